Background: an optimization exercise with open tools, aiming at small area and a short achievable clock period. Do not read the settings as production practice. Where RTL was checked, it was by simulation tests only, not by an equivalence proof against the original. Order is by start time. A run may have started before the one above it ended, and the first run may already hold edits. Some runs may be left out. An edit can pass the tests and still lose a function that they never use. The RTL of runs 2, 3, 8, 9, 14 and 15 was laid out without a check of its function. Power and IR drop assume default switching activity.

--- run.sh ---
#!/bin/bash
# synth_recipe.tcl (not shown) runs the flow's synth.tcl, then flattens the netlist and writes it again
# the make line also repeats each setting of config.mk as NAME=value (left out here)
make -C /OpenROAD-flow-scripts/flow DESIGN_CONFIG=/design/flow/config.mk WORK_HOME=/design/flow/orfs CLKGATE_MAP_FILE= SYNTH_SCRIPT=/design/flow/synth_recipe.tcl finish
--- config.mk ---
export PLATFORM = sky130hd
export DESIGN_NAME = pelcod_packer
export DESIGN_NICKNAME = pelcod_packer
export VERILOG_FILES = /design/flow/design.v
export SDC_FILE = /design/flow/constraint.sdc
export NUM_CORES = 4
export LEC_CHECK = 0
export CAP_MARGIN = 20
export CORE_MARGIN = 2
export CORE_UTILIZATION = 40
export SLEW_MARGIN = 20
--- constraint.sdc ---
create_clock -name core_clock -period 25.0 [get_ports {clk}]
set_input_delay 5.0000 -clock core_clock [delete_from_list [all_inputs] [get_ports {clk}]]
set_output_delay 5.0000 -clock core_clock [all_outputs]
set_load 0.01 [all_outputs]
--- design.v ---
module pelcod_scaler (
    input  wire [1:0] ta,        
    input  wire [1:0] tb,        
    input  wire [1:0] tc,        
    input  wire [1:0] c1,        
    input  wire       neg,       
    input  wire [1:0] add,       
    input  wire       c2,        
    output wire [1:0] y,         
    output wire [1:0] c1_o,
    output wire       c2_o
);
    wire [2:0] s0 = ta[0] + tb[0] + tc[0] + c1;
    wire [2:0] s1 = ta[1] + tb[1] + tc[1] + s0[2:1];
    wire       q0 = s0[0] ^ neg;
    wire       q1 = s1[0] ^ neg;
    wire [1:0] u0 = add[0] + q0 + c2;
    wire [1:0] u1 = add[1] + q1 + u0[1];
    assign y    = {u1[0], u0[0]};
    assign c1_o = s1[2:1];
    assign c2_o = u1[1];
endmodule
module pelcod_packer #(
    parameter RAW_MAX = 8
) (
    input  wire       clk,
    input  wire       rst,              
    input  wire [7:0] addr_i,           
    input  wire       sink_present_i,
    input  wire       cmd_valid,
    output wire       cmd_ready,
    input  wire [4:0] cmd_op,
    input  wire [31:0] cmd_arg,
    input  wire       raw_valid,
    output wire       raw_ready,
    input  wire [7:0] raw_data,
    input  wire       raw_last,
    input  wire       raw_none,
    output wire       snk_valid,
    input  wire       snk_ready,
    output wire [7:0] snk_data,
    output wire       snk_first,
    output wire       snk_last,
    output wire       snk_empty,
    input  wire       snk_done,
    input  wire       snk_fail,
    input  wire [7:0] snk_err,
    output wire       st_valid,
    output reg  [2:0] st_code,
    output wire [7:0] st_err
);
    reg        s_idle, s_dec, s_raw, s_chk, s_send, s_wait, s_stat;
    reg [63:0] ring;             
    reg [4:0]  op_q;
    reg [7:0]  addr_q;
    reg [7:0]  ck;               
    reg [7:0]  out_q;            
    reg [3:0]  j;                
    reg [2:0]  p;                
    reg        vq, f_first, f_last, f_empty, rr_q;
    reg        sact, sdone;
    reg [4:0]  d;                
    reg signed [5:0] r;          
    reg [1:0]  c1;
    reg        c2, cmpa, cmpb;
    reg        zf, sf, lof, sgn;
    assign cmd_ready = s_idle;
    assign raw_ready = rr_q;
    assign st_valid  = s_stat;
    assign snk_valid = vq;
    assign snk_data  = out_q;
    assign st_err    = out_q;
    assign snk_first = f_first;
    assign snk_last  = f_last;
    assign snk_empty = f_empty;
    wire op_s6     = (op_q >= 5'h01) && (op_q <= 5'h08);
    wire op_d1s6   = op_s6 && (op_q != 5'h03) && (op_q != 5'h04);
    wire op_d2s6   = op_s6 && (op_q != 5'h01) && (op_q != 5'h02);
    wire op_preset = (op_q >= 5'h10) && (op_q <= 5'h12);
    wire op_posu   = (op_q == 5'h13) || (op_q == 5'h14);
    wire op_zoomu  = (op_q == 5'h15);
    wire op_pan    = (op_q == 5'h19);
    wire op_tilt   = (op_q == 5'h1A);
    wire op_zoom   = (op_q == 5'h1B);
    wire op_float  = op_pan || op_tilt || op_zoom;
    wire op_raw    = (op_q == 5'h1C);
    wire op_ill    = (op_q == 5'h0F) || (op_q >= 5'h1D);
    reg [7:0] c1b, c2b;
    always @(*) begin
        c1b = 8'h00;
        c2b = 8'h00;
        case (op_q)
            5'h01: c2b = 8'h04;
            5'h02: c2b = 8'h02;
            5'h03: c2b = 8'h08;
            5'h04: c2b = 8'h10;
            5'h05: c2b = 8'h0C;
            5'h06: c2b = 8'h0A;
            5'h07: c2b = 8'h14;
            5'h08: c2b = 8'h12;
            5'h09: c2b = 8'h20;
            5'h0A: c2b = 8'h40;
            5'h0B: c1b = 8'h01;
            5'h0C: c2b = 8'h80;
            5'h0D: c1b = 8'h02;
            5'h0E: c1b = 8'h04;
            5'h10: c2b = 8'h03;
            5'h11: c2b = 8'h05;
            5'h12: c2b = 8'h07;
            5'h13: c2b = 8'h4B;
            5'h14: c2b = 8'h4D;
            5'h15: c2b = 8'h4F;
            5'h16: c2b = 8'h51;
            5'h17: c2b = 8'h53;
            5'h18: c2b = 8'h55;
            5'h19: c2b = 8'h4B;
            5'h1A: c2b = 8'h4D;
            5'h1B: c2b = 8'h4F;
            default: ;
        endcase
    end
    wire [31:0] ad;
    genvar g;
    generate
        for (g = 0; g < 8; g = g + 1) begin : g_ad
            assign ad[2*g]      = ring[8*((g+1)%8) + 0];
            assign ad[2*g+1]    = ring[8*((g+1)%8) + 1];
            assign ad[16+2*g]   = ring[8*((g+1)%8) + 2];
            assign ad[16+2*g+1] = ring[8*((g+1)%8) + 3];
        end
    endgenerate
    wire [7:0]  ex     = ad[30:23];
    wire        fr_z   = (ad[22:0] == 23'd0);
    wire        ex_z   = (ex == 8'd0);
    wire        is_nan = (ex == 8'hFF) && !fr_z;
    wire        hidden = !ex_z;
    wire        lo16nz = (ad[15:0] != 16'd0);
    wire        hi16nz = (ad[31:16] != 16'd0);
    wire        win_pt = (ex >= 8'd119) && (ex <= 8'd135);
    wire        win_z  = (ex >= 8'd110) && (ex <= 8'd126);
    wire [5:0]  r_pt   = 6'd20 - ex[5:0];       
    wire [5:0]  r_z    = 6'd6  - ex[5:0];       
    function [1:0] dig;
        input [4:0] k;
        input [1:0] l01;
        input [1:0] l23;
        dig = k[4] ? 2'b00 : (k[3] ? l23 : l01);
    endfunction
    wire [4:0] dm1 = d - 5'd1;
    wire [4:0] dm2 = d - 5'd2;
    wire [4:0] dm8 = d - 5'd8;
    wire [1:0] dg0 = dig(d,   ring[1:0],   ring[3:2]);
    wire [1:0] dg1 = dig(dm1, ring[57:56], ring[59:58]);
    wire [1:0] dg2 = dig(dm2, ring[49:48], ring[51:50]);
    wire [1:0] dg8 = dig(dm8, ring[1:0],   ring[3:2]);
    wire       mode25 = op_pan || op_tilt;
    wire       tpos   = op_tilt && !sgn;
    wire       tneg   = op_tilt && sgn;
    wire [1:0] ta = op_zoom ? dg8 : dg0;
    wire [1:0] tb = mode25 ? {dg1[0], dg2[1]} : op_zoom ? ~dg0 : 2'b00;
    wire [1:0] tc = mode25 ? {dg2[1], dg2[0]} : 2'b00;
    localparam [15:0] K36 = 16'd36000;
    localparam [15:0] K9  = 16'd9000;
    localparam [15:0] K27 = 16'd27001;
    wire [5:0] j0 = 6'd0 - r;
    wire [5:0] j1 = 6'd1 - r;
    wire       v0 = r[5] || (r == 6'sd0);
    wire       v1 = (r[5] || (r == 6'sd0) || (r == 6'sd1)) && (r != -6'sd15);
    wire       add0 = (r == 6'sd1) || (tpos && v0 && K36[j0[3:0]]);
    wire       add1 = (r == 6'sd2) || (tpos && v1 && K36[j1[3:0]]);
    wire [1:0] yb;
    wire [1:0] c1n;
    wire       c2n;
    pelcod_scaler u_scaler (
        .ta(ta), .tb(tb), .tc(tc), .c1(c1), .neg(tpos),
        .add({add1, add0}), .c2(c2),
        .y(yb), .c1_o(c1n), .c2_o(c2n)
    );
    wire [15:0] ka = tneg ? K9 : K36;
    wire ka0 = ka[j0[3:0]];
    wire ka1 = ka[j1[3:0]];
    wire kb0 = K27[j0[3:0]];
    wire kb1 = K27[j1[3:0]];
    wire cmpa_m = v0 ? ((yb[0] & ~ka0) | (~(yb[0] ^ ka0) & cmpa)) : cmpa;
    wire cmpa_n = v1 ? ((yb[1] & ~ka1) | (~(yb[1] ^ ka1) & cmpa_m)) : cmpa_m;
    wire cmpb_m = v0 ? ((yb[0] & ~kb0) | (~(yb[0] ^ kb0) & cmpb)) : cmpb;
    wire cmpb_n = v1 ? ((yb[1] & ~kb1) | (~(yb[1] ^ kb1) & cmpb_m)) : cmpb_m;
    wire       s_last = (r == -6'sd14) || (r == -6'sd15);
    wire       w4  = sact && (r[0] ? v1 : v0);
    wire       w5  = sact && (r[0] ? v0 : v1);
    wire       y4  = r[0] ? yb[1] : yb[0];
    wire       y5  = r[0] ? yb[0] : yb[1];
    wire al_d1 = (r[3:1] == {3{r[0]}});
    wire al_d2 = (r[2:1] == {2{r[0]}}) && (r[3] != r[0]);
    wire [7:0] dstr;
    generate
        for (g = 0; g < 4; g = g + 1) begin : g_dstr
            assign dstr[2*g]   = r[0] ? ring[8*(3+g) + 4] : ring[8*(4+g) + 4];
            assign dstr[2*g+1] = ring[8*(4+g) + 5];
        end
    endgenerate
    function [7:0] dval;
        input       hi;
        input [7:0] s;
        reg   [15:0] k;
        reg          use_k;
        begin
            use_k = 1'b1;
            k     = 16'd0;
            if (op_s6) begin
                if (hi ? op_d1s6 : op_d2s6) begin
                    k = 16'h3F3F; use_k = sf;
                end
            end else if (op_preset) begin
                k = 16'h00FF; use_k = sf;
            end else if (op_posu) begin
                k = 16'd35999; use_k = sf | cmpa;
            end else if (op_zoomu) begin
                k = 16'hFFFF; use_k = sf;
            end else if (op_pan) begin
                if (zf) k = 16'd0;
                else begin k = 16'd35999; use_k = sf | cmpa; end
            end else if (op_tilt && sgn) begin
                if (zf) k = 16'd0;
                else begin k = 16'd9000; use_k = sf | cmpa; end
            end else if (op_tilt) begin
                if (zf) k = 16'd0;
                else if (sf) k = 16'd35999;
                else if (lof) k = 16'd27000;
                else if (cmpa) k = 16'd35999;
                else if (!cmpb) k = 16'd27000;
                else use_k = 1'b0;
            end else if (op_zoom) begin
                if (zf) k = 16'd0;
                else begin k = 16'hFFFF; use_k = sf; end
            end
            dval = use_k ? (hi ? k[15:8] : k[7:0]) : s;
        end
    endfunction
    wire [7:0] d1v = dval(1'b1, dstr);
    wire [7:0] d2v = dval(1'b0, dstr);
    wire xfer = vq && snk_ready;
    wire free = !vq || snk_ready;
    reg  [7:0] nb;
    reg        cond;
    always @(*) begin
        nb   = ring[7:0];
        cond = (p == 3'd1);
        if (!op_raw) begin
            case (j)
                4'd6: begin nb = ck;  cond = (p == 3'd6); end
                4'd5: begin nb = c1b; cond = (p == 3'd6); end
                4'd4: begin nb = c2b; cond = (p == 3'd6); end
                4'd3: begin nb = d1v; cond = sdone && (op_s6 ? al_d2 : al_d1); end
                4'd2: begin nb = d2v; cond = sdone && al_d2; end
                default: begin nb = ck; cond = 1'b1; end
            endcase
        end
    end
    wire load   = s_send && free && (j != 4'd0) && cond && !(xfer && f_last);
    wire accum  = load && !op_raw && (j >= 4'd2) && (j <= 4'd5);
    wire raw_fire = s_raw && rr_q && raw_valid;
    wire raw_end  = raw_fire && (raw_none || raw_last);
    reg [63:0] ring_n;
    integer q, l;
    always @(*) begin
        for (q = 0; q < 7; q = q + 1)
            for (l = 0; l < 8; l = l + 1)
                ring_n[8*q + l] = ring[8*(q+1) + l];
        for (l = 0; l < 8; l = l + 1)
            ring_n[56 + l] = ring[l];
        if (s_raw && rr_q)
            ring_n[63:56] = raw_data;
        if (w4) ring_n[60] = y4;
        if (w5) ring_n[61] = y5;
        if (s_dec) begin
            ring_n[8*4 + 2] = 1'b0; ring_n[8*4 + 3] = 1'b0;
            ring_n[8*5 + 2] = 1'b0; ring_n[8*5 + 3] = 1'b0;
            ring_n[8*6 + 2] = 1'b0; ring_n[8*6 + 3] = 1'b0;
            ring_n[8*7 + 2] = 1'b0; ring_n[8*7 + 3] = 1'b0;
            ring_n[8*3 + 3] = hidden;
        end
        if (s_idle) begin
            for (q = 0; q < 8; q = q + 1) begin
                ring_n[8*((q+1)%8) + 0] = cmd_arg[2*q];
                ring_n[8*((q+1)%8) + 1] = cmd_arg[2*q+1];
                ring_n[8*((q+1)%8) + 2] = cmd_arg[16+2*q];
                ring_n[8*((q+1)%8) + 3] = cmd_arg[16+2*q+1];
            end
        end
    end
    always @(posedge clk) begin
        ring <= ring_n;
    end
    always @(posedge clk) begin
        p <= p + 3'd1;
        if (s_idle) begin
            op_q <= cmd_op;
            ck   <= addr_q;
        end
        if (sact) begin
            c1   <= c1n;
            c2   <= c2n;
            cmpa <= cmpa_n;
            cmpb <= cmpb_n;
            d    <= d + 5'd1;
            if (s_last) begin
                sact  <= 1'b0;
                sdone <= 1'b1;
            end
        end
        if (sact || sdone)
            r <= r - 6'sd2;
        if (s_dec) begin
            d    <= op_zoom ? 5'd8 : 5'd0;
            c1   <= {1'b0, op_zoom && !lo16nz};
            c2   <= op_tilt && !ad[31];
            cmpa <= 1'b1;
            cmpb <= 1'b1;
            sgn  <= ad[31];
            sdone <= 1'b0;
            sact  <= !op_ill && !op_raw && !(op_float && is_nan);
            if ((op_pan || op_tilt) && win_pt)
                r <= r_pt;
            else if (op_zoom && win_z)
                r <= r_z;
            else
                r <= 6'sd0;
            zf  <= 1'b0;
            sf  <= 1'b0;
            lof <= 1'b0;
            if (op_s6)
                sf <= ad[7] | ad[6];
            else if (op_preset)
                sf <= hi16nz | (ad[15:8] != 8'd0);
            else if (op_posu || op_zoomu)
                sf <= hi16nz;
            else if (op_pan) begin
                zf <= ad[31] || (ex <= 8'd118);
                sf <= !ad[31] && (ex >= 8'd136);
            end else if (op_tilt) begin
                if (ad[31]) begin
                    zf <= (ex <= 8'd118);
                    sf <= (ex >= 8'd134);
                end else begin
                    zf  <= ex_z && fr_z;
                    sf  <= (ex <= 8'd118);
                    lof <= (ex >= 8'd134);
                end
            end else if (op_zoom) begin
                zf <= ad[31] || (ex <= 8'd109);
                sf <= !ad[31] && (ex >= 8'd127);
            end
            if (op_ill) begin
                st_code <= 3'd1;
                out_q   <= 8'd0;
            end else if (op_raw) begin
                j <= 4'd0;
            end else if (op_float && is_nan) begin
                st_code <= 3'd2;
                out_q   <= 8'd0;
            end
        end
        if (s_raw) begin
            if (rr_q && (j == 4'd0))
                out_q <= raw_data;           
            if (raw_fire) begin
                if (raw_none)
                    j <= 4'd0;
                else
                    j <= j + 4'd1;
                p <= raw_last ? (j[2:0] + 3'd1) : 3'd1;
            end
        end
        if (s_chk) begin
            if (!sink_present_i) begin
                st_code <= 3'd3;
                out_q   <= 8'd0;
            end else begin
                vq      <= 1'b1;
                f_first <= 1'b1;
                if (op_raw) begin
                    f_last  <= (j <= 4'd1);
                    f_empty <= (j == 4'd0);
                    if (j != 4'd0)
                        j <= j - 4'd1;
                end else begin
                    out_q   <= 8'hFF;
                    f_last  <= 1'b0;
                    f_empty <= 1'b0;
                    j       <= 4'd6;
                    p       <= 3'd1;
                end
            end
        end
        if (s_send) begin
            if (load) begin
                out_q   <= nb;
                vq      <= 1'b1;
                f_first <= 1'b0;
                f_last  <= (j == 4'd1);
                f_empty <= 1'b0;
                j       <= j - 4'd1;
                p       <= 3'd1;
            end else if (xfer) begin
                vq <= 1'b0;
            end
            if (accum)
                ck <= ck + nb;
        end
        if (s_wait) begin
            out_q <= snk_fail ? snk_err : 8'd0;
            if (snk_done)
                st_code <= snk_fail ? 3'd4 : 3'd0;
        end
        rr_q   <= (s_dec && op_raw) ||
                  (s_raw && !raw_end && ((j == 4'd0) || raw_fire || (p == 3'd0)));
        s_idle <= (s_idle && !cmd_valid) || s_stat;
        s_dec  <= s_idle && cmd_valid;
        s_raw  <= (s_dec && op_raw) || (s_raw && !raw_end);
        s_chk  <= (s_dec && !op_ill && !op_raw && !(op_float && is_nan)) || raw_end;
        s_send <= (s_chk && sink_present_i) || (s_send && !(xfer && f_last));
        s_wait <= (s_send && xfer && f_last) || (s_wait && !snk_done);
        s_stat <= (s_dec && (op_ill || (op_float && is_nan))) ||
                  (s_chk && !sink_present_i) || (s_wait && snk_done);
        if (rst) begin
            addr_q <= addr_i;
            s_idle <= 1'b1;
            s_dec  <= 1'b0;
            s_raw  <= 1'b0;
            s_chk  <= 1'b0;
            s_send <= 1'b0;
            s_wait <= 1'b0;
            s_stat <= 1'b0;
            rr_q   <= 1'b0;
            vq     <= 1'b0;
            sact   <= 1'b0;
            sdone  <= 1'b0;
        end
    end
endmodule
==> results.toml, run 1 <==
[timing]
setup_violations = 0
skew_ns = 0.0182
hold_viol = 0
slew-limit-headroom_pct = 27.2
maxSlewViolCount = 0
rsz0062_at_grt = "no"
min_period_ns = 6.86
setup_slack_ns = 18.14
tightestPinTransition_ns = 1.06
fin_crit_sh_pct = 27.4
setup_tns_ns = 0
max_freq_mhz = 146

[floorplan]
dieHeight_um = 150
die_w_um = 150
dieArea_um2 = 22600
rows = 53
start_util_pct = 40.8
pin_count = 97
coreArea_um2 = 21000

[power_and_ir_drop]
combPwrFrac_pct = 33.3
p_int_mw = 0.554
clkPwrFrac_pct = 28.8
peakVddDrop_v = 0.0000471
swShare_pct = 35.4
leakage_nw = 3.92
p_per_area_nw_per_um2 = 84.3
p_seq_share_pct = 37.9
netSwitchingPower_mw = 0.303

[clock_network]
cts_max_path_buffers = 2
cts_buffers = 17
ctsRootBufferMaster = "clkbuf_16"
cts_tree = "done"
path_clk_slew_ns = 0.06
htreeDepth = 4
ctsResizeCount = 0
clock_latency_ns = 0.44
postCtsSetupBuffers = 0
holdBufCountCts = 0
cts_sinks = 148

[job]
max_cap_viol_count = 0

[detailed_routing]
drt_iter0_drc = 656
routed_wl_um = 24000
vias_per_cell = 5.72
routed_wire_length_per_instance_um = 18.4
vias = 7461
ant_nets = 0
drc = 0
first_pass_iters = 5

[cells_and_area]
fin_cells = 1304
areaGrowthSynthToFinish_pct = 18.6
final_util_pct = 48.4
antenna_cells = 0
drive_above_1_share_pct = 7.87
num-nets-final = 1133
stdcell_area_um2 = 10200

[global_route]
use_met2_pct = 32.4
gr-total-overflow = 0
met3_usage_pct = 4.33
antenna_found_initial = 0
grt.met1_usage_pct = 31.8
grt_max_degree = 58
busiest_layer = "met2"
grt_usage_pct = 21.6
grt_pass1_vias = 6946
grt_pass1_wl_um = 38100

[worst_setup_path]
setup.worst_path.start_class = "input pin"
cp-end-kind = "register"
max_stage_delay_ns = 0.53
critical_path_required_ns = 25.31
crit_chain = "clkdlybuf4s50_1 -> inv_1 -> o21ai_0 -> and3_1 -> o211ai_1 -> o21a_1 -> nand2_1 -> nor2_1 -> a221o_1"
crit_slowest_cell = "clkdlybuf4s50_1"
crit_arrival_ns = 7.17
rrSetupSlack_ns = 19.58
crit_fanout = 17
crit_type = "input pin to register"

[placement]
port_buffers = 96
dpl.cell_count = 1271
placed_cell_area_um2 = 9600
dp_slack_ns = 17.59
gp_congestion = 0.922
hpwl_um = 17800

[worst_hold_path]
hp-class = "register to register"

[yosys]
ys_ff_latch = 148
yosys.area.top_type_share_pct = 27.5
ys_types = 76
synth_enable_flop_cells = 30
synth-seq-area-share_pct = 38.0
async_flop_share_pct = 0
yosys-top-cells-area = "dfxtp_1 (28%), edfxtp_1 (11%), ha_1 (5.7%)"
synth.avg_cell_area_um2 = 8.91
ys.flop_type = "dfxtp_1"
post-synth-top-count-cell = "dfxtp_1"
netlist_instances = 963
synth_warnings = 1
yosys.area.top_type = "dfxtp_1"
synth_common_cells = "dfxtp_1 (118), nor2_1 (80), nand2_1 (69), o21ai_0 (65), a21oi_1 (52)"
synth_area_um2 = 8580
syn-num-nets = 1080

[outcome]
run_status = "finished clean"
-- through the flow --
stage / power, mW / hold slack, ns
floorplan: 0.516 / 0.310
global route: 0.908 / 0.324
CTS: 0.859 / 0.324
global placement: 0.610 / 0.311
finish: 0.857 / 0.322
detailed placement: 0.611 / 0.314
-- metal layers --
metal	vias up	wire length, um
met2	238	10500
met4	0	342
met5	-	0
met1	3550	11700
li1	3651	-
met3	22	1480
-- flip-flops by register name (all words and copies together) (netlist names), 2 cells and up --
name and flops:
ck 8, out_q 8, c1b 3, d 5, r 6, p 3
st_code 3, c1 2, addr_q 8, j 4, ring 64, c2b 8
op_q 5
-- power groups by stage --
stage	Clock [mW]	Sequential (mW)	Combinational, mW
final	0.247	0.325	0.286
after global routing	0.262	0.330	0.316
after CTS	0.251	0.324	0.284
after detailed placement	0	0.329	0.282
after global placement	0	0.329	0.282
after floorplan	0	0.309	0.207
-- kinds of logic (layout without fill, tap and decap cells) --
| family | count (synthesis) | after routing | synth area share (%) |
|---|---|---|---|
| AOI/OAI and AO/OA | 280 | 280 | 22.1 |
| xor gates and xnor gates | 28 | 28 | 2.86 |
| adders and majority gates | 48 | 48 | 7.56 |
| buffers and inverters | 105 | 171 | 5.37 |
| DFF | 148 | 148 | 38.0 |
| muxes | 52 | 52 | 6.49 |
| and+or+nand+nor | 302 | 302 | 17.5 |
-- final timing paths --
check                  from        to  depth (start not counted)
hold / removal     ring[30]  ring[22]                          0
setup / recovery  snk_ready  out_q[3]                          9
setup reg to reg    op_q[4]      cmpb                         20
hold reg to reg    ring[30]  ring[22]                          0
-- placed cells by master (no fill, tap or decap), drive strengths merged, types with 7 or more instances in the layout --
| cell | synthesis | routed |
|---|---|---|
| mux2i | 23 | 23 |
| a221oi | 13 | 13 |
| xnor2 | 19 | 19 |
| o21a | 7 | 7 |
| nor2 | 80 | 80 |
| xor2 | 9 | 9 |
| nor2b | 11 | 11 |
| a31oi | 20 | 20 |
| clkbuf | 39 | 19 |
| and3 | 7 | 7 |
| or3 | 9 | 9 |
| o31ai | 9 | 9 |
| nor4 | 9 | 9 |
| a211oi | 16 | 16 |
| o211ai | 12 | 12 |
| nand4 | 12 | 12 |
| nand3 | 29 | 29 |
| a21oi | 52 | 52 |
| a22oi | 11 | 11 |
| o22ai | 7 | 7 |
| inv | 36 | 43 |
| mux2 | 29 | 29 |
| and2 | 13 | 13 |
| dfxtp | 118 | 118 |
| o21ai | 67 | 67 |
| a22o | 11 | 11 |
| nor3 | 28 | 28 |
| clkdlybuf4s50 | 0 | 96 |
| ha | 39 | 39 |
| nand2 | 69 | 69 |
| nand2b | 9 | 9 |
| edfxtp | 30 | 30 |
| a21o | 10 | 10 |
| fa | 7 | 7 |
-- worst max-delay path, delay by kind of cell --
| family | cells | cell delay (ns) |
|---|---|---|
| compound gates | 4 | 0.98 |
| simple gates | 3 | 0.60 |
| buf+inv | 2 | 0.58 |
-- layout make-up --
cell class	count	area (um2)
fillers	2025	10900
multi-input cells	710	4850
flip-flops and latches	148	3260
repair buffers	101	998
clock buffers	19	453
well taps	275	344
inverters	38	143
clock inverters	13	115
==> run 2, diff against run 1 <==
--- a/design.v
+++ b/design.v
@@ -58,8 +58,8 @@
     reg [3:0]  j;                
     reg [2:0]  p;                
     reg        vq, f_first, f_last, f_empty, rr_q;
+    reg        ld;               
     reg        sact, sdone;
-    reg [4:0]  d;                
     reg signed [5:0] r;          
     reg [1:0]  c1;
     reg        c2, cmpa, cmpb;
@@ -85,40 +85,28 @@
     wire op_float  = op_pan || op_tilt || op_zoom;
     wire op_raw    = (op_q == 5'h1C);
     wire op_ill    = (op_q == 5'h0F) || (op_q >= 5'h1D);
-    reg [7:0] c1b, c2b;
-    always @(*) begin
-        c1b = 8'h00;
-        c2b = 8'h00;
-        case (op_q)
-            5'h01: c2b = 8'h04;
-            5'h02: c2b = 8'h02;
-            5'h03: c2b = 8'h08;
-            5'h04: c2b = 8'h10;
-            5'h05: c2b = 8'h0C;
-            5'h06: c2b = 8'h0A;
-            5'h07: c2b = 8'h14;
-            5'h08: c2b = 8'h12;
-            5'h09: c2b = 8'h20;
-            5'h0A: c2b = 8'h40;
-            5'h0B: c1b = 8'h01;
-            5'h0C: c2b = 8'h80;
-            5'h0D: c1b = 8'h02;
-            5'h0E: c1b = 8'h04;
-            5'h10: c2b = 8'h03;
-            5'h11: c2b = 8'h05;
-            5'h12: c2b = 8'h07;
-            5'h13: c2b = 8'h4B;
-            5'h14: c2b = 8'h4D;
-            5'h15: c2b = 8'h4F;
-            5'h16: c2b = 8'h51;
-            5'h17: c2b = 8'h53;
-            5'h18: c2b = 8'h55;
-            5'h19: c2b = 8'h4B;
-            5'h1A: c2b = 8'h4D;
-            5'h1B: c2b = 8'h4F;
-            default: ;
-        endcase
-    end
+    function [7:0] opv;
+        input [4:0] o;
+        input [4:0] k;
+        input [7:0] v;
+        opv = (o == k) ? v : 8'h00;
+    endfunction
+    wire [7:0] c1b = opv(op_q, 5'h0B, 8'h01) | opv(op_q, 5'h0D, 8'h02) |
+                     opv(op_q, 5'h0E, 8'h04);
+    wire [7:0] c2b = opv(op_q, 5'h01, 8'h04) | opv(op_q, 5'h02, 8'h02) |
+                     opv(op_q, 5'h03, 8'h08) | opv(op_q, 5'h04, 8'h10) |
+                     opv(op_q, 5'h05, 8'h0C) | opv(op_q, 5'h06, 8'h0A) |
+                     opv(op_q, 5'h07, 8'h14) | opv(op_q, 5'h08, 8'h12) |
+                     opv(op_q, 5'h09, 8'h20) | opv(op_q, 5'h0A, 8'h40) |
+                     opv(op_q, 5'h0C, 8'h80) |
+                     opv(op_q, 5'h10, 8'h03) | opv(op_q, 5'h11, 8'h05) |
+                     opv(op_q, 5'h12, 8'h07) |
+                     opv(op_q, 5'h13, 8'h4B) | opv(op_q, 5'h14, 8'h4D) |
+                     opv(op_q, 5'h15, 8'h4F) |
+                     opv(op_q, 5'h16, 8'h51) | opv(op_q, 5'h17, 8'h53) |
+                     opv(op_q, 5'h18, 8'h55) |
+                     opv(op_q, 5'h19, 8'h4B) | opv(op_q, 5'h1A, 8'h4D) |
+                     opv(op_q, 5'h1B, 8'h4F);
     wire [31:0] ad;
     genvar g;
     generate
@@ -140,25 +128,16 @@
     wire        win_z  = (ex >= 8'd110) && (ex <= 8'd126);
     wire [5:0]  r_pt   = 6'd20 - ex[5:0];       
     wire [5:0]  r_z    = 6'd6  - ex[5:0];       
-    function [1:0] dig;
-        input [4:0] k;
-        input [1:0] l01;
-        input [1:0] l23;
-        dig = k[4] ? 2'b00 : (k[3] ? l23 : l01);
-    endfunction
-    wire [4:0] dm1 = d - 5'd1;
-    wire [4:0] dm2 = d - 5'd2;
-    wire [4:0] dm8 = d - 5'd8;
-    wire [1:0] dg0 = dig(d,   ring[1:0],   ring[3:2]);
-    wire [1:0] dg1 = dig(dm1, ring[57:56], ring[59:58]);
-    wire [1:0] dg2 = dig(dm2, ring[49:48], ring[51:50]);
-    wire [1:0] dg8 = dig(dm8, ring[1:0],   ring[3:2]);
+    wire [1:0] cur = ring[1:0];
+    wire [1:0] nxt = ring[3:2];
+    wire [1:0] h1  = ring[63:62];
+    wire [1:0] h2  = ring[55:54];
     wire       mode25 = op_pan || op_tilt;
     wire       tpos   = op_tilt && !sgn;
     wire       tneg   = op_tilt && sgn;
-    wire [1:0] ta = op_zoom ? dg8 : dg0;
-    wire [1:0] tb = mode25 ? {dg1[0], dg2[1]} : op_zoom ? ~dg0 : 2'b00;
-    wire [1:0] tc = mode25 ? {dg2[1], dg2[0]} : 2'b00;
+    wire [1:0] ta = cur;
+    wire [1:0] tb = mode25 ? {h1[0], h2[1]} : op_zoom ? ~nxt : 2'b00;
+    wire [1:0] tc = mode25 ? {h2[1], h2[0]} : 2'b00;
     localparam [15:0] K36 = 16'd36000;
     localparam [15:0] K9  = 16'd9000;
     localparam [15:0] K27 = 16'd27001;
@@ -237,8 +216,7 @@
             dval = use_k ? (hi ? k[15:8] : k[7:0]) : s;
         end
     endfunction
-    wire [7:0] d1v = dval(1'b1, dstr);
-    wire [7:0] d2v = dval(1'b0, dstr);
+    wire [7:0] dv = dval(j[0], dstr);
     wire xfer = vq && snk_ready;
     wire free = !vq || snk_ready;
     reg  [7:0] nb;
@@ -251,15 +229,17 @@
                 4'd6: begin nb = ck;  cond = (p == 3'd6); end
                 4'd5: begin nb = c1b; cond = (p == 3'd6); end
                 4'd4: begin nb = c2b; cond = (p == 3'd6); end
-                4'd3: begin nb = d1v; cond = sdone && (op_s6 ? al_d2 : al_d1); end
-                4'd2: begin nb = d2v; cond = sdone && al_d2; end
+                4'd3: begin nb = dv; cond = sdone && (op_s6 ? al_d2 : al_d1); end
+                4'd2: begin nb = dv; cond = sdone && al_d2; end
                 default: begin nb = ck; cond = 1'b1; end
             endcase
         end
     end
-    wire load   = s_send && free && (j != 4'd0) && cond && !(xfer && f_last);
+    wire pre    = s_send && (j != 4'd0) && cond;
+    wire load   = pre && (!vq || snk_ready);
     wire accum  = load && !op_raw && (j >= 4'd2) && (j <= 4'd5);
-    wire raw_fire = s_raw && rr_q && raw_valid;
+    wire cap      = s_raw && ((j == 4'd0) || (p == 3'd1));
+    wire raw_fire = cap && raw_valid;
     wire raw_end  = raw_fire && (raw_none || raw_last);
     reg [63:0] ring_n;
     integer q, l;
@@ -269,8 +249,13 @@
                 ring_n[8*q + l] = ring[8*(q+1) + l];
         for (l = 0; l < 8; l = l + 1)
             ring_n[56 + l] = ring[l];
-        if (s_raw && rr_q)
+        if (cap)
             ring_n[63:56] = raw_data;
+        if (sact) begin
+            ring_n[57:56] = ring[3:2];
+            ring_n[59:58] = 2'b00;
+            ring_n[63:62] = ring[1:0];
+        end
         if (w4) ring_n[60] = y4;
         if (w5) ring_n[61] = y5;
         if (s_dec) begin
@@ -279,8 +264,10 @@
             ring_n[8*6 + 2] = 1'b0; ring_n[8*6 + 3] = 1'b0;
             ring_n[8*7 + 2] = 1'b0; ring_n[8*7 + 3] = 1'b0;
             ring_n[8*3 + 3] = hidden;
+            ring_n[63:62]   = 2'b00;
         end
-        if (s_idle) begin
+        if (ld) begin
+            ring_n[63:62] = 2'b00;
             for (q = 0; q < 8; q = q + 1) begin
                 ring_n[8*((q+1)%8) + 0] = cmd_arg[2*q];
                 ring_n[8*((q+1)%8) + 1] = cmd_arg[2*q+1];
@@ -294,16 +281,16 @@
     end
     always @(posedge clk) begin
         p <= p + 3'd1;
-        if (s_idle) begin
+        if (ld) begin
             op_q <= cmd_op;
             ck   <= addr_q;
+            sact <= 1'b0;
         end
         if (sact) begin
             c1   <= c1n;
             c2   <= c2n;
             cmpa <= cmpa_n;
             cmpb <= cmpb_n;
-            d    <= d + 5'd1;
             if (s_last) begin
                 sact  <= 1'b0;
                 sdone <= 1'b1;
@@ -312,7 +299,6 @@
         if (sact || sdone)
             r <= r - 6'sd2;
         if (s_dec) begin
-            d    <= op_zoom ? 5'd8 : 5'd0;
             c1   <= {1'b0, op_zoom && !lo16nz};
             c2   <= op_tilt && !ad[31];
             cmpa <= 1'b1;
@@ -362,7 +348,7 @@
             end
         end
         if (s_raw) begin
-            if (rr_q && (j == 4'd0))
+            if (j == 4'd0)
                 out_q <= raw_data;           
             if (raw_fire) begin
                 if (raw_none)
@@ -373,24 +359,21 @@
             end
         end
         if (s_chk) begin
-            if (!sink_present_i) begin
-                st_code <= 3'd3;
-                out_q   <= 8'd0;
+            st_code <= 3'd3;
+            vq      <= sink_present_i;
+            f_first <= 1'b1;
+            if (op_raw) begin
+                out_q   <= out_q & {8{sink_present_i}};
+                f_last  <= (j <= 4'd1);
+                f_empty <= (j == 4'd0);
+                if (j != 4'd0)
+                    j <= j - 4'd1;
             end else begin
-                vq      <= 1'b1;
-                f_first <= 1'b1;
-                if (op_raw) begin
-                    f_last  <= (j <= 4'd1);
-                    f_empty <= (j == 4'd0);
-                    if (j != 4'd0)
-                        j <= j - 4'd1;
-                end else begin
-                    out_q   <= 8'hFF;
-                    f_last  <= 1'b0;
-                    f_empty <= 1'b0;
-                    j       <= 4'd6;
-                    p       <= 3'd1;
-                end
+                out_q   <= {8{sink_present_i}};
+                f_last  <= 1'b0;
+                f_empty <= 1'b0;
+                j       <= 4'd6;
+                p       <= 3'd1;
             end
         end
         if (s_send) begin
@@ -409,13 +392,15 @@
                 ck <= ck + nb;
         end
         if (s_wait) begin
-            out_q <= snk_fail ? snk_err : 8'd0;
-            if (snk_done)
-                st_code <= snk_fail ? 3'd4 : 3'd0;
+            out_q   <= snk_fail ? snk_err : 8'd0;
+            st_code <= {snk_fail, 2'b00};
         end
         rr_q   <= (s_dec && op_raw) ||
                   (s_raw && !raw_end && ((j == 4'd0) || raw_fire || (p == 3'd0)));
         s_idle <= (s_idle && !cmd_valid) || s_stat;
+        ld     <= (s_idle && !cmd_valid) || s_stat ||
+                  (s_dec && (op_ill || (op_float && is_nan))) ||
+                  (s_chk && !sink_present_i) || (s_wait && snk_done);
         s_dec  <= s_idle && cmd_valid;
         s_raw  <= (s_dec && op_raw) || (s_raw && !raw_end);
         s_chk  <= (s_dec && !op_ill && !op_raw && !(op_float && is_nan)) || raw_end;
@@ -426,6 +411,7 @@
         if (rst) begin
             addr_q <= addr_i;
             s_idle <= 1'b1;
+            ld     <= 1'b1;
             s_dec  <= 1'b0;
             s_raw  <= 1'b0;
             s_chk  <= 1'b0;
==> flow/run.sh (new file) <==
#!/bin/bash
# Standard layout, with small port buffers instead of delay cells.
export BUFFER_PORTS_ARGS="-buffer_cell sky130_fd_sc_hd__buf_2"
bash standard.sh > standard.log 2>&1
==> standard.sh (new file) <==
#!/bin/bash
# synth_recipe.tcl (not shown) runs the flow's synth.tcl, then flattens the netlist and writes it again
# the make line also repeats each setting of config.mk as NAME=value (left out here)
make -C /OpenROAD-flow-scripts/flow DESIGN_CONFIG=/design/flow/config.mk WORK_HOME=/design/flow/orfs CLKGATE_MAP_FILE= SYNTH_SCRIPT=/design/flow/synth_recipe.tcl "${@:-finish}"
--- a/config.mk
+++ b/config.mk
@@ -5,7 +5,9 @@
 export SDC_FILE = /design/flow/constraint.sdc
 export NUM_CORES = 4
 export LEC_CHECK = 0
+export ABC_AREA = 1
 export CAP_MARGIN = 20
 export CORE_MARGIN = 2
-export CORE_UTILIZATION = 40
+export CORE_UTILIZATION = 70
+export CTS_BUF_LIST = sky130_fd_sc_hd__clkbuf_8
 export SLEW_MARGIN = 20
removed: run.sh
==> run 2 against run 1 <==
Critical path depth unchanged; still clean on timing, DRC and antenna; routed wire length decreased by 7.5%; critical endpoint is now ck[5]; cell count increased by 5.5%; worst hold slack better by 0.0083 ns; global-route usage grew 15 points; sequential share of layout area increased by 1.0 points; largest cell class unchanged.
==> results.toml, run 2 <==
[cells_and_area]
areaGrowthSynthToFinish_pct = 10.9
antenna_cells = 0
layout_commonest_cell = "nand2_1"
drive_above_1_share_pct = 13.6
num-nets-final = 1333
fin_cells = 1376
largest-register = "ring"
largest_reg_flops = 64
mostFrequentLayoutCells = "nand2_1 (296), inv_1 (146), nor2_1 (120), dfxtp_1 (106), o21ai_0 (101)"

[worst_setup_path]
reg2reg_depth = 16
reg2reg_from = "op_q[4]"
cp-end-kind = "register"
path_buf_inv = 3
max_stage_delay_ns = 0.34
critical_path_required_ns = 25.40
cp_num_cells = 9
critPathTopFamily = "simple AND/OR/NAND/NOR gates"
rrSetupSlack_ns = 19.94
crit_arrival_ns = 6.58
crit_type = "input pin to register"
crit_chain = "buf_2 -> o21ai_0 -> nor3_1 -> nand2_2 -> inv_2 -> nand2_2 -> inv_1 -> nand3b_1 -> o21ai_0"
crit_slowest_cell = "inv_2"
r2r_end = "cmpa"
crit_fanout = 16
setup.worst_path.start_class = "input pin"

[clock_network]
htreeDepth = 4
cts_tree = "done"
postCtsSetupBuffers = 0
holdBufCountCts = 0
ctsRootBufferMaster = "clkbuf_8"
clock_latency_ns = 0.47
cts_sinks = 133
cts_max_path_buffers = 2
cts_buffers = 17
path_clk_slew_ns = 0.09
ctsResizeCount = 0

[timing]
tightestPinTransition_ns = 0.834
skew_ns = 0.0154
hold_viol = 0
maxSlewViolCount = 0
setup_tns_ns = 0
min_period_ns = 6.18
setup_violations = 0
hold_slack_ns = 0.330
setup_slack_ns = 18.82
fin_crit_sh_pct = 24.7
max_freq_mhz = 162
rsz0062_at_grt = "no"
slew-limit-headroom_pct = 44.2

[detailed_routing]
first_pass_iters = 6
drt_iter0_drc = 1122
drc = 0
ant_nets = 0
routed_wl_um = 22200
routed_wire_length_per_instance_um = 16.1
vias = 8137
vias_per_cell = 5.91

[placement]
dp_slack_ns = 18.39
dpl.cell_count = 1344
port_buffers = 96
hpwl_um = 16100
gp_congestion = 1.02

[power_and_ir_drop]
leakage_nw = 4.37
finalPower_mw = 0.797
peakVddDrop_v = 0.000104
p_per_area_nw_per_um2 = 90.3

[yosys]
synth-xor-area-share_pct = 1.54
synth-simple-area-share_pct = 29.3
netlist_instances = 1144
synth_enable_flop_cells = 26
yosys.area.top_type_share_pct = 26.9
async_flop_share_pct = 0
ys_types = 55
synth_fa_ha_area_share_pct = 6.79
ys_ff_latch = 133
synth.avg_cell_area_um2 = 6.96
yosys-top-cells-area = "dfxtp_1 (27%), nand2_1 (14%), edfxtp_1 (9.8%)"
synth-seq-area-share_pct = 36.7
yosys.area.top_type = "dfxtp_1"
synth_common_cells = "nand2_1 (296), inv_1 (146), nor2_1 (120), dfxtp_1 (107), o21ai_0 (101)"
synth_warnings = 1
post-synth-top-count-cell = "nand2_1"
synth_comb_area_leader = "simple AND/OR/NAND/NOR gates"
yosys-mux-area-fraction_pct = 0.126
synth_area_um2 = 7960
ys.flop_type = "dfxtp_1"
synth-compound-area-share_pct = 15.7
syn-num-nets = 1254

[floorplan]
rows = 38
start_util_pct = 72.5
dieHeight_um = 111
coreArea_um2 = 11000
dieArea_um2 = 12200
pin_count = 97
die_w_um = 111

[global_route]
grt_pass1_wl_um = 36400
met3_usage_pct = 8.40
busiest_layer = "met2"
antenna_found_initial = 0
grt_pass1_vias = 7505
grt_usage_pct = 36.9
grt.met1_usage_pct = 49.4
grt_max_degree = 62
use_met2_pct = 59.1
gr-total-overflow = 0

[worst_hold_path]
hp-class = "register to register"
whs_path_depth = 0
min_from = "ring[23]"
hold_path_end = "ring[15]"

[job]
max_cap_viol_count = 0

[outcome]
run_status = "finished clean"
run 2: through the flow:
stage	cell area, um2	utilization (%)
final	8820	80.3
after global routing	8820	80.3
after CTS	8820	80.3
after detailed placement	8440	76.8
after global placement	8440	76.8
after floorplan	7960	-
run 2: worst max path at each step:
stage / end / start / slack [ns]
finish: ck[5] / snk_ready / 18.82
global route: ck[5] / snk_ready / 18.69
CTS: ck[5] / snk_ready / 18.87
detailed placement: ck[5] / snk_ready / 18.39
global placement: ck[5] / snk_ready / 18.45
floorplan: ck[2] / snk_ready / 18.99
run 2: power breakdown:
group,switching [mW],internal (mW)
combinational,0.212,0.120
sequential,0.0326,0.254
clock,0.0949,0.0838
total,0.340,0.457
run 2: area by class of cell:
| cell class | instances | area [um2] |
|---|---|---|
| multi-input combinational | 815 | 4250 |
| sequential | 133 | 2920 |
| fill | 844 | 2160 |
| inverter | 158 | 593 |
| timing repair buffer | 98 | 495 |
| clock buffer | 18 | 248 |
| tap | 140 | 175 |
| clock inverter | 14 | 138 |
run 2: worst reg2reg max path, cell delays in order (launching register included):
cell      delay, ns
edfxtp_1       0.81
inv_2          0.30
nor3_4         0.41
inv_1          0.18
o22ai_1        0.21
ha_1           0.15
inv_1          0.05
fa_1           0.39
inv_1          0.08
fa_1           0.44
fa_1           0.54
xnor2_1        0.16
fa_1           0.56
inv_1          0.09
ha_1           0.29
o21ai_0        0.17
a32oi_1        0.11
run 2: per-layer routing:
layer	part of all wire (%)	up-vias
li1	-	3910
met4	2.8	0
met5	0	-
met1	41	3727
met2	46	438
met3	10	62
run 2: cell families (layout without fill, tap and decap cells):
| kind of cell | after synthesis | count (layout) |
|---|---|---|
| AND/OR/NAND/NOR | 545 | 545 |
| AO/OA/AOI/OAI | 216 | 216 |
| buffers and inverters | 196 | 288 |
| flip-flops | 133 | 133 |
| adder cells (fa/ha/maj) | 39 | 39 |
| XOR/XNOR | 14 | 14 |
| multiplexers | 1 | 1 |
==> run 3, diff against run 2 <==
==> flow/run.sh (replaced) <==
#!/bin/bash
# Standard layout, with small port buffers instead of delay cells.
export BUFFER_PORTS_ARGS="-buffer_cell sky130_fd_sc_hd__buf_1"
bash standard.sh > standard.log 2>&1
--- a/config.mk
+++ b/config.mk
@@ -9,5 +9,4 @@
 export CAP_MARGIN = 20
 export CORE_MARGIN = 2
 export CORE_UTILIZATION = 70
-export CTS_BUF_LIST = sky130_fd_sc_hd__clkbuf_8
 export SLEW_MARGIN = 20
==> run 3 against run 2 <==
Routed wire length grew 6.8%; synthesized cell count is the same; critical path depth is the same; area after synthesis is the same; clock skew shrank 0.0026 ns; maximum frequency shrank 3.3%; still clean on timing, DRC and antenna; cell count is the same; largest power group unchanged; die area is the same; critical path type unchanged; critical endpoint is now ck[7]; via count grew 2.0%; register-to-register slack lost 0.02 ns; sequential share of layout area shrank 0.33 points.
==> results.toml, run 3 <==
[outcome]
run_status = "finished clean"

[power_and_ir_drop]
p_per_area_nw_per_um2 = 97.9
finalPower_mw = 0.873
swShare_pct = 41.6
netSwitchingPower_mw = 0.363
combPwrFrac_pct = 38.2
p_int_mw = 0.510
leakage_nw = 4.18
peakVddDrop_v = 0.000137
clkPwrFrac_pct = 28.8
p_seq_share_pct = 33.0

[global_route]
grt_pass1_vias = 7666
gr-total-overflow = 0
antenna_found_initial = 0
grt_max_degree = 62
grt_pass1_wl_um = 38600
grt_usage_pct = 39.1

[detailed_routing]
drt_iter0_drc = 1207
vias = 8300
routed_wl_um = 23700
routed_wire_length_per_instance_um = 17.2
first_pass_iters = 6
ant_nets = 0
vias_per_cell = 6.03
drc = 0

[timing]
maxSlewViolCount = 0
hold_viol = 0
min_period_ns = 6.39
skew_ns = 0.0128
hold_slack_ns = 0.329
tightestPinTransition_ns = 1.10
rsz0062_at_grt = "no"
setup_tns_ns = 0
setup_violations = 0
fin_crit_sh_pct = 25.6
max_freq_mhz = 156
slew-limit-headroom_pct = 26.9

[clock_network]
path_clk_slew_ns = 0.07
clock_latency_ns = 0.44
htreeDepth = 4
holdBufCountCts = 0
ctsRootBufferMaster = "clkbuf_16"
postCtsSetupBuffers = 0
cts_tree = "done"
cts_buffers = 17
cts_sinks = 133
cts_max_path_buffers = 2
ctsResizeCount = 0

[floorplan]
dieArea_um2 = 12200
dieHeight_um = 111
start_util_pct = 72.5
coreArea_um2 = 11000
rows = 38
die_w_um = 111
pin_count = 97

[worst_hold_path]
hp-class = "register to register"

[cells_and_area]
areaGrowthSynthToFinish_pct = 12.0
num-nets-final = 1333
largest-register = "ring"
drive_above_1_share_pct = 5.83
layout_commonest_cell = "nand2_1"
final_util_pct = 81.1
mostFrequentLayoutCells = "nand2_1 (296), inv_1 (146), nor2_1 (120), dfxtp_1 (106), o21ai_0 (101)"
largest_reg_flops = 64
antenna_cells = 0

[worst_setup_path]
setup.worst_path.start_class = "input pin"
crit_arrival_ns = 6.77
crit_fanout = 16
cp-end-kind = "register"
crit_type = "input pin to register"
critical_path_required_ns = 25.38

[yosys]
yosys-mux-area-fraction_pct = 0.126
yosys.area.top_type_share_pct = 26.9
async_flop_share_pct = 0
synth_warnings = 1
yosys-top-cells-area = "dfxtp_1 (27%), nand2_1 (14%), edfxtp_1 (9.8%)"
synth.avg_cell_area_um2 = 6.96
synth-simple-area-share_pct = 29.3
synth_fa_ha_area_share_pct = 6.79
synth-compound-area-share_pct = 15.7
synth_common_cells = "nand2_1 (296), inv_1 (146), nor2_1 (120), dfxtp_1 (107), o21ai_0 (101)"
synth-seq-area-share_pct = 36.7
synth-xor-area-share_pct = 1.54
syn-num-nets = 1254
ys.flop_type = "dfxtp_1"
ys_types = 55
yosys.area.top_type = "dfxtp_1"
post-synth-top-count-cell = "nand2_1"
synth_enable_flop_cells = 26
synth_comb_area_leader = "simple AND/OR/NAND/NOR gates"
synth_area_um2 = 7960
netlist_instances = 1144
ys_ff_latch = 133

[placement]
gp_congestion = 0.964
port_buffers = 96
hpwl_um = 16500

[job]
max_cap_viol_count = 0
==> run 3: cell types whose count changed in the layout (fill, tap and decap cells not counted), sizes merged <==
cell,before,now
clkbuf,18,19
clkinvlp,0,2
bufinv,1,0
inv,162,164
clkinv,9,5
==> run 3: kinds of logic after synthesis <==
kind of cell | Yosys count
AND/OR/NAND/NOR | 545
AO/OA/AOI/OAI | 216
buffers and inverters | 196
flip-flops | 133
adder cells (fa/ha/maj) | 39
XOR/XNOR | 14
multiplexers | 1
==> run 3: worst paths after layout <==
| kind | endpoint | slack, ns | depth (start not counted) | start |
|---|---|---|---|---|
| setup / recovery | ck[7] | 18.61 | 9 | snk_ready |
| hold / removal | ring[6] | 0.33 | 0 | ring[14] |
| setup reg to reg | cmpa | 19.92 | 16 | op_q[4] |
| hold reg to reg | ring[6] | 0.33 | 0 | ring[14] |
==> run 3: power by group through the flow <==
| stage | combinational (mW) | sequential [mW] | clock (mW) |
|---|---|---|---|
| floorplan | 0.237 | 0.284 | 0 |
| global placement | 0.302 | 0.289 | 0 |
| detailed placement | 0.312 | 0.290 | 0 |
| CTS | 0.325 | 0.286 | 0.250 |
| global route | 0.372 | 0.292 | 0.260 |
| finish | 0.334 | 0.288 | 0.251 |
==> run 3: metrics by stage <==
stage	worst slack (ns)	instances	area, um2
finish	18.61	1376	8910
floorplan	18.99	1144	7960
CTS	18.69	1376	8910
detailed placement	18.37	1344	8320
global placement	18.42	1344	8320
global route	18.45	1376	8910
==> run 3: critical path, stage by stage <==
cell	delay [ns]
buf_1	0.16
o21ai_0	0.11
nor3_1	0.22
nand2_2	0.24
inv_2	0.34
nand2_2	0.25
inv_1	0.22
nand3_1	0.13
nand2_1	0.09
==> run 3: per-layer routing <==
metal,vias to the layer above,track usage (%),share of wire (%)
met2,572,62.0,46
li1,3900,-,-
met1,3742,52.5,41
met3,86,7.68,10
met4,0,16.3,3.9
met5,-,0,0
==> run 3: final cells by class <==
cell class,instances,area [um2]
Tap cell,140,175
Clock buffer,19,464
Clock inverter,13,129
Fill cell,771,2070
Multi-Input combinational cell,815,4250
Sequential cell,133,2920
Timing Repair Buffer,98,375
Inverter,158,593
==> run 4, diff against run 3 <==
--- a/design.v
+++ b/design.v
@@ -59,6 +59,8 @@
     reg [2:0]  p;                
     reg        vq, f_first, f_last, f_empty, rr_q;
     reg        ld;               
+    reg        pre_q;            
+    reg        acc_q;            
     reg        sact, sdone;
     reg signed [5:0] r;          
     reg [1:0]  c1;
@@ -145,8 +147,6 @@
     wire [5:0] j1 = 6'd1 - r;
     wire       v0 = r[5] || (r == 6'sd0);
     wire       v1 = (r[5] || (r == 6'sd0) || (r == 6'sd1)) && (r != -6'sd15);
-    wire       add0 = (r == 6'sd1) || (tpos && v0 && K36[j0[3:0]]);
-    wire       add1 = (r == 6'sd2) || (tpos && v1 && K36[j1[3:0]]);
     wire [1:0] yb;
     wire [1:0] c1n;
     wire       c2n;
@@ -158,6 +158,8 @@
     wire [15:0] ka = tneg ? K9 : K36;
     wire ka0 = ka[j0[3:0]];
     wire ka1 = ka[j1[3:0]];
+    wire       add0 = (r == 6'sd1) || (tpos && v0 && ka0);
+    wire       add1 = (r == 6'sd2) || (tpos && v1 && ka1);
     wire kb0 = K27[j0[3:0]];
     wire kb1 = K27[j1[3:0]];
     wire cmpa_m = v0 ? ((yb[0] & ~ka0) | (~(yb[0] ^ ka0) & cmpa)) : cmpa;
@@ -218,26 +220,42 @@
     endfunction
     wire [7:0] dv = dval(j[0], dstr);
     wire xfer = vq && snk_ready;
-    wire free = !vq || snk_ready;
     reg  [7:0] nb;
-    reg        cond;
     always @(*) begin
-        nb   = ring[7:0];
-        cond = (p == 3'd1);
+        nb = ring[7:0];
         if (!op_raw) begin
             case (j)
-                4'd6: begin nb = ck;  cond = (p == 3'd6); end
-                4'd5: begin nb = c1b; cond = (p == 3'd6); end
-                4'd4: begin nb = c2b; cond = (p == 3'd6); end
-                4'd3: begin nb = dv; cond = sdone && (op_s6 ? al_d2 : al_d1); end
-                4'd2: begin nb = dv; cond = sdone && al_d2; end
-                default: begin nb = ck; cond = 1'b1; end
+                4'd5: nb = c1b;
+                4'd4: nb = c2b;
+                4'd3: nb = dv;
+                4'd2: nb = dv;
+                default: nb = ck;
             endcase
         end
     end
-    wire pre    = s_send && (j != 4'd0) && cond;
-    wire load   = pre && (!vq || snk_ready);
-    wire accum  = load && !op_raw && (j >= 4'd2) && (j <= 4'd5);
+    wire load  = pre_q && (!vq || snk_ready);
+    wire acc_n = load && !op_raw && (j >= 4'd2) && (j <= 4'd5);
+    wire       send_n  = (s_chk && sink_present_i) || (s_send && !(xfer && f_last));
+    wire [3:0] j_n     = s_chk ? (op_raw ? ((j != 4'd0) ? j - 4'd1 : 4'd0) : 4'd6)
+                               : (load ? j - 4'd1 : j);
+    wire [2:0] p_n     = ((s_chk && !op_raw) || load) ? 3'd1 : p + 3'd1;
+    wire       sdone_n = (sact && s_last) || sdone;
+    wire [5:0] r_n     = (sact || sdone) ? r - 6'sd2 : r;
+    wire al_d1_n = (r_n[3:1] == {3{r_n[0]}});
+    wire al_d2_n = (r_n[2:1] == {2{r_n[0]}}) && (r_n[3] != r_n[0]);
+    reg  cond_n;
+    always @(*) begin
+        cond_n = (p_n == 3'd1);
+        if (!op_raw) begin
+            case (j_n)
+                4'd3: cond_n = sdone_n && (op_s6 ? al_d2_n : al_d1_n);
+                4'd2: cond_n = sdone_n && al_d2_n;
+                4'd1: cond_n = !acc_n;
+                default: cond_n = (p_n == 3'd6);
+            endcase
+        end
+    end
+    wire pre_n = send_n && (j_n != 4'd0) && cond_n;
     wire cap      = s_raw && ((j == 4'd0) || (p == 3'd1));
     wire raw_fire = cap && raw_valid;
     wire raw_end  = raw_fire && (raw_none || raw_last);
@@ -281,6 +299,10 @@
     end
     always @(posedge clk) begin
         p <= p + 3'd1;
+        pre_q <= pre_n;
+        acc_q <= acc_n;
+        if (acc_q)
+            ck <= ck + out_q;
         if (ld) begin
             op_q <= cmd_op;
             ck   <= addr_q;
@@ -388,8 +410,6 @@
             end else if (xfer) begin
                 vq <= 1'b0;
             end
-            if (accum)
-                ck <= ck + nb;
         end
         if (s_wait) begin
             out_q   <= snk_fail ? snk_err : 8'd0;
@@ -420,6 +440,7 @@
             s_stat <= 1'b0;
             rr_q   <= 1'b0;
             vq     <= 1'b0;
+            pre_q  <= 1'b0;
             sact   <= 1'b0;
             sdone  <= 1'b0;
         end
==> flow/run.sh (replaced) <==
#!/bin/bash
# Standard layout, with small port buffers instead of delay cells.
export BUFFER_PORTS_ARGS="-buffer_cell sky130_fd_sc_hd__buf_2"
bash standard.sh > standard.log 2>&1
--- a/config.mk
+++ b/config.mk
@@ -9,4 +9,5 @@
 export CAP_MARGIN = 20
 export CORE_MARGIN = 2
 export CORE_UTILIZATION = 70
+export CTS_BUF_LIST = sky130_fd_sc_hd__clkbuf_8
 export SLEW_MARGIN = 20
==> run 4 against run 3 <==
Still clean on timing, DRC and antenna; area after synthesis decreased by 1.4%; synthesized cell count decreased by 4.3%; maximum frequency down 4.7%; cell count shrank 3.6%; total power is 20% lower; routed wire length is 7.2% lower; non-clock buffer count did not move; design area is 1.8% lower; core utilization is 0.74 points lower; combinational power decreased by 35%; largest cell class unchanged; highest routed layer unchanged.
==> results.toml, run 4 <==
[timing]
skew_ns = 0.0106
max_freq_mhz = 149
tightestPinTransition_ns = 0.806
hold_viol = 0
slew-limit-headroom_pct = 46.3
setup_slack_ns = 18.29
setup_violations = 0
setup_tns_ns = 0
rsz0062_at_grt = "no"
min_period_ns = 6.71
maxSlewViolCount = 0
fin_crit_sh_pct = 26.8

[cells_and_area]
areaGrowthSynthToFinish_pct = 11.5
drive_above_1_share_pct = 13.0
mostFrequentLayoutCells = "nand2_1 (284), inv_1 (128), nor2_1 (103), dfxtp_1 (103), buf_2 (96)"
antenna_cells = 0
largest_reg_flops = 64
num-nets-final = 1281
layout_commonest_cell = "nand2_1"
largest-register = "ring"

[detailed_routing]
drt_iter0_drc = 929
vias = 7840
routed_wire_length_per_instance_um = 16.6
vias_per_cell = 5.91
first_pass_iters = 5
drc = 0
routed_wl_um = 22000
ant_nets = 0

[yosys]
synth.avg_cell_area_um2 = 7.17
post-synth-top-count-cell = "nand2_1"
yosys.area.top_type = "dfxtp_1"
synth_enable_flop_cells = 31
synth_warnings = 1
synth_area_um2 = 7850
yosys.area.top_type_share_pct = 26.5
ys_types = 53
synth-seq-area-share_pct = 38.4
async_flop_share_pct = 0
netlist_instances = 1095
ys_ff_latch = 135
yosys-top-cells-area = "dfxtp_1 (27%), nand2_1 (14%), edfxtp_1 (12%)"
ys.flop_type = "dfxtp_1"
syn-num-nets = 1202
synth_common_cells = "nand2_1 (284), inv_1 (124), dfxtp_1 (104), nor2_1 (103), o21ai_0 (88)"

[worst_setup_path]
crit_chain = "buf_2 -> o21ai_1 -> inv_1 -> nand2_1 -> inv_1 -> a211oi_1 -> a21oi_1 -> nand2_1 -> nand2_1"
crit_top_cell = "nand2_1"
setup.worst_path.start_class = "input pin"
reg2reg_from = "op_q[4]"
crit_type = "input pin to register"
max_stage_delay_ns = 0.56
r2r_end = "ring[61]"
reg2reg_depth = 14
crit_slowest_cell = "nand2_1"
rrSetupSlack_ns = 20.03
crit_fanout = 21
critical_path_required_ns = 25.36
cp-end-kind = "register"
crit_arrival_ns = 7.07

[floorplan]
pin_count = 97
rows = 38
dieHeight_um = 110
start_util_pct = 72.1
die_w_um = 110
dieArea_um2 = 12100
coreArea_um2 = 10900

[clock_network]
ctsResizeCount = 0
postCtsSetupBuffers = 0
ctsRootBufferMaster = "clkbuf_8"
htreeDepth = 4
cts_buffers = 17
cts_max_path_buffers = 2
cts_tree = "done"
cts_sinks = 135
path_clk_slew_ns = 0.08
holdBufCountCts = 0
clock_latency_ns = 0.46

[power_and_ir_drop]
p_seq_share_pct = 41.5
netSwitchingPower_mw = 0.254
leakage_nw = 4.28
peakVddDrop_v = 0.0000633
combPwrFrac_pct = 31.4
swShare_pct = 36.5
p_int_mw = 0.442
p_per_area_nw_per_um2 = 79.5
clkPwrFrac_pct = 27.1

[placement]
hpwl_um = 16400
port_buffers = 96
gp_congestion = 0.987
dp_slack_ns = 17.93

[worst_hold_path]
hold_path_end = "ring[23]"
min_from = "ring[31]"
hp-class = "register to register"
whs_path_depth = 0

[global_route]
grt_pass1_vias = 7322
gr-total-overflow = 0
antenna_found_initial = 0
grt_max_degree = 67
grt_pass1_wl_um = 34900
grt_usage_pct = 37.9

[outcome]
run_status = "finished clean"

[job]
max_cap_viol_count = 0
-- run 4: cell type report --
type / count / area, um2
repair buffers: 98 / 495
clock buffers: 19 / 262
fillers: 823 / 2130
inverters: 136 / 510
multi-input cells: 786 / 4150
well taps: 140 / 175
clock inverters: 13 / 153
flip-flops and latches: 135 / 3010
-- run 4: cell families after synthesis --
logic type | Yosys count | synth area share [%]
flip-flops | 135 | 38.4
AO/OA/AOI/OAI | 214 | 16.0
multiplexers | 1 | 0.128
adder cells (fa/ha/maj) | 36 | 6.41
AND/OR/NAND/NOR | 513 | 27.8
buffers and inverters | 174 | 8.81
XOR/XNOR | 22 | 2.45
-- run 4: power groups by stage --
stage,clock network (mW),logic [mW],registers [mW]
after floorplan,0,0.161,0.280
after global placement,0,0.204,0.291
after detailed placement,0,0.211,0.291
after CTS,0.189,0.214,0.287
after global routing,0.198,0.246,0.291
final,0.189,0.218,0.289
-- run 4: critical path: cells and delay by family --
family                 cells  cell delay (ns)
AOI/OAI and AO/OA          3             0.76
and+or+nand+nor            3             0.71
buffers and inverters      3             0.60
-- run 4: worst max path at each step --
stage | from | endpoint | slack [ns] | cells after the start
2_1_floorplan | snk_ready | out_q[7] | 18.69 | 9
3_3_place_gp | snk_ready | out_q[0] | 17.98 | 9
3_5_place_dp | snk_ready | out_q[6] | 17.93 | 9
4_1_cts | snk_ready | out_q[0] | 18.38 | 9
5_1_grt | snk_ready | out_q[6] | 18.07 | 9
6_report | snk_ready | out_q[0] | 18.29 | 9
-- run 4: layer usage --
layer | up-vias | global-route usage [%] | wire [um]
met3 | 55 | 9.66 | 2190
li1 | 3788 | - | -
met5 | - | 0 | 0
met1 | 3612 | 49.7 | 9260
met2 | 385 | 58.7 | 9800
met4 | 0 | 17.7 | 764
-- run 4: stage by stage --
step / power [mW] / area [um2] / instances / hold slack (ns) / utilization (%)
2_1_floorplan: 0.441 / 7850 / 1095 / 0.310 / -
3_3_place_gp: 0.495 / 8340 / 1295 / 0.312 / 76.6
4_1_cts: 0.690 / 8750 / 1327 / 0.329 / 80.4
6_report: 0.696 / 8750 / 1327 / 0.328 / 80.4
3_5_place_dp: 0.502 / 8340 / 1295 / 0.313 / 76.6
5_1_grt: 0.735 / 8750 / 1327 / 0.333 / 80.4
==> run 5, diff against run 4 <==
==> run.sh (new file) <==
#!/bin/bash
# synth_recipe.tcl (not shown) runs the flow's synth.tcl, then flattens the netlist and writes it again
# the make line also repeats each setting of config.mk as NAME=value (left out here)
make -C /OpenROAD-flow-scripts/flow DESIGN_CONFIG=/design/flow/config.mk WORK_HOME=/design/flow/orfs CLKGATE_MAP_FILE= SYNTH_SCRIPT=/design/flow/synth_recipe.tcl finish
removed: flow/run.sh
removed: standard.sh
==> run 5 against run 4 <==
Critical path depth unchanged; area after synthesis unchanged; core utilization increased by 4.3 points; critical endpoint is now out_q[4]; worst hold slack improved by 0.0049 ns; first-iteration DRC count increased by 25%; largest power group unchanged; largest cell class unchanged; still clean; sequential power about the same.
==> results.toml, run 5 <==
[outcome]
run_status = "finished clean"

[clock_network]
cts_max_path_buffers = 2
path_clk_slew_ns = 0.09
ctsResizeCount = 0
htreeDepth = 4
clock_latency_ns = 0.48
holdBufCountCts = 0
cts_sinks = 135
cts_buffers = 17
cts_tree = "done"
ctsRootBufferMaster = "clkbuf_8"
postCtsSetupBuffers = 0

[yosys]
ys_ff_latch = 135
yosys-top-cells-area = "dfxtp_1 (27%), nand2_1 (14%), edfxtp_1 (12%)"
netlist_instances = 1095
synth_warnings = 1
yosys.area.top_type = "dfxtp_1"
async_flop_share_pct = 0
synth_common_cells = "nand2_1 (284), inv_1 (124), dfxtp_1 (104), nor2_1 (103), o21ai_0 (88)"
synth-seq-area-share_pct = 38.4
syn-num-nets = 1202
post-synth-top-count-cell = "nand2_1"
yosys.area.top_type_share_pct = 26.5
synth_area_um2 = 7850
ys.flop_type = "dfxtp_1"
synth_enable_flop_cells = 31
synth.avg_cell_area_um2 = 7.17
ys_types = 53

[timing]
rsz0062_at_grt = "no"
setup_violations = 0
tightestPinTransition_ns = 0.895
hold_slack_ns = 0.333
fin_crit_sh_pct = 28.3
hold_viol = 0
setup_tns_ns = 0
skew_ns = 0.0186
slew-limit-headroom_pct = 40.2
max_freq_mhz = 142
min_period_ns = 7.06
maxSlewViolCount = 0

[worst_setup_path]
critical_path_required_ns = 25.37
crit_type = "input pin to register"
cp-end-kind = "register"
crit_top_cell = "nand2_1"
reg2reg_depth = 14
crit_chain = "clkdlybuf4s50_1 -> o21ai_1 -> inv_1 -> nand2_1 -> inv_1 -> a211oi_1 -> a21oi_1 -> nand2_1 -> nand2_1"
startpoint = "snk_ready"
r2r_end = "ring[61]"
crit_arrival_ns = 7.44
worstSetupEndpoint = "out_q[4]"
rrSetupSlack_ns = 19.95
max_stage_delay_ns = 0.58
reg2reg_from = "op_q[4]"
crit_slowest_cell = "nand2_1"
setup.worst_path.start_class = "input pin"
crit_fanout = 21

[cells_and_area]
antenna_cells = 0
layout_commonest_cell = "nand2_1"
mostFrequentLayoutCells = "nand2_1 (284), inv_1 (125), nor2_1 (103), dfxtp_1 (103), clkdlybuf4s50_1 (96)"
num-nets-final = 1281
multi_input_comb_area_um2 = 4150
final_util_pct = 84.7
largest-register = "ring"
drive_above_1_share_pct = 5.14
areaGrowthSynthToFinish_pct = 17.5
regArea_um2 = 3010
fill_cells = 647
stdcell_area_um2 = 9220
largest_reg_flops = 64

[job]
max_cap_viol_count = 0

[global_route]
grt_pass1_vias = 7699
gr-total-overflow = 0
grt_max_degree = 67
grt_pass1_wl_um = 37100
grt_usage_pct = 40.7
antenna_found_initial = 0

[placement]
gp_congestion = 1.01
hpwl_um = 17800
placed_cell_area_um2 = 8820
port_buffers = 96

[floorplan]
pin_count = 97
dieArea_um2 = 12100
dieHeight_um = 110
start_util_pct = 72.1
coreArea_um2 = 10900
rows = 38
die_w_um = 110

[power_and_ir_drop]
leakage_nw = 4.24
peakVddDrop_v = 0.0000674
p_per_area_nw_per_um2 = 77.7

[detailed_routing]
vias = 8147
routed_wire_length_per_instance_um = 18.0
vias_per_cell = 6.14
first_pass_iters = 8
ant_nets = 0
routed_wl_um = 23900
drt_iter0_drc = 1165
drc = 0

[worst_hold_path]
hp-class = "register to register"
==> run 5: power breakdown <==
group | internal [mW] | leakage, nW | switching (mW)
Sequential | 0.256 | 1.17 | 0.0348
Clock | 0.0910 | 0.211 | 0.0967
Combinational | 0.0974 | 2.86 | 0.141
Total | 0.444 | 4.24 | 0.272
==> run 5: stage by stage <==
step,instances,worst slack (ns),total power [mW]
after floorplan,1095,18.69,0.441
after global placement,1295,17.64,0.509
after detailed placement,1295,17.56,0.522
after CTS,1327,18.03,0.707
after global routing,1327,17.73,0.752
final,1327,17.94,0.717
==> run 5: worst min-delay path by stage <==
stage / start / endpoint / slack (ns) / cells past startpoint
global placement: ring[20] / ring[12] / 0.31 / 0
finish: ring[46] / ring[38] / 0.33 / 0
detailed placement: ring[20] / ring[12] / 0.31 / 0
CTS: ring[21] / ring[13] / 0.33 / 0
floorplan: ring[20] / ring[12] / 0.31 / 0
global route: ring[21] / ring[13] / 0.34 / 0
==> run 5: layout make-up <==
type | count | share of cell area, %
clock inverter | 15 | 1.80
tap | 140 | 1.90
timing repair buffer | 98 | 10.6
multi-input combinational | 786 | 45.0
sequential | 135 | 32.7
clock buffer | 17 | 2.54
inverter | 136 | 5.54
==> run 5: metal layers <==
metal  up-vias  track usage (%)  part of all wire, %
met2       560             65.1                   46
met5         -                0                    0
met4         0             21.7                  4.6
met3        91             10.6                   12
met1      3700             50.3                   38
li1       3796                -                    -
==> run 5: cells by family after synthesis <==
| group | synth area share [%] |
|---|---|
| and+or+nand+nor | 27.8 |
| AOI/OAI and AO/OA | 16.0 |
| buffers and inverters | 8.81 |
| DFF | 38.4 |
| adders and majority gates | 6.41 |
| xor gates and xnor gates | 2.45 |
| muxes | 0.128 |
==> run 5: critical path: cells and delay by family <==
family                 cells  cell delay [ns]
AO/OA/AOI/OAI              3             0.79
AND/OR/NAND/NOR            3             0.70
buffers and inverters      3             0.95
==> run 6, diff against run 5 <==
==> flow/run.sh (new file) <==
#!/bin/bash
# Standard layout, with small port buffers instead of delay cells.
export BUFFER_PORTS_ARGS="-buffer_cell sky130_fd_sc_hd__buf_2"
bash standard.sh > standard.log 2>&1
==> standard.sh (new file) <==
#!/bin/bash
# synth_recipe.tcl (not shown) runs the flow's synth.tcl, then flattens the netlist and writes it again
# the make line also repeats each setting of config.mk as NAME=value (left out here)
make -C /OpenROAD-flow-scripts/flow DESIGN_CONFIG=/design/flow/config.mk WORK_HOME=/design/flow/orfs CLKGATE_MAP_FILE= SYNTH_SCRIPT=/design/flow/synth_recipe.tcl "${@:-finish}"
--- a/config.mk
+++ b/config.mk
@@ -5,7 +5,7 @@
 export SDC_FILE = /design/flow/constraint.sdc
 export NUM_CORES = 4
 export LEC_CHECK = 0
-export ABC_AREA = 1
+export ABC_AREA = 0
 export CAP_MARGIN = 20
 export CORE_MARGIN = 2
 export CORE_UTILIZATION = 70
removed: run.sh
==> run 6 against run 5 <==
Sequential cell count is the same; total power down 4.8%; register-to-register slack worse by 0.53 ns; combinational power is 7% lower; still clean on timing, DRC and antenna; synthesized cell count shrank 14%; die area grew 2.8%; worst hold slack improved by 0.0014 ns; core utilization decreased by 6.8 points; cell count down 13%; critical endpoint unchanged.
==> results.toml, run 6 <==
[yosys]
ys.flop_type = "dfxtp_1"
synth_enable_flop_cells = 31
async_flop_share_pct = 0
synth_warnings = 1
ys_ff_latch = 135
yosys-top-cells-area = "dfxtp_1 (26%), edfxtp_1 (12%), o21ai_0 (4.8%)"
synth_common_cells = "dfxtp_1 (104), nand2_1 (92), nor2_1 (81), o21ai_0 (78), a21oi_1 (63)"
synth-seq-area-share_pct = 37.3
synth_area_um2 = 8080
syn-num-nets = 1054
yosys.area.top_type_share_pct = 25.8
synth.avg_cell_area_um2 = 8.53
ys_types = 79
yosys.area.top_type = "dfxtp_1"
post-synth-top-count-cell = "dfxtp_1"
netlist_instances = 947

[worst_setup_path]
rrSetupSlack_ns = 19.42
crit_slowest_cell = "and3_1"
r2r_end = "cmpa"
crit_fanout = 16
reg2reg_depth = 19
crit_arrival_ns = 6.92
critical_path_required_ns = 25.33
max_stage_delay_ns = 0.61
crit_type = "input pin to register"
cp-end-kind = "register"
reg2reg_from = "op_q[2]"
crit_chain = "buf_2 -> nand2b_1 -> and3_1 -> nand2_1 -> a211oi_1 -> o21ai_0 -> o32a_1"
startpoint = "snk_ready"
worstSetupEndpoint = "out_q[4]"
setup.worst_path.start_class = "input pin"

[outcome]
run_status = "finished clean"

[cells_and_area]
largest_reg_flops = 64
areaGrowthSynthToFinish_pct = 9.23
layout_commonest_cell = "dfxtp_1"
drive_above_1_share_pct = 17.3
num-nets-final = 1111
largest-register = "ring"
mostFrequentLayoutCells = "dfxtp_1 (103), buf_2 (96), nand2_1 (92), nor2_1 (81), o21ai_0 (77)"
antenna_cells = 0

[clock_network]
path_clk_slew_ns = 0.08
cts_tree = "done"
htreeDepth = 4
clock_latency_ns = 0.45
ctsResizeCount = 0
cts_max_path_buffers = 2
ctsRootBufferMaster = "clkbuf_8"
cts_buffers = 17
cts_sinks = 135
postCtsSetupBuffers = 0
holdBufCountCts = 0

[timing]
min_period_ns = 6.59
setup_violations = 0
setup_slack_ns = 18.41
fin_crit_sh_pct = 26.4
skew_ns = 0.0168
max_freq_mhz = 152
rsz0062_at_grt = "no"
hold_viol = 0
tightestPinTransition_ns = 0.972
maxSlewViolCount = 0
slew-limit-headroom_pct = 35.1
setup_tns_ns = 0

[placement]
hpwl_um = 17900
gp_congestion = 1.03
dp_slack_ns = 18.04
port_buffers = 96

[power_and_ir_drop]
p_per_area_nw_per_um2 = 77.3
leakage_nw = 3.55
peakVddDrop_v = 0.0000614

[floorplan]
rows = 39
dieHeight_um = 111
dieArea_um2 = 12400
die_w_um = 111
pin_count = 97
start_util_pct = 71.3
coreArea_um2 = 11300

[detailed_routing]
drc = 0
ant_nets = 0
drt_iter0_drc = 1385
first_pass_iters = 8
vias_per_cell = 6.92
vias = 8024
routed_wire_length_per_instance_um = 21.8
routed_wl_um = 25300

[worst_hold_path]
hp-class = "register to register"

[job]
max_cap_viol_count = 0

[global_route]
antenna_found_initial = 0
grt_usage_pct = 40.7
grt_pass1_wl_um = 40200
gr-total-overflow = 0
grt_max_degree = 43
grt_pass1_vias = 7686
[run 6: changes by cell type in the layout (fill, tap and decap cells not counted), moves of 10 or more]
| cell | delta |
|---|---|
| nand3_1 | -33 |
| mux2i_1 | +16 |
| mux2_2 | +25 |
| clkdlybuf4s50_1 | -96 |
| nand2_1 | -192 |
| inv_1 | -81 |
| or3_1 | +13 |
| nor2_1 | -22 |
| o21ai_0 | -11 |
| buf_2 | +96 |
| xnor2_1 | +10 |
| nand2b_1 | +18 |
| nand4_1 | -15 |
| nor2b_1 | +13 |
[run 6: final cells by class]
cell class	count	area [um2]
clock buffers	17	234
clock inverters	14	113
fillers	762	2500
inverters	42	158
multi-input cells	704	4580
flip-flops and latches	135	3010
well taps	143	179
repair buffers	104	541
[run 6: report_power, final]
group,switching (mW),leakage (nW),internal (mW)
combinational,0.127,2.19,0.0957
sequential,0.0371,1.17,0.256
clock,0.0891,0.191,0.0773
[run 6: stage by stage]
step / instances / hold slack [ns] / instance area [um2] / util (%) / power [mW]
2_1_floorplan: 947 / 0.310 / 8080 / - / 0.447
3_3_place_gp: 1128 / 0.310 / 8480 / 74.9 / 0.494
3_5_place_dp: 1128 / 0.314 / 8480 / 74.9 / 0.508
4_1_cts: 1159 / 0.336 / 8820 / 77.9 / 0.674
5_1_grt: 1159 / 0.331 / 8820 / 77.9 / 0.714
6_report: 1159 / 0.335 / 8820 / 77.9 / 0.682
[run 6: worst max-delay path, delay by kind of cell]
| family | cells | cell delay [ns] |
|---|---|---|
| AO/OA/AOI/OAI | 3 | 0.72 |
| buffers and inverters | 1 | 0.12 |
| AND/OR/NAND/NOR | 3 | 1.06 |
[run 6: kinds of logic after synthesis]
family	share of synthesized area, %
AND/OR/NAND/NOR	20.0
AO/OA/AOI/OAI	21.5
flip-flops	37.3
buffers and inverters	5.93
multiplexers	5.92
adder cells (fa/ha/maj)	6.48
XOR/XNOR	2.93
[run 6: worst min path at each step]
stage          cells past startpoint       end  startpoint  slack, ns
6_report                           0   ring[5]    ring[13]       0.33
5_1_grt                            0   ring[6]    ring[14]       0.33
4_1_cts                            0   ring[5]    ring[13]       0.34
3_5_place_dp                       0  ring[55]    ring[63]       0.31
3_3_place_gp                       0  ring[55]    ring[63]       0.31
2_1_floorplan                      0  ring[12]    ring[20]       0.31
[run 6: layer usage]
layer | vias up | track usage (%) | share of wire (%)
li1 | 3538 | - | -
met1 | 3742 | 52.7 | 38
met2 | 636 | 66.3 | 46
met3 | 108 | 8.98 | 11
met4 | 0 | 17.3 | 4.3
met5 | - | 0 | 0
==> run 7, diff against run 6 <==
--- a/config.mk
+++ b/config.mk
@@ -5,7 +5,8 @@
 export SDC_FILE = /design/flow/constraint.sdc
 export NUM_CORES = 4
 export LEC_CHECK = 0
-export ABC_AREA = 0
+export ABC_AREA = 1
+export ABC_CLOCK_PERIOD_IN_PS = 2000
 export CAP_MARGIN = 20
 export CORE_MARGIN = 2
 export CORE_UTILIZATION = 70
==> run 7 against run 6 <==
Largest power group unchanged; sequential cell count stayed put; register-to-register slack better by 0.61 ns; largest cell class unchanged; critical endpoint is now out_q[0]; die area is 2.7% lower.
==> results.toml, run 7 <==
[outcome]
run_status = "finished clean"

[worst_setup_path]
r2r_end = "ring[61]"
reg2reg_depth = 14
setup.worst_path.start_class = "input pin"
reg2reg_from = "op_q[4]"
rrSetupSlack_ns = 20.03
cp-end-kind = "register"
crit_fanout = 21
crit_arrival_ns = 7.07
critical_path_required_ns = 25.36
crit_type = "input pin to register"

[yosys]
yosys.area.top_type_share_pct = 26.5
async_flop_share_pct = 0
synth_area_um2 = 7850
synth_common_cells = "nand2_1 (284), inv_1 (124), dfxtp_1 (104), nor2_1 (103), o21ai_0 (88)"
post-synth-top-count-cell = "nand2_1"
ys.flop_type = "dfxtp_1"
synth_enable_flop_cells = 31
synth.avg_cell_area_um2 = 7.17
ys_ff_latch = 135
synth-seq-area-share_pct = 38.4
yosys.area.top_type = "dfxtp_1"
synth_warnings = 1
netlist_instances = 1095
ys_types = 53
yosys-top-cells-area = "dfxtp_1 (27%), nand2_1 (14%), edfxtp_1 (12%)"
syn-num-nets = 1202

[power_and_ir_drop]
peakVddDrop_v = 0.0000633
leakage_nw = 4.28
finalPower_mw = 0.696
p_per_area_nw_per_um2 = 79.5

[timing]
rsz0062_at_grt = "no"
setup_slack_ns = 18.29
max_freq_mhz = 149
setup_tns_ns = 0
skew_ns = 0.0106
slew-limit-headroom_pct = 46.3
hold_viol = 0
fin_crit_sh_pct = 26.8
setup_violations = 0
min_period_ns = 6.71
maxSlewViolCount = 0
tightestPinTransition_ns = 0.806

[detailed_routing]
routed_wire_length_per_instance_um = 16.6
first_pass_iters = 5
vias = 7840
ant_nets = 0
drt_iter0_drc = 929
drc = 0
routed_wl_um = 22000
vias_per_cell = 5.91

[clock_network]
clock_latency_ns = 0.46
cts_tree = "done"
holdBufCountCts = 0
ctsResizeCount = 0
postCtsSetupBuffers = 0
path_clk_slew_ns = 0.08
ctsRootBufferMaster = "clkbuf_8"
cts_sinks = 135
htreeDepth = 4
cts_buffers = 17
cts_max_path_buffers = 2

[cells_and_area]
largest-register = "ring"
layout_commonest_cell = "nand2_1"
num-nets-final = 1281
largest_reg_flops = 64
areaGrowthSynthToFinish_pct = 11.5
mostFrequentLayoutCells = "nand2_1 (284), inv_1 (128), nor2_1 (103), dfxtp_1 (103), buf_2 (96)"
drive_above_1_share_pct = 13.0
fill_cells = 823
antenna_cells = 0

[worst_hold_path]
hold_path_end = "ring[23]"
hp-class = "register to register"
whs_path_depth = 0
min_from = "ring[31]"

[global_route]
gr-total-overflow = 0
grt_usage_pct = 37.9
grt_pass1_wl_um = 34900
antenna_found_initial = 0
grt_max_degree = 67
grt_pass1_vias = 7322

[floorplan]
die_w_um = 110
coreArea_um2 = 10900
dieHeight_um = 110
start_util_pct = 72.1
rows = 38
pin_count = 97
dieArea_um2 = 12100

[placement]
hpwl_um = 16400
port_buffers = 96
gp_congestion = 0.987
dp_slack_ns = 17.93

[job]
max_cap_viol_count = 0
==> run 7: cell types whose count changed after synthesis, sizes merged, moves of 17 or more <==
cell	change
buf	-17
nand2b	-18
mux2	-27
nand2	+196
nor2	+26
inv	+89
nand3	+35
==> run 7: kinds of logic after synthesis <==
| family | count (synthesis) | synth area share, % |
|---|---|---|
| AND/OR/NAND/NOR | 513 | 27.8 |
| AO/OA/AOI/OAI | 214 | 16.0 |
| buffers and inverters | 174 | 8.81 |
| flip-flops | 135 | 38.4 |
| adder cells (fa/ha/maj) | 36 | 6.41 |
| XOR/XNOR | 22 | 2.45 |
| multiplexers | 1 | 0.128 |
==> run 7: final cells by class <==
cell class              instances  area [um2]  area share (%)
multi-input cells             786        4150            47.3
flip-flops and latches        135        3010            34.4
inverters                     136         510            5.83
repair buffers                 98         495            5.66
clock buffers                  19         262            2.99
well taps                     140         175            2.00
clock inverters                13         153            1.74
==> run 7: layer usage <==
| metal | vias up | global-route usage (%) | part of all wire, % |
|---|---|---|---|
| met5 | - | 0 | 0 |
| met4 | 0 | 17.7 | 3.5 |
| met3 | 55 | 9.66 | 9.9 |
| met2 | 385 | 58.7 | 45 |
| met1 | 3612 | 49.7 | 42 |
| li1 | 3788 | - | - |
==> run 7: worst max path at each step <==
stage / start / endpoint / slack [ns] / depth (start not counted)
floorplan: snk_ready / out_q[7] / 18.69 / 9
global placement: snk_ready / out_q[0] / 17.98 / 9
detailed placement: snk_ready / out_q[6] / 17.93 / 9
CTS: snk_ready / out_q[0] / 18.38 / 9
global route: snk_ready / out_q[6] / 18.07 / 9
finish: snk_ready / out_q[0] / 18.29 / 9
==> run 7: metrics by stage <==
| step | std cells | utilization [%] | hold slack (ns) | cell area [um2] |
|---|---|---|---|---|
| 6_report | 1327 | 80.4 | 0.328 | 8750 |
| 4_1_cts | 1327 | 80.4 | 0.329 | 8750 |
| 5_1_grt | 1327 | 80.4 | 0.333 | 8750 |
| 3_3_place_gp | 1295 | 76.6 | 0.312 | 8340 |
| 3_5_place_dp | 1295 | 76.6 | 0.313 | 8340 |
| 2_1_floorplan | 1095 | - | 0.310 | 7850 |
==> run 7: critical path: stages <==
cell and delay [ns]:
buf_2 0.12, o21ai_1 0.37, inv_1 0.14, nand2_1 0.56, inv_1 0.34, a211oi_1 0.29
a21oi_1 0.10, nand2_1 0.10, nand2_1 0.05
==> run 7: power breakdown <==
part	internal, mW	switching (mW)
Clock	0.103	0.0855
Combinational	0.0825	0.136
Sequential	0.256	0.0330
Total	0.442	0.254
==> run 8, diff against run 7 <==
--- a/design.v
+++ b/design.v
@@ -46,7 +46,7 @@
     input  wire       snk_fail,
     input  wire [7:0] snk_err,
     output wire       st_valid,
-    output reg  [2:0] st_code,
+    output wire [2:0] st_code,
     output wire [7:0] st_err
 );
     reg        s_idle, s_dec, s_raw, s_chk, s_send, s_wait, s_stat;
@@ -75,6 +75,7 @@
     assign snk_first = f_first;
     assign snk_last  = f_last;
     assign snk_empty = f_empty;
+    assign st_code   = {f_empty, f_last, f_first};
     wire op_s6     = (op_q >= 5'h01) && (op_q <= 5'h08);
     wire op_d1s6   = op_s6 && (op_q != 5'h03) && (op_q != 5'h04);
     wire op_d2s6   = op_s6 && (op_q != 5'h01) && (op_q != 5'h02);
@@ -238,14 +239,14 @@
     wire       send_n  = (s_chk && sink_present_i) || (s_send && !(xfer && f_last));
     wire [3:0] j_n     = s_chk ? (op_raw ? ((j != 4'd0) ? j - 4'd1 : 4'd0) : 4'd6)
                                : (load ? j - 4'd1 : j);
-    wire [2:0] p_n     = ((s_chk && !op_raw) || load) ? 3'd1 : p + 3'd1;
+    wire [2:0] p_n     = (s_chk && !op_raw) ? 3'd1 : p + 3'd1;
     wire       sdone_n = (sact && s_last) || sdone;
     wire [5:0] r_n     = (sact || sdone) ? r - 6'sd2 : r;
     wire al_d1_n = (r_n[3:1] == {3{r_n[0]}});
     wire al_d2_n = (r_n[2:1] == {2{r_n[0]}}) && (r_n[3] != r_n[0]);
     reg  cond_n;
     always @(*) begin
-        cond_n = (p_n == 3'd1);
+        cond_n = ((p_n + j_n[2:0]) == 3'd0);
         if (!op_raw) begin
             case (j_n)
                 4'd3: cond_n = sdone_n && (op_s6 ? al_d2_n : al_d1_n);
@@ -360,12 +361,12 @@
                 sf <= !ad[31] && (ex >= 8'd127);
             end
             if (op_ill) begin
-                st_code <= 3'd1;
+                {f_empty, f_last, f_first} <= 3'd1;
                 out_q   <= 8'd0;
             end else if (op_raw) begin
                 j <= 4'd0;
             end else if (op_float && is_nan) begin
-                st_code <= 3'd2;
+                {f_empty, f_last, f_first} <= 3'd2;
                 out_q   <= 8'd0;
             end
         end
@@ -377,23 +378,20 @@
                     j <= 4'd0;
                 else
                     j <= j + 4'd1;
-                p <= raw_last ? (j[2:0] + 3'd1) : 3'd1;
+                p <= raw_last ? 3'd0 : 3'd1;
             end
         end
         if (s_chk) begin
-            st_code <= 3'd3;
             vq      <= sink_present_i;
             f_first <= 1'b1;
+            f_last  <= !sink_present_i || (op_raw && (j <= 4'd1));
+            f_empty <= sink_present_i && op_raw && (j == 4'd0);
             if (op_raw) begin
                 out_q   <= out_q & {8{sink_present_i}};
-                f_last  <= (j <= 4'd1);
-                f_empty <= (j == 4'd0);
                 if (j != 4'd0)
                     j <= j - 4'd1;
             end else begin
                 out_q   <= {8{sink_present_i}};
-                f_last  <= 1'b0;
-                f_empty <= 1'b0;
                 j       <= 4'd6;
                 p       <= 3'd1;
             end
@@ -404,16 +402,14 @@
                 vq      <= 1'b1;
                 f_first <= 1'b0;
                 f_last  <= (j == 4'd1);
-                f_empty <= 1'b0;
                 j       <= j - 4'd1;
-                p       <= 3'd1;
             end else if (xfer) begin
                 vq <= 1'b0;
             end
         end
         if (s_wait) begin
             out_q   <= snk_fail ? snk_err : 8'd0;
-            st_code <= {snk_fail, 2'b00};
+            {f_empty, f_last, f_first} <= {snk_fail, 2'b00};
         end
         rr_q   <= (s_dec && op_raw) ||
                   (s_raw && !raw_end && ((j == 4'd0) || raw_fire || (p == 3'd0)));
==> flow/run.sh (replaced) <==
#!/bin/bash
# Standard layout, with small port buffers instead of delay cells, and
# timing repair aimed at a tighter setup slack than the 25 ns clock needs.
export BUFFER_PORTS_ARGS="-buffer_cell sky130_fd_sc_hd__buf_2"
export SETUP_SLACK_MARGIN=19
bash standard.sh > standard.log 2>&1
--- a/config.mk
+++ b/config.mk
@@ -6,7 +6,6 @@
 export NUM_CORES = 4
 export LEC_CHECK = 0
 export ABC_AREA = 1
-export ABC_CLOCK_PERIOD_IN_PS = 2000
 export CAP_MARGIN = 20
 export CORE_MARGIN = 2
 export CORE_UTILIZATION = 70
==> run 8 against run 7 <==
Clock power hardly changed; maximum frequency is 7.9% higher; sequential cell count is 3 lower; area after synthesis is 2.2% higher; clock skew is 0.00090 ns higher; core utilization is 1.1 points higher; sequential power is 3% lower; die area is 2.1% higher; critical path type unchanged; largest cell class unchanged; combinational power is 6% higher; register-to-register slack better by 0.44 ns.
==> results.toml, run 8 <==
[worst_hold_path]
min_from = "ring[31]"
hold_path_end = "ring[23]"
whs_path_depth = 0
hp-class = "register to register"

[cells_and_area]
multi_input_comb_area_um2 = 4350
layout_commonest_cell = "nand2_1"
fill_cells = 799
num-nets-final = 1354
mostFrequentLayoutCells = "nand2_1 (298), inv_1 (139), nor2_1 (119), dfxtp_1 (88), buf_2 (86)"
areaGrowthSynthToFinish_pct = 15.0
antenna_cells = 0
largest-register = "ring"
drive_above_1_share_pct = 15.6
regArea_um2 = 2990
largest_reg_flops = 64

[timing]
hold_slack_ns = 0.325
min_period_ns = 6.22
max_freq_mhz = 161
tightestPinTransition_ns = 0.841
setup_violations = 0
fin_crit_sh_pct = 24.9
rsz0062_at_grt = "yes"
hold_viol = 0
maxSlewViolCount = 0
skew_ns = 0.0115
setup_tns_ns = 0
slew-limit-headroom_pct = 43.8

[clock_network]
ctsRootBufferMaster = "clkbuf_8"
cts_max_path_buffers = 2
path_clk_slew_ns = 0.07
holdBufCountCts = 0
cts_tree = "done"
cts_sinks = 132
cts_buffers = 17
clock_latency_ns = 0.47
htreeDepth = 4

[yosys]
ys_types = 55
yosys-top-cells-area = "dfxtp_1 (25%), nand2_1 (14%), edfxtp_1 (12%)"
synth-seq-area-share_pct = 36.8
netlist_instances = 1150
synth_common_cells = "nand2_1 (299), inv_1 (139), nor2_1 (120), dfxtp_1 (101), o21ai_0 (83)"
syn-num-nets = 1260
synth_warnings = 1
yosys-mux-area-fraction_pct = 0.499
synth-compound-area-share_pct = 14.5
yosys.area.top_type = "dfxtp_1"
synth_enable_flop_cells = 31
ys_ff_latch = 132
synth_fa_ha_area_share_pct = 6.83
synth_area_um2 = 8030
post-synth-top-count-cell = "nand2_1"
synth_comb_area_leader = "simple AND/OR/NAND/NOR gates"
async_flop_share_pct = 0
ys.flop_type = "dfxtp_1"
synth.avg_cell_area_um2 = 6.98
synth-simple-area-share_pct = 29.1
yosys.area.top_type_share_pct = 25.2
synth-xor-area-share_pct = 2.62

[outcome]
run_status = "finished clean"

[worst_setup_path]
path_buf_inv = 5
crit_arrival_ns = 6.61
crit_slowest_cell = "o21ai_1"
max_stage_delay_ns = 0.23
setup.worst_path.start_class = "input pin"
reg2reg_from = "op_q[4]"
crit_fanout = 4
critical_path_required_ns = 25.39
rrSetupSlack_ns = 20.47
crit_chain = "buf_8 -> o21ai_4 -> buf_12 -> buf_4 -> buf_4 -> o21ai_0 -> o21ai_1 -> nand3_1 -> buf_4 -> o31ai_1 -> nand3_1 -> a21boi_1"
r2r_end = "cmpa"
reg2reg_depth = 15
crit_top_cell = "buf_4"
critPathTopFamily = "compound AO/OA/AOI/OAI gates"
crit_type = "input pin to register"
cp-end-kind = "register"

[floorplan]
rows = 39
dieArea_um2 = 12300
dieHeight_um = 111
start_util_pct = 70.9
die_w_um = 111
pin_count = 97
coreArea_um2 = 11300

[detailed_routing]
vias_per_cell = 5.83
ant_nets = 0
drt_iter0_drc = 1095
routed_wire_length_per_instance_um = 16.2
first_pass_iters = 7
routed_wl_um = 22700
vias = 8164
drc = 0

[placement]
gp_congestion = 0.975
hpwl_um = 16300
port_buffers = 96

[global_route]
antenna_found_initial = 0
grt_max_degree = 67
grt_pass1_vias = 7696
gr-total-overflow = 0
grt_usage_pct = 37.0
grt_pass1_wl_um = 36500

[power_and_ir_drop]
leakage_nw = 4.50
p_per_area_nw_per_um2 = 76.2
peakVddDrop_v = 0.0000837
finalPower_mw = 0.703

[job]
max_cap_viol_count = 0
==> run 8: cell types whose count changed in the layout (fill, tap and decap cells not counted), moves of 10 or more <==
cell and delta:
dfxtp_1 -15, buf_2 -10, nor2_1 +16, nand2_1 +14, inv_1 +11, buf_4 +20
nand4_1 -10
==> run 8: cell families after synthesis <==
kind of cell / Yosys count
adder cells (fa/ha/maj): 39
AO/OA/AOI/OAI: 205
flip-flops: 132
XOR/XNOR: 24
AND/OR/NAND/NOR: 554
multiplexers: 4
buffers and inverters: 192
==> run 8: worst register-to-register path, cell delays in order, from the launching register on <==
cell and delay, ns:
edfxtp_1 0.74, nand3_1 0.32, nand2_1 0.22, nand2_1 0.13, nand2_1 0.08, ha_1 0.12, inv_1 0.05, fa_1 0.40
fa_1 0.48, fa_1 0.50, xnor2_1 0.16, fa_1 0.54, inv_1 0.08, ha_1 0.28, o21ai_0 0.18, a32oi_1 0.11
==> run 8: stage by stage <==
stage	setup slack [ns]	std cells	utilization (%)	instance area, um2
6_report	18.78	1400	81.6	9230
5_1_grt	18.73	1400	81.6	9230
4_1_cts	18.76	1388	80.0	9060
3_5_place_dp	18.03	1347	75.1	8500
3_3_place_gp	18.10	1347	75.1	8500
2_1_floorplan	18.53	1150	-	8040
==> run 8: worst max path at each step <==
stage	from	endpoint	slack, ns	cells past startpoint
finish	snk_ready	pre_q	18.78	12
global route	snk_ready	pre_q	18.73	12
CTS	snk_ready	pre_q	18.76	11
detailed placement	snk_ready	out_q[7]	18.03	8
global placement	snk_ready	out_q[6]	18.10	8
floorplan	snk_ready	pre_q	18.53	8
==> run 8: final cells by class <==
| cell class | instances | area share (%) |
|---|---|---|
| flip-flops and latches | 132 | 32.4 |
| inverters | 148 | 6.06 |
| well taps | 143 | 1.94 |
| repair buffers | 119 | 7.93 |
| multi-input cells | 826 | 47.1 |
| clock buffers | 18 | 2.68 |
| clock inverters | 14 | 1.88 |
==> run 8: where the power goes <==
group	switching (mW)	total [mW]	internal, mW
sequential	0.0280	0.279	0.251
clock	0.0896	0.192	0.103
combinational	0.141	0.232	0.0911
==> run 8: routing by layer <==
metal | track usage (%) | share of wire [%] | up-vias
li1 | - | - | 3944
met1 | 49.5 | 41 | 3655
met2 | 57.5 | 45 | 472
met3 | 8.42 | 10 | 93
met4 | 16.7 | 4.1 | 0
met5 | 0 | 0 | -
==> run 8: timing repair <==
| action | in CTS | in global routing |
|---|---|---|
| pin swaps | 6 | 7 |
| endpoints found under the hold margin | 0 | 0 |
| setup buffers | 9 | 12 |
| cloned | 0 | 0 |
| gates resized for setup | 25 | 20 |
| endpoints found under the setup margin | 35 | 31 |
==> run 9, diff against run 8 <==
--- a/config.mk
+++ b/config.mk
@@ -5,7 +5,7 @@
 export SDC_FILE = /design/flow/constraint.sdc
 export NUM_CORES = 4
 export LEC_CHECK = 0
-export ABC_AREA = 1
+export ABC_AREA = 0
 export CAP_MARGIN = 20
 export CORE_MARGIN = 2
 export CORE_UTILIZATION = 70
==> run 9 against run 8 <==
Still clean on timing, DRC and antenna; clock power barely moved; maximum frequency fell by 0.84%; total power rose by 3.1%; worst setup slack got worse by 0.053 ns; sequential power rose by 3%; largest power group unchanged.
==> results.toml, run 9 <==
[cells_and_area]
num-nets-final = 1130
drive_above_1_share_pct = 21.8
multi_input_comb_area_um2 = 4870
areaGrowthSynthToFinish_pct = 13.3
final_util_pct = 81.4
layout_commonest_cell = "nand2_1"
stdcell_area_um2 = 9290
mostFrequentLayoutCells = "nand2_1 (99), dfxtp_1 (90), buf_2 (87), o21ai_0 (72), nor2_1 (70)"
largest_reg_flops = 64
regArea_um2 = 2990
antenna_cells = 0
fill_cells = 754
largest-register = "ring"

[floorplan]
dieArea_um2 = 12600
coreArea_um2 = 11400
dieHeight_um = 112
rows = 39
pin_count = 97
start_util_pct = 71.8
die_w_um = 112

[detailed_routing]
ant_nets = 0
vias_per_cell = 6.73
drt_iter0_drc = 1338
routed_wire_length_per_instance_um = 20.5
drc = 0
vias = 7919
routed_wl_um = 24100
first_pass_iters = 8

[timing]
hold_viol = 0
setup_tns_ns = 0
fin_crit_sh_pct = 25.1
setup_violations = 0
max_freq_mhz = 159
min_period_ns = 6.27
tightestPinTransition_ns = 1.11
maxSlewViolCount = 0
skew_ns = 0.0212
slew-limit-headroom_pct = 25.9
rsz0062_at_grt = "yes"

[worst_setup_path]
crit_type = "input pin to register"
setup.worst_path.start_class = "input pin"
cp-end-kind = "register"
crit_slowest_cell = "fa_2"
max_stage_delay_ns = 0.42
crit_fanout = 6
crit_chain = "buf_6 -> nand2b_4 -> a211o_1 -> nand3_4 -> ha_4 -> fa_2 -> nor2_1 -> a21oi_2 -> a311oi_2"
crit_arrival_ns = 6.64
critical_path_required_ns = 25.37

[outcome]
run_status = "finished clean"

[clock_network]
cts_buffers = 17
htreeDepth = 4
holdBufCountCts = 0
ctsRootBufferMaster = "clkbuf_8"
cts_tree = "done"
cts_sinks = 132
cts_max_path_buffers = 2
path_clk_slew_ns = 0.08
clock_latency_ns = 0.47

[global_route]
grt_max_degree = 65
grt_pass1_vias = 7530
grt_pass1_wl_um = 37300
antenna_found_initial = 0
gr-total-overflow = 0
grt_usage_pct = 36.8

[power_and_ir_drop]
p_per_area_nw_per_um2 = 78.1
p_int_mw = 0.453
finalPower_mw = 0.725
peakVddDrop_v = 0.0000966
combPwrFrac_pct = 33.5
p_seq_share_pct = 39.7
leakage_nw = 3.78
netSwitchingPower_mw = 0.273
swShare_pct = 37.6
clkPwrFrac_pct = 26.8

[placement]
port_buffers = 96
gp_congestion = 0.987
placed_cell_area_um2 = 8630
hpwl_um = 16500

[yosys]
synth-seq-area-share_pct = 36.0
ys_ff_latch = 132
synth_enable_flop_cells = 31
synth_warnings = 1
synth.avg_cell_area_um2 = 8.56
ys.flop_type = "dfxtp_1"
post-synth-top-count-cell = "dfxtp_1"
synth_common_cells = "dfxtp_1 (101), nand2_1 (100), o21ai_0 (81), nor2_1 (70), a21oi_1 (58)"
synth_area_um2 = 8200
async_flop_share_pct = 0
syn-num-nets = 1068
yosys-top-cells-area = "dfxtp_1 (25%), edfxtp_1 (11%), o21ai_0 (4.9%)"
yosys.area.top_type = "dfxtp_1"
yosys.area.top_type_share_pct = 24.6
ys_types = 88
netlist_instances = 958

[job]
max_cap_viol_count = 0

[worst_hold_path]
hp-class = "register to register"
-- run 9: cell families after synthesis --
family	share of synthesized area, %
AO/OA/AOI/OAI	21.7
AND/OR/NAND/NOR	20.1
buffers and inverters	6.24
adder cells (fa/ha/maj)	7.05
flip-flops	36.0
multiplexers	5.41
XOR/XNOR	3.48
-- run 9: timing repair --
action	in CTS	in global routing
setup endpoints to repair	26	23
pin swaps	1	4
setup buffers	2	10
gates cloned	0	1
gates resized for setup	19	18
-- run 9: final cells by class --
cell class / count / area share, %
Clock buffer: 17 / 2.52
Sequential cell: 132 / 32.2
Clock inverter: 15 / 1.99
Multi-Input combinational cell: 713 / 52.4
Timing Repair Buffer: 114 / 7.27
Inverter: 42 / 1.70
Tap cell: 143 / 1.93
-- run 9: worst paths after layout --
path                                  to  slack (ns)  depth (start not counted)       from
worst max register to register      cmpb       19.40                         17    op_q[0]
worst min register to register  ring[21]        0.33                          0   ring[29]
worst min-delay path            ring[21]        0.33                          0   ring[29]
worst max-delay path               pre_q       18.73                          9  snk_ready
-- run 9: metal layers --
| metal | track usage [%] | part of all wire (%) | vias up |
|---|---|---|---|
| met1 | 49.6 | 40 | 3719 |
| met2 | 58.7 | 46 | 516 |
| li1 | - | - | 3595 |
| met5 | 0 | 0 | - |
| met4 | 13.7 | 3.1 | 0 |
| met3 | 8.15 | 11 | 89 |
-- run 9: critical path, delay by kind of cell --
kind / cells / cell delay, ns
adders and majority gates: 2 / 0.57
AOI/OAI and AO/OA: 3 / 0.58
and+or+nand+nor: 3 / 0.39
buffers and inverters: 1 / 0.10
-- run 9: power by group through the flow --
| stage | logic (mW) | registers [mW] | clock network (mW) |
|---|---|---|---|
| 2_1_floorplan | 0.177 | 0.274 | 0 |
| 3_3_place_gp | 0.209 | 0.286 | 0 |
| 3_5_place_dp | 0.222 | 0.288 | 0 |
| 4_1_cts | 0.229 | 0.285 | 0.193 |
| 5_1_grt | 0.265 | 0.291 | 0.202 |
| 6_report | 0.243 | 0.288 | 0.194 |
-- run 9: stage by stage --
step | worst slack (ns) | hold slack (ns) | std cells
4_1_cts | 18.75 | 0.331 | 1165
5_1_grt | 18.71 | 0.341 | 1176
2_1_floorplan | 18.53 | 0.310 | 958
3_3_place_gp | 18.30 | 0.312 | 1131
6_report | 18.73 | 0.332 | 1176
3_5_place_dp | 18.17 | 0.312 | 1131
==> run 10, diff against run 9 <==
--- a/design.v
+++ b/design.v
@@ -236,27 +236,33 @@
     end
     wire load  = pre_q && (!vq || snk_ready);
     wire acc_n = load && !op_raw && (j >= 4'd2) && (j <= 4'd5);
-    wire       send_n  = (s_chk && sink_present_i) || (s_send && !(xfer && f_last));
-    wire [3:0] j_n     = s_chk ? (op_raw ? ((j != 4'd0) ? j - 4'd1 : 4'd0) : 4'd6)
-                               : (load ? j - 4'd1 : j);
     wire [2:0] p_n     = (s_chk && !op_raw) ? 3'd1 : p + 3'd1;
     wire       sdone_n = (sact && s_last) || sdone;
     wire [5:0] r_n     = (sact || sdone) ? r - 6'sd2 : r;
     wire al_d1_n = (r_n[3:1] == {3{r_n[0]}});
     wire al_d2_n = (r_n[2:1] == {2{r_n[0]}}) && (r_n[3] != r_n[0]);
-    reg  cond_n;
-    always @(*) begin
-        cond_n = ((p_n + j_n[2:0]) == 3'd0);
-        if (!op_raw) begin
-            case (j_n)
-                4'd3: cond_n = sdone_n && (op_s6 ? al_d2_n : al_d1_n);
-                4'd2: cond_n = sdone_n && al_d2_n;
-                4'd1: cond_n = !acc_n;
-                default: cond_n = (p_n == 3'd6);
+    function pre_f;
+        input [3:0] jj;
+        input       acc;
+        begin
+            if (jj == 4'd0)
+                pre_f = 1'b0;
+            else if (op_raw)
+                pre_f = ((p_n + jj[2:0]) == 3'd0);
+            else case (jj)
+                4'd3:    pre_f = sdone_n && (op_s6 ? al_d2_n : al_d1_n);
+                4'd2:    pre_f = sdone_n && al_d2_n;
+                4'd1:    pre_f = !acc;
+                default: pre_f = (p_n == 3'd6);
             endcase
         end
-    end
-    wire pre_n = send_n && (j_n != 4'd0) && cond_n;
+    endfunction
+    wire [3:0] j_chk = op_raw ? ((j != 4'd0) ? j - 4'd1 : 4'd0) : 4'd6;
+    wire pre_c = pre_f(j_chk, 1'b0);
+    wire pre_l = pre_f(j - 4'd1, !op_raw && (j >= 4'd2) && (j <= 4'd5));
+    wire pre_w = pre_f(j, 1'b0);
+    wire pre_n = s_chk ? (sink_present_i && pre_c) :
+                 s_send ? (load ? pre_l : pre_w) : 1'b0;
     wire cap      = s_raw && ((j == 4'd0) || (p == 3'd1));
     wire raw_fire = cap && raw_valid;
     wire raw_end  = raw_fire && (raw_none || raw_last);
--- a/config.mk
+++ b/config.mk
@@ -5,7 +5,7 @@
 export SDC_FILE = /design/flow/constraint.sdc
 export NUM_CORES = 4
 export LEC_CHECK = 0
-export ABC_AREA = 0
+export ABC_AREA = 1
 export CAP_MARGIN = 20
 export CORE_MARGIN = 2
 export CORE_UTILIZATION = 70
==> run 10 against run 9 <==
Still clean; worst setup slack better by 0.25 ns; critical path depth down 8; die area grew 1.5%; total power decreased by 0.30%; critical endpoint is now snk_empty.
==> results.toml, run 10 <==
[floorplan]
start_util_pct = 72.3
coreArea_um2 = 11500
dieArea_um2 = 12800
dieHeight_um = 113
die_w_um = 113
pin_count = 97
rows = 39

[yosys]
synth-seq-area-share_pct = 35.5
post-synth-top-count-cell = "nand2_1"
yosys.area.top_type_share_pct = 24.3
netlist_instances = 1199
ys.flop_type = "dfxtp_1"
synth_comb_area_leader = "simple AND/OR/NAND/NOR gates"
synth-xor-area-share_pct = 1.68
ys_types = 56
synth_common_cells = "nand2_1 (324), inv_1 (164), nor2_1 (102), dfxtp_1 (101), o21ai_0 (96)"
yosys.area.top_type = "dfxtp_1"
synth_enable_flop_cells = 31
syn-num-nets = 1314
synth_fa_ha_area_share_pct = 7.51
synth.avg_cell_area_um2 = 6.94
ys_ff_latch = 132
async_flop_share_pct = 0
yosys-top-cells-area = "dfxtp_1 (24%), nand2_1 (15%), edfxtp_1 (11%)"
synth-compound-area-share_pct = 15.3
synth_warnings = 1
yosys-mux-area-fraction_pct = 0.361
synth_area_um2 = 8330
synth-simple-area-share_pct = 28.9

[clock_network]
clock_latency_ns = 0.47
htreeDepth = 4
cts_buffers = 17
holdBufCountCts = 0
cts_max_path_buffers = 2
cts_tree = "done"
path_clk_slew_ns = 0.08
ctsRootBufferMaster = "clkbuf_8"
cts_sinks = 132

[global_route]
grt_pass1_vias = 7884
use_met2_pct = 60.6
grt_max_degree = 69
grt_pass1_wl_um = 38100
met3_usage_pct = 6.64
busiest_layer = "met2"
gr-total-overflow = 0
antenna_found_initial = 0
grt_usage_pct = 37.7
grt.met1_usage_pct = 50.3

[worst_setup_path]
critPathTopFamily = "flip-flops"
crit_chain = "buf_2"
crit_type = "register to output pin"
setup.worst_path.start_class = "register"
cp-end-kind = "output pin"
max_stage_delay_ns = 0.39
critical_path_required_ns = 20.00
path_buf_inv = 1
crit_slowest_cell = "edfxtp_1"
crit_arrival_ns = 1.02
crit_fanout = 2

[placement]
hpwl_um = 17600
gp_congestion = 0.999
port_buffers = 96

[cells_and_area]
layout_commonest_cell = "nand2_1"
fill_cells = 841
areaGrowthSynthToFinish_pct = 10.7
mostFrequentLayoutCells = "nand2_1 (324), inv_1 (166), nor2_1 (101), o21ai_0 (95), buf_2 (93)"
num-nets-final = 1393
multi_input_comb_area_um2 = 4480
regArea_um2 = 2980
drive_above_1_share_pct = 13.6
largest_reg_flops = 64
final_util_pct = 80.1
antenna_cells = 0
largest-register = "ring"

[detailed_routing]
drt_iter0_drc = 1122
drc = 0
vias = 8592
routed_wire_length_per_instance_um = 16.9
vias_per_cell = 5.99
first_pass_iters = 9
ant_nets = 0
routed_wl_um = 24200

[timing]
max_freq_mhz = 166
setup_tns_ns = 0
fin_crit_sh_pct = 24.1
tightestPinTransition_ns = 0.851
skew_ns = 0.0160
min_period_ns = 6.02
slew-limit-headroom_pct = 43.0
maxSlewViolCount = 0
hold_viol = 0
setup_violations = 0
rsz0062_at_grt = "yes"

[worst_hold_path]
hp-class = "register to register"

[outcome]
run_status = "finished clean"

[power_and_ir_drop]
peakVddDrop_v = 0.0000683
p_per_area_nw_per_um2 = 78.4
leakage_nw = 4.65

[job]
max_cap_viol_count = 0
## run 10: changes by cell type in the layout (fill, tap and decap cells not counted), moves of 13 or more
| cell | delta |
|---|---|
| nor2b_1 | -15 |
| o21ai_0 | +23 |
| nor2_1 | +31 |
| nand2b_1 | -15 |
| nand3_1 | +48 |
| mux2_2 | -26 |
| inv_1 | +128 |
| xnor2_1 | -13 |
| nand2_1 | +225 |
## run 10: final timing paths
path                               start         to  slack, ns  cells after the start
worst max register to register   op_q[4]       cmpa      20.10                     17
worst min register to register  ring[63]   ring[55]       0.33                      0
worst min-delay path            ring[63]   ring[55]       0.33                      0
worst max-delay path             f_empty  snk_empty      18.98                      1
## run 10: layout make-up
class	instances	share of cell area (%)
Inverter	174	7.12
Tap cell	143	1.94
Multi-Input combinational cell	850	48.5
Sequential cell	132	32.4
Timing Repair Buffer	103	5.94
Clock buffer	18	2.69
Clock inverter	14	1.41
## run 10: cell families (layout without fill, tap and decap cells)
kind of cell	after synthesis	after routing
compound gates	224	224
fa+ha+maj	44	44
simple gates	563	563
flops	132	132
mux	3	3
buf+inv	217	309
xor+xnor	16	16
## run 10: report_power, final
part	total (mW)	switching, mW	internal [mW]	leakage [nW]
Combinational	0.269	0.172	0.0970	3.29
Clock	0.175	0.0926	0.0825	0.203
Sequential	0.279	0.0291	0.250	1.15
## run 10: repair_timing
action,CTS,global route
setup buffers,2,3
endpoints found under the setup margin,28,15
pin swaps,0,1
resized for setup,18,3
## run 10: per-layer routing
metal	part of all wire [%]	vias up
met5	0	-
met3	10	87
met2	45	580
met4	3.7	0
li1	-	4083
met1	41	3842
## run 10: through the flow
| stage | instance area (um2) | worst slack (ns) | cells | hold slack, ns | power, mW |
|---|---|---|---|---|---|
| finish | 9220 | 18.98 | 1434 | 0.331 | 0.723 |
| global route | 9220 | 18.97 | 1434 | 0.338 | 0.764 |
| CTS | 9190 | 18.98 | 1431 | 0.331 | 0.712 |
| detailed placement | 8760 | 18.38 | 1397 | 0.312 | 0.534 |
| global placement | 8760 | 18.43 | 1397 | 0.311 | 0.525 |
| floorplan | 8330 | 19.08 | 1199 | 0.310 | 0.466 |
## run 10: worst reg2reg max path: cells and delay by family (launching register included)
family,cells,cell delay (ns)
buffers and inverters,3,0.32
DFF,1,0.77
xor gates and xnor gates,1,0.18
and+or+nand+nor,5,0.87
adders and majority gates,6,2.30
AOI/OAI and AO/OA,2,0.31
==> run 11, diff against run 10 <==
--- a/design.v
+++ b/design.v
@@ -241,26 +241,20 @@
     wire [5:0] r_n     = (sact || sdone) ? r - 6'sd2 : r;
     wire al_d1_n = (r_n[3:1] == {3{r_n[0]}});
     wire al_d2_n = (r_n[2:1] == {2{r_n[0]}}) && (r_n[3] != r_n[0]);
-    function pre_f;
-        input [3:0] jj;
-        input       acc;
-        begin
-            if (jj == 4'd0)
-                pre_f = 1'b0;
-            else if (op_raw)
-                pre_f = ((p_n + jj[2:0]) == 3'd0);
-            else case (jj)
-                4'd3:    pre_f = sdone_n && (op_s6 ? al_d2_n : al_d1_n);
-                4'd2:    pre_f = sdone_n && al_d2_n;
-                4'd1:    pre_f = !acc;
-                default: pre_f = (p_n == 3'd6);
-            endcase
-        end
-    endfunction
-    wire [3:0] j_chk = op_raw ? ((j != 4'd0) ? j - 4'd1 : 4'd0) : 4'd6;
-    wire pre_c = pre_f(j_chk, 1'b0);
-    wire pre_l = pre_f(j - 4'd1, !op_raw && (j >= 4'd2) && (j <= 4'd5));
-    wire pre_w = pre_f(j, 1'b0);
+    wire [2:0] pj   = p + j[2:0];
+    wire       d1ok = sdone_n && (op_s6 ? al_d2_n : al_d1_n);
+    wire       d2ok = sdone_n && al_d2_n;
+    wire       pace = (p_n == 3'd6);
+    wire pre_l = op_raw ? ((j >= 4'd2) && (pj == 3'd0)) :
+                 (j == 4'd4) ? d1ok :
+                 (j == 4'd3) ? d2ok :
+                 (j >= 4'd5) ? pace : 1'b0;
+    wire pre_w = op_raw ? ((j >= 4'd1) && (pj == 3'd7)) :
+                 (j == 4'd3) ? d1ok :
+                 (j == 4'd2) ? d2ok :
+                 (j == 4'd1) ? 1'b1 :
+                 (j >= 4'd4) ? pace : 1'b0;
+    wire pre_c = op_raw && (j >= 4'd2) && (pj == 3'd0);
     wire pre_n = s_chk ? (sink_present_i && pre_c) :
                  s_send ? (load ? pre_l : pre_w) : 1'b0;
     wire cap      = s_raw && ((j == 4'd0) || (p == 3'd1));
==> flow/run.sh (replaced) <==
#!/bin/bash
# Standard layout with these changes:
#  - synthesis: no full/half-adder cell extraction, and abc on Yosys's
#    default script (flow/synth_pre.tcl); registers are unchanged;
#  - small port buffers instead of delay cells;
#  - timing repair aimed at a tighter setup slack than the 25 ns clock needs.
set -e
export BUFFER_PORTS_ARGS="-buffer_cell sky130_fd_sc_hd__buf_2"
export SETUP_SLACK_MARGIN=19
export ADDER_MAP_FILE=
cat flow/synth_pre.tcl synth_recipe.tcl > synth_abc.tcl
sed "s#SYNTH_SCRIPT=[^ ]*#SYNTH_SCRIPT=$PWD/synth_abc.tcl#" standard.sh > standard_abc.sh
bash standard_abc.sh > standard.log 2>&1
==> flow/synth_pre.tcl (new file) <==
# Prepended to the standard flow's synthesis script: abc maps with Yosys's own default
# script (the &nf mapper) instead of the flow's abc_area.script.  abc sees
# only the combinational logic, so the registers stay as the standard
# synthesis makes them.
proc abc {args} {
  set a {}
  set skip 0
  foreach x $args {
    if { $skip } { set skip 0; continue }
    if { $x eq "-script" } { set skip 1; continue }
    lappend a $x
  }
  yosys abc {*}$a
}
--- a/config.mk
+++ b/config.mk
@@ -8,6 +8,6 @@
 export ABC_AREA = 1
 export CAP_MARGIN = 20
 export CORE_MARGIN = 2
-export CORE_UTILIZATION = 70
+export CORE_UTILIZATION = 55
 export CTS_BUF_LIST = sky130_fd_sc_hd__clkbuf_8
 export SLEW_MARGIN = 20
==> run 11 against run 10 <==
Worst hold slack got worse by 0.0017 ns; total power shrank 11%; design area decreased by 11%; die area rose by 8.8%; area after synthesis is 14% lower; global-route usage is 7.6 points lower; cell count is 25% lower; via count shrank 21%; first-iteration DRC count decreased by 30%; register-to-register slack improved by 0.96 ns; clock skew fell by 0.0052 ns; critical endpoint unchanged.
==> results.toml, run 11 <==
[outcome]
run_status = "finished clean"

[timing]
hold_viol = 0
skew_ns = 0.0108
setup_tns_ns = 0
min_period_ns = 5.98
setup_slack_ns = 19.02
hold_slack_ns = 0.329
tightestPinTransition_ns = 0.978
maxSlewViolCount = 0
fin_crit_sh_pct = 23.9
max_freq_mhz = 167
setup_violations = 0
slew-limit-headroom_pct = 33.1
rsz0062_at_grt = "yes"

[cells_and_area]
mostFrequentLayoutCells = "nand2_1 (92), dfxtp_1 (90), buf_2 (90), nor2_1 (68), o21ai_0 (68)"
fin_cells = 1080
largest_reg_flops = 64
num-nets-final = 966
fill_cells = 1126
final_util_pct = 64.5
layout_commonest_cell = "nand2_1"
drive_above_1_share_pct = 21.0
stdcell_area_um2 = 8170
areaGrowthSynthToFinish_pct = 14.4
antenna_cells = 0
largest-register = "ring"

[worst_setup_path]
crit_type = "register to output pin"
r2r_end = "out_q[0]"
cp-end-kind = "output pin"
cp_num_cells = 1
reg2reg_depth = 10
reg2reg_from = "op_q[0]"
crit_chain = "buf_2"
max_stage_delay_ns = 0.38
critical_path_required_ns = 20.00
setup.worst_path.start_class = "register"
crit_fanout = 2
path_buf_inv = 1
critPathTopFamily = "flip-flops"
crit_arrival_ns = 0.98
rrSetupSlack_ns = 21.06
crit_slowest_cell = "edfxtp_1"

[placement]
hpwl_um = 14900
port_buffers = 96
dpl.cell_count = 1041
dp_slack_ns = 18.61
gp_congestion = 0.936
placed_cell_area_um2 = 7620

[floorplan]
start_util_pct = 56.3
dieArea_um2 = 13900
pin_count = 97
coreArea_um2 = 12700
die_w_um = 118
dieHeight_um = 118
rows = 41

[job]
max_cap_viol_count = 0

[yosys]
post-synth-top-count-cell = "dfxtp_1"
yosys.area.top_type = "dfxtp_1"
netlist_instances = 825
ys.flop_type = "dfxtp_1"
synth_warnings = 1
synth_area_um2 = 7140
synth_common_cells = "dfxtp_1 (101), nand2_1 (92), nor2_1 (69), o21ai_0 (68), a21oi_1 (47)"
ys_ff_latch = 132
synth_enable_flop_cells = 31
yosys-top-cells-area = "dfxtp_1 (28%), edfxtp_1 (13%), nand2_1 (4.8%)"
async_flop_share_pct = 0
ys_types = 74
synth-seq-area-share_pct = 41.4
syn-num-nets = 896
synth.avg_cell_area_um2 = 8.65
yosys.area.top_type_share_pct = 28.3

[global_route]
gr-total-overflow = 0
grt_max_degree = 61
grt_pass1_vias = 6304
grt_usage_pct = 30.1
antenna_found_initial = 0
grt_pass1_wl_um = 33000

[detailed_routing]
ant_nets = 0
routed_wl_um = 20800
drc = 0
routed_wire_length_per_instance_um = 19.3
drt_iter0_drc = 784
vias_per_cell = 6.25
vias = 6753
first_pass_iters = 6

[worst_hold_path]
hold_path_end = "ring[23]"
min_from = "ring[31]"
whs_path_depth = 0
hp-class = "register to register"

[clock_network]
htreeDepth = 4
ctsRootBufferMaster = "clkbuf_8"
path_clk_slew_ns = 0.08
cts_sinks = 132
holdBufCountCts = 0
cts_max_path_buffers = 2
cts_tree = "done"
cts_buffers = 17
clock_latency_ns = 0.46

[power_and_ir_drop]
finalPower_mw = 0.644
leakage_nw = 3.27
peakVddDrop_v = 0.0000632
p_per_area_nw_per_um2 = 78.9
==> run 11: changes by cell type in the layout (fill, tap and decap cells not counted), sizes merged, moves of 18 or more <==
cell and change:
inv -147, nand2 -241, ha -34, nor2 -39, nand3 -48, a21oi -19
xnor2 +18, mux2 +24, o21ai -25
==> run 11: worst max-delay path by stage <==
stage / start / end
after detailed placement: snk_ready / out_q[0]
after CTS: out_q[5] / snk_data[5]
final: f_empty / snk_empty
after global routing: f_empty / snk_empty
after floorplan: snk_ready / out_q[5]
after global placement: snk_ready / out_q[0]
==> run 11: cell type report <==
type / count / area (um2) / share of cell area [%]
multi-input combinational: 614 / 3860 / 47.2
sequential: 132 / 2990 / 36.6
timing repair buffer: 108 / 608 / 7.44
clock buffer: 19 / 262 / 3.20
tap: 172 / 215 / 2.63
clock inverter: 13 / 159 / 1.95
inverter: 22 / 82.6 / 1.01
==> run 11: layer usage <==
metal / vias to the layer above / global-route usage, % / wire length [um]
li1: 3176 / - / -
met5: - / 0 / 0
met1: 3197 / 42.4 / 9530
met2: 330 / 44.8 / 9190
met4: 0 / 11.6 / 529
met3: 50 / 6.93 / 1590
==> run 11: report_power, final <==
group	internal [mW]	leakage [nW]	switching, mW
sequential	0.249	1.15	0.0386
clock	0.0975	0.210	0.0950
combinational	0.0776	1.91	0.0864
==> run 11: logic make-up (layout without fill, tap and decap cells) <==
logic type / after synthesis / count (layout) / synth area share [%]
buf+inv: 79 / 162 / 4.75
flops: 132 / 132 / 41.4
simple gates: 293 / 293 / 20.1
fa+ha+maj: 8 / 8 / 1.19
compound gates: 242 / 242 / 22.1
mux: 27 / 27 / 4.21
xor+xnor: 44 / 44 / 6.38
==> run 11: repair_timing <==
action,in CTS,in global routing
cloned,0,0
setup buffers,4,3
resized for setup,19,6
setup endpoints to repair,21,18
pin swaps,0,0
==> run 12, diff against run 11 <==
==> flow/run.sh (replaced) <==
#!/bin/bash
# Standard layout with these changes:
#  - synthesis: no full/half-adder cell extraction, and abc maps with
#    flow/area.abc (flow/synth_pre.tcl); registers are unchanged;
#  - small port buffers instead of delay cells;
#  - timing repair aimed at a tighter setup slack than the 25 ns clock needs.
set -e
export BUFFER_PORTS_ARGS="-buffer_cell sky130_fd_sc_hd__buf_2"
export SETUP_SLACK_MARGIN=19
export ADDER_MAP_FILE=
export FLOW_ABC_SCRIPT=$PWD/flow/area.abc
cat flow/synth_pre.tcl synth_recipe.tcl > synth_abc.tcl
sed "s#SYNTH_SCRIPT=[^ ]*#SYNTH_SCRIPT=$PWD/synth_abc.tcl#" standard.sh > standard_abc.sh
bash standard_abc.sh > standard.log 2>&1
==> flow/area.abc (new file) <==
strash
&get -n
&fraig -x
&put
scorr
dc2
strash
&get -n
&dch -f
&nf
&put
strash
dch -f
amap
==> flow/synth_pre.tcl (replaced) <==
# Prepended to the standard flow's synthesis script: abc maps the combinational logic
# with flow/area.abc (area-oriented mapping) instead of the flow's
# abc_area.script.  abc sees only the combinational logic, so the
# registers stay as the standard synthesis makes them.
proc abc {args} {
  set a {}
  set skip 0
  foreach x $args {
    if { $skip } { set skip 0; continue }
    if { $x eq "-script" } { set skip 1; continue }
    lappend a $x
  }
  yosys abc -script $::env(FLOW_ABC_SCRIPT) {*}$a
}
--- a/config.mk
+++ b/config.mk
@@ -8,6 +8,6 @@
 export ABC_AREA = 1
 export CAP_MARGIN = 20
 export CORE_MARGIN = 2
-export CORE_UTILIZATION = 55
+export CORE_UTILIZATION = 65
 export CTS_BUF_LIST = sky130_fd_sc_hd__clkbuf_8
 export SLEW_MARGIN = 20
==> run 12 against run 11 <==
Maximum frequency decreased by 0.53%; via count increased by 7.1%; register-to-register slack got worse by 1.3 ns; sequential cell count unchanged; clock skew decreased by 0.00065 ns; synthesized cell count increased by 0.48%; routed wire length increased by 2.6%; die area decreased by 21%; critical path type unchanged.
==> results.toml, run 12 <==
[yosys]
synth-seq-area-share_pct = 44.5
async_flop_share_pct = 0
synth.avg_cell_area_um2 = 8.00
syn-num-nets = 900
yosys.area.top_type = "dfxtp_1"
ys_types = 48
yosys-top-cells-area = "dfxtp_1 (31%), edfxtp_1 (14%), nor2_1 (9.2%)"
synth_common_cells = "nor2_1 (163), dfxtp_1 (101), clkinv_1 (90), nand2_1 (72), o21ai_0 (71)"
synth_enable_flop_cells = 31
netlist_instances = 829
ys_ff_latch = 132
ys.flop_type = "dfxtp_1"
post-synth-top-count-cell = "nor2_1"
synth_warnings = 1
yosys.area.top_type_share_pct = 30.5
synth_area_um2 = 6630

[detailed_routing]
wl_met3_um = 2660
ant_nets = 0
routed_wl_um = 21400
met2_length_um = 9600
met1Wirelength_um = 8100
vias = 7232
routed_wire_length_per_instance_um = 19.6
drt_iter0_drc = 938
vias_per_cell = 6.64
first_pass_iters = 8
top_layer = "met4"
drc = 0

[timing]
skew_ns = 0.0102
setup_tns_ns = 0
min_period_ns = 6.02
maxSlewViolCount = 0
tightestPinTransition_ns = 0.843
rsz0062_at_grt = "yes"
slew-limit-headroom_pct = 43.7
setup_violations = 0
max_freq_mhz = 166
hold_viol = 0
fin_crit_sh_pct = 24.1

[floorplan]
start_util_pct = 67.5
rows = 36
dieArea_um2 = 11000
pin_count = 97
dieHeight_um = 105
die_w_um = 105
coreArea_um2 = 9820

[cells_and_area]
layout_commonest_cell = "nor2_1"
areaGrowthSynthToFinish_pct = 17.5
stdcell_area_um2 = 7790
largest_reg_flops = 64
largest-register = "ring"
antenna_cells = 0
fill_cells = 661
mostFrequentLayoutCells = "nor2_1 (162), buf_2 (90), clkinv_1 (89), dfxtp_1 (89)"
num-nets-final = 1014
drive_above_1_share_pct = 16.3

[worst_setup_path]
startpoint = "f_empty"
critical_path_required_ns = 20.00
rrSetupSlack_ns = 19.81
max_stage_delay_ns = 0.40
crit_fanout = 2
r2r_end = "cmpb"
reg2reg_from = "op_q[4]"
setup.worst_path.start_class = "register"
cp-end-kind = "output pin"
crit_slowest_cell = "edfxtp_1"
critPathTopFamily = "flip-flops"
crit_arrival_ns = 1.02
reg2reg_depth = 26
crit_type = "register to output pin"
worstSetupEndpoint = "st_code[2]"
path_buf_inv = 1
crit_chain = "buf_2"
cp_num_cells = 1

[clock_network]
cts_sinks = 132
htreeDepth = 4
clock_latency_ns = 0.47
cts_max_path_buffers = 2
cts_buffers = 17
cts_tree = "done"
path_clk_slew_ns = 0.08
holdBufCountCts = 0
ctsRootBufferMaster = "clkbuf_8"

[placement]
hpwl_um = 15600
placed_cell_area_um2 = 7240
gp_congestion = 0.968
port_buffers = 96

[power_and_ir_drop]
p_per_area_nw_per_um2 = 81.0
finalPower_mw = 0.631
leakage_nw = 2.95
peakVddDrop_v = 0.0000780

[global_route]
grt_pass1_vias = 6841
grt_max_degree = 47
grt_pass1_wl_um = 33700
grt_usage_pct = 38.8
gr-total-overflow = 0
antenna_found_initial = 0

[job]
max_cap_viol_count = 0

[outcome]
run_status = "finished clean"

[worst_hold_path]
hp-class = "register to register"
[run 12: cell types whose count changed after synthesis, moves of 11 or more]
cell / previous run / this run
nor2_1: 69 / 163
clkinv_1: 0 / 90
clkbuf_1: 42 / 0
o22a_1: 3 / 32
mux2_2: 24 / 0
xnor2_1: 24 / 1
inv_1: 22 / 0
nand2_1: 92 / 72
nor3_1: 17 / 33
nand3_1: 23 / 8
xor2_1: 15 / 0
and2_1: 12 / 0
o22ai_1: 8 / 19
[run 12: stage by stage]
stage	hold slack, ns	worst slack, ns	util [%]	cells
floorplan	0.310	19.04	-	829
global placement	0.310	18.76	73.8	1050
detailed placement	0.314	18.70	73.8	1050
CTS	0.331	18.97	78.8	1087
global route	0.338	18.96	79.3	1089
finish	0.326	18.98	79.3	1089
[run 12: logic make-up after synthesis]
family | Yosys count | synth area share [%]
buffers and inverters | 101 | 6.34
DFF | 132 | 44.5
and+or+nand+nor | 313 | 20.0
AOI/OAI and AO/OA | 282 | 29.0
xor gates and xnor gates | 1 | 0.132
[run 12: worst min-delay path by stage]
stage	end	start	depth (start not counted)
global route	ring[13]	ring[21]	0
finish	ring[5]	ring[13]	0
floorplan	ring[12]	ring[20]	0
CTS	ring[15]	ring[23]	0
detailed placement	ring[22]	ring[30]	0
global placement	ring[30]	ring[38]	0
[run 12: area by class of cell]
type                       count  area, um2  share of cell area, %
inverter                      90        339                   4.35
sequential                   132       2990                   38.4
clock buffer                  19        262                   3.36
multi-input combinational    596       3290                   42.3
tap                          133        166                   2.14
clock inverter                13        146                   1.88
timing repair buffer         106        593                   7.61
[run 12: report_power, final]
| part | switching, mW | internal, mW | leakage [nW] |
|---|---|---|---|
| logic | 0.101 | 0.0652 | 1.60 |
| clock network | 0.0917 | 0.0953 | 0.204 |
| registers | 0.0297 | 0.248 | 1.15 |
[run 12: timing repair]
action,in CTS,in global routing
setup endpoints to repair,22,12
hold endpoints to repair,0,0
setup buffers,5,2
resized for setup,21,6
[run 12: per-layer routing]
| layer | track usage (%) | vias to the layer above |
|---|---|---|
| li1 | - | 3293 |
| met1 | 48.9 | 3274 |
| met2 | 62.0 | 557 |
| met3 | 10.7 | 108 |
| met4 | 17.6 | 0 |
| met5 | 0 | - |
==> run 13, diff against run 12 <==
--- a/config.mk
+++ b/config.mk
@@ -8,6 +8,6 @@
 export ABC_AREA = 1
 export CAP_MARGIN = 20
 export CORE_MARGIN = 2
-export CORE_UTILIZATION = 65
+export CORE_UTILIZATION = 55
 export CTS_BUF_LIST = sky130_fd_sc_hd__clkbuf_8
 export SLEW_MARGIN = 20
==> run 13 against run 12 <==
Sequential power is essentially flat; worst hold slack gained 0.0055 ns; cell count grew 1.2%; synthesized cell count is the same; sequential share of layout area grew 0.29 points; clock skew is essentially flat; largest cell class unchanged; global-route usage shrank 6.8 points; first-iteration DRC count shrank 16%; die area grew 17%; still clean on timing, DRC and antenna; critical path depth is the same; critical path type unchanged.
==> results.toml, run 13 <==
[timing]
maxSlewViolCount = 0
rsz0062_at_grt = "yes"
fin_crit_sh_pct = 24.0
max_freq_mhz = 167
skew_ns = 0.0104
setup_violations = 0
tightestPinTransition_ns = 1.02
setup_tns_ns = 0
setup_slack_ns = 19.01
hold_viol = 0
min_period_ns = 5.99
slew-limit-headroom_pct = 31.3

[global_route]
use_met2_pct = 47.9
grt_pass1_vias = 6273
met3_usage_pct = 7.65
grt_pass1_wl_um = 31900
antenna_found_initial = 0
gr-total-overflow = 0
busiest_layer = "met2"
grt_max_degree = 48
grt.met1_usage_pct = 44.4
grt_usage_pct = 31.9

[detailed_routing]
routed_wl_um = 20400
vias = 6852
vias_per_cell = 6.22
ant_nets = 0
drt_iter0_drc = 789
drc = 0
routed_wire_length_per_instance_um = 18.5
first_pass_iters = 5

[worst_setup_path]
reg2reg_from = "op_q[4]"
setup.worst_path.start_class = "register"
cp-end-kind = "output pin"
crit_arrival_ns = 0.99
crit_slowest_cell = "edfxtp_1"
crit_chain = "buf_2"
crit_type = "register to output pin"
critical_path_required_ns = 20.00
critPathTopFamily = "flip-flops"
startpoint = "f_empty"
path_buf_inv = 1
max_stage_delay_ns = 0.38
crit_fanout = 2

[cells_and_area]
fill_cells = 1084
largest_reg_flops = 64
num-nets-final = 1013
stdcell_area_um2 = 7740
mostFrequentLayoutCells = "nor2_1 (162), buf_2 (90), clkinv_1 (89), dfxtp_1 (89)"
largest-register = "ring"
antenna_cells = 0
layout_commonest_cell = "nor2_1"
areaGrowthSynthToFinish_pct = 16.7
drive_above_1_share_pct = 16.2

[clock_network]
cts_max_path_buffers = 2
clock_latency_ns = 0.46
cts_tree = "done"
path_clk_slew_ns = 0.08
ctsRootBufferMaster = "clkbuf_8"
cts_sinks = 132
htreeDepth = 4
cts_buffers = 17

[yosys]
post-synth-top-count-cell = "nor2_1"
async_flop_share_pct = 0
synth_area_um2 = 6630
synth-seq-area-share_pct = 44.5
synth_enable_flop_cells = 31
syn-num-nets = 900
ys_ff_latch = 132
ys.flop_type = "dfxtp_1"
synth.avg_cell_area_um2 = 8.00
synth_warnings = 1
netlist_instances = 829
ys_types = 48
yosys-top-cells-area = "dfxtp_1 (31%), edfxtp_1 (14%), nor2_1 (9.2%)"
yosys.area.top_type_share_pct = 30.5
yosys.area.top_type = "dfxtp_1"
synth_common_cells = "nor2_1 (163), dfxtp_1 (101), clkinv_1 (90), nand2_1 (72), o21ai_0 (71)"

[floorplan]
die_w_um = 114
coreArea_um2 = 11900
dieArea_um2 = 12900
rows = 40
pin_count = 97
dieHeight_um = 114
start_util_pct = 55.7

[power_and_ir_drop]
combPwrFrac_pct = 26.8
finalPower_mw = 0.600
clkPwrFrac_pct = 27.2
leakage_nw = 2.92
p_int_mw = 0.383
p_seq_share_pct = 46.0
swShare_pct = 36.2
netSwitchingPower_mw = 0.217
p_per_area_nw_per_um2 = 77.6
peakVddDrop_v = 0.0000572

[placement]
placed_cell_area_um2 = 7270
dp_slack_ns = 18.70
port_buffers = 96
hpwl_um = 15100
gp_congestion = 0.910

[worst_hold_path]
min_from = "ring[38]"
hp-class = "register to register"

[job]
max_cap_viol_count = 0

[outcome]
run_status = "finished clean"
[run 13: cell types whose count changed in the layout (fill, tap and decap cells not counted)]
cell and change:
inv_8 +3, bufinv_16 -2, clkbuf_8 -2, inv_4 +2, buf_4 -1, clkinv_2 +1
clkinv_4 -1, clkinvlp_4 -1, dfxtp_2 -1, dfxtp_4 +1, o41ai_2 +1, o41ai_4 -1
[run 13: cells by family (layout without fill, tap and decap cells)]
group / after synthesis / in the layout / share of synthesized area, %
xor+xnor: 1 / 1 / 0.132
simple gates: 313 / 313 / 20.0
flops: 132 / 132 / 44.5
compound gates: 282 / 282 / 29.0
buf+inv: 101 / 227 / 6.34
[run 13: path summary, 6_finish.rpt]
check,end,slack (ns),cells past startpoint
max,snk_empty,19.01,1
min,ring[30],0.33,0
max reg2reg,cmpb,19.85,26
min reg2reg,ring[30],0.33,0
[run 13: layout make-up]
| cell class | instances | area [um2] | share of cell area (%) |
|---|---|---|---|
| tap | 147 | 184 | 2.38 |
| sequential | 132 | 2990 | 38.7 |
| multi-input combinational | 596 | 3280 | 42.4 |
| timing repair buffer | 105 | 586 | 7.57 |
| clock inverter | 15 | 120 | 1.55 |
| inverter | 90 | 340 | 4.40 |
| clock buffer | 17 | 234 | 3.02 |
[run 13: per-layer routing]
| metal | share of wire, % | wire length (um) |
|---|---|---|
| met1 | 44 | 8920 |
| met2 | 44 | 8950 |
| met3 | 9.3 | 1890 |
| met4 | 3.2 | 659 |
| met5 | 0 | 0 |
[run 13: per-stage QoR]
| stage | util (%) | hold WS (ns) | std cells |
|---|---|---|---|
| floorplan | - | 0.310 | 829 |
| CTS | 64.5 | 0.336 | 1102 |
| finish | 65.0 | 0.331 | 1102 |
| detailed placement | 61.0 | 0.315 | 1065 |
| global placement | 61.0 | 0.310 | 1065 |
| global route | 65.0 | 0.341 | 1102 |
[run 13: power by group through the flow]
| stage | Sequential, mW | Clock, mW | Combinational, mW |
|---|---|---|---|
| after floorplan | 0.272 | 0 | 0.109 |
| after global placement | 0.278 | 0 | 0.146 |
| after detailed placement | 0.278 | 0 | 0.149 |
| after CTS | 0.274 | 0.166 | 0.155 |
| after global routing | 0.279 | 0.176 | 0.179 |
| final | 0.276 | 0.164 | 0.161 |
[run 13: timing repair]
action,CTS,global route
setup buffers,5,0
endpoints found under the setup margin,21,16
resized for setup,17,12
hold buffers,0,0
==> run 14, diff against run 13 <==
--- a/design.v
+++ b/design.v
@@ -61,7 +61,7 @@
     reg        ld;               
     reg        pre_q;            
     reg        acc_q;            
-    reg        sact, sdone;
+    reg        sact;             
     reg signed [5:0] r;          
     reg [1:0]  c1;
     reg        c2, cmpa, cmpb;
@@ -237,8 +237,8 @@
     wire load  = pre_q && (!vq || snk_ready);
     wire acc_n = load && !op_raw && (j >= 4'd2) && (j <= 4'd5);
     wire [2:0] p_n     = (s_chk && !op_raw) ? 3'd1 : p + 3'd1;
-    wire       sdone_n = (sact && s_last) || sdone;
-    wire [5:0] r_n     = (sact || sdone) ? r - 6'sd2 : r;
+    wire       sdone_n = !sact || s_last;
+    wire [5:0] r_n     = r - 6'sd2;
     wire al_d1_n = (r_n[3:1] == {3{r_n[0]}});
     wire al_d2_n = (r_n[2:1] == {2{r_n[0]}}) && (r_n[3] != r_n[0]);
     wire [2:0] pj   = p + j[2:0];
@@ -309,25 +309,21 @@
             ck   <= addr_q;
             sact <= 1'b0;
         end
+        c1 <= c1n;
+        c2 <= c2n;
+        r  <= r - 6'sd2;
         if (sact) begin
-            c1   <= c1n;
-            c2   <= c2n;
             cmpa <= cmpa_n;
             cmpb <= cmpb_n;
-            if (s_last) begin
-                sact  <= 1'b0;
-                sdone <= 1'b1;
-            end
+            if (s_last)
+                sact <= 1'b0;
         end
-        if (sact || sdone)
-            r <= r - 6'sd2;
         if (s_dec) begin
             c1   <= {1'b0, op_zoom && !lo16nz};
             c2   <= op_tilt && !ad[31];
             cmpa <= 1'b1;
             cmpb <= 1'b1;
             sgn  <= ad[31];
-            sdone <= 1'b0;
             sact  <= !op_ill && !op_raw && !(op_float && is_nan);
             if ((op_pan || op_tilt) && win_pt)
                 r <= r_pt;
@@ -360,15 +356,13 @@
                 zf <= ad[31] || (ex <= 8'd109);
                 sf <= !ad[31] && (ex >= 8'd127);
             end
-            if (op_ill) begin
+            out_q <= 8'd0;
+            if (op_ill)
                 {f_empty, f_last, f_first} <= 3'd1;
-                out_q   <= 8'd0;
-            end else if (op_raw) begin
+            else if (op_raw)
                 j <= 4'd0;
-            end else if (op_float && is_nan) begin
+            else if (op_float && is_nan)
                 {f_empty, f_last, f_first} <= 3'd2;
-                out_q   <= 8'd0;
-            end
         end
         if (s_raw) begin
             if (j == 4'd0)
@@ -438,7 +432,6 @@
             vq     <= 1'b0;
             pre_q  <= 1'b0;
             sact   <= 1'b0;
-            sdone  <= 1'b0;
         end
     end
 endmodule
--- a/flow/run.sh
+++ b/flow/run.sh
@@ -5,7 +5,7 @@
 #  - small port buffers instead of delay cells;
 #  - timing repair aimed at a tighter setup slack than the 25 ns clock needs.
 set -e
-export BUFFER_PORTS_ARGS="-buffer_cell sky130_fd_sc_hd__buf_2"
+export BUFFER_PORTS_ARGS="-buffer_cell sky130_fd_sc_hd__buf_1"
 export SETUP_SLACK_MARGIN=19
 export ADDER_MAP_FILE=
 export FLOW_ABC_SCRIPT=$PWD/flow/area.abc
==> run 14 against run 13 <==
Still clean; die area is 0.17% lower; register-to-register slack better by 0.12 ns; area after synthesis decreased by 0.17%; count of clock-buffer cells in the layout unchanged; maximum frequency fell by 0.58%; critical path depth unchanged; worst setup slack got worse by 0.035 ns; total power decreased by 0.70%; sequential share of layout area is 0.28 points lower; combinational power is 8% lower; sequential cell count shrank 1; critical path type unchanged; critical endpoint unchanged; largest power group unchanged.
==> results.toml, run 14 <==
[outcome]
run_status = "finished clean"

[floorplan]
die_w_um = 114
start_util_pct = 55.8
rows = 40
dieHeight_um = 114
dieArea_um2 = 12900
coreArea_um2 = 11900
pin_count = 97

[cells_and_area]
num-nets-final = 1035
areaGrowthSynthToFinish_pct = 15.2
drive_above_1_share_pct = 8.19
layout_commonest_cell = "nor2_1"
largest-register = "ring"
mostFrequentLayoutCells = "nor2_1 (167), clkinv_1 (101), dfxtp_1 (92), buf_1 (72), nand2_1 (70)"
antenna_cells = 0
multi_input_comb_area_um2 = 3290
regArea_um2 = 2930
largest_reg_flops = 64
fill_cells = 1040

[placement]
gp_congestion = 0.984
port_buffers = 96
hpwl_um = 14900

[detailed_routing]
routed_wire_length_per_instance_um = 17.9
drc = 0
vias_per_cell = 6.11
vias = 6872
drt_iter0_drc = 703
ant_nets = 0
first_pass_iters = 6
routed_wl_um = 20100

[global_route]
gr-total-overflow = 0
grt_max_degree = 50
antenna_found_initial = 0
grt.met1_usage_pct = 44.4
use_met2_pct = 48.9
grt_pass1_vias = 6506
busiest_layer = "met2"
grt_pass1_wl_um = 32400
met3_usage_pct = 8.66
grt_usage_pct = 32.3

[clock_network]
holdBufCountCts = 0
cts_tree = "done"
path_clk_slew_ns = 0.09
cts_max_path_buffers = 2
clock_latency_ns = 0.46
htreeDepth = 4
cts_sinks = 131
ctsRootBufferMaster = "clkbuf_8"
cts_buffers = 17

[yosys]
synth.avg_cell_area_um2 = 7.78
synth_common_cells = "nor2_1 (168), dfxtp_1 (104), clkinv_1 (102), nand2_1 (71), a21oi_1 (60)"
syn-num-nets = 922
async_flop_share_pct = 0
post-synth-top-count-cell = "nor2_1"
ys_ff_latch = 131
ys_types = 50
yosys.area.top_type = "dfxtp_1"
yosys.area.top_type_share_pct = 31.5
synth-seq-area-share_pct = 43.7
synth_area_um2 = 6620
yosys-top-cells-area = "dfxtp_1 (31%), edfxtp_1 (12%), nor2_1 (9.5%)"
ys.flop_type = "dfxtp_1"
synth_enable_flop_cells = 27
synth_warnings = 1
netlist_instances = 851

[timing]
max_freq_mhz = 166
slew-limit-headroom_pct = 38.7
fin_crit_sh_pct = 24.1
skew_ns = 0.0115
hold_slack_ns = 0.329
maxSlewViolCount = 0
rsz0062_at_grt = "yes"
tightestPinTransition_ns = 0.919
min_period_ns = 6.02
hold_viol = 0
setup_tns_ns = 0
setup_violations = 0

[worst_hold_path]
hp-class = "register to register"
min_from = "ring[31]"

[power_and_ir_drop]
leakage_nw = 2.75
peakVddDrop_v = 0.0000726
p_per_area_nw_per_um2 = 78.2

[worst_setup_path]
critPathTopFamily = "flip-flops"
crit_arrival_ns = 1.02
crit_fanout = 2
startpoint = "f_empty"
critical_path_required_ns = 20.00
crit_slowest_cell = "edfxtp_1"
setup.worst_path.start_class = "register"
path_buf_inv = 1
reg2reg_from = "op_q[4]"
max_stage_delay_ns = 0.42
crit_chain = "clkbuf_2"
crit_type = "register to output pin"
cp-end-kind = "output pin"

[job]
max_cap_viol_count = 0
[run 14: changes by cell type in the layout (fill, tap and decap cells not counted), moves of 7 or more]
cell,delta
nor3_1,+19
clkbuf_2,+9
clkinv_1,+12
o32ai_1,+7
o21ai_0,-18
o221ai_1,-7
a21oi_1,+10
buf_2,-78
buf_1,+72
a22oi_1,-7
[run 14: layer usage]
layer	wire, um	share of wire, %
met1	9060	45
met2	9050	45
met3	1590	7.9
met4	421	2.1
met5	0	0
[run 14: what timing repair did]
action,CTS,global route
endpoints found under the setup margin,20,24
cloned,1,0
setup buffers,0,6
gates resized for setup,21,28
endpoints found under the hold margin,0,0
pin swaps,1,0
[run 14: cell type report]
| class | instances | share of cell area [%] |
|---|---|---|
| Sequential cell | 131 | 38.4 |
| Timing Repair Buffer | 104 | 6.15 |
| Clock inverter | 15 | 1.81 |
| Inverter | 102 | 5.04 |
| Multi-Input combinational cell | 608 | 43.1 |
| Clock buffer | 17 | 3.07 |
| Tap cell | 147 | 2.41 |
[run 14: path summary, 6_finish.rpt]
check                                 end  slack, ns  cells past startpoint
worst min-delay path             ring[23]       0.33                      0
worst min register to register   ring[23]       0.33                      0
worst max-delay path            snk_empty      18.98                      1
worst max register to register   ring[61]      19.97                     19
[run 14: where the power goes]
| part | switching (mW) | total (mW) | leakage [nW] | internal, mW |
|---|---|---|---|---|
| Combinational | 0.0926 | 0.148 | 1.42 | 0.0555 |
| Sequential | 0.0275 | 0.274 | 1.13 | 0.247 |
| Clock | 0.100 | 0.174 | 0.195 | 0.0738 |
[run 14: through the flow]
| step | setup WS, ns | total power [mW] | utilization (%) | instances | instance area [um2] |
|---|---|---|---|---|---|
| 2_1_floorplan | 18.92 | 0.375 | - | 851 | 6640 |
| 3_3_place_gp | 18.51 | 0.413 | 60.0 | 1085 | 7120 |
| 3_5_place_dp | 18.42 | 0.417 | 60.0 | 1085 | 7120 |
| 4_1_cts | 18.96 | 0.591 | 63.4 | 1118 | 7520 |
| 5_1_grt | 18.94 | 0.630 | 64.3 | 1124 | 7620 |
| 6_report | 18.98 | 0.596 | 64.3 | 1124 | 7620 |
[run 14: cells by family after synthesis]
kind of cell,after synthesis,synth area share (%)
compound gates,258,26.2
buf+inv,113,7.03
xor+xnor,2,0.265
flops,131,43.7
simple gates,347,22.7
==> run 15, diff against run 14 <==
--- a/flow/run.sh
+++ b/flow/run.sh
@@ -5,7 +5,7 @@
 #  - small port buffers instead of delay cells;
 #  - timing repair aimed at a tighter setup slack than the 25 ns clock needs.
 set -e
-export BUFFER_PORTS_ARGS="-buffer_cell sky130_fd_sc_hd__buf_1"
+export BUFFER_PORTS_ARGS="-buffer_cell sky130_fd_sc_hd__buf_2"
 export SETUP_SLACK_MARGIN=19
 export ADDER_MAP_FILE=
 export FLOW_ABC_SCRIPT=$PWD/flow/area.abc
--- a/config.mk
+++ b/config.mk
@@ -9,5 +9,5 @@
 export CAP_MARGIN = 20
 export CORE_MARGIN = 2
 export CORE_UTILIZATION = 55
-export CTS_BUF_LIST = sky130_fd_sc_hd__clkbuf_8
+export CTS_BUF_LIST = sky130_fd_sc_hd__clkbuf_4 sky130_fd_sc_hd__clkbuf_8
 export SLEW_MARGIN = 20
==> run 15 against run 14 <==
Worst setup slack worse by 0.0020 ns; clock skew is 0.0035 ns higher; sequential power hardly changed; die area stayed put; non-clock buffer count is 2 lower; register-to-register slack better by 0.10 ns; combinational power hardly changed; first-iteration DRC count is 31% higher; via count is 0.42% higher; routed wire length is 0.88% higher; sequential cell count stayed put.
==> results.toml, run 15 <==
[power_and_ir_drop]
p_per_area_nw_per_um2 = 79.7
p_seq_share_pct = 44.3
leakage_nw = 2.97
peakVddDrop_v = 0.0000579
netSwitchingPower_mw = 0.220
swShare_pct = 35.5
finalPower_mw = 0.620
clkPwrFrac_pct = 31.6
combPwrFrac_pct = 24.1
p_int_mw = 0.400

[cells_and_area]
antenna_cells = 0
drive_above_1_share_pct = 15.6
num-nets-final = 1033
largest_reg_flops = 64
mostFrequentLayoutCells = "nor2_1 (167), clkinv_1 (101), dfxtp_1 (91), buf_2 (90), nand2_1 (70)"
fill_cells = 1022
multi_input_comb_area_um2 = 3290
largest-register = "ring"
areaGrowthSynthToFinish_pct = 17.5
regArea_um2 = 2920
layout_commonest_cell = "nor2_1"

[job]
max_cap_viol_count = 0

[global_route]
grt_pass1_wl_um = 32600
grt_pass1_vias = 6577
antenna_found_initial = 0
grt_max_degree = 50
gr-total-overflow = 0
grt_usage_pct = 32.3

[worst_setup_path]
critical_path_required_ns = 20.00
reg2reg_from = "op_q[4]"
crit_slowest_cell = "edfxtp_1"
critPathTopFamily = "flip-flops"
rrSetupSlack_ns = 20.07
crit_chain = "buf_2"
crit_fanout = 2
reg2reg_depth = 19
crit_type = "register to output pin"
max_stage_delay_ns = 0.41
crit_arrival_ns = 1.02
r2r_end = "ring[61]"
cp-end-kind = "output pin"
path_buf_inv = 1
setup.worst_path.start_class = "register"

[floorplan]
rows = 40
pin_count = 97
dieHeight_um = 114
coreArea_um2 = 11900
start_util_pct = 55.8
die_w_um = 114
dieArea_um2 = 12900

[timing]
min_period_ns = 6.02
rsz0062_at_grt = "yes"
fin_crit_sh_pct = 24.1
setup_slack_ns = 18.98
slew-limit-headroom_pct = 42.7
hold_viol = 0
setup_tns_ns = 0
maxSlewViolCount = 0
max_freq_mhz = 166
skew_ns = 0.0150
setup_violations = 0
tightestPinTransition_ns = 0.849

[placement]
hpwl_um = 15100
port_buffers = 96
gp_congestion = 1.00
dp_slack_ns = 18.53

[yosys]
ys.flop_type = "dfxtp_1"
netlist_instances = 851
synth_enable_flop_cells = 27
synth-seq-area-share_pct = 43.7
synth.avg_cell_area_um2 = 7.78
yosys.area.top_type_share_pct = 31.5
synth_common_cells = "nor2_1 (168), dfxtp_1 (104), clkinv_1 (102), nand2_1 (71), a21oi_1 (60)"
async_flop_share_pct = 0
ys_types = 50
post-synth-top-count-cell = "nor2_1"
yosys.area.top_type = "dfxtp_1"
synth_warnings = 1
syn-num-nets = 922
ys_ff_latch = 131
yosys-top-cells-area = "dfxtp_1 (31%), edfxtp_1 (12%), nor2_1 (9.5%)"
synth_area_um2 = 6620

[detailed_routing]
drc = 0
drt_iter0_drc = 920
vias_per_cell = 6.15
ant_nets = 0
first_pass_iters = 5
routed_wire_length_per_instance_um = 18.1
routed_wl_um = 20300
vias = 6901

[worst_hold_path]
hold_path_end = "ring[21]"
min_from = "ring[29]"
whs_path_depth = 0
hp-class = "register to register"

[clock_network]
cts_buffers = 17
cts_tree = "done"
clock_latency_ns = 0.45
path_clk_slew_ns = 0.09
holdBufCountCts = 0
htreeDepth = 4
cts_sinks = 131
cts_max_path_buffers = 2
ctsRootBufferMaster = "clkbuf_8"

[outcome]
run_status = "finished clean"
-- run 15: worst max-delay path by stage --
stage | start | depth (start not counted) | end
6_report | f_empty | 1 | snk_empty
2_1_floorplan | snk_ready | 6 | j[3]
3_3_place_gp | snk_ready | 7 | j[3]
3_5_place_dp | snk_ready | 7 | j[3]
5_1_grt | f_empty | 1 | snk_empty
4_1_cts | f_empty | 1 | snk_empty
-- run 15: power by group through the flow --
| stage | registers [mW] | clock network [mW] | logic, mW |
|---|---|---|---|
| after floorplan | 0.270 | 0 | 0.104 |
| after global placement | 0.276 | 0 | 0.140 |
| after detailed placement | 0.277 | 0 | 0.143 |
| after CTS | 0.273 | 0.199 | 0.144 |
| after global routing | 0.278 | 0.208 | 0.167 |
| final | 0.275 | 0.196 | 0.149 |
-- run 15: final cells by class --
class	instances	area share, %
Clock buffer	17	3.01
Timing Repair Buffer	102	7.24
Inverter	102	4.94
Tap cell	147	2.37
Sequential cell	131	37.5
Multi-Input combinational cell	608	42.3
Clock inverter	15	2.66
-- run 15: metal layers --
metal | share of wire, % | global-route usage [%] | up-vias
li1 | - | - | 3313
met1 | 43 | 44.1 | 3185
met2 | 45 | 50.2 | 349
met3 | 9.1 | 7.28 | 54
met4 | 2.7 | 12.5 | 0
met5 | 0 | 0 | -
-- run 15: through the flow --
step / utilization [%] / hold WS (ns) / instances / cell area (um2)
after floorplan: - / 0.310 / 851 / 6640
after global placement: 61.0 / 0.311 / 1085 / 7240
after detailed placement: 61.0 / 0.314 / 1085 / 7240
after CTS: 64.9 / 0.330 / 1117 / 7690
after global routing: 65.5 / 0.342 / 1122 / 7770
final: 65.5 / 0.328 / 1122 / 7770
-- run 15: cell families (layout without fill, tap and decap cells) --
family / after synthesis / count (layout) / share of synthesized area, %
AOI/OAI and AO/OA: 258 / 258 / 26.2
xor gates and xnor gates: 2 / 2 / 0.265
buffers and inverters: 113 / 236 / 7.03
DFF: 131 / 131 / 43.7
and+or+nand+nor: 347 / 348 / 22.7
-- run 15: worst reg2reg max path, stage by stage, from the launching register on --
cell      delay (ns)
edfxtp_1        0.61
clkinv_1        0.43
nor2_1          0.42
clkinv_1        0.33
nor2_1          0.28
clkinv_1        0.24
a221oi_1        0.33
a41oi_1         0.10
nor2_1          0.22
nand2_1         0.08
o31ai_1         0.13
nor2_1          0.11
o21ai_0         0.28
nand2_1         0.13
o21ai_0         0.13
nor2_1          0.10
a21oi_1         0.32
clkinv_1        0.19
a221oi_1        0.32
a31o_1          0.14
-- run 15: what timing repair did --
action,4_1_cts,5_1_grt
setup buffers,0,4
endpoints found under the setup margin,18,23
cloned,0,1
pin swaps,0,1
resized for setup,11,10
==> run 16, diff against run 15 <==
--- a/design.v
+++ b/design.v
@@ -58,7 +58,7 @@
     reg [3:0]  j;                
     reg [2:0]  p;                
     reg        vq, f_first, f_last, f_empty, rr_q;
-    reg        ld;               
+    wire       ld;               
     reg        pre_q;            
     reg        acc_q;            
     reg        sact;             
@@ -67,6 +67,7 @@
     reg        c2, cmpa, cmpb;
     reg        zf, sf, lof, sgn;
     assign cmd_ready = s_idle;
+    assign ld        = s_idle || s_stat;
     assign raw_ready = rr_q;
     assign st_valid  = s_stat;
     assign snk_valid = vq;
@@ -408,9 +409,6 @@
         rr_q   <= (s_dec && op_raw) ||
                   (s_raw && !raw_end && ((j == 4'd0) || raw_fire || (p == 3'd0)));
         s_idle <= (s_idle && !cmd_valid) || s_stat;
-        ld     <= (s_idle && !cmd_valid) || s_stat ||
-                  (s_dec && (op_ill || (op_float && is_nan))) ||
-                  (s_chk && !sink_present_i) || (s_wait && snk_done);
         s_dec  <= s_idle && cmd_valid;
         s_raw  <= (s_dec && op_raw) || (s_raw && !raw_end);
         s_chk  <= (s_dec && !op_ill && !op_raw && !(op_float && is_nan)) || raw_end;
@@ -421,7 +419,6 @@
         if (rst) begin
             addr_q <= addr_i;
             s_idle <= 1'b1;
-            ld     <= 1'b1;
             s_dec  <= 1'b0;
             s_raw  <= 1'b0;
             s_chk  <= 1'b0;
--- a/flow/run.sh
+++ b/flow/run.sh
@@ -5,7 +5,7 @@
 #  - small port buffers instead of delay cells;
 #  - timing repair aimed at a tighter setup slack than the 25 ns clock needs.
 set -e
-export BUFFER_PORTS_ARGS="-buffer_cell sky130_fd_sc_hd__buf_2"
+export BUFFER_PORTS_ARGS="-buffer_cell sky130_fd_sc_hd__buf_1"
 export SETUP_SLACK_MARGIN=19
 export ADDER_MAP_FILE=
 export FLOW_ABC_SCRIPT=$PWD/flow/area.abc
--- a/config.mk
+++ b/config.mk
@@ -9,5 +9,5 @@
 export CAP_MARGIN = 20
 export CORE_MARGIN = 2
 export CORE_UTILIZATION = 55
-export CTS_BUF_LIST = sky130_fd_sc_hd__clkbuf_4 sky130_fd_sc_hd__clkbuf_8
+export CTS_BUF_LIST = sky130_fd_sc_hd__clkbuf_8
 export SLEW_MARGIN = 20
==> run 16 against run 15 <==
Still clean; sequential power hardly changed; sequential cell count shrank 1; first-iteration DRC count is 10% lower; cell count about the same; design area fell by 1.7%; worst hold slack gained 0.0023 ns; total power decreased by 1.8%; core utilization up 0.79 points; count of clock-buffer cells in the layout up 2; via count rose by 1.2%; critical path type unchanged; largest cell class unchanged.
==> results.toml, run 16 <==
[detailed_routing]
first_pass_iters = 7
met2_length_um = 9110
met1Wirelength_um = 8840
wl_met3_um = 2010
routed_wire_length_per_instance_um = 18.3
routed_wl_um = 20500
vias = 6984
drt_iter0_drc = 828
vias_per_cell = 6.23
drc = 0
ant_nets = 0
top_layer = "met4"

[cells_and_area]
layout_commonest_cell = "nor2_1"
areaGrowthSynthToFinish_pct = 17.0
num-nets-final = 1036
final_util_pct = 66.3
fin_cells = 1121
antenna_cells = 0
fill_cells = 1020
multi_input_comb_area_um2 = 3240
mostFrequentLayoutCells = "nor2_1 (175), clkinv_1 (97), dfxtp_1 (90), nand2_1 (71), buf_1 (70)"
largest_reg_flops = 64
drive_above_1_share_pct = 9.20
regArea_um2 = 2910
largest-register = "ring"

[timing]
fin_crit_sh_pct = 24.0
max_freq_mhz = 167
rsz0062_at_grt = "yes"
slew-limit-headroom_pct = 44.8
skew_ns = 0.0238
min_period_ns = 6.00
tightestPinTransition_ns = 0.826
maxSlewViolCount = 0
setup_tns_ns = 0
setup_violations = 0
hold_viol = 0

[worst_setup_path]
crit_fanout = 2
crit_chain = "clkbuf_2"
critical_path_required_ns = 20.00
critPathTopFamily = "flip-flops"
crit_slowest_cell = "edfxtp_1"
reg2reg_from = "op_q[1]"
crit_arrival_ns = 1.00
reg2reg_depth = 21
rrSetupSlack_ns = 20.28
cp-end-kind = "output pin"
r2r_end = "cmpa"
max_stage_delay_ns = 0.39
setup.worst_path.start_class = "register"
path_buf_inv = 1
crit_type = "register to output pin"

[global_route]
gr-total-overflow = 0
antenna_found_initial = 0
grt_pass1_wl_um = 33100
grt_pass1_vias = 6443
grt_max_degree = 49
grt_usage_pct = 33.1

[yosys]
synth-seq-area-share_pct = 44.0
ys.flop_type = "dfxtp_1"
yosys.area.top_type = "dfxtp_1"
yosys.area.top_type_share_pct = 31.6
synth_area_um2 = 6530
async_flop_share_pct = 0
post-synth-top-count-cell = "nor2_1"
synth_enable_flop_cells = 27
synth.avg_cell_area_um2 = 7.71
yosys-top-cells-area = "dfxtp_1 (32%), edfxtp_1 (12%), nor2_1 (10%)"
synth_warnings = 1
ys_types = 48
ys_ff_latch = 130
syn-num-nets = 918
synth_common_cells = "nor2_1 (177), dfxtp_1 (103), clkinv_1 (98), nand2_1 (71), a21oi_1 (62)"
netlist_instances = 847

[placement]
port_buffers = 96
gp_congestion = 0.970
dpl.cell_count = 1079
hpwl_um = 15100

[power_and_ir_drop]
peakVddDrop_v = 0.0000597
clkPwrFrac_pct = 30.8
p_seq_share_pct = 45.1
swShare_pct = 35.2
p_per_area_nw_per_um2 = 79.7
p_int_mw = 0.395
leakage_nw = 2.78
netSwitchingPower_mw = 0.214
combPwrFrac_pct = 24.0

[worst_hold_path]
hold_path_end = "ring[7]"
whs_path_depth = 0
min_from = "ring[15]"
hp-class = "register to register"

[clock_network]
cts_sinks = 130
ctsRootBufferMaster = "clkbuf_8"
cts_max_path_buffers = 2
cts_buffers = 17
htreeDepth = 4
clock_latency_ns = 0.48
path_clk_slew_ns = 0.08
cts_tree = "done"

[floorplan]
pin_count = 97
start_util_pct = 56.7
die_w_um = 113
coreArea_um2 = 11500
dieArea_um2 = 12800
rows = 39
dieHeight_um = 113

[outcome]
run_status = "finished clean"

[job]
max_cap_viol_count = 0
## run 16: layer usage
| layer | GRT usage, % | vias up |
|---|---|---|
| met5 | 0 | - |
| met4 | 11.6 | 0 |
| met3 | 8.41 | 53 |
| met2 | 51.5 | 387 |
| met1 | 45.1 | 3241 |
| li1 | - | 3303 |
## run 16: kinds of logic (layout without fill, tap and decap cells)
group	count (synthesis)	after routing	synth area share [%]
AOI/OAI and AO/OA	263	263	26.6
buffers and inverters	109	240	6.90
DFF	130	130	44.0
and+or+nand+nor	345	345	22.5
## run 16: how the worst max path moves through the flow
stage / from / to / slack (ns) / cells after the start
floorplan: snk_ready / j[3] / 18.98 / 8
global placement: snk_ready / j[3] / 18.56 / 9
detailed placement: snk_ready / j[3] / 18.55 / 9
CTS: f_empty / snk_empty / 18.99 / 1
global route: f_empty / snk_empty / 18.94 / 1
finish: f_empty / snk_empty / 19.00 / 1
## run 16: power by group through the flow
| stage | registers (mW) | logic (mW) | clock network [mW] |
|---|---|---|---|
| floorplan | 0.268 | 0.102 | 0 |
| global placement | 0.277 | 0.134 | 0 |
| detailed placement | 0.278 | 0.137 | 0 |
| CTS | 0.274 | 0.140 | 0.188 |
| global route | 0.278 | 0.164 | 0.197 |
| finish | 0.275 | 0.146 | 0.188 |
## run 16: repair_timing
item / 4_1_cts / 5_1_grt
pin swaps: 0 / 1
hold buffers: 0 / 0
setup buffers: 1 / 9
endpoints found under the setup margin: 25 / 23
resized for setup: 40 / 11
## run 16: through the flow
stage	setup slack (ns)	cell area, um2	total power [mW]	hold slack (ns)
CTS	18.99	7530	0.602	0.332
global route	18.94	7640	0.639	0.338
detailed placement	18.55	7050	0.415	0.313
floorplan	18.98	6560	0.371	0.310
global placement	18.56	7050	0.410	0.312
finish	19.00	7640	0.609	0.330
## run 16: final cells by class
type	count	share of cell area [%]
tap	143	2.34
timing repair buffer	110	6.83
inverter	98	4.88
sequential	130	38.1
multi-input combinational	608	42.5
clock buffer	19	3.42
clock inverter	13	1.95
==> run 17, diff against run 16 <==
--- a/flow/run.sh
+++ b/flow/run.sh
@@ -5,7 +5,7 @@
 #  - small port buffers instead of delay cells;
 #  - timing repair aimed at a tighter setup slack than the 25 ns clock needs.
 set -e
-export BUFFER_PORTS_ARGS="-buffer_cell sky130_fd_sc_hd__buf_1"
+export BUFFER_PORTS_ARGS="-buffer_cell sky130_fd_sc_hd__buf_2"
 export SETUP_SLACK_MARGIN=19
 export ADDER_MAP_FILE=
 export FLOW_ABC_SCRIPT=$PWD/flow/area.abc
==> run 17 against run 16 <==
Still clean; critical path depth unchanged; sequential cell count is the same; synthesized cell count did not move; count of clock-buffer cells in the layout down 1; combinational power is essentially flat; register-to-register slack worse by 0.19 ns; die area is the same.
==> results.toml, run 17 <==
[outcome]
run_status = "finished clean"

[worst_setup_path]
critPathTopFamily = "flip-flops"
setup.worst_path.start_class = "register"
path_buf_inv = 1
critical_path_required_ns = 20.00
max_stage_delay_ns = 0.39
crit_arrival_ns = 0.99
cp-end-kind = "output pin"
crit_chain = "buf_2"
crit_slowest_cell = "edfxtp_1"
crit_fanout = 2
crit_type = "register to output pin"

[cells_and_area]
layout_commonest_cell = "nor2_1"
regArea_um2 = 2900
num-nets-final = 1029
mostFrequentLayoutCells = "nor2_1 (175), clkinv_1 (97), buf_2 (96), dfxtp_1 (91), nand2_1 (71)"
fill_cells = 977
largest-register = "ring"
largest_reg_flops = 64
multi_input_comb_area_um2 = 3240
areaGrowthSynthToFinish_pct = 16.6
antenna_cells = 0
drive_above_1_share_pct = 15.4

[detailed_routing]
routed_wl_um = 20500
first_pass_iters = 5
ant_nets = 0
drc = 0
drt_iter0_drc = 887
vias = 6891
vias_per_cell = 6.19
routed_wire_length_per_instance_um = 18.4

[floorplan]
pin_count = 97
start_util_pct = 56.7
dieArea_um2 = 12800
dieHeight_um = 113
rows = 39
coreArea_um2 = 11500
die_w_um = 113

[yosys]
yosys.area.top_type_share_pct = 31.6
synth-seq-area-share_pct = 44.0
netlist_instances = 847
synth_warnings = 1
yosys.area.top_type = "dfxtp_1"
ys_ff_latch = 130
ys.flop_type = "dfxtp_1"
synth_area_um2 = 6530
synth.avg_cell_area_um2 = 7.71
synth_common_cells = "nor2_1 (177), dfxtp_1 (103), clkinv_1 (98), nand2_1 (71), a21oi_1 (62)"
yosys-top-cells-area = "dfxtp_1 (32%), edfxtp_1 (12%), nor2_1 (10%)"
async_flop_share_pct = 0
synth_enable_flop_cells = 27
ys_types = 48
post-synth-top-count-cell = "nor2_1"
syn-num-nets = 918

[clock_network]
cts_max_path_buffers = 2
cts_tree = "done"
cts_buffers = 17
ctsRootBufferMaster = "clkbuf_8"
path_clk_slew_ns = 0.08
htreeDepth = 4
cts_sinks = 130
clock_latency_ns = 0.45

[global_route]
grt_pass1_wl_um = 32800
grt_usage_pct = 32.6
grt_pass1_vias = 6571
gr-total-overflow = 0
antenna_found_initial = 0
grt_max_degree = 49

[timing]
slew-limit-headroom_pct = 25.8
hold_viol = 0
setup_tns_ns = 0
maxSlewViolCount = 0
max_freq_mhz = 167
hold_slack_ns = 0.325
fin_crit_sh_pct = 24.0
tightestPinTransition_ns = 1.11
rsz0062_at_grt = "yes"
setup_violations = 0
skew_ns = 0.0170
setup_slack_ns = 19.01
min_period_ns = 5.99

[placement]
dp_slack_ns = 18.59
port_buffers = 96
hpwl_um = 15200
gp_congestion = 0.948

[power_and_ir_drop]
leakage_nw = 2.94
finalPower_mw = 0.597
p_per_area_nw_per_um2 = 78.4
peakVddDrop_v = 0.0000489

[worst_hold_path]
hp-class = "register to register"

[job]
max_cap_viol_count = 0
[run 17: cell counts after synthesis]
Identical to the previous run, type by type.
[run 17: layout make-up]
type / instances / share of cell area [%]
Inverter: 98 / 4.90
Timing Repair Buffer: 103 / 7.00
Sequential cell: 130 / 38.1
Clock inverter: 14 / 1.86
Tap cell: 143 / 2.35
Clock buffer: 18 / 3.25
Multi-Input combinational cell: 608 / 42.5
[run 17: kinds of logic (layout without fill, tap and decap cells)]
kind of cell           count (synthesis)  in the layout  share of synthesized area (%)
buffers and inverters                109            233                           6.90
and+or+nand+nor                      345            345                           22.5
AOI/OAI and AO/OA                    263            263                           26.6
DFF                                  130            130                           44.0
[run 17: metrics by stage]
step / area (um2) / cells / util (%)
after floorplan: 6560 / 847 / -
after global placement: 7170 / 1079 / 62.3
after detailed placement: 7170 / 1079 / 62.3
after CTS: 7580 / 1111 / 65.8
after global routing: 7610 / 1114 / 66.1
final: 7610 / 1114 / 66.1
[run 17: power by group]
part           total, mW  leakage, nW  internal [mW]  switching, mW
sequential         0.275         1.12          0.245         0.0301
clock              0.177        0.207         0.0908         0.0859
combinational      0.146         1.61         0.0535         0.0921
[run 17: path summary, 6_finish.rpt]
| kind | startpoint | end | slack [ns] | cells past startpoint |
|---|---|---|---|---|
| setup / recovery | f_empty | st_code[2] | 19.01 | 1 |
| hold / removal | ring[12] | ring[4] | 0.32 | 0 |
| setup reg to reg | op_q[0] | cmpa | 20.09 | 21 |
| hold reg to reg | ring[12] | ring[4] | 0.32 | 0 |
[run 17: timing repair]
| item | 4_1_cts | 5_1_grt |
|---|---|---|
| setup endpoints to repair | 20 | 17 |
| hold buffers | 0 | 0 |
| pin swaps | 0 | 1 |
| setup buffers | 0 | 3 |
| resized for setup | 12 | 6 |
[run 17: per-layer routing]
layer | share of wire [%] | GRT usage [%] | vias to the layer above | routed length [um]
met4 | 3.1 | 13.5 | 0 | 638
met1 | 43 | 44.6 | 3153 | 8770
met2 | 45 | 50.5 | 379 | 9150
met5 | 0 | 0 | - | 0
met3 | 9.4 | 7.02 | 63 | 1930
li1 | - | - | 3296 | -
==> run 18, diff against run 17 <==
==> flow/run.sh (replaced) <==
#!/bin/bash
# Standard layout with these changes:
#  - synthesis: no full/half-adder cell extraction, and abc maps with
#    flow/area.abc (flow/synth_pre.tcl); registers are unchanged;
#  - small port buffers instead of delay cells;
#  - timing repair aimed at a tighter setup slack than the 25 ns clock needs;
#  - clock tree without the dummy loads CTS adds for balancing.
set -e
export BUFFER_PORTS_ARGS="-buffer_cell sky130_fd_sc_hd__buf_2"
export SETUP_SLACK_MARGIN=19
export ADDER_MAP_FILE=
export CTS_ARGS="-sink_clustering_enable -repair_clock_nets -buf_list sky130_fd_sc_hd__clkbuf_8 -dont_use_dummy_load"
export FLOW_ABC_SCRIPT=$PWD/flow/area.abc
cat flow/synth_pre.tcl synth_recipe.tcl > synth_abc.tcl
sed "s#SYNTH_SCRIPT=[^ ]*#SYNTH_SCRIPT=$PWD/synth_abc.tcl#" standard.sh > standard_abc.sh
bash standard_abc.sh > standard.log 2>&1
==> run 18 against run 17 <==
First-iteration DRC count shrank 15%; combinational power about the same; core utilization down 1.4 points; clock skew increased by 0.0078 ns; sequential cell count did not move; maximum frequency increased by 0.28%; worst setup slack improved by 0.017 ns; critical endpoint unchanged; largest power group unchanged.
==> results.toml, run 18 <==
[worst_setup_path]
crit_slowest_cell = "edfxtp_1"
critPathTopFamily = "flip-flops"
r2r_end = "cmpa"
max_stage_delay_ns = 0.38
worstSetupEndpoint = "st_code[2]"
reg2reg_from = "op_q[0]"
crit_chain = "buf_2"
crit_type = "register to output pin"
crit_arrival_ns = 0.97
reg2reg_depth = 21
startpoint = "f_empty"
critical_path_required_ns = 20.00
path_buf_inv = 1
crit_fanout = 2
cp_num_cells = 1
cp-end-kind = "output pin"
setup.worst_path.start_class = "register"
rrSetupSlack_ns = 20.13

[detailed_routing]
vias = 6847
first_pass_iters = 5
routed_wire_length_per_instance_um = 18.4
drt_iter0_drc = 751
drc = 0
ant_nets = 0
routed_wl_um = 20200
vias_per_cell = 6.23

[timing]
hold_viol = 0
rsz0062_at_grt = "yes"
setup_tns_ns = 0
tightestPinTransition_ns = 1.08
max_freq_mhz = 167
setup_violations = 0
min_period_ns = 5.97
slew-limit-headroom_pct = 27.5
fin_crit_sh_pct = 23.9
setup_slack_ns = 19.03
skew_ns = 0.0248
maxSlewViolCount = 0

[yosys]
yosys.area.top_type_share_pct = 31.6
ys.flop_type = "dfxtp_1"
post-synth-top-count-cell = "nor2_1"
yosys.area.top_type = "dfxtp_1"
synth.avg_cell_area_um2 = 7.71
syn-num-nets = 918
async_flop_share_pct = 0
ys_ff_latch = 130
synth-seq-area-share_pct = 44.0
synth_warnings = 1
yosys-top-cells-area = "dfxtp_1 (32%), edfxtp_1 (12%), nor2_1 (10%)"
synth_common_cells = "nor2_1 (177), dfxtp_1 (103), clkinv_1 (98), nand2_1 (71), a21oi_1 (62)"
netlist_instances = 847
synth_enable_flop_cells = 27
ys_types = 48
synth_area_um2 = 6530

[floorplan]
rows = 39
pin_count = 97
dieHeight_um = 113
dieArea_um2 = 12800
die_w_um = 113
coreArea_um2 = 11500
start_util_pct = 56.7

[cells_and_area]
drive_above_1_share_pct = 14.4
multi_input_comb_area_um2 = 3240
largest-register = "ring"
regArea_um2 = 2900
antenna_cells = 0
mostFrequentLayoutCells = "nor2_1 (175), clkinv_1 (97), buf_2 (96), dfxtp_1 (91), nand2_1 (71)"
areaGrowthSynthToFinish_pct = 14.1
fill_cells = 1005
num-nets-final = 1029
layout_commonest_cell = "nor2_1"
largest_reg_flops = 64

[power_and_ir_drop]
p_per_area_nw_per_um2 = 73.6
peakVddDrop_v = 0.0000517
leakage_nw = 2.85

[clock_network]
clock_latency_ns = 0.45
cts_tree = "done"
cts_max_path_buffers = 2
ctsRootBufferMaster = "clkbuf_8"
htreeDepth = 4
path_clk_slew_ns = 0.07
cts_sinks = 130
cts_buffers = 17

[placement]
gp_congestion = 0.948
hpwl_um = 15200
port_buffers = 96
dp_slack_ns = 18.59

[global_route]
grt_max_degree = 49
gr-total-overflow = 0
antenna_found_initial = 0
grt_pass1_vias = 6553
grt_pass1_wl_um = 32500
grt_usage_pct = 32.3

[job]
max_cap_viol_count = 0

[worst_hold_path]
hp-class = "register to register"

[outcome]
run_status = "finished clean"
## run 18: cell counts after synthesis
No cell type changed its count.
## run 18: how the worst min path moves through the flow
stage                   from        to  slack, ns  cells after the start
floorplan           ring[20]  ring[12]       0.31                      0
global placement    ring[29]  ring[21]       0.31                      0
detailed placement  ring[21]  ring[13]       0.31                      0
CTS                 ring[12]   ring[4]       0.32                      0
global route        ring[12]   ring[4]       0.32                      0
finish              ring[12]   ring[4]       0.31                      0
## run 18: power breakdown
part	total, mW	internal (mW)	switching, mW
combinational	0.144	0.0532	0.0911
clock	0.129	0.0597	0.0697
sequential	0.275	0.245	0.0301
## run 18: layer usage
layer	global-route usage, %	up-vias	wire [um]
met5	0	-	0
met4	13.7	0	522
met3	5.52	58	1780
met2	51.0	371	9060
met1	44.2	3142	8810
li1	-	3276	-
## run 18: worst reg2reg max path, stage by stage (launching register included)
cell      delay, ns
edfxtp_1       0.38
clkinv_1       0.14
nor2_1         0.29
clkinv_1       0.19
nor2_1         0.32
clkinv_1       0.32
nor2_1         0.24
nor2_1         0.09
a21oi_1        0.25
nor2_1         0.08
o21ai_0        0.33
nor2_1         0.11
a21oi_1        0.19
nor2_1         0.06
a21oi_1        0.21
nor2_1         0.08
a21oi_1        0.24
o21ai_0        0.17
o21ai_0        0.40
nor2_1         0.12
a222oi_1       0.29
o221ai_1       0.18
## run 18: kinds of logic (layout without fill, tap and decap cells)
| logic type | after synthesis | in the layout | synth area share [%] |
|---|---|---|---|
| simple gates | 345 | 345 | 22.5 |
| buf+inv | 109 | 218 | 6.90 |
| compound gates | 263 | 263 | 26.6 |
| flops | 130 | 130 | 44.0 |
## run 18: layout make-up
class | count | share of cell area (%)
Inverter | 98 | 5.00
Timing Repair Buffer | 103 | 7.15
Tap cell | 143 | 2.40
Clock buffer | 17 | 3.14
Multi-Input combinational cell | 608 | 43.5
Sequential cell | 130 | 38.9
## run 18: stage by stage
stage               utilization (%)  power (mW)  std cells  cell area [um2]  hold WS [ns]
finish                         64.7       0.549       1099             7450         0.313
global route                   64.7       0.577       1099             7450         0.319
CTS                            64.5       0.547       1096             7420         0.320
detailed placement             62.3       0.418       1079             7170         0.312
global placement               62.3       0.413       1079             7170         0.312
floorplan                         -       0.371        847             6560         0.310
## run 18: timing repair
| action | 4_1_cts | 5_1_grt |
|---|---|---|
| gates resized for setup | 11 | 4 |
| pin swaps | 0 | 1 |
| setup buffers | 0 | 3 |
| setup endpoints to repair | 20 | 11 |
| hold buffers | 0 | 0 |
==> run 19, diff against run 18 <==
--- a/flow/run.sh
+++ b/flow/run.sh
@@ -9,7 +9,7 @@
 export BUFFER_PORTS_ARGS="-buffer_cell sky130_fd_sc_hd__buf_2"
 export SETUP_SLACK_MARGIN=19
 export ADDER_MAP_FILE=
-export CTS_ARGS="-sink_clustering_enable -repair_clock_nets -buf_list sky130_fd_sc_hd__clkbuf_8 -dont_use_dummy_load"
+export CTS_ARGS="-sink_clustering_enable -repair_clock_nets -buf_list sky130_fd_sc_hd__clkbuf_8 -dont_use_dummy_load -sink_buffer_max_cap_derate 0.5"
 export FLOW_ABC_SCRIPT=$PWD/flow/area.abc
 cat flow/synth_pre.tcl synth_recipe.tcl > synth_abc.tcl
 sed "s#SYNTH_SCRIPT=[^ ]*#SYNTH_SCRIPT=$PWD/synth_abc.tcl#" standard.sh > standard_abc.sh
==> run 19 against run 18 <==
Total power unchanged; register-to-register slack about the same; critical path type unchanged; still clean; global-route usage unchanged; sequential share of layout area unchanged; count of clock-buffer cells in the layout unchanged; die area unchanged; clock power about the same; routed wire length unchanged; sequential cell count unchanged; via count unchanged.
==> results.toml, run 19 <==
[global_route]
gr-total-overflow = 0
grt_usage_pct = 32.3
grt_max_degree = 49
grt_pass1_wl_um = 32500
grt_pass1_vias = 6553
antenna_found_initial = 0

[detailed_routing]
vias = 6847
vias_per_cell = 6.23
drc = 0
routed_wl_um = 20200
first_pass_iters = 5
drt_iter0_drc = 751
routed_wire_length_per_instance_um = 18.4
ant_nets = 0

[worst_setup_path]
crit_fanout = 2
crit_chain = "buf_2"
crit_slowest_cell = "edfxtp_1"
setup.worst_path.start_class = "register"
crit_type = "register to output pin"
critical_path_required_ns = 20.00
path_buf_inv = 1
cp-end-kind = "output pin"
max_stage_delay_ns = 0.38
critPathTopFamily = "flip-flops"
crit_arrival_ns = 0.97

[outcome]
run_status = "finished clean"

[timing]
hold_viol = 0
hold_slack_ns = 0.313
setup_tns_ns = 0
maxSlewViolCount = 0
skew_ns = 0.0248
min_period_ns = 5.97
tightestPinTransition_ns = 1.08
max_freq_mhz = 167
rsz0062_at_grt = "yes"
slew-limit-headroom_pct = 27.5
setup_violations = 0
fin_crit_sh_pct = 23.9

[cells_and_area]
layout_commonest_cell = "nor2_1"
antenna_cells = 0
largest-register = "ring"
fin_cells = 1099
mostFrequentLayoutCells = "nor2_1 (175), clkinv_1 (97), buf_2 (96), dfxtp_1 (91), nand2_1 (71)"
drive_above_1_share_pct = 14.4
areaGrowthSynthToFinish_pct = 14.1
num-nets-final = 1029
largest_reg_flops = 64

[yosys]
yosys.area.top_type = "dfxtp_1"
synth_area_um2 = 6530
synth_warnings = 1
post-synth-top-count-cell = "nor2_1"
ys.flop_type = "dfxtp_1"
synth_common_cells = "nor2_1 (177), dfxtp_1 (103), clkinv_1 (98), nand2_1 (71), a21oi_1 (62)"
synth.avg_cell_area_um2 = 7.71
syn-num-nets = 918
netlist_instances = 847
synth_enable_flop_cells = 27
synth-seq-area-share_pct = 44.0
ys_types = 48
yosys.area.top_type_share_pct = 31.6
async_flop_share_pct = 0
yosys-top-cells-area = "dfxtp_1 (32%), edfxtp_1 (12%), nor2_1 (10%)"
ys_ff_latch = 130

[clock_network]
clock_latency_ns = 0.45
holdBufCountCts = 0
htreeDepth = 4
cts_max_path_buffers = 2
cts_tree = "done"
path_clk_slew_ns = 0.07
cts_buffers = 17
cts_sinks = 130
ctsRootBufferMaster = "clkbuf_8"

[placement]
dpl.cell_count = 1079
hpwl_um = 15200
gp_congestion = 0.948
port_buffers = 96

[power_and_ir_drop]
p_per_area_nw_per_um2 = 73.6
leakage_nw = 2.85
peakVddDrop_v = 0.0000517

[worst_hold_path]
hp-class = "register to register"

[floorplan]
coreArea_um2 = 11500
start_util_pct = 56.7
die_w_um = 113
rows = 39
pin_count = 97
dieHeight_um = 113
dieArea_um2 = 12800

[job]
max_cap_viol_count = 0
[run 19: cell counts after synthesis]
No cell type changed its count.
[run 19: stage by stage]
| step | power, mW | instance area, um2 | util, % | setup WS [ns] |
|---|---|---|---|---|
| 2_1_floorplan | 0.371 | 6560 | - | 18.98 |
| 4_1_cts | 0.547 | 7420 | 64.5 | 19.00 |
| 6_report | 0.549 | 7450 | 64.7 | 19.03 |
| 3_3_place_gp | 0.413 | 7170 | 62.3 | 18.60 |
| 5_1_grt | 0.577 | 7450 | 64.7 | 18.99 |
| 3_5_place_dp | 0.418 | 7170 | 62.3 | 18.59 |
[run 19: path summary, 6_finish.rpt]
check,endpoint,start,slack [ns],depth (start not counted)
worst min register to register,ring[4],ring[12],0.31,0
worst max register to register,cmpa,op_q[0],20.13,21
worst max-delay path,st_code[2],f_empty,19.03,1
worst min-delay path,ring[4],ring[12],0.31,0
[run 19: report_power, final]
group          switching [mW]  internal, mW  total [mW]
registers              0.0301         0.245       0.275
logic                  0.0911        0.0532       0.144
clock network          0.0697        0.0597       0.129
[run 19: cell type report]
cell class / count / area (um2)
inverter: 98 / 373
sequential: 130 / 2900
tap: 143 / 179
multi-input combinational: 608 / 3240
clock buffer: 17 / 234
fill: 1005 / 4060
timing repair buffer: 103 / 533
[run 19: routing by layer]
layer	vias to the layer above	GRT usage [%]	share of wire [%]
li1	3276	-	-
met1	3142	44.2	44
met2	371	51.0	45
met3	58	5.52	8.8
met4	0	13.7	2.6
met5	-	0	0
[run 19: cell families (layout without fill, tap and decap cells)]
kind of cell	Yosys count	in the layout	synth area share, %
buffers and inverters	109	218	6.90
AOI/OAI and AO/OA	263	263	26.6
DFF	130	130	44.0
and+or+nand+nor	345	345	22.5
[run 19: repair_timing]
action,CTS,global route
pin swaps,0,1
setup endpoints to repair,20,11
setup buffers,0,3
gates cloned,0,0
resized for setup,11,4
==> run 20, diff against run 19 <==
--- a/flow/run.sh
+++ b/flow/run.sh
@@ -9,7 +9,7 @@
 export BUFFER_PORTS_ARGS="-buffer_cell sky130_fd_sc_hd__buf_2"
 export SETUP_SLACK_MARGIN=19
 export ADDER_MAP_FILE=
-export CTS_ARGS="-sink_clustering_enable -repair_clock_nets -buf_list sky130_fd_sc_hd__clkbuf_8 -dont_use_dummy_load -sink_buffer_max_cap_derate 0.5"
+export CTS_ARGS="-sink_clustering_enable -repair_clock_nets -buf_list sky130_fd_sc_hd__clkbuf_8 -dont_use_dummy_load"
 export FLOW_ABC_SCRIPT=$PWD/flow/area.abc
 cat flow/synth_pre.tcl synth_recipe.tcl > synth_abc.tcl
 sed "s#SYNTH_SCRIPT=[^ ]*#SYNTH_SCRIPT=$PWD/synth_abc.tcl#" standard.sh > standard_abc.sh
--- a/config.mk
+++ b/config.mk
@@ -8,6 +8,6 @@
 export ABC_AREA = 1
 export CAP_MARGIN = 20
 export CORE_MARGIN = 2
-export CORE_UTILIZATION = 55
+export CORE_UTILIZATION = 60
 export CTS_BUF_LIST = sky130_fd_sc_hd__clkbuf_8
 export SLEW_MARGIN = 20
==> run 20 against run 19 <==
Register-to-register slack got worse by 0.08 ns; sequential cell count did not move; synthesized cell count did not move; sequential share of layout area fell by 0.079 points; clock power barely moved; first-iteration DRC count rose by 42%; total power rose by 0.47%; routed wire length rose by 1.0%; critical path depth did not move; critical endpoint is now snk_empty; largest cell class unchanged; largest power group unchanged.
==> results.toml, run 20 <==
[timing]
tightestPinTransition_ns = 1.18
max_freq_mhz = 167
hold_viol = 0
rsz0062_at_grt = "yes"
maxSlewViolCount = 0
slew-limit-headroom_pct = 20.9
min_period_ns = 6.00
fin_crit_sh_pct = 24.0
skew_ns = 0.0254
hold_slack_ns = 0.328
setup_tns_ns = 0
setup_violations = 0

[yosys]
synth-seq-area-share_pct = 44.0
synth_area_um2 = 6530
yosys.area.top_type_share_pct = 31.6
yosys.area.top_type = "dfxtp_1"
ys_types = 48
async_flop_share_pct = 0
synth_enable_flop_cells = 27
synth_common_cells = "nor2_1 (177), dfxtp_1 (103), clkinv_1 (98), nand2_1 (71), a21oi_1 (62)"
syn-num-nets = 918
post-synth-top-count-cell = "nor2_1"
synth_warnings = 1
yosys-top-cells-area = "dfxtp_1 (32%), edfxtp_1 (12%), nor2_1 (10%)"
synth.avg_cell_area_um2 = 7.71
ys_ff_latch = 130
netlist_instances = 847
ys.flop_type = "dfxtp_1"

[floorplan]
rows = 38
coreArea_um2 = 10700
die_w_um = 108
dieHeight_um = 108
start_util_pct = 60.8
dieArea_um2 = 11700
pin_count = 97

[placement]
port_buffers = 96
hpwl_um = 15300
gp_congestion = 0.934
placed_cell_area_um2 = 7180

[power_and_ir_drop]
p_seq_share_pct = 49.9
netSwitchingPower_mw = 0.193
swShare_pct = 35.1
leakage_nw = 2.86
combPwrFrac_pct = 26.2
clkPwrFrac_pct = 23.9
peakVddDrop_v = 0.0000620
p_per_area_nw_per_um2 = 73.9
p_int_mw = 0.358

[cells_and_area]
largest-register = "ring"
layout_commonest_cell = "nor2_1"
num-nets-final = 1031
antenna_cells = 0
largest_reg_flops = 64
areaGrowthSynthToFinish_pct = 14.2
stdcell_area_um2 = 7460
drive_above_1_share_pct = 14.4
final_util_pct = 69.4
mostFrequentLayoutCells = "nor2_1 (175), clkinv_1 (97), buf_2 (96), dfxtp_1 (93), nand2_1 (71)"

[clock_network]
cts_sinks = 130
cts_tree = "done"
ctsRootBufferMaster = "clkbuf_8"
cts_max_path_buffers = 2
htreeDepth = 4
clock_latency_ns = 0.46
cts_buffers = 17
path_clk_slew_ns = 0.06

[global_route]
met3_usage_pct = 9.34
busiest_layer = "met2"
grt_pass1_wl_um = 32200
grt_max_degree = 49
antenna_found_initial = 0
grt.met1_usage_pct = 45.3
use_met2_pct = 57.7
grt_pass1_vias = 6548
grt_usage_pct = 35.6
gr-total-overflow = 0

[detailed_routing]
vias_per_cell = 6.39
routed_wire_length_per_instance_um = 18.6
first_pass_iters = 7
ant_nets = 0
routed_wl_um = 20400
vias = 7012
drc = 0
drt_iter0_drc = 1069

[worst_setup_path]
crit_fanout = 2
crit_type = "register to output pin"
crit_slowest_cell = "edfxtp_1"
critical_path_required_ns = 20.00
startpoint = "f_empty"
reg2reg_from = "op_q[1]"
path_buf_inv = 1
setup.worst_path.start_class = "register"
cp-end-kind = "output pin"
max_stage_delay_ns = 0.40
critPathTopFamily = "flip-flops"
crit_arrival_ns = 1.00
crit_chain = "buf_2"

[worst_hold_path]
min_from = "ring[13]"
hp-class = "register to register"

[outcome]
run_status = "finished clean"

[job]
max_cap_viol_count = 0
-- run 20: cell count changes in the layout (fill, tap and decap cells not counted), sizes merged --
cell / delta
buf: +2
-- run 20: worst paths after layout --
path / endpoint / slack (ns) / depth (start not counted)
hold / removal: ring[5] / 0.33 / 0
hold reg to reg: ring[5] / 0.33 / 0
setup / recovery: snk_empty / 19.00 / 1
setup reg to reg: cmpa / 20.05 / 21
-- run 20: through the flow --
step | power (mW) | worst slack, ns | instances
after floorplan | 0.371 | 18.98 | 847
after global placement | 0.412 | 18.64 | 1077
after detailed placement | 0.418 | 18.59 | 1077
after CTS | 0.546 | 18.99 | 1094
after global routing | 0.577 | 18.98 | 1098
final | 0.551 | 19.00 | 1098
-- run 20: cell type report --
type | instances | area (um2)
fillers | 912 | 3280
flip-flops and latches | 130 | 2890
well taps | 140 | 175
repair buffers | 105 | 548
multi-input cells | 608 | 3240
inverters | 98 | 373
clock buffers | 17 | 234
-- run 20: cell families after synthesis --
group / Yosys count / share of synthesized area [%]
simple gates: 345 / 22.5
compound gates: 263 / 26.6
flops: 130 / 44.0
buf+inv: 109 / 6.90
-- run 20: repair_timing --
item                                   4_1_cts  5_1_grt
setup buffers                                0        4
setup endpoints to repair                   14       16
gates resized for setup                      6        7
hold buffers                                 0        0
pin swaps                                    0        1
endpoints found under the hold margin        0        0
-- run 20: metal layers --
layer | vias up | wire (um)
met5 | - | 0
met4 | 0 | 645
met3 | 64 | 1860
met2 | 437 | 9480
met1 | 3226 | 8380
li1 | 3285 | -
-- run 20: power groups by stage --
| stage | combinational (mW) | clock (mW) | sequential (mW) |
|---|---|---|---|
| global route | 0.160 | 0.138 | 0.279 |
| floorplan | 0.102 | 0 | 0.268 |
| global placement | 0.136 | 0 | 0.276 |
| finish | 0.144 | 0.132 | 0.275 |
| detailed placement | 0.140 | 0 | 0.278 |
| CTS | 0.141 | 0.130 | 0.274 |
-- run 20: worst reg2reg max path: stages (launching register included) --
cell,delay [ns]
edfxtp_1,0.39
clkinv_1,0.14
nor2_1,0.31
clkinv_1,0.20
nor2_1,0.30
clkinv_1,0.32
nor2_1,0.23
nor2_1,0.09
a21oi_1,0.27
nor2_1,0.09
o21ai_0,0.38
nor2_1,0.12
a21oi_1,0.21
nor2_1,0.06
a21oi_1,0.23
nor2_1,0.09
a21oi_1,0.23
o21ai_0,0.17
o21ai_0,0.41
nor2_1,0.11
a222oi_1,0.27
o221ai_1,0.17
==> run 21, diff against run 20 <==
--- a/config.mk
+++ b/config.mk
@@ -8,6 +8,6 @@
 export ABC_AREA = 1
 export CAP_MARGIN = 20
 export CORE_MARGIN = 2
-export CORE_UTILIZATION = 60
+export CORE_UTILIZATION = 50
 export CTS_BUF_LIST = sky130_fd_sc_hd__clkbuf_8
 export SLEW_MARGIN = 20
==> run 21 against run 20 <==
Still clean; first-iteration DRC count is 49% lower; combinational power about the same; cell count up 2.6%; area after synthesis unchanged; clock power hardly changed; design area up 0.50%.
==> results.toml, run 21 <==
[outcome]
run_status = "finished clean"

[yosys]
synth_common_cells = "nor2_1 (177), dfxtp_1 (103), clkinv_1 (98), nand2_1 (71), a21oi_1 (62)"
ys.flop_type = "dfxtp_1"
synth_fa_ha_area_share_pct = 0
synth_enable_flop_cells = 27
synth-compound-area-share_pct = 26.6
synth_warnings = 1
yosys.area.top_type = "dfxtp_1"
synth-simple-area-share_pct = 22.5
post-synth-top-count-cell = "nor2_1"
yosys-mux-area-fraction_pct = 0
synth_area_um2 = 6530
ys_types = 48
yosys.area.top_type_share_pct = 31.6
netlist_instances = 847
ys_ff_latch = 130
synth.avg_cell_area_um2 = 7.71
synth_comb_area_leader = "compound AO/OA/AOI/OAI gates"
synth-seq-area-share_pct = 44.0
synth-xor-area-share_pct = 0
syn-num-nets = 918
async_flop_share_pct = 0
yosys-top-cells-area = "dfxtp_1 (32%), edfxtp_1 (12%), nor2_1 (10%)"

[worst_setup_path]
critPathTopFamily = "flip-flops"
crit_slowest_cell = "edfxtp_1"
crit_fanout = 2
max_stage_delay_ns = 0.38
setup.worst_path.start_class = "register"
path_buf_inv = 1
crit_chain = "buf_2"
cp-end-kind = "output pin"
crit_type = "register to output pin"
critical_path_required_ns = 20.00
crit_arrival_ns = 0.98

[global_route]
grt_pass1_wl_um = 32400
grt_max_degree = 49
grt_usage_pct = 29.5
gr-total-overflow = 0
grt_pass1_vias = 6356
antenna_found_initial = 0

[timing]
maxSlewViolCount = 0
fin_crit_sh_pct = 23.9
skew_ns = 0.0382
hold_viol = 0
slew-limit-headroom_pct = 38.8
tightestPinTransition_ns = 0.915
min_period_ns = 5.98
max_freq_mhz = 167
setup_violations = 0
setup_tns_ns = 0
rsz0062_at_grt = "yes"

[placement]
gp_congestion = 0.935
hpwl_um = 15400
dpl.cell_count = 1108
port_buffers = 96

[cells_and_area]
antenna_cells = 0
drive_above_1_share_pct = 14.3
layout_commonest_cell = "nor2_1"
areaGrowthSynthToFinish_pct = 14.8
num-nets-final = 1028
mostFrequentLayoutCells = "nor2_1 (175), clkinv_1 (97), buf_2 (94), dfxtp_1 (92), nand2_1 (71)"
fill_cells = 1183
largest-register = "ring"
fin_cells = 1127
largest_reg_flops = 64

[clock_network]
holdBufCountCts = 0
path_clk_slew_ns = 0.09
cts_buffers = 17
cts_tree = "done"
htreeDepth = 4
cts_max_path_buffers = 2
ctsRootBufferMaster = "clkbuf_8"
clock_latency_ns = 0.46
cts_sinks = 130

[detailed_routing]
routed_wl_um = 20500
drc = 0
drt_iter0_drc = 541
vias = 6823
first_pass_iters = 5
vias_per_cell = 6.05
ant_nets = 0
routed_wire_length_per_instance_um = 18.2

[job]
max_cap_viol_count = 0

[floorplan]
dieArea_um2 = 14000
start_util_pct = 51.5
die_w_um = 118
dieHeight_um = 118
pin_count = 97
rows = 41
coreArea_um2 = 12700

[power_and_ir_drop]
p_per_area_nw_per_um2 = 72.9
peakVddDrop_v = 0.0000403
leakage_nw = 2.85

[worst_hold_path]
hp-class = "register to register"
## run 21: cells by family after synthesis
group | Yosys count
and+or+nand+nor | 345
AOI/OAI and AO/OA | 263
DFF | 130
buffers and inverters | 109
## run 21: final timing paths
| kind | start | to | slack, ns | cells after the start |
|---|---|---|---|---|
| max reg2reg | op_q[1] | cmpa | 20.10 | 21 |
| min | ring[63] | ring[55] | 0.31 | 0 |
| max | f_empty | snk_empty | 19.02 | 1 |
| min reg2reg | ring[63] | ring[55] | 0.31 | 0 |
## run 21: timing repair
item / CTS / global route
gates resized for setup: 10 / 6
endpoints found under the setup margin: 18 / 12
setup buffers: 0 / 2
pin swaps: 1 / 1
## run 21: area by class of cell
class                           count  area (um2)  area share [%]
Sequential cell                   130        2890            38.6
Tap cell                          172         215            2.87
Timing Repair Buffer              102         538            7.18
Inverter                           98         373            4.97
Multi-Input combinational cell    608        3240            43.3
Clock buffer                       17         234            3.12
## run 21: metal layers
metal / share of wire (%) / GRT usage [%] / vias up
met1: 45 / 40.1 / 3213
met5: 0 / 0 / -
met4: 1.7 / 9.04 / 0
li1: - / - / 3282
met2: 45 / 45.6 / 303
met3: 8.4 / 8.20 / 25
## run 21: report_power, final
| part | leakage [nW] | internal (mW) | switching (mW) | total [mW] |
|---|---|---|---|---|
| logic | 1.60 | 0.0537 | 0.0894 | 0.143 |
| registers | 1.12 | 0.245 | 0.0301 | 0.275 |
| clock network | 0.122 | 0.0596 | 0.0692 | 0.129 |
## run 21: metrics by stage
step / instance area (um2) / hold WS (ns) / util [%] / setup slack (ns) / total power [mW]
after floorplan: 6560 / 0.310 / - / 18.98 / 0.371
after global placement: 7210 / 0.312 / 56.9 / 18.61 / 0.414
after detailed placement: 7210 / 0.312 / 56.9 / 18.54 / 0.416
after CTS: 7460 / 0.309 / 58.9 / 19.00 / 0.545
after global routing: 7500 / 0.315 / 59.2 / 18.98 / 0.578
final: 7500 / 0.306 / 59.2 / 19.02 / 0.547
==> run 22, diff against run 21 <==
--- a/flow/run.sh
+++ b/flow/run.sh
@@ -9,7 +9,7 @@
 export BUFFER_PORTS_ARGS="-buffer_cell sky130_fd_sc_hd__buf_2"
 export SETUP_SLACK_MARGIN=19
 export ADDER_MAP_FILE=
-export CTS_ARGS="-sink_clustering_enable -repair_clock_nets -buf_list sky130_fd_sc_hd__clkbuf_8 -dont_use_dummy_load"
+export CTS_ARGS="-sink_clustering_enable -repair_clock_nets -root_buf sky130_fd_sc_hd__clkbuf_16 -buf_list sky130_fd_sc_hd__clkbuf_4 -dont_use_dummy_load"
 export FLOW_ABC_SCRIPT=$PWD/flow/area.abc
 cat flow/synth_pre.tcl synth_recipe.tcl > synth_abc.tcl
 sed "s#SYNTH_SCRIPT=[^ ]*#SYNTH_SCRIPT=$PWD/synth_abc.tcl#" standard.sh > standard_abc.sh
--- a/config.mk
+++ b/config.mk
@@ -8,6 +8,6 @@
 export ABC_AREA = 1
 export CAP_MARGIN = 20
 export CORE_MARGIN = 2
-export CORE_UTILIZATION = 50
+export CORE_UTILIZATION = 55
 export CTS_BUF_LIST = sky130_fd_sc_hd__clkbuf_8
 export SLEW_MARGIN = 20
==> run 22 against run 21 <==
Still clean; clock skew is 0.0022 ns higher; worst setup slack better by 0.0053 ns; count of clock-buffer cells in the layout stayed put; design area is 2.0% lower; combinational power hardly changed; first-iteration DRC count is 38% higher; die area is 8.8% lower; critical path type is now input pin to register; largest cell class unchanged.
==> results.toml, run 22 <==
[timing]
skew_ns = 0.0404
rsz0062_at_grt = "no"
hold_slack_ns = 0.306
setup_violations = 0
setup_tns_ns = 0
maxSlewViolCount = 0
fin_crit_sh_pct = 23.9
slew-limit-headroom_pct = 27.0
hold_viol = 0
max_freq_mhz = 167
tightestPinTransition_ns = 1.09
min_period_ns = 5.97

[worst_hold_path]
hold_path_end = "ring[4]"
hp-class = "register to register"
whs_path_depth = 0
min_from = "ring[12]"

[clock_network]
ctsRootBufferMaster = "clkbuf_16"
cts_buffers = 17
cts_sinks = 130
holdBufCountCts = 0
path_clk_slew_ns = 0.09
cts_max_path_buffers = 2
htreeDepth = 4
clock_latency_ns = 0.38
cts_tree = "done"

[global_route]
grt_pass1_wl_um = 32500
grt_max_degree = 49
antenna_found_initial = 0
grt_pass1_vias = 6578
gr-total-overflow = 0
grt_usage_pct = 32.3

[worst_setup_path]
reg2reg_depth = 21
crit_chain = "buf_2 -> o21ai_2 -> nor2_4 -> buf_4 -> o32a_1 -> a22o_1"
crit_fanout = 9
crit_slowest_cell = "o32a_1"
max_stage_delay_ns = 0.36
crit_arrival_ns = 6.22
setup.worst_path.start_class = "input pin"
crit_type = "input pin to register"
rrSetupSlack_ns = 20.08
r2r_end = "cmpa"
reg2reg_from = "op_q[0]"
critical_path_required_ns = 25.25
cp-end-kind = "register"

[power_and_ir_drop]
p_per_area_nw_per_um2 = 71.0
peakVddDrop_v = 0.0000450
leakage_nw = 2.82

[outcome]
run_status = "finished clean"

[cells_and_area]
largest_reg_flops = 64
layout_commonest_cell = "nor2_1"
final_util_pct = 63.8
drive_above_1_share_pct = 13.9
areaGrowthSynthToFinish_pct = 12.5
largest-register = "ring"
stdcell_area_um2 = 7350
num-nets-final = 1029
mostFrequentLayoutCells = "nor2_1 (174), dfxtp_1 (98), clkinv_1 (96), buf_2 (96), nand2_1 (71)"
fill_cells = 1024
antenna_cells = 0

[floorplan]
dieHeight_um = 113
dieArea_um2 = 12800
pin_count = 97
coreArea_um2 = 11500
die_w_um = 113
rows = 39
start_util_pct = 56.7

[yosys]
synth.avg_cell_area_um2 = 7.71
yosys.area.top_type_share_pct = 31.6
netlist_instances = 847
yosys-top-cells-area = "dfxtp_1 (32%), edfxtp_1 (12%), nor2_1 (10%)"
yosys-mux-area-fraction_pct = 0
synth_fa_ha_area_share_pct = 0
ys.flop_type = "dfxtp_1"
synth_comb_area_leader = "compound AO/OA/AOI/OAI gates"
yosys.area.top_type = "dfxtp_1"
synth_enable_flop_cells = 27
synth-simple-area-share_pct = 22.5
ys_ff_latch = 130
synth_warnings = 1
synth_common_cells = "nor2_1 (177), dfxtp_1 (103), clkinv_1 (98), nand2_1 (71), a21oi_1 (62)"
syn-num-nets = 918
post-synth-top-count-cell = "nor2_1"
synth-compound-area-share_pct = 26.6
ys_types = 48
synth_area_um2 = 6530
synth-xor-area-share_pct = 0
synth-seq-area-share_pct = 44.0
async_flop_share_pct = 0

[placement]
port_buffers = 96
gp_congestion = 0.948
hpwl_um = 15200
placed_cell_area_um2 = 7170

[detailed_routing]
vias_per_cell = 6.24
first_pass_iters = 5
routed_wire_length_per_instance_um = 18.5
routed_wl_um = 20400
ant_nets = 0
vias = 6855
drt_iter0_drc = 747
drc = 0

[job]
max_cap_viol_count = 0
[run 22: cell counts after synthesis]
No cell type changed its count.
[run 22: repair_timing]
item / CTS / global route
resized for setup: 1 / 6
pin swaps: 1 / 1
endpoints found under the hold margin: 0 / 0
setup buffers: 0 / 3
setup endpoints to repair: 3 / 13
[run 22: area by class of cell]
type	count	area (um2)	share of cell area [%]
inverter	98	373	5.07
clock buffer	17	145	1.97
multi-input combinational	608	3240	44.1
timing repair buffer	103	533	7.25
sequential	130	2880	39.2
tap	143	179	2.43
[run 22: worst max path at each step]
stage | start | endpoint | slack [ns] | depth (start not counted)
6_report | snk_ready | out_q[0] | 19.03 | 6
3_5_place_dp | snk_ready | j[3] | 18.59 | 9
2_1_floorplan | snk_ready | j[3] | 18.98 | 8
4_1_cts | snk_ready | j[3] | 19.00 | 9
5_1_grt | vq | snk_valid | 19.01 | 1
3_3_place_gp | snk_ready | j[3] | 18.60 | 9
[run 22: worst max-delay path: cells and delay by family]
kind                   cells  cell delay, ns
AOI/OAI and AO/OA          3            0.79
and+or+nand+nor            1            0.12
buffers and inverters      2            0.31
[run 22: layer usage]
| layer | wire length, um | GRT usage [%] | part of all wire, % | vias up |
|---|---|---|---|---|
| met3 | 1780 | 6.91 | 8.7 | 59 |
| met4 | 586 | 13.7 | 2.9 | 0 |
| met1 | 8910 | 44.1 | 44 | 3168 |
| met2 | 9090 | 50.2 | 45 | 352 |
| met5 | 0 | 0 | 0 | - |
| li1 | - | - | - | 3276 |
[run 22: per-stage QoR]
stage               setup slack (ns)  instances  total power, mW
global route                   19.01       1099            0.551
floorplan                      18.98        847            0.371
CTS                            19.00       1096            0.519
global placement               18.60       1079            0.413
finish                         19.03       1099            0.522
detailed placement             18.59       1079            0.418
[run 22: cell families after synthesis]
kind of cell / Yosys count
AND/OR/NAND/NOR: 345
buffers and inverters: 109
AO/OA/AOI/OAI: 263
flip-flops: 130
[run 22: report_power, final]
part           internal (mW)  total [mW]  switching, mW
logic                 0.0532       0.144         0.0912
registers              0.244       0.275         0.0302
clock network         0.0372       0.103         0.0657
==> run 23, diff against run 22 <==
--- a/flow/run.sh
+++ b/flow/run.sh
@@ -7,9 +7,9 @@
 #  - clock tree without the dummy loads CTS adds for balancing.
 set -e
 export BUFFER_PORTS_ARGS="-buffer_cell sky130_fd_sc_hd__buf_2"
-export SETUP_SLACK_MARGIN=19
+export SETUP_SLACK_MARGIN=19.3
 export ADDER_MAP_FILE=
-export CTS_ARGS="-sink_clustering_enable -repair_clock_nets -root_buf sky130_fd_sc_hd__clkbuf_16 -buf_list sky130_fd_sc_hd__clkbuf_4 -dont_use_dummy_load"
+export CTS_ARGS="-sink_clustering_enable -repair_clock_nets -buf_list sky130_fd_sc_hd__clkbuf_8 -dont_use_dummy_load"
 export FLOW_ABC_SCRIPT=$PWD/flow/area.abc
 cat flow/synth_pre.tcl synth_recipe.tcl > synth_abc.tcl
 sed "s#SYNTH_SCRIPT=[^ ]*#SYNTH_SCRIPT=$PWD/synth_abc.tcl#" standard.sh > standard_abc.sh
==> run 23 against run 22 <==
Still clean; first-iteration DRC count fell by 0.27%; sequential cell count did not move; clock skew is 0.0086 ns lower; global-route usage grew 0.85 points; worst setup slack got worse by 0.032 ns; design area grew 5.8%; largest cell class unchanged; register-to-register slack got worse by 0.13 ns; synthesized cell count unchanged; critical endpoint is now st_code[2]; maximum frequency is 0.54% lower; core utilization is 3.7 points higher; via count rose by 1.8%; critical path depth is 5 lower; largest power group unchanged.
==> results.toml, run 23 <==
[floorplan]
dieArea_um2 = 12800
dieHeight_um = 113
coreArea_um2 = 11500
die_w_um = 113
start_util_pct = 56.7
rows = 39
pin_count = 97

[cells_and_area]
antenna_cells = 0
final_util_pct = 67.5
num-nets-final = 1043
mostFrequentLayoutCells = "nor2_1 (173), clkinv_1 (94), dfxtp_1 (89), buf_2 (71), nand2_1 (68)"
layout_commonest_cell = "nor2_1"
stdcell_area_um2 = 7780
areaGrowthSynthToFinish_pct = 19.1
largest_reg_flops = 64
fill_cells = 959
drive_above_1_share_pct = 17.1
fin_cells = 1113
largest-register = "ring"

[worst_setup_path]
max_stage_delay_ns = 0.41
crit_type = "register to output pin"
cp-end-kind = "output pin"
crit_arrival_ns = 1.00
setup.worst_path.start_class = "register"
crit_chain = "buf_2"
rrSetupSlack_ns = 19.95
critPathTopFamily = "flip-flops"
crit_slowest_cell = "edfxtp_1"
crit_fanout = 2
path_buf_inv = 1
critical_path_required_ns = 20.00

[yosys]
synth_enable_flop_cells = 27
synth_common_cells = "nor2_1 (177), dfxtp_1 (103), clkinv_1 (98), nand2_1 (71), a21oi_1 (62)"
synth_warnings = 1
ys_ff_latch = 130
async_flop_share_pct = 0
yosys.area.top_type_share_pct = 31.6
synth.avg_cell_area_um2 = 7.71
post-synth-top-count-cell = "nor2_1"
ys.flop_type = "dfxtp_1"
synth_area_um2 = 6530
yosys-top-cells-area = "dfxtp_1 (32%), edfxtp_1 (12%), nor2_1 (10%)"
syn-num-nets = 918
synth-seq-area-share_pct = 44.0
netlist_instances = 847
yosys.area.top_type = "dfxtp_1"
ys_types = 48

[job]
max_cap_viol_count = 0

[detailed_routing]
routed_wl_um = 21000
drt_iter0_drc = 745
routed_wire_length_per_instance_um = 18.9
vias = 6979
ant_nets = 0
first_pass_iters = 17
drc = 0
vias_per_cell = 6.27

[global_route]
grt_usage_pct = 33.2
gr-total-overflow = 0
grt_pass1_vias = 6603
grt_pass1_wl_um = 33000
antenna_found_initial = 0
grt_max_degree = 50

[timing]
setup_slack_ns = 19.00
rsz0062_at_grt = "yes"
fin_crit_sh_pct = 24.0
min_period_ns = 6.00
skew_ns = 0.0317
hold_viol = 0
slew-limit-headroom_pct = 27.6
maxSlewViolCount = 0
setup_violations = 0
setup_tns_ns = 0
tightestPinTransition_ns = 1.08
max_freq_mhz = 167

[clock_network]
cts_buffers = 17
path_clk_slew_ns = 0.06
clock_latency_ns = 0.46
holdBufCountCts = 0
cts_sinks = 130
cts_tree = "done"
htreeDepth = 4
ctsRootBufferMaster = "clkbuf_8"
cts_max_path_buffers = 2

[placement]
dp_slack_ns = 18.61
hpwl_um = 15100
gp_congestion = 0.984
port_buffers = 96
dpl.cell_count = 1080
placed_cell_area_um2 = 7200

[power_and_ir_drop]
peakVddDrop_v = 0.0000802
leakage_nw = 2.98
p_per_area_nw_per_um2 = 71.8

[worst_hold_path]
hp-class = "register to register"

[outcome]
run_status = "finished clean"
==> run 23: power by group <==
part	total, mW	switching [mW]	internal [mW]
combinational	0.153	0.0928	0.0604
clock	0.129	0.0695	0.0596
sequential	0.276	0.0307	0.245
==> run 23: path summary, 6_finish.rpt <==
| path | startpoint | to | depth (start not counted) |
|---|---|---|---|
| max | f_empty | st_code[2] | 1 |
| max reg2reg | op_q[1] | cmpa | 21 |
| min | ring[15] | ring[7] | 0 |
| min reg2reg | ring[15] | ring[7] | 0 |
==> run 23: what timing repair did <==
| item | 4_1_cts | 5_1_grt |
|---|---|---|
| setup endpoints to repair | 37 | 34 |
| gates resized for setup | 44 | 14 |
| pin swaps | 3 | 4 |
| gates cloned | 0 | 1 |
| setup buffers | 13 | 2 |
==> run 23: metrics by stage <==
step                      power (mW)  hold WS [ns]
after floorplan                0.371         0.310
after global placement         0.413         0.311
after detailed placement       0.418         0.312
after CTS                      0.554         0.321
after global routing           0.588         0.323
final                          0.558         0.322
==> run 23: per-layer routing <==
| metal | wire [um] | GRT usage (%) | part of all wire, % |
|---|---|---|---|
| met5 | 0 | 0 | 0 |
| met4 | 545 | 12.0 | 2.6 |
| met3 | 1800 | 9.21 | 8.6 |
| met2 | 9720 | 52.7 | 46 |
| met1 | 8950 | 43.7 | 43 |
==> run 23: cell type report <==
type	count	area, um2	share of cell area (%)
timing repair buffer	116	795	10.2
sequential	130	2910	37.4
timing repair inverter	1	5.00	0.0643
tap	143	179	2.30
inverter	98	377	4.84
multi-input combinational	608	3280	42.1
clock buffer	17	234	3.01
==> run 23: logic make-up (layout without fill, tap and decap cells) <==
group	Yosys count	in the layout	synth area share (%)
flip-flops	130	130	44.0
AND/OR/NAND/NOR	345	345	22.5
AO/OA/AOI/OAI	263	263	26.6
buffers and inverters	109	232	6.90
==> run 24, diff against run 23 <==
--- a/design.v
+++ b/design.v
@@ -182,45 +182,23 @@
             assign dstr[2*g+1] = ring[8*(4+g) + 5];
         end
     endgenerate
-    function [7:0] dval;
-        input       hi;
-        input [7:0] s;
-        reg   [15:0] k;
-        reg          use_k;
-        begin
-            use_k = 1'b1;
-            k     = 16'd0;
-            if (op_s6) begin
-                if (hi ? op_d1s6 : op_d2s6) begin
-                    k = 16'h3F3F; use_k = sf;
-                end
-            end else if (op_preset) begin
-                k = 16'h00FF; use_k = sf;
-            end else if (op_posu) begin
-                k = 16'd35999; use_k = sf | cmpa;
-            end else if (op_zoomu) begin
-                k = 16'hFFFF; use_k = sf;
-            end else if (op_pan) begin
-                if (zf) k = 16'd0;
-                else begin k = 16'd35999; use_k = sf | cmpa; end
-            end else if (op_tilt && sgn) begin
-                if (zf) k = 16'd0;
-                else begin k = 16'd9000; use_k = sf | cmpa; end
-            end else if (op_tilt) begin
-                if (zf) k = 16'd0;
-                else if (sf) k = 16'd35999;
-                else if (lof) k = 16'd27000;
-                else if (cmpa) k = 16'd35999;
-                else if (!cmpb) k = 16'd27000;
-                else use_k = 1'b0;
-            end else if (op_zoom) begin
-                if (zf) k = 16'd0;
-                else begin k = 16'hFFFF; use_k = sf; end
-            end
-            dval = use_k ? (hi ? k[15:8] : k[7:0]) : s;
-        end
-    endfunction
-    wire [7:0] dv = dval(j[0], dstr);
+    wire tp   = op_tilt && !sgn;
+    wire useS = op_pan || op_posu || (op_tilt && sgn);    
+    wire zb   = zf || !(op_s6 || op_preset || op_posu || op_zoomu || op_float) ||
+                (op_s6 && !(j[0] ? op_d1s6 : op_d2s6));
+    wire k27  = tp && !sf && (lof || (!cmpa && !cmpb));
+    wire sat  = sf || lof || (useS && cmpa) || (tp && (cmpa || !cmpb));
+    reg  [15:0] kv;
+    always @(*) begin
+        if (op_s6)                      kv = 16'h3F3F;
+        else if (op_preset)             kv = 16'h00FF;
+        else if (op_zoomu || op_zoom)   kv = 16'hFFFF;
+        else if (op_tilt && sgn)        kv = 16'd9000;
+        else if (k27)                   kv = 16'd27000;
+        else                            kv = 16'd35999;
+    end
+    wire [7:0] kb = j[0] ? kv[15:8] : kv[7:0];
+    wire [7:0] dv = zb ? 8'h00 : sat ? kb : dstr;
     wire xfer = vq && snk_ready;
     reg  [7:0] nb;
     always @(*) begin
--- a/flow/run.sh
+++ b/flow/run.sh
@@ -7,7 +7,7 @@
 #  - clock tree without the dummy loads CTS adds for balancing.
 set -e
 export BUFFER_PORTS_ARGS="-buffer_cell sky130_fd_sc_hd__buf_2"
-export SETUP_SLACK_MARGIN=19.3
+export SETUP_SLACK_MARGIN=19
 export ADDER_MAP_FILE=
 export CTS_ARGS="-sink_clustering_enable -repair_clock_nets -buf_list sky130_fd_sc_hd__clkbuf_8 -dont_use_dummy_load"
 export FLOW_ABC_SCRIPT=$PWD/flow/area.abc
==> run 24 against run 23 <==
Sequential cell count is the same; count of clock-buffer cells in the layout stayed put; clock skew shrank 0.0072 ns; register-to-register slack better by 0.56 ns; first-iteration DRC count is 11% higher; design area decreased by 6.4%; synthesized cell count down 5.8%; worst hold slack lost 0.0076 ns; clock power hardly changed; critical path type unchanged; critical endpoint is now st_err[4]; largest cell class unchanged.
==> results.toml, run 24 <==
[worst_setup_path]
setup.worst_path.start_class = "register"
crit_slowest_cell = "dfxtp_4"
reg2reg_depth = 23
reg2reg_from = "op_q[0]"
crit_chain = "buf_2"
critPathTopFamily = "flip-flops"
crit_arrival_ns = 0.99
critical_path_required_ns = 20.00
cp-end-kind = "output pin"
rrSetupSlack_ns = 20.51
path_buf_inv = 1
max_stage_delay_ns = 0.40
r2r_end = "cmpb"
crit_type = "register to output pin"
crit_fanout = 7

[detailed_routing]
routed_wire_length_per_instance_um = 18.9
vias_per_cell = 6.26
routed_wl_um = 19800
drc = 0
drt_iter0_drc = 827
ant_nets = 0
first_pass_iters = 6
vias = 6567

[power_and_ir_drop]
netSwitchingPower_mw = 0.183
p_seq_share_pct = 50.5
p_per_area_nw_per_um2 = 74.2
p_int_mw = 0.357
peakVddDrop_v = 0.0000734
combPwrFrac_pct = 25.5
swShare_pct = 33.9
clkPwrFrac_pct = 24.0
leakage_nw = 2.76

[floorplan]
coreArea_um2 = 11400
rows = 39
die_w_um = 112
start_util_pct = 56.0
pin_count = 97
dieArea_um2 = 12500
dieHeight_um = 112

[yosys]
yosys.area.top_type = "dfxtp_1"
ys_types = 48
yosys.area.top_type_share_pct = 32.4
synth_warnings = 1
synth_enable_flop_cells = 27
netlist_instances = 798
yosys-top-cells-area = "dfxtp_1 (32%), edfxtp_1 (13%), nor2_1 (8.5%)"
synth_area_um2 = 6370
post-synth-top-count-cell = "nor2_1"
ys_ff_latch = 130
synth.avg_cell_area_um2 = 7.98
syn-num-nets = 869
async_flop_share_pct = 0
synth-seq-area-share_pct = 45.1
ys.flop_type = "dfxtp_1"
synth_common_cells = "nor2_1 (145), dfxtp_1 (103), clkinv_1 (84), o21ai_0 (78), nand2_1 (70)"

[cells_and_area]
layout_commonest_cell = "nor2_1"
largest_reg_flops = 64
drive_above_1_share_pct = 14.9
multi_input_comb_area_um2 = 3110
num-nets-final = 979
areaGrowthSynthToFinish_pct = 14.3
mostFrequentLayoutCells = "nor2_1 (143), buf_2 (94), dfxtp_1 (91), clkinv_1 (83), o21ai_0 (77)"
regArea_um2 = 2900
fill_cells = 980
antenna_cells = 0
largest-register = "ring"

[worst_hold_path]
min_from = "ring[20]"
hold_path_end = "ring[12]"
hp-class = "register to register"
whs_path_depth = 0

[clock_network]
cts_buffers = 17
cts_sinks = 130
path_clk_slew_ns = 0.07
clock_latency_ns = 0.46
holdBufCountCts = 0
cts_tree = "done"
ctsRootBufferMaster = "clkbuf_8"
cts_max_path_buffers = 2
htreeDepth = 4

[placement]
port_buffers = 96
hpwl_um = 14900
gp_congestion = 0.967

[timing]
setup_tns_ns = 0
maxSlewViolCount = 0
hold_slack_ns = 0.314
slew-limit-headroom_pct = 43.8
min_period_ns = 5.99
setup_violations = 0
fin_crit_sh_pct = 24.0
hold_viol = 0
skew_ns = 0.0246
max_freq_mhz = 167
rsz0062_at_grt = "yes"
tightestPinTransition_ns = 0.842

[job]
max_cap_viol_count = 0

[outcome]
run_status = "finished clean"

[global_route]
grt_pass1_vias = 6223
gr-total-overflow = 0
antenna_found_initial = 0
grt_max_degree = 50
grt_pass1_wl_um = 31400
grt_usage_pct = 31.8
-- run 24: cell count changes after synthesis, moves of 3 or more --
| cell | previous run | this run |
|---|---|---|
| a21oi_1 | 62 | 46 |
| a221oi_1 | 14 | 3 |
| nor3_1 | 45 | 24 |
| a31oi_1 | 11 | 17 |
| nor2_1 | 177 | 145 |
| o21a_1 | 1 | 9 |
| a22oi_1 | 2 | 14 |
| o21ai_0 | 60 | 78 |
| clkinv_1 | 98 | 84 |
| a211oi_1 | 10 | 5 |
| o41ai_1 | 4 | 1 |
| o211ai_1 | 3 | 9 |
| a222oi_1 | 1 | 4 |
-- run 24: power groups by stage --
stage | clock [mW] | sequential [mW] | combinational, mW
6_report | 0.129 | 0.273 | 0.138
5_1_grt | 0.138 | 0.277 | 0.153
4_1_cts | 0.131 | 0.272 | 0.134
3_5_place_dp | 0 | 0.275 | 0.133
3_3_place_gp | 0 | 0.274 | 0.131
2_1_floorplan | 0 | 0.268 | 0.0971
-- run 24: per-stage QoR --
stage	utilization [%]	std cells	instance area, um2	power (mW)	worst slack [ns]
floorplan	-	798	6380	0.365	19.00
global placement	61.5	1031	6990	0.405	18.71
detailed placement	61.5	1031	6990	0.409	18.62
CTS	63.8	1048	7250	0.537	19.00
global route	64.0	1049	7280	0.567	18.98
finish	64.0	1049	7280	0.540	19.01
-- run 24: how the worst max path moves through the flow --
stage / start / to / slack (ns) / cells past startpoint
3_3_place_gp: sink_present_i / out_q[3] / 18.71 / 7
5_1_grt: snk_ready / out_q[6] / 18.98 / 7
3_5_place_dp: sink_present_i / out_q[6] / 18.62 / 7
2_1_floorplan: sink_present_i / out_q[3] / 19.00 / 6
4_1_cts: out_q[5] / st_err[5] / 19.00 / 1
6_report: out_q[4] / st_err[4] / 19.01 / 1
-- run 24: kinds of logic after synthesis --
logic type | share of synthesized area [%]
flip-flops | 45.1
buffers and inverters | 6.25
AO/OA/AOI/OAI | 28.8
XOR/XNOR | 0.275
AND/OR/NAND/NOR | 19.5
-- run 24: repair_timing --
item                       CTS  global route
setup buffers                0             1
pin swaps                    0             0
setup endpoints to repair   20            14
resized for setup           14             7
-- run 24: routing by layer --
layer | part of all wire, % | vias to the layer above | track usage [%]
met5 | 0 | - | 0
met4 | 2.4 | 0 | 10.5
met3 | 10 | 43 | 7.57
met2 | 45 | 380 | 50.3
met1 | 43 | 3014 | 43.1
li1 | - | 3130 | -
-- run 24: final cells by class --
class	count	area share, %
tap	143	2.46
inverter	84	4.33
clock buffer	17	3.21
multi-input combinational	573	42.8
timing repair buffer	102	7.39
sequential	130	39.8
==> run 25, diff against run 24 <==
--- a/flow/run.sh
+++ b/flow/run.sh
@@ -9,7 +9,7 @@
 export BUFFER_PORTS_ARGS="-buffer_cell sky130_fd_sc_hd__buf_2"
 export SETUP_SLACK_MARGIN=19
 export ADDER_MAP_FILE=
-export CTS_ARGS="-sink_clustering_enable -repair_clock_nets -buf_list sky130_fd_sc_hd__clkbuf_8 -dont_use_dummy_load"
+export CTS_ARGS="-sink_clustering_enable -repair_clock_nets -root_buf sky130_fd_sc_hd__clkbuf_16 -buf_list sky130_fd_sc_hd__clkbuf_4 -dont_use_dummy_load"
 export FLOW_ABC_SCRIPT=$PWD/flow/area.abc
 cat flow/synth_pre.tcl synth_recipe.tcl > synth_abc.tcl
 sed "s#SYNTH_SCRIPT=[^ ]*#SYNTH_SCRIPT=$PWD/synth_abc.tcl#" standard.sh > standard_abc.sh
==> run 25 against run 24 <==
Still clean on timing, DRC and antenna; sequential power barely moved; clock power fell by about 20%; worst hold slack got worse by 0.0091 ns; area after synthesis did not move; sequential cell count did not move; synthesized cell count did not move; total power fell by 5.0%; register-to-register slack barely moved; global-route usage fell by 0.14 points.
==> results.toml, run 25 <==
[floorplan]
coreArea_um2 = 11400
dieHeight_um = 112
rows = 39
dieArea_um2 = 12500
start_util_pct = 56.0
pin_count = 97
die_w_um = 112

[timing]
setup_tns_ns = 0
tightestPinTransition_ns = 0.856
min_period_ns = 5.97
rsz0062_at_grt = "yes"
hold_slack_ns = 0.305
setup_violations = 0
max_freq_mhz = 167
slew-limit-headroom_pct = 42.8
skew_ns = 0.0440
hold_viol = 0
maxSlewViolCount = 0
fin_crit_sh_pct = 23.9

[global_route]
antenna_found_initial = 0
gr-total-overflow = 0
grt_max_degree = 50
grt_pass1_wl_um = 31200
grt_usage_pct = 31.6
grt_pass1_vias = 6195

[worst_setup_path]
critical_path_required_ns = 20.00
r2r_end = "cmpb"
reg2reg_from = "op_q[0]"
path_buf_inv = 1
cp-end-kind = "output pin"
crit_slowest_cell = "dfxtp_1"
critPathTopFamily = "flip-flops"
setup.worst_path.start_class = "register"
rrSetupSlack_ns = 20.50
crit_type = "register to output pin"
crit_chain = "buf_2"
crit_arrival_ns = 0.97
crit_fanout = 5
reg2reg_depth = 23
max_stage_delay_ns = 0.44

[yosys]
synth-xor-area-share_pct = 0.275
synth-seq-area-share_pct = 45.1
syn-num-nets = 869
synth_enable_flop_cells = 27
synth_fa_ha_area_share_pct = 0
synth-compound-area-share_pct = 28.8
synth_area_um2 = 6370
async_flop_share_pct = 0
synth.avg_cell_area_um2 = 7.98
post-synth-top-count-cell = "nor2_1"
ys.flop_type = "dfxtp_1"
synth_comb_area_leader = "compound AO/OA/AOI/OAI gates"
yosys-top-cells-area = "dfxtp_1 (32%), edfxtp_1 (13%), nor2_1 (8.5%)"
synth-simple-area-share_pct = 19.5
netlist_instances = 798
yosys.area.top_type_share_pct = 32.4
ys_ff_latch = 130
synth_common_cells = "nor2_1 (145), dfxtp_1 (103), clkinv_1 (84), o21ai_0 (78), nand2_1 (70)"
synth_warnings = 1
ys_types = 48
yosys-mux-area-fraction_pct = 0
yosys.area.top_type = "dfxtp_1"

[detailed_routing]
drt_iter0_drc = 906
met1Wirelength_um = 8590
top_layer = "met4"
routed_wire_length_per_instance_um = 18.9
vias_per_cell = 6.32
wl_met3_um = 1870
routed_wl_um = 19800
ant_nets = 0
drc = 0
vias = 6625
first_pass_iters = 9
met2_length_um = 8950

[cells_and_area]
stdcell_area_um2 = 7160
multi_input_comb_area_um2 = 3120
regArea_um2 = 2880
mostFrequentLayoutCells = "nor2_1 (142), dfxtp_1 (97), buf_2 (96), clkinv_1 (83), o21ai_0 (77)"
antenna_cells = 0
drive_above_1_share_pct = 14.4
num-nets-final = 978
final_util_pct = 63.0
fin_cells = 1048
largest-register = "ring"
largest_reg_flops = 64
areaGrowthSynthToFinish_pct = 12.4
layout_commonest_cell = "nor2_1"
fill_cells = 1003

[clock_network]
cts_buffers = 17
clock_latency_ns = 0.39
path_clk_slew_ns = 0.10
cts_sinks = 130
htreeDepth = 4
cts_max_path_buffers = 2
cts_tree = "done"
ctsRootBufferMaster = "clkbuf_16"
holdBufCountCts = 0
postCtsSetupBuffers = 0

[worst_hold_path]
min_from = "ring[20]"
hold_path_end = "ring[12]"
whs_path_depth = 0
hp-class = "register to register"

[placement]
port_buffers = 96
dpl.cell_count = 1031
placed_cell_area_um2 = 6990
hpwl_um = 14900
gp_congestion = 0.967

[job]
max_cap_viol_count = 0

[power_and_ir_drop]
p_per_area_nw_per_um2 = 71.7
leakage_nw = 2.72
peakVddDrop_v = 0.0000588

[outcome]
run_status = "finished clean"
## run 25: cell counts after synthesis
No cell type changed its count.
## run 25: kinds of logic after synthesis
group,after synthesis
buf+inv,95
simple gates,292
xor+xnor,2
flops,130
compound gates,279
## run 25: layout make-up
cell class,instances,share of cell area [%]
multi-input cells,573,43.6
flip-flops and latches,130,40.3
repair buffers,101,7.24
inverters,84,4.40
well taps,143,2.50
clock buffers,17,2.03
## run 25: metrics by stage
step / power [mW] / setup WS, ns
after global routing: 0.539 / 18.97
after CTS: 0.509 / 19.00
after floorplan: 0.365 / 19.00
after detailed placement: 0.409 / 18.62
final: 0.513 / 19.03
after global placement: 0.405 / 18.71
## run 25: how the worst max path moves through the flow
stage | slack (ns) | depth (start not counted) | from | end
detailed placement | 18.62 | 7 | sink_present_i | out_q[6]
CTS | 19.00 | 7 | sink_present_i | out_q[6]
global placement | 18.71 | 7 | sink_present_i | out_q[3]
global route | 18.97 | 7 | sink_present_i | out_q[6]
floorplan | 19.00 | 6 | sink_present_i | out_q[3]
finish | 19.03 | 1 | out_q[6] | snk_data[6]
## run 25: power breakdown
part | switching, mW | internal [mW] | leakage (nW) | total (mW)
combinational | 0.0858 | 0.0518 | 1.51 | 0.138
sequential | 0.0280 | 0.244 | 1.12 | 0.272
clock | 0.0662 | 0.0372 | 0.0859 | 0.103
total | 0.180 | 0.333 | 2.72 | 0.513
## run 25: layer usage
metal,GRT usage [%],up-vias
met1,42.9,3068
met5,0,-
li1,-,3134
met2,50.0,380
met3,8.00,43
met4,9.88,0
## run 25: repair_timing
| action | CTS | global route |
|---|---|---|
| endpoints found under the setup margin | 8 | 14 |
| pin swaps | 0 | 0 |
| hold endpoints to repair | 0 | 0 |
| gates resized for setup | 4 | 7 |
==> run 26, diff against run 25 <==
--- a/flow/run.sh
+++ b/flow/run.sh
@@ -9,7 +9,7 @@
 export BUFFER_PORTS_ARGS="-buffer_cell sky130_fd_sc_hd__buf_2"
 export SETUP_SLACK_MARGIN=19
 export ADDER_MAP_FILE=
-export CTS_ARGS="-sink_clustering_enable -repair_clock_nets -root_buf sky130_fd_sc_hd__clkbuf_16 -buf_list sky130_fd_sc_hd__clkbuf_4 -dont_use_dummy_load"
+export CTS_ARGS="-sink_clustering_enable -repair_clock_nets -root_buf sky130_fd_sc_hd__clkbuf_16 -buf_list sky130_fd_sc_hd__clkbuf_4 -dont_use_dummy_load -sink_clustering_size 10"
 export FLOW_ABC_SCRIPT=$PWD/flow/area.abc
 cat flow/synth_pre.tcl synth_recipe.tcl > synth_abc.tcl
 sed "s#SYNTH_SCRIPT=[^ ]*#SYNTH_SCRIPT=$PWD/synth_abc.tcl#" standard.sh > standard_abc.sh
==> run 26 against run 25 <==
Still clean on timing, DRC and antenna; clock power about the same; sequential power about the same; global-route usage unchanged; worst setup slack unchanged; via count unchanged; combinational power about the same; area after synthesis unchanged; critical path depth unchanged; total power unchanged.
==> results.toml, run 26 <==
[worst_setup_path]
startpoint = "out_q[6]"
max_stage_delay_ns = 0.44
path_buf_inv = 1
r2r_end = "cmpb"
setup.worst_path.start_class = "register"
reg2reg_from = "op_q[0]"
crit_fanout = 5
cp_num_cells = 1
crit_chain = "buf_2"
rrSetupSlack_ns = 20.50
critPathTopFamily = "flip-flops"
reg2reg_depth = 23
crit_arrival_ns = 0.97
crit_type = "register to output pin"
cp-end-kind = "output pin"
critical_path_required_ns = 20.00
crit_slowest_cell = "dfxtp_1"

[cells_and_area]
layout_commonest_cell = "nor2_1"
drive_above_1_share_pct = 14.4
antenna_cells = 0
num-nets-final = 978
fin_cells = 1048
largest-register = "ring"
stdcell_area_um2 = 7160
areaGrowthSynthToFinish_pct = 12.4
largest_reg_flops = 64
mostFrequentLayoutCells = "nor2_1 (142), dfxtp_1 (97), buf_2 (96), clkinv_1 (83), o21ai_0 (77)"
final_util_pct = 63.0

[power_and_ir_drop]
leakage_nw = 2.72
swShare_pct = 35.1
combPwrFrac_pct = 26.8
netSwitchingPower_mw = 0.180
peakVddDrop_v = 0.0000588
finalPower_mw = 0.513
p_per_area_nw_per_um2 = 71.7
p_seq_share_pct = 53.1
clkPwrFrac_pct = 20.1
p_int_mw = 0.333

[global_route]
grt_pass1_vias = 6195
grt_max_degree = 50
antenna_found_initial = 0
gr-total-overflow = 0
grt_usage_pct = 31.6
grt_pass1_wl_um = 31200

[yosys]
synth_fa_ha_area_share_pct = 0
synth-compound-area-share_pct = 28.8
yosys-top-cells-area = "dfxtp_1 (32%), edfxtp_1 (13%), nor2_1 (8.5%)"
ys_types = 48
synth-seq-area-share_pct = 45.1
synth-simple-area-share_pct = 19.5
post-synth-top-count-cell = "nor2_1"
synth.avg_cell_area_um2 = 7.98
async_flop_share_pct = 0
synth-xor-area-share_pct = 0.275
yosys-mux-area-fraction_pct = 0
ys.flop_type = "dfxtp_1"
yosys.area.top_type_share_pct = 32.4
synth_warnings = 1
yosys.area.top_type = "dfxtp_1"
synth_common_cells = "nor2_1 (145), dfxtp_1 (103), clkinv_1 (84), o21ai_0 (78), nand2_1 (70)"
ys_ff_latch = 130
synth_area_um2 = 6370
syn-num-nets = 869
netlist_instances = 798
synth_enable_flop_cells = 27
synth_comb_area_leader = "compound AO/OA/AOI/OAI gates"

[outcome]
run_status = "finished clean"

[timing]
maxSlewViolCount = 0
hold_viol = 0
setup_violations = 0
fin_crit_sh_pct = 23.9
min_period_ns = 5.97
setup_tns_ns = 0
rsz0062_at_grt = "yes"
tightestPinTransition_ns = 0.856
skew_ns = 0.0440
max_freq_mhz = 167
slew-limit-headroom_pct = 42.8

[placement]
port_buffers = 96
hpwl_um = 14900
placed_cell_area_um2 = 6990
dpl.cell_count = 1031
gp_congestion = 0.967

[detailed_routing]
routed_wl_um = 19800
drt_iter0_drc = 906
routed_wire_length_per_instance_um = 18.9
first_pass_iters = 9
vias = 6625
ant_nets = 0
drc = 0
vias_per_cell = 6.32

[worst_hold_path]
hp-class = "register to register"
hold_path_end = "ring[12]"
whs_path_depth = 0
min_from = "ring[20]"

[clock_network]
cts_tree = "done"
clock_latency_ns = 0.39
cts_buffers = 17
htreeDepth = 4
cts_sinks = 130
postCtsSetupBuffers = 0
holdBufCountCts = 0
ctsRootBufferMaster = "clkbuf_16"
cts_max_path_buffers = 2
path_clk_slew_ns = 0.10

[floorplan]
dieArea_um2 = 12500
coreArea_um2 = 11400
dieHeight_um = 112
start_util_pct = 56.0
pin_count = 97
rows = 39
die_w_um = 112

[job]
max_cap_viol_count = 0
run 26: cell counts after synthesis:
No cell type changed its count.
run 26: what timing repair did:
item	CTS	global route
endpoints found under the setup margin	8	14
resized for setup	4	7
pin swaps	0	0
hold endpoints to repair	0	0
run 26: power by group through the flow:
stage / sequential [mW] / combinational (mW) / clock [mW]
finish: 0.272 / 0.138 / 0.103
global route: 0.276 / 0.152 / 0.111
CTS: 0.271 / 0.134 / 0.103
detailed placement: 0.275 / 0.133 / 0
global placement: 0.274 / 0.131 / 0
floorplan: 0.268 / 0.0971 / 0
run 26: per-stage QoR:
| step | hold WS, ns | worst slack [ns] |
|---|---|---|
| 2_1_floorplan | 0.310 | 19.00 |
| 3_3_place_gp | 0.311 | 18.71 |
| 3_5_place_dp | 0.312 | 18.62 |
| 4_1_cts | 0.311 | 19.00 |
| 5_1_grt | 0.316 | 18.97 |
| 6_report | 0.305 | 19.03 |
run 26: worst max path at each step:
| stage | slack, ns | to |
|---|---|---|
| after floorplan | 19.00 | out_q[3] |
| after global placement | 18.71 | out_q[3] |
| after detailed placement | 18.62 | out_q[6] |
| after CTS | 19.00 | out_q[6] |
| after global routing | 18.97 | out_q[6] |
| final | 19.03 | snk_data[6] |
run 26: layer usage:
metal | GRT usage (%) | share of wire, % | vias up | wire length [um]
met5 | 0 | 0 | - | 0
met4 | 9.88 | 2.2 | 0 | 429
met3 | 8.00 | 9.4 | 43 | 1870
met2 | 50.0 | 45 | 380 | 8950
met1 | 42.9 | 43 | 3068 | 8590
li1 | - | - | 3134 | -
run 26: final cells by class:
cell class | instances | area, um2
well taps | 143 | 179
repair buffers | 101 | 518
flip-flops and latches | 130 | 2880
inverters | 84 | 315
clock buffers | 17 | 145
multi-input cells | 573 | 3120
fillers | 1003 | 4210
run 26: logic make-up after synthesis:
kind of cell              after synthesis
AOI/OAI and AO/OA                     279
xor gates and xnor gates                2
buffers and inverters                  95
DFF                                   130
and+or+nand+nor                       292
==> run 27, diff against run 26 <==
==> flow/run.sh (replaced) <==
#!/bin/bash
# Standard layout with these changes:
#  - synthesis: no full/half-adder cell extraction, and abc maps with
#    flow/area.abc (flow/synth_pre.tcl); registers are unchanged;
#  - small port buffers instead of delay cells;
#  - timing repair aimed at a tighter setup slack than the 25 ns clock needs;
#  - clock tree without the dummy loads CTS adds for balancing, with a
#    clkbuf_16 root and clkbuf_4 leaf buffers.
set -e
export BUFFER_PORTS_ARGS="-buffer_cell sky130_fd_sc_hd__buf_2"
export SETUP_SLACK_MARGIN=19
export ADDER_MAP_FILE=
export CTS_ARGS="-sink_clustering_enable -repair_clock_nets -root_buf sky130_fd_sc_hd__clkbuf_16 -buf_list sky130_fd_sc_hd__clkbuf_4 -dont_use_dummy_load"
export FLOW_ABC_SCRIPT=$PWD/flow/area.abc
cat flow/synth_pre.tcl synth_recipe.tcl > synth_abc.tcl
sed "s#SYNTH_SCRIPT=[^ ]*#SYNTH_SCRIPT=$PWD/synth_abc.tcl#" standard.sh > standard_abc.sh
bash standard_abc.sh > standard.log 2>&1
==> run 27 against run 26 <==
Clock power hardly changed; via count stayed put; combinational power hardly changed; worst hold slack stayed put; largest cell class unchanged; design area stayed put; sequential share of layout area stayed put; global-route usage stayed put.
==> results.toml, run 27 <==
[outcome]
run_status = "finished clean"

[clock_network]
cts_tree = "done"
ctsRootBufferMaster = "clkbuf_16"
cts_max_path_buffers = 2
cts_buffers = 17
cts_sinks = 130
path_clk_slew_ns = 0.10
postCtsSetupBuffers = 0
clock_latency_ns = 0.39
htreeDepth = 4
holdBufCountCts = 0

[worst_setup_path]
max_stage_delay_ns = 0.44
crit_fanout = 5
reg2reg_depth = 23
critical_path_required_ns = 20.00
cp-end-kind = "output pin"
rrSetupSlack_ns = 20.50
reg2reg_from = "op_q[0]"
path_buf_inv = 1
setup.worst_path.start_class = "register"
crit_type = "register to output pin"
crit_arrival_ns = 0.97
crit_slowest_cell = "dfxtp_1"
crit_chain = "buf_2"
critPathTopFamily = "flip-flops"
r2r_end = "cmpb"

[yosys]
synth_area_um2 = 6370
synth_common_cells = "nor2_1 (145), dfxtp_1 (103), clkinv_1 (84), o21ai_0 (78), nand2_1 (70)"
yosys.area.top_type = "dfxtp_1"
synth.avg_cell_area_um2 = 7.98
async_flop_share_pct = 0
synth_enable_flop_cells = 27
syn-num-nets = 869
synth_warnings = 1
ys_types = 48
post-synth-top-count-cell = "nor2_1"
synth-seq-area-share_pct = 45.1
netlist_instances = 798
yosys-top-cells-area = "dfxtp_1 (32%), edfxtp_1 (13%), nor2_1 (8.5%)"
yosys.area.top_type_share_pct = 32.4
ys.flop_type = "dfxtp_1"
ys_ff_latch = 130

[placement]
dp_slack_ns = 18.62
dpl.cell_count = 1031
gp_congestion = 0.967
port_buffers = 96
hpwl_um = 14900

[timing]
min_period_ns = 5.97
rsz0062_at_grt = "yes"
tightestPinTransition_ns = 0.856
skew_ns = 0.0440
setup_violations = 0
setup_tns_ns = 0
fin_crit_sh_pct = 23.9
slew-limit-headroom_pct = 42.8
maxSlewViolCount = 0
hold_viol = 0
setup_slack_ns = 19.03
max_freq_mhz = 167

[floorplan]
coreArea_um2 = 11400
pin_count = 97
start_util_pct = 56.0
die_w_um = 112
rows = 39
dieArea_um2 = 12500
dieHeight_um = 112

[detailed_routing]
drc = 0
ant_nets = 0
routed_wl_um = 19800
vias_per_cell = 6.32
first_pass_iters = 9
routed_wire_length_per_instance_um = 18.9
vias = 6625
drt_iter0_drc = 906

[cells_and_area]
mostFrequentLayoutCells = "nor2_1 (142), dfxtp_1 (97), buf_2 (96), clkinv_1 (83), o21ai_0 (77)"
areaGrowthSynthToFinish_pct = 12.4
fill_cells = 1003
multi_input_comb_area_um2 = 3120
largest_reg_flops = 64
layout_commonest_cell = "nor2_1"
fin_cells = 1048
largest-register = "ring"
num-nets-final = 978
drive_above_1_share_pct = 14.4
regArea_um2 = 2880
antenna_cells = 0

[worst_hold_path]
hp-class = "register to register"
whs_path_depth = 0
hold_path_end = "ring[12]"
min_from = "ring[20]"

[global_route]
grt_pass1_wl_um = 31200
grt_usage_pct = 31.6
grt_pass1_vias = 6195
antenna_found_initial = 0
grt_max_degree = 50
gr-total-overflow = 0

[power_and_ir_drop]
peakVddDrop_v = 0.0000588
finalPower_mw = 0.513
leakage_nw = 2.72
p_per_area_nw_per_um2 = 71.7

[job]
max_cap_viol_count = 0
run 27: cell counts after synthesis:
Identical to the previous run, type by type.
run 27: cells by family after synthesis:
| family | Yosys count | share of synthesized area (%) |
|---|---|---|
| AO/OA/AOI/OAI | 279 | 28.8 |
| XOR/XNOR | 2 | 0.275 |
| buffers and inverters | 95 | 6.25 |
| flip-flops | 130 | 45.1 |
| AND/OR/NAND/NOR | 292 | 19.5 |
run 27: how the worst max path moves through the flow:
stage,startpoint,end,slack (ns),cells past startpoint
3_5_place_dp,sink_present_i,out_q[6],18.62,7
4_1_cts,sink_present_i,out_q[6],19.00,7
2_1_floorplan,sink_present_i,out_q[3],19.00,6
3_3_place_gp,sink_present_i,out_q[3],18.71,7
5_1_grt,sink_present_i,out_q[6],18.97,7
6_report,out_q[6],snk_data[6],19.03,1
run 27: layout make-up:
type                            count  share of cell area, %
Sequential cell                   130                   40.3
Clock buffer                       17                   2.03
Inverter                           84                   4.40
Timing Repair Buffer              101                   7.24
Multi-Input combinational cell    573                   43.6
Tap cell                          143                   2.50
run 27: what timing repair did:
action	CTS	global route
resized for setup	4	7
hold endpoints to repair	0	0
endpoints found under the setup margin	8	14
run 27: power breakdown:
| group | switching (mW) | leakage, nW | total (mW) | internal [mW] |
|---|---|---|---|---|
| clock network | 0.0662 | 0.0859 | 0.103 | 0.0372 |
| registers | 0.0280 | 1.12 | 0.272 | 0.244 |
| logic | 0.0858 | 1.51 | 0.138 | 0.0518 |
| total | 0.180 | 2.72 | 0.513 | 0.333 |
run 27: metrics by stage:
stage               util [%]  hold WS (ns)  cell area [um2]
finish                  63.0         0.305             7160
global route            63.0         0.316             7160
CTS                     62.8         0.311             7140
detailed placement      61.5         0.312             6990
global placement        61.5         0.311             6990
floorplan                  -         0.310             6380
run 27: routing by layer:
layer  routed length, um  global-route usage, %  share of wire, %
met5                   0                      0                 0
met4                 429                   9.88               2.2
met3                1870                   8.00               9.4
met2                8950                   50.0                45
met1                8590                   42.9                43
==> run 28, diff against run 27 <==
--- a/flow/run.sh
+++ b/flow/run.sh
@@ -8,7 +8,7 @@
 #    clkbuf_16 root and clkbuf_4 leaf buffers.
 set -e
 export BUFFER_PORTS_ARGS="-buffer_cell sky130_fd_sc_hd__buf_2"
-export SETUP_SLACK_MARGIN=19
+export SETUP_SLACK_MARGIN=18.8
 export ADDER_MAP_FILE=
 export CTS_ARGS="-sink_clustering_enable -repair_clock_nets -root_buf sky130_fd_sc_hd__clkbuf_16 -buf_list sky130_fd_sc_hd__clkbuf_4 -dont_use_dummy_load"
 export FLOW_ABC_SCRIPT=$PWD/flow/area.abc
==> run 28 against run 27 <==
Still clean on timing, DRC and antenna; synthesized cell count unchanged; clock skew decreased by 0.013 ns; count of clock-buffer cells in the layout unchanged; via count decreased by 0.94%; critical endpoint is now st_err[5].
==> results.toml, run 28 <==
[detailed_routing]
drc = 0
vias_per_cell = 6.26
ant_nets = 0
routed_wire_length_per_instance_um = 18.4
routed_wl_um = 19300
vias = 6563
drt_iter0_drc = 971
first_pass_iters = 8

[timing]
tightestPinTransition_ns = 0.867
setup_slack_ns = 18.90
max_freq_mhz = 164
setup_violations = 0
rsz0062_at_grt = "no"
min_period_ns = 6.10
skew_ns = 0.0308
fin_crit_sh_pct = 24.4
hold_viol = 0
slew-limit-headroom_pct = 42.1
maxSlewViolCount = 0
setup_tns_ns = 0

[worst_setup_path]
crit_chain = "buf_2"
crit_slowest_cell = "dfxtp_1"
max_stage_delay_ns = 0.53
cp-end-kind = "output pin"
critPathTopFamily = "flip-flops"
crit_arrival_ns = 1.10
path_buf_inv = 1
cp_num_cells = 1
crit_fanout = 7
crit_type = "register to output pin"
reg2reg_depth = 23
setup.worst_path.start_class = "register"
critical_path_required_ns = 20.00

[worst_hold_path]
whs_path_depth = 0
hp-class = "register to register"

[power_and_ir_drop]
p_int_mw = 0.333
p_per_area_nw_per_um2 = 71.6
combPwrFrac_pct = 26.7
swShare_pct = 34.8
p_seq_share_pct = 53.2
leakage_nw = 2.71
peakVddDrop_v = 0.0000620
netSwitchingPower_mw = 0.178
finalPower_mw = 0.511
clkPwrFrac_pct = 20.1

[clock_network]
cts_buffers = 17
cts_max_path_buffers = 2
clock_latency_ns = 0.38
holdBufCountCts = 0
htreeDepth = 4
path_clk_slew_ns = 0.10
ctsRootBufferMaster = "clkbuf_16"
cts_tree = "done"
cts_sinks = 130

[placement]
gp_congestion = 1.03
port_buffers = 96
placed_cell_area_um2 = 6990
dp_slack_ns = 18.41
hpwl_um = 14700

[yosys]
netlist_instances = 798
synth_area_um2 = 6370
synth_common_cells = "nor2_1 (145), dfxtp_1 (103), clkinv_1 (84), o21ai_0 (78), nand2_1 (70)"
synth-seq-area-share_pct = 45.1
yosys.area.top_type = "dfxtp_1"
async_flop_share_pct = 0
ys_ff_latch = 130
post-synth-top-count-cell = "nor2_1"
synth_warnings = 1
yosys.area.top_type_share_pct = 32.4
ys.flop_type = "dfxtp_1"
synth.avg_cell_area_um2 = 7.98
syn-num-nets = 869
ys_types = 48
yosys-top-cells-area = "dfxtp_1 (32%), edfxtp_1 (13%), nor2_1 (8.5%)"
synth_enable_flop_cells = 27

[cells_and_area]
mostFrequentLayoutCells = "nor2_1 (143), dfxtp_1 (103), buf_2 (96), clkinv_1 (84), o21ai_0 (77)"
drive_above_1_share_pct = 13.3
num-nets-final = 978
stdcell_area_um2 = 7140
areaGrowthSynthToFinish_pct = 12.0
layout_commonest_cell = "nor2_1"
largest-register = "ring"
largest_reg_flops = 64
antenna_cells = 0

[global_route]
antenna_found_initial = 0
grt_pass1_vias = 6040
grt_max_degree = 50
gr-total-overflow = 0
grt_usage_pct = 31.1
grt_pass1_wl_um = 30300

[floorplan]
coreArea_um2 = 11400
dieHeight_um = 112
dieArea_um2 = 12500
pin_count = 97
rows = 39
start_util_pct = 56.0
die_w_um = 112

[outcome]
run_status = "finished clean"

[job]
max_cap_viol_count = 0
==> run 28: cell counts after synthesis <==
No cell type changed its count.
==> run 28: power by group through the flow <==
stage / combinational (mW) / sequential, mW / clock (mW)
after floorplan: 0.0970 / 0.268 / 0
after detailed placement: 0.133 / 0.275 / 0
final: 0.136 / 0.272 / 0.103
after global routing: 0.152 / 0.275 / 0.112
after CTS: 0.134 / 0.271 / 0.104
after global placement: 0.130 / 0.274 / 0
==> run 28: cells by family after synthesis <==
group | synth area share, %
compound gates | 28.8
xor+xnor | 0.275
buf+inv | 6.25
flops | 45.1
simple gates | 19.5
==> run 28: repair_timing <==
| item | 4_1_cts | 5_1_grt |
|---|---|---|
| setup buffers | 0 | 0 |
| setup endpoints to repair | 1 | 0 |
| resized for setup | 1 | 0 |
==> run 28: path summary, 6_finish.rpt <==
kind                 start        end  slack [ns]
setup / recovery  out_q[5]  st_err[5]       18.90
hold reg to reg   ring[29]   ring[21]        0.33
hold / removal    ring[29]   ring[21]        0.33
setup reg to reg   op_q[0]       cmpa       20.58
==> run 28: metal layers <==
metal / global-route usage [%] / vias up / share of wire [%]
met2: 46.9 / 376 / 44
met1: 42.6 / 2984 / 44
li1: - / 3149 / -
met3: 8.66 / 54 / 9.6
met4: 11.9 / 0 / 2.7
met5: 0 / - / 0
==> run 28: cell type report <==
| class | count | area [um2] |
|---|---|---|
| Timing Repair Buffer | 101 | 518 |
| Fill cell | 1025 | 4230 |
| Multi-Input combinational cell | 573 | 3110 |
| Inverter | 84 | 315 |
| Tap cell | 143 | 179 |
| Clock buffer | 17 | 145 |
| Sequential cell | 130 | 2870 |
==> run 28: stage by stage <==
| step | util, % | std cells | hold slack (ns) |
|---|---|---|---|
| 3_5_place_dp | 61.5 | 1031 | 0.312 |
| 3_3_place_gp | 61.5 | 1031 | 0.311 |
| 6_report | 62.8 | 1048 | 0.328 |
| 4_1_cts | 62.8 | 1048 | 0.321 |
| 2_1_floorplan | - | 798 | 0.310 |
| 5_1_grt | 62.8 | 1048 | 0.321 |

[static timing again, ports no longer ideal]
The flow's constraints put no driver on any port. The routed layouts listed below were extracted and timed again, unchanged, in two steps.
Step 1 sets driving cells, clkbuf_16 on the clock port and buf_2 on the other inputs (assumed; they add their load-dependent delay and slew).
Step 2 also shifts input and output timing later by t, the mid clock arrival at the registers, as if the neighbouring blocks saw the same clock.
Slacks: no drivers / after step 1 / after step 2; pairs: no drivers / after step 1.
run	t, ns	setup slack, ns	worst setup path after step 2	worst register clock-pin slew, ns	cell pins on the clock port's net
run 1	0.475	18.142 / 18.158 / 17.683	input to register	0.07 / 0.07	1
run 2	0.504	18.817 / 18.828 / 18.324	input to register	0.09 / 0.09	1
run 3	0.480	18.606 / 18.626 / 18.145	input to register	0.07 / 0.07	1
run 4	0.497	18.290 / 18.305 / 17.807	input to register	0.08 / 0.08	1
run 5	0.513	17.935 / 17.953 / 17.440	input to register	0.09 / 0.09	1
run 6	0.480	18.412 / 18.430 / 17.950	input to register	0.09 / 0.09	1
run 7	0.497	18.290 / 18.305 / 17.807	input to register	0.08 / 0.08	1
run 8	0.504	18.780 / 18.782 / 18.278	input to register	0.08 / 0.08	1
run 9	0.499	18.727 / 18.730 / 18.231	input to register	0.10 / 0.10	1
run 10	0.503	18.981 / 18.944 / 18.641	input to register	0.09 / 0.09	1
run 11	0.491	19.016 / 18.978 / 18.608	input to register	0.09 / 0.09	1
run 12	0.494	18.985 / 18.952 / 18.625	input to register	0.08 / 0.08	1
run 13	0.487	19.012 / 18.976 / 18.702	input to register	0.08 / 0.08	1
run 14	0.492	18.977 / 18.940 / 18.594	input to register	0.09 / 0.09	1
run 15	0.485	18.975 / 18.936 / 18.680	input to register	0.09 / 0.09	1
run 16	0.506	19.000 / 18.960 / 18.663	input to register	0.09 / 0.09	1
run 17	0.484	19.009 / 18.969 / 18.642	input to register	0.09 / 0.09	1
run 18	0.473	19.026 / 18.986 / 18.666	input to register	0.08 / 0.08	1
run 19	0.473	19.026 / 18.986 / 18.666	input to register	0.08 / 0.08	1
run 20	0.484	19.000 / 18.962 / 18.655	input to register	0.08 / 0.08	1
run 21	0.477	19.023 / 18.985 / 18.687	input to register	0.09 / 0.09	1
run 22	0.401	19.028 / 19.003 / 18.647	input to register	0.12 / 0.12	1
run 23	0.480	18.996 / 18.959 / 18.822	input to register	0.08 / 0.08	1
run 24	0.486	19.009 / 18.970 / 18.684	input to register	0.08 / 0.08	1
run 25	0.411	19.029 / 18.985 / 18.708	input to register	0.12 / 0.12	1
run 26	0.411	19.029 / 18.985 / 18.708	input to register	0.12 / 0.12	1
run 27	0.411	19.029 / 18.985 / 18.708	input to register	0.12 / 0.12	1
run 28	0.406	18.900 / 18.857 / 18.537	input to register	0.11 / 0.11	1
After both steps setup and hold are still met in every run listed. The setup slack of run 8, which loses most, moves by +0.002 ns with the drivers and by -0.502 ns with both steps.
